Background: an optimization exercise with open tools, aiming at small area and few clock cycles. Do not read the settings as production practice. In this exercise RTL edits were held to simulation tests only and were not proved equivalent to the original. The runs stand in the order in which they began. Some may have run side by side, so a run need not build on the results above it, and the first need not be the original design. Not every run is shown, and edits may drop behaviour that the tests do not exercise. Power and IR drop assume default switching activity.

==> flow/design.v <==
module oscillator_bank_renderer (
    input  wire        clk,
    input  wire        rst,
    input  wire        cmd_valid,
    output wire        cmd_ready,
    input  wire [31:0] cmd_word,
    output wire        rsp_valid,
    input  wire        rsp_ready,
    output wire [31:0] rsp_data,
    output wire        smp_valid,
    input  wire        smp_ready,
    output wire [7:0]  smp_data
);
    localparam [5:0]  AMP_MAX         = 6'd16;
    localparam [15:0] SLICE_LEN       = 16'd4;
    localparam        FRIC_FREQ_SHIFT = 12;
    localparam [3:0] OP_NOP = 4'h0, OP_WRL = 4'h1, OP_WRH = 4'h2, OP_RD = 4'h3,
                     OP_PLAY = 4'h4, OP_CENV = 4'h5, OP_RFORM = 4'h6,
                     OP_RFRIC = 4'h7, OP_RSIL = 4'h8, OP_RESET = 4'hF;
    localparam [1:0] SRC_SIL = 2'd0, SRC_ASP = 2'd1, SRC_FRIC = 2'd2, SRC_BUZZ = 2'd3;
    localparam [1:0] K_SIL = 2'd0, K_FORM = 2'd1, K_FRIC = 2'd2;
    localparam [3:0] S_IDLE    = 4'd0,
                     S_RESP    = 4'd1,
                     S_INTERP  = 4'd2,    
                     S_IDIV    = 4'd3,    
                     S_CENV    = 4'd4,    
                     S_KSTART  = 4'd5,    
                     S_KDIV1   = 4'd6,    
                     S_KDIV2   = 4'd7,    
                     S_KWRITE  = 4'd8,    
                     S_RENDER  = 4'd9,
                     S_EMIT    = 4'd10;
    logic [6:0][15:0] osc_freq;
    logic [6:0][15:0] osc_phase;
    logic [6:0][7:0]  osc_wave;
    logic [2:0][31:0] fosc_freq;
    logic [2:0][31:0] fosc_phase;
    logic [3:0][15:0] start_r;
    logic [3:0][15:0] end_r;
    logic [3:0][15:0] cur;
    logic             psync;
    logic [1:0]       timbre;
    logic             st_ill;
    logic             st_ovf;
    logic [3:0]       st_cause;
    logic [31:0]      badcmd;
    logic [3:0]       st;
    logic [1:0]       kind;        
    logic             in_play;     
    logic [1:0]       src;         
    logic [15:0]      seg_n;       
    logic [15:0]      seg_i;       
    logic [31:0]      run_cnt;     
    logic [31:0]      run_j;       
    logic [3:0][15:0] seg_s;       
    logic [3:0][15:0] seg_e;       
    logic [1:0]       ch;          
    logic [1:0]       fk;          
    logic [5:0]       wgt;         
    logic [15:0]      env_f0;      
    logic [15:0]      env_h;       
    logic [15:0]      env_r;       
    logic [5:0]       env_ahi;     
    logic             env_mute;    
    logic signed [7:0] out_r;
    logic [31:0]      rsp_r;
    assign cmd_ready = (st == S_IDLE);
    assign rsp_valid = (st == S_RESP);
    assign rsp_data  = rsp_r;
    assign smp_valid = (st == S_EMIT);
    assign smp_data  = out_r;
    wire [3:0]  op    = cmd_word[31:28];
    wire [7:0]  regn  = cmd_word[27:20];
    wire [15:0] imm   = cmd_word[15:0];
    wire [1:0]  c_src = cmd_word[17:16];
    wire is_start_end_cur = (regn >= 8'h10) && (regn <= 8'h1B);
    wire is_osc  = (regn >= 8'h20) && (regn <= 8'h3B) && (regn[1:0] != 2'd3);
    wire is_fosc = (regn >= 8'h40) && (regn <= 8'h45);
    wire reg_impl = (regn <= 8'h03) || is_start_end_cur || is_osc || is_fosc;
    wire [2:0] osc_j  = regn[4:2];
    wire [1:0] fosc_k = regn[2:1];
    reg mbz_fail;
    always @(*) begin
        case (op)
            OP_NOP, OP_RESET:        mbz_fail = (cmd_word[27:0] != 28'd0);
            OP_WRL, OP_WRH:          mbz_fail = (cmd_word[19:16] != 4'd0);
            OP_RD:                   mbz_fail = (cmd_word[19:0] != 20'd0);
            OP_PLAY:                 mbz_fail = (cmd_word[27:18] != 10'd0);
            OP_CENV:                 mbz_fail = (cmd_word[27:18] != 10'd0) || (cmd_word[15:0] != 16'd0);
            OP_RFORM, OP_RFRIC, OP_RSIL: mbz_fail = (cmd_word[27:16] != 12'd0);
            default:                 mbz_fail = 1'b0;
        endcase
    end
    wire op_reserved = (op >= 4'h9) && (op <= 4'hE);
    wire op_regacc   = (op == OP_WRL) || (op == OP_WRH) || (op == OP_RD);
    wire acc_fail    = ((op == OP_WRL) && ((regn == 8'h02) || (regn == 8'h03))) ||
                       ((op == OP_WRH) && !is_fosc);
    wire val_fail    = (op == OP_WRL) &&
                       (((regn == 8'h00) && (imm[15:3] != 13'd0)) ||
                        ((regn == 8'h01) && (imm[15:2] != 14'd0)) ||
                        (is_osc && (regn[1:0] == 2'd2) &&
                         ((imm[15:8] != 8'd0) || (imm[5:0] > AMP_MAX))));
    reg [3:0] cause;
    always @(*) begin
        if (op_reserved)                cause = 4'd1;
        else if (mbz_fail)              cause = 4'd2;
        else if (op_regacc && !reg_impl) cause = 4'd3;
        else if (acc_fail)              cause = 4'd4;
        else if (val_fail)              cause = 4'd5;
        else                            cause = 4'd0;
    end
    reg [31:0] rd_val;
    always @(*) begin
        rd_val = 32'd0;
        if (regn == 8'h00)      rd_val = {29'd0, timbre, psync};
        else if (regn == 8'h01) rd_val = {24'd0, st_cause, 2'b00, st_ovf, st_ill};
        else if (regn == 8'h02) rd_val = {16'd0, SLICE_LEN};
        else if (regn == 8'h03) rd_val = badcmd;
        else if (is_start_end_cur) begin
            case (regn[3:2])
                2'd0:    rd_val = {16'd0, start_r[regn[1:0]]};
                2'd1:    rd_val = {16'd0, end_r[regn[1:0]]};
                default: rd_val = {16'd0, cur[regn[1:0]]};
            endcase
        end else if (is_osc) begin
            case (regn[1:0])
                2'd0:    rd_val = {16'd0, osc_freq[osc_j]};
                2'd1:    rd_val = {16'd0, osc_phase[osc_j]};
                default: rd_val = {24'd0, osc_wave[osc_j]};
            endcase
        end else if (is_fosc) begin
            rd_val = regn[0] ? fosc_phase[fosc_k] : fosc_freq[fosc_k];
        end
    end
    logic [6:0][15:0] ph_next;
    logic [6:0][7:0]  lane_out;
    logic [2:0][31:0] fph_next;
    logic [2:0][7:0]  noise_raw;
    logic [2:0][7:0]  fric_out;
    genvar g;
    generate
        for (g = 0; g < 7; g = g + 1) begin : g_osc
            wire signed [7:0] rom_val;
            assign ph_next[g] = osc_phase[g] + osc_freq[g];
            obr_buzz_rom u_buzz (
                .timbre (osc_wave[g][7:6]),
                .amp    (osc_wave[g][5:0]),
                .idx    (ph_next[g][15:11]),
                .sample (rom_val)
            );
            assign lane_out[g] = (osc_freq[g] == 16'd0) ? 8'd0 : rom_val;
        end
        for (g = 0; g < 3; g = g + 1) begin : g_fosc
            wire signed [7:0] rom_val;
            assign fph_next[g] = fosc_phase[g] + fosc_freq[g];
            obr_noise_rom u_noise (
                .idx    (fph_next[g][31:26]),
                .sample (rom_val)
            );
            assign noise_raw[g] = rom_val;
            assign fric_out[g]  = (fosc_freq[g] == 32'd0) ? 8'd0 : rom_val;
        end
    endgenerate
    wire signed [10:0] form_sum =
        $signed(lane_out[0]) + $signed(lane_out[1]) + $signed(lane_out[2]) +
        $signed(lane_out[3]) + $signed(lane_out[4]) + $signed(lane_out[5]) +
        $signed(lane_out[6]);
    wire signed [15:0] am_prod = $signed(lane_out[0]) * $signed(noise_raw[0]);
    wire signed [8:0]  am_mix  = am_prod >>> 7;    
    wire signed [10:0] fric_sum =
        $signed(fric_out[0]) + $signed(fric_out[1]) + $signed(fric_out[2]) + am_mix;
    wire signed [10:0] acc = (kind == K_FORM) ? form_sum : fric_sum;
    wire acc_ovf = (acc > 11'sd127) || (acc < -11'sd128);
    reg         div_start;
    reg  [31:0] div_dividend;
    reg  [15:0] div_divisor;
    wire [15:0] div_q;
    wire [15:0] div_rem;
    wire        div_busy;
    obr_div u_div (
        .clk       (clk),
        .start     (div_start),
        .dividend  (div_dividend),
        .divisor   (div_divisor),
        .quotient  (div_q),
        .remainder (div_rem),
        .busy      (div_busy)
    );
    wire [15:0] g_s    = seg_s[ch];
    wire [15:0] g_e    = seg_e[ch];
    wire        g_up   = (g_e >= g_s);
    wire [15:0] g_dist = g_up ? (g_e - g_s) : (g_s - g_e);
    wire [16:0] g_mid  = {1'b0, g_s} + {1'b0, g_e};
    wire [31:0] g_prod = g_dist * seg_i;
    wire [15:0] g_val  = g_up ? (g_s + div_q) : (g_s - div_q);
    wire [15:0] k_f     = cur[fk + 2'd1];
    wire [21:0] k_wr    = wgt * div_rem;
    wire [15:0] k_flo   = k_f - env_r;
    wire [15:0] k_fhi   = k_flo + env_f0;
    wire [15:0] k_plo   = env_h * osc_phase[0];
    wire [15:0] k_phi   = k_plo + osc_phase[0];
    wire [5:0]  k_ahi   = env_mute ? 6'd0 : env_ahi;
    wire [5:0]  k_alo   = env_mute ? 6'd0 : (wgt - env_ahi);
    wire [2:0]  k_lo    = {fk, 1'b0} + 3'd1;    
    wire [2:0]  k_hi    = {fk, 1'b0} + 3'd2;    
    always @(*) begin
        div_start    = 1'b0;
        div_dividend = 32'd0;
        div_divisor  = 16'd1;
        case (st)
            S_INTERP: begin
                div_start    = (seg_n != 16'd1);
                div_dividend = g_prod;
                div_divisor  = seg_n - 16'd1;
            end
            S_KSTART: begin
                div_start    = (env_f0 != 16'd0);
                div_dividend = {16'd0, k_f};
                div_divisor  = env_f0;
            end
            S_KDIV1: begin
                div_start    = !div_busy && (k_f != 16'd0);
                div_dividend = {10'd0, k_wr};
                div_divisor  = env_f0;
            end
            default: ;
        endcase
    end
    wire [15:0] cur0_in = cur[0];
    always @(posedge clk) begin
        if (rst || (st == S_IDLE && cmd_valid && op == OP_RESET && cause == 4'd0)) begin
            osc_freq   <= '0;
            osc_phase  <= '0;
            osc_wave   <= '0;
            fosc_freq  <= '0;
            fosc_phase <= '0;
            start_r    <= '0;
            end_r      <= '0;
            cur        <= '0;
            psync      <= 1'b1;
            timbre     <= 2'd0;
            st_ill     <= 1'b0;
            st_ovf     <= 1'b0;
            st_cause   <= 4'd0;
            badcmd     <= 32'd0;
            st         <= S_IDLE;
        end else begin
            case (st)
            S_IDLE: if (cmd_valid) begin
                if (cause != 4'd0) begin
                    if (!st_ill) begin
                        st_ill   <= 1'b1;
                        st_cause <= cause;
                        badcmd   <= cmd_word;
                    end
                    if (op == OP_RD) begin
                        rsp_r <= 32'd0;
                        st    <= S_RESP;
                    end
                end else begin
                    case (op)
                    OP_WRL: begin
                        if (regn == 8'h00) begin
                            psync  <= imm[0];
                            timbre <= imm[2:1];
                        end else if (regn == 8'h01) begin
                            if (imm[0]) begin
                                st_ill   <= 1'b0;
                                st_cause <= 4'd0;
                                badcmd   <= 32'd0;
                            end
                            if (imm[1]) st_ovf <= 1'b0;
                        end else if (is_start_end_cur) begin
                            case (regn[3:2])
                                2'd0:    start_r[regn[1:0]] <= imm;
                                2'd1:    end_r[regn[1:0]]   <= imm;
                                default: cur[regn[1:0]]     <= imm;
                            endcase
                        end else if (is_osc) begin
                            case (regn[1:0])
                                2'd0:    osc_freq[osc_j]  <= imm;
                                2'd1:    osc_phase[osc_j] <= imm;
                                default: osc_wave[osc_j]  <= imm[7:0];
                            endcase
                        end else if (is_fosc) begin
                            if (regn[0]) fosc_phase[fosc_k][15:0] <= imm;
                            else         fosc_freq[fosc_k][15:0]  <= imm;
                        end
                    end
                    OP_WRH: begin
                        if (regn[0]) fosc_phase[fosc_k][31:16] <= imm;
                        else         fosc_freq[fosc_k][31:16]  <= imm;
                    end
                    OP_RD: begin
                        rsp_r <= rd_val;
                        st    <= S_RESP;
                    end
                    OP_CENV: begin
                        if (c_src != SRC_SIL) begin
                            src     <= c_src;
                            in_play <= 1'b0;
                            st      <= S_CENV;
                        end
                    end
                    OP_RFORM, OP_RFRIC, OP_RSIL: begin
                        if (imm != 16'd0) begin
                            kind    <= (op == OP_RFORM) ? K_FORM :
                                       (op == OP_RFRIC) ? K_FRIC : K_SIL;
                            in_play <= 1'b0;
                            run_cnt <= {16'd0, imm};
                            run_j   <= 32'd0;
                            st      <= S_RENDER;
                        end
                    end
                    OP_PLAY: begin
                        if (imm != 16'd0) begin
                            in_play <= 1'b1;
                            src     <= c_src;
                            seg_n   <= imm;
                            if (c_src == SRC_SIL) begin
                                kind    <= K_SIL;
                                run_cnt <= imm * SLICE_LEN;
                                run_j   <= 32'd0;
                                st      <= S_RENDER;
                            end else begin
                                kind  <= (c_src == SRC_BUZZ) ? K_FORM : K_FRIC;
                                for (int c = 0; c < 4; c++) begin
                                    seg_s[c] <= (start_r[c] == 16'd0) ? end_r[c] : start_r[c];
                                    seg_e[c] <= (end_r[c] == 16'd0) ? start_r[c] : end_r[c];
                                end
                                seg_i <= 16'd0;
                                ch    <= 2'd0;
                                st    <= S_INTERP;
                            end
                        end
                    end
                    default: ;    
                    endcase
                end
            end
            S_RESP: if (rsp_ready) st <= S_IDLE;
            S_INTERP: begin
                if (seg_n == 16'd1) begin
                    cur[ch] <= g_mid[16:1];
                    if (ch == 2'd3) st <= S_CENV;
                    else            ch <= ch + 2'd1;
                end else begin
                    st <= S_IDIV;
                end
            end
            S_IDIV: if (!div_busy) begin
                cur[ch] <= g_val;
                if (ch == 2'd3) st <= S_CENV;
                else begin
                    ch <= ch + 2'd1;
                    st <= S_INTERP;
                end
            end
            S_CENV: begin
                if (src == SRC_ASP) begin
                    cur[0]      <= 16'd0;
                    osc_freq[0] <= 16'd0;
                    osc_wave[0] <= {timbre, 6'd0};
                end else begin
                    osc_freq[0] <= cur0_in;
                    osc_wave[0] <= {timbre, (cur0_in != 16'd0) ? AMP_MAX : 6'd0};
                end
                env_f0 <= (src == SRC_ASP) ? 16'd0 : cur0_in;
                if (src == SRC_BUZZ) begin
                    fk  <= 2'd0;
                    wgt <= AMP_MAX;
                    st  <= S_KSTART;
                end else begin
                    for (int k = 0; k < 3; k++)
                        fosc_freq[k] <= {16'd0, cur[k + 1]} << FRIC_FREQ_SHIFT;
                    if (in_play) begin
                        run_cnt <= {16'd0, SLICE_LEN};
                        run_j   <= 32'd0;
                        st      <= S_RENDER;
                    end else begin
                        st <= S_IDLE;
                    end
                end
            end
            S_KSTART: begin
                env_mute <= (env_f0 == 16'd0) || (k_f == 16'd0);
                env_ahi  <= 6'd0;
                if (env_f0 == 16'd0) begin
                    env_h <= 16'd0;
                    env_r <= k_f;
                    st    <= S_KWRITE;
                end else begin
                    st <= S_KDIV1;
                end
            end
            S_KDIV1: if (!div_busy) begin
                env_h <= div_q;
                env_r <= div_rem;
                if (k_f == 16'd0) st <= S_KWRITE;
                else              st <= S_KDIV2;
            end
            S_KDIV2: if (!div_busy) begin
                env_ahi <= div_q[5:0];
                st      <= S_KWRITE;
            end
            S_KWRITE: begin
                osc_freq[k_lo] <= k_flo;
                osc_freq[k_hi] <= k_fhi;
                osc_wave[k_lo] <= {timbre, k_alo};
                osc_wave[k_hi] <= {timbre, k_ahi};
                if (psync) begin
                    osc_phase[k_lo] <= k_plo;
                    osc_phase[k_hi] <= k_phi;
                end
                wgt <= wgt - (wgt >> 2);
                if (fk == 2'd2) begin
                    if (in_play) begin
                        run_cnt <= {16'd0, SLICE_LEN};
                        run_j   <= 32'd0;
                        st      <= S_RENDER;
                    end else begin
                        st <= S_IDLE;
                    end
                end else begin
                    fk <= fk + 2'd1;
                    st <= S_KSTART;
                end
            end
            S_RENDER: begin
                case (kind)
                K_FORM: begin
                    osc_phase <= ph_next;
                    out_r     <= acc[7:0];
                    if (acc_ovf) st_ovf <= 1'b1;
                end
                K_FRIC: begin
                    osc_phase[0] <= ph_next[0];
                    fosc_phase   <= fph_next;
                    out_r        <= acc[7:0];
                    if (acc_ovf) st_ovf <= 1'b1;
                end
                default: out_r <= 8'sd0;
                endcase
                st <= S_EMIT;
            end
            S_EMIT: if (smp_ready) begin
                if (run_j + 32'd1 < run_cnt) begin
                    run_j <= run_j + 32'd1;
                    st    <= S_RENDER;
                end else if (in_play && kind != K_SIL && seg_i + 16'd1 < seg_n) begin
                    seg_i <= seg_i + 16'd1;
                    ch    <= 2'd0;
                    st    <= S_INTERP;
                end else begin
                    st <= S_IDLE;
                end
            end
            default: st <= S_IDLE;
            endcase
        end
    end
endmodule
module obr_div (
    input  wire        clk,
    input  wire        start,
    input  wire [31:0] dividend,
    input  wire [15:0] divisor,
    output reg  [15:0] quotient,
    output wire [15:0] remainder,
    output wire        busy
);
    reg [16:0] rem;       
    reg [15:0] dvs;
    reg [4:0]  count;     
    wire [16:0] shifted = {rem[15:0], quotient[15]};
    wire [17:0] diff    = {1'b0, shifted} - {2'b00, dvs};
    wire        take    = !diff[17];
    assign remainder = rem[15:0];
    assign busy      = (count != 5'd0);
    always @(posedge clk) begin
        if (start) begin
            rem      <= {1'b0, dividend[31:16]};
            quotient <= dividend[15:0];
            dvs      <= divisor;
            count    <= 5'd16;
        end else if (busy) begin
            rem      <= take ? diff[16:0] : shifted;
            quotient <= {quotient[14:0], take};
            count    <= count - 5'd1;
        end
    end
endmodule
module obr_buzz_rom (
    input  wire [1:0]        timbre,
    input  wire [5:0]        amp,
    input  wire [4:0]        idx,
    output wire signed [7:0] sample
);
    reg signed [6:0] tri_v;
    always @(*) begin
        if (idx <= 5'd8)
            tri_v = 7'sd3 * $signed({2'b00, idx});
        else if (idx <= 5'd24)
            tri_v = 7'sd3 * (7'sd16 - $signed({2'b00, idx}));
        else
            tri_v = 7'sd3 * ($signed({2'b00, idx}) - 7'sd32);
    end
    wire        neg = tri_v[6];
    wire [5:0]  mag_tri = neg ? -tri_v[5:0] : tri_v[5:0];
    wire [11:0] prod = amp * mag_tri;
    wire [11:0] q = prod >> (3'd4 + timbre);
    wire [7:0]  qq = q[7:0];
    assign sample = neg ? -qq : qq;
endmodule
module obr_noise_rom (
    input  wire [5:0]        idx,
    output reg  signed [7:0] sample
);
    always @(*) begin
        case (idx)
            6'd0:  sample = 8'sd6;    6'd1:  sample = -8'sd5;
            6'd2:  sample = 8'sd8;    6'd3:  sample = 8'sd17;
            6'd4:  sample = 8'sd3;    6'd5:  sample = -8'sd6;
            6'd6:  sample = -8'sd2;   6'd7:  sample = 8'sd14;
            6'd8:  sample = -8'sd9;   6'd9:  sample = 8'sd0;
            6'd10: sample = -8'sd8;   6'd11: sample = 8'sd6;
            6'd12: sample = 8'sd12;   6'd13: sample = 8'sd15;
            6'd14: sample = -8'sd15;  6'd15: sample = -8'sd3;
            6'd16: sample = 8'sd20;   6'd17: sample = 8'sd3;
            6'd18: sample = -8'sd2;   6'd19: sample = -8'sd11;
            6'd20: sample = 8'sd16;   6'd21: sample = 8'sd10;
            6'd22: sample = 8'sd0;    6'd23: sample = -8'sd8;
            6'd24: sample = -8'sd13;  6'd25: sample = 8'sd18;
            6'd26: sample = 8'sd16;   6'd27: sample = -8'sd19;
            6'd28: sample = -8'sd14;  6'd29: sample = -8'sd13;
            6'd30: sample = 8'sd1;    6'd31: sample = -8'sd11;
            6'd32: sample = 8'sd11;   6'd33: sample = -8'sd6;
            6'd34: sample = -8'sd11;  6'd35: sample = 8'sd15;
            6'd36: sample = 8'sd15;   6'd37: sample = 8'sd2;
            6'd38: sample = -8'sd4;   6'd39: sample = 8'sd17;
            6'd40: sample = 8'sd0;    6'd41: sample = 8'sd3;
            6'd42: sample = -8'sd3;   6'd43: sample = 8'sd0;
            6'd44: sample = 8'sd4;    6'd45: sample = 8'sd8;
            6'd46: sample = -8'sd14;  6'd47: sample = 8'sd1;
            6'd48: sample = -8'sd3;   6'd49: sample = 8'sd10;
            6'd50: sample = 8'sd7;    6'd51: sample = -8'sd5;
            6'd52: sample = 8'sd16;   6'd53: sample = 8'sd0;
            6'd54: sample = -8'sd13;  6'd55: sample = -8'sd1;
            6'd56: sample = -8'sd20;  6'd57: sample = -8'sd7;
            6'd58: sample = -8'sd17;  6'd59: sample = 8'sd8;
            6'd60: sample = -8'sd2;   6'd61: sample = -8'sd11;
            6'd62: sample = -8'sd7;   default: sample = -8'sd17;
        endcase
    end
endmodule
==> flow/run.sh <==
#!/bin/bash
# synth_recipe.tcl (not shown) runs the flow's synth.tcl, then flattens the netlist and writes it again
# the make line also repeats each setting of config.mk as NAME=value (left out here)
make -C /OpenROAD-flow-scripts/flow DESIGN_CONFIG=/design/flow/config.mk WORK_HOME=/design/flow/orfs CLKGATE_MAP_FILE= SYNTH_SCRIPT=/design/flow/synth_recipe.tcl finish
==> flow/config.mk <==
export PLATFORM = sky130hd
export DESIGN_NAME = oscillator_bank_renderer
export DESIGN_NICKNAME = oscillator_bank_renderer
export VERILOG_FILES = /design/flow/design.v
export SDC_FILE = /design/flow/constraint.sdc
export NUM_CORES = 4
export LEC_CHECK = 0
export CAP_MARGIN = 20
export CORE_MARGIN = 2
export CORE_UTILIZATION = 40
export SLEW_MARGIN = 20
==> flow/constraint.sdc <==
create_clock -name core_clock -period 20.0 [get_ports {clk}]
set_input_delay 4.0000 -clock core_clock [delete_from_list [all_inputs] [get_ports {clk}]]
set_output_delay 4.0000 -clock core_clock [all_outputs]
set_load 0.01 [all_outputs]
==> flow_metrics.env, run 1 <==
export IMPL_relSlewSlack_pct=9.74
export IMPL_synth_seq_area_share_pct=22.1
export IMPL_drc=0
export IMPL_yosys_register_bits=1081
export IMPL_syn_cell_area_sq_um=115000
export IMPL_grtUsageTotal_pct=32.7
export IMPL_fin_crit_ps=18520
export IMPL_syn_inst=14100
export IMPL_min_path_cells=2
export IMPL_grt_pass1_wl_mm=717
export IMPL_dieHeight_um=540
export IMPL_hold_path_class="reg -> reg"
export IMPL_tightest_slew_ps=1350
export IMPL_mostFrequentLayoutCells="nand2_1, nor2_1, inv_1"
export IMPL_largest_registers="osc_freq: 112 flops, osc_phase: 112 flops"
export IMPL_layout_commonest_cell="nand2_1"
export IMPL_outcome="no timing/DRC/antenna violations"
export IMPL_core_sq_um=285000
export IMPL_fill_cells=28500
export IMPL_slowest_stage="dfxtp_1"
export IMPL_power_uw=9550
export IMPL_synthArstFlopShare_pct=0
export IMPL_synth_compound_area_share_pct=23.5
export IMPL_drt_iter0_drc=15800
export IMPL_syn_nets=15700
export IMPL_synthAdderAreaFrac_pct=21.1
export IMPL_crit_top_cell="fa_1"
export IMPL_ys_flop_type="dfxtp_1"
export IMPL_routabilityCongestion=1.04
export IMPL_postCtsSetupBuffers=0
export IMPL_fin_cells=17600
export IMPL_pwr_density_cell_nw_per_um2=76.9
export IMPL_grt_pass1_vias=103000
export IMPL_yosysUniqueCellTypes=113
export IMPL_muxShareOfSynthArea_pct=4.43
export IMPL_arrival_ps=19200
export IMPL_clk_latency_ps=860
export IMPL_cpLargestDelayFamily="adder cells"
export IMPL_fmax_mhz=54.0
export IMPL_rr_worst_depth=71
export IMPL_tritoncts="done"
export IMPL_drive_gt1_share_pct=6.40
export IMPL_io_pin_count=80
export IMPL_power_leakage_uw=0.0527
export IMPL_setup_viol=0
export IMPL_cts_buffer_depth=4
export IMPL_ant_nets=0
export IMPL_critPathKind="reg -> reg"
export IMPL_fin_area_sq_um=124000
export IMPL_synth_edf_count=368
export IMPL_cts_root_buffer="clkbuf_16"
export IMPL_clk_pin_slew_worst_paths_ps=60
export IMPL_slew_violations=0
export IMPL_ir_drop_mv=0.0803
export IMPL_start_util_pct=40.2
export IMPL_area_growth_syn_to_layout_pct=8.22
export IMPL_clock_sinks=1081
export IMPL_portBuffers=79
export IMPL_avgSynthCellArea_sq_um=8.14
export IMPL_finish_utilization_pct=43.5
export IMPL_path_max_fanout=22
export IMPL_clock_skew_ps=90.1
export IMPL_antenna_found_initial=55
export IMPL_synth_simple_area_share_pct=17.2
export IMPL_fin_crit_sh_pct=92.6
export IMPL_crit_required_ps=20680
export IMPL_synthXorXnorAreaFrac_pct=4.62
export IMPL_vias=112000
export IMPL_crit_path_start_kind="flip-flop"
export IMPL_drv_cap=0
export IMPL_rsz0062_at_grt="false"
export IMPL_grt_max_degree=202
export IMPL_cts_hold_buf=0
export IMPL_cp_num_buf_inv=8
export IMPL_place_area_sq_um=120000
export IMPL_cp_slowest_stage_delay_ps=830
export IMPL_cts_htree_levels=4
export IMPL_hpwl_mm=361
export IMPL_die_area_sq_um=291000
export IMPL_final_hold_viol_count=0
export IMPL_dp_cells=17300
export IMPL_wire_per_inst_um=28.1
export IMPL_fp_dieW_um=540
export IMPL_critical_path_cell_count=71
export IMPL_cp_end_kind="flip-flop"
export IMPL_cts_buffers=142
export IMPL_wl_mm=495
export IMPL_grt_overflow_total=0
export IMPL_drt_first_pass_iters=10
export IMPL_cts_resized=0
export IMPL_tns_ps=0
export IMPL_vias_per_cell=6.36
export IMPL_yosysWarnings=4
export IMPL_row_count=196
export IMPL_nets=15300
export IMPL_synth_comb_area_leader="compound AO/OA/AOI/OAI gates"
[power breakdown]
part	internal, uW	leakage (uW)	switching [uW]	total, uW
combinational	1440	0.0409	2800	4240
clock	1470	0.00216	1100	2570
sequential	2440	0.00956	303	2740
total	5340	0.0527	4200	9550
[final timing paths]
| kind | from | end | slack, ps |
|---|---|---|---|
| worst max-delay path | osc_phase[1] | st_ovf | 1480 |
| worst min-delay path | badcmd[4] | badcmd[4] | 450 |
| worst max register to register | osc_phase[1] | st_ovf | 1480 |
| worst min register to register | badcmd[4] | badcmd[4] | 450 |
[stage by stage]
stage          worst slack, ps  hold WS, ps
6_report                  1480          452
5_1_grt                    217          467
4_1_cts                   1300          452
3_5_place_dp              1330          444
3_3_place_gp              1510          438
2_1_floorplan             3180          432
[worst reg2reg max path, delay by kind of cell (launching register included)]
family	cells	cell delay (ps)
simple gates	14	2340
flops	1	830
fa+ha+maj	16	6350
xor+xnor	6	2400
buf+inv	8	870
compound gates	26	4920
mux	1	650
[routing by layer]
metal  up-vias  track usage [%]  share of wire (%)  wire length (um)
met2      6877             46.9                 41            203000
li1      49400                -                  -                 -
met5         -                0              0.062               309
met3      1552             9.52                 12             60400
met1     54200             43.1                 40            196000
met4        38             20.1                7.1             35400
[synth_stat cells, drive strengths merged, types with 239 or more instances]
library cell	n	area (sq um)
nand2	1422	5350
nor2	1329	4990
inv	1214	4560
a21oi	986	4940
ha	949	11900
clkbuf	842	3170
o21ai	765	3830
dfxtp	713	14300
fa	614	12300
xnor2	402	3530
edfxtp	368	11100
and2	352	2200
a22oi	327	2450
a21o	290	2180
a211oi	239	1820
[cells by family (layout without fill, tap and decap cells)]
| logic type | after synthesis | count (layout) |
|---|---|---|
| compound gates | 4060 | 4060 |
| xor+xnor | 601 | 601 |
| fa+ha+maj | 1564 | 1564 |
| buf+inv | 2155 | 1863 |
| flops | 1081 | 1081 |
| mux | 336 | 336 |
| other cells | 0 | 42 |
| simple gates | 4303 | 4303 |
[final cells by class]
| type | instances | area (sq um) | area share (%) |
|---|---|---|---|
| flip-flops and latches | 1081 | 25300 | 20.4 |
| clock buffers | 189 | 3860 | 3.11 |
| clock inverters | 53 | 520 | 0.419 |
| diodes | 42 | 105 | 0.0846 |
| multi-input cells | 10900 | 81900 | 65.9 |
| well taps | 3762 | 4710 | 3.79 |
| inverters | 1225 | 4600 | 3.70 |
| repair buffers | 396 | 3170 | 2.55 |
Testbench counts, summed over its fixed seeds: cycles 272,555.
==> run 2: changes to the inputs <==
==> flow/design.v (replaced) <==
module oscillator_bank_renderer (
    input  wire        clk,
    input  wire        rst,
    input  wire        cmd_valid,
    output wire        cmd_ready,
    input  wire [31:0] cmd_word,
    output wire        rsp_valid,
    input  wire        rsp_ready,
    output wire [31:0] rsp_data,
    output wire        smp_valid,
    input  wire        smp_ready,
    output wire [7:0]  smp_data
);
    localparam [4:0]  AMP_MAX   = 5'd16;
    localparam [15:0] SLICE_LEN = 16'd4;
    localparam [3:0] OP_NOP = 4'h0, OP_WRL = 4'h1, OP_WRH = 4'h2, OP_RD = 4'h3,
                     OP_PLAY = 4'h4, OP_CENV = 4'h5, OP_RFORM = 4'h6,
                     OP_RFRIC = 4'h7, OP_RSIL = 4'h8, OP_RESET = 4'hF;
    localparam [1:0] SRC_SIL = 2'd0, SRC_ASP = 2'd1, SRC_FRIC = 2'd2, SRC_BUZZ = 2'd3;
    localparam [1:0] K_SIL = 2'd0, K_FORM = 2'd1, K_FRIC = 2'd2;
    localparam [1:0] S_IDLE = 2'd0, S_RESP = 2'd1, S_RUN = 2'd2;
    localparam [1:0] R_OFF = 2'd0, R_FIRST = 2'd1, R_EMIT = 2'd2;
    logic [6:0][15:0] osc_freq;
    logic [6:0][15:0] osc_phase;
    logic [6:0][1:0]  osc_tmb;     
    logic [6:0][4:0]  osc_amp;     
    logic [2:0][31:0] fosc_freq;
    logic [2:0][31:0] fosc_phase;
    logic [3:0][15:0] start_r;
    logic [3:0][15:0] end_r;
    logic [3:0][15:0] cur;
    logic             psync;
    logic [1:0]       timbre;
    logic             st_ill;
    logic             st_ovf;
    logic [3:0]       st_cause;
    logic [31:0]      badcmd;
    logic [1:0]       st;
    logic [7:0]       rsp_reg;     
    logic             rsp_zero;    
    logic [1:0]       rstate;      
    logic [1:0]       rkind;
    logic [17:0]      rcnt;        
    logic signed [7:0] out_r;
    logic             eng;         
    logic             pl_nr;       
    logic [1:0]       pl_src;
    logic [15:0]      pl_n;        
    logic [15:0]      pl_left;     
    logic             cur_ok;      
    logic [3:0]       gq_ok;       
    logic [3:0][15:0] gl_q;        
    logic [3:0][15:0] gl_r;        
    logic [3:0][15:0] gl_acc;      
    assign cmd_ready = (st == S_IDLE);
    assign rsp_valid = (st == S_RESP);
    assign smp_valid = (rstate == R_EMIT);
    assign smp_data  = out_r;
    wire [3:0]  op    = cmd_word[31:28];
    wire [7:0]  regn  = cmd_word[27:20];
    wire [15:0] imm   = cmd_word[15:0];
    wire [1:0]  c_src = cmd_word[17:16];
    function automatic f_sec(input [7:0] r);
        f_sec = (r >= 8'h10) && (r <= 8'h1B);
    endfunction
    function automatic f_osc(input [7:0] r);
        f_osc = (r >= 8'h20) && (r <= 8'h3B) && (r[1:0] != 2'd3);
    endfunction
    function automatic f_fosc(input [7:0] r);
        f_fosc = (r >= 8'h40) && (r <= 8'h45);
    endfunction
    wire is_start_end_cur = f_sec(regn);
    wire is_osc  = f_osc(regn);
    wire is_fosc = f_fosc(regn);
    wire reg_impl = (regn <= 8'h03) || is_start_end_cur || is_osc || is_fosc;
    wire [2:0] osc_j  = regn[4:2];
    wire [1:0] fosc_k = regn[2:1];
    reg mbz_fail;
    always @(*) begin
        case (op)
            OP_NOP, OP_RESET:        mbz_fail = (cmd_word[27:0] != 28'd0);
            OP_WRL, OP_WRH:          mbz_fail = (cmd_word[19:16] != 4'd0);
            OP_RD:                   mbz_fail = (cmd_word[19:0] != 20'd0);
            OP_PLAY:                 mbz_fail = (cmd_word[27:18] != 10'd0);
            OP_CENV:                 mbz_fail = (cmd_word[27:18] != 10'd0) || (cmd_word[15:0] != 16'd0);
            OP_RFORM, OP_RFRIC, OP_RSIL: mbz_fail = (cmd_word[27:16] != 12'd0);
            default:                 mbz_fail = 1'b0;
        endcase
    end
    wire op_reserved = (op >= 4'h9) && (op <= 4'hE);
    wire op_regacc   = (op == OP_WRL) || (op == OP_WRH) || (op == OP_RD);
    wire acc_fail    = ((op == OP_WRL) && ((regn == 8'h02) || (regn == 8'h03))) ||
                       ((op == OP_WRH) && !is_fosc);
    wire val_fail    = (op == OP_WRL) &&
                       (((regn == 8'h00) && (imm[15:3] != 13'd0)) ||
                        ((regn == 8'h01) && (imm[15:2] != 14'd0)) ||
                        (is_osc && (regn[1:0] == 2'd2) &&
                         ((imm[15:8] != 8'd0) || (imm[5:0] > 6'd16))));
    reg [3:0] cause;
    always @(*) begin
        if (op_reserved)                cause = 4'd1;
        else if (mbz_fail)              cause = 4'd2;
        else if (op_regacc && !reg_impl) cause = 4'd3;
        else if (acc_fail)              cause = 4'd4;
        else if (val_fail)              cause = 4'd5;
        else                            cause = 4'd0;
    end
    wire accept = (st == S_IDLE) && cmd_valid;
    wire legal  = (cause == 4'd0);
    wire [2:0] rs_j = rsp_reg[4:2];
    wire [1:0] rs_k = rsp_reg[2:1];
    reg [31:0] rd_val;
    always @(*) begin
        rd_val = 32'd0;
        if (rsp_zero)                rd_val = 32'd0;
        else if (rsp_reg == 8'h00)   rd_val = {29'd0, timbre, psync};
        else if (rsp_reg == 8'h01)   rd_val = {24'd0, st_cause, 2'b00, st_ovf, st_ill};
        else if (rsp_reg == 8'h02)   rd_val = {16'd0, SLICE_LEN};
        else if (rsp_reg == 8'h03)   rd_val = badcmd;
        else if (f_sec(rsp_reg)) begin
            case (rsp_reg[3:2])
                2'd0:    rd_val = {16'd0, start_r[rsp_reg[1:0]]};
                2'd1:    rd_val = {16'd0, end_r[rsp_reg[1:0]]};
                default: rd_val = {16'd0, cur[rsp_reg[1:0]]};
            endcase
        end else if (f_osc(rsp_reg)) begin
            case (rsp_reg[1:0])
                2'd0:    rd_val = {16'd0, osc_freq[rs_j]};
                2'd1:    rd_val = {16'd0, osc_phase[rs_j]};
                default: rd_val = {24'd0, osc_tmb[rs_j], 1'b0, osc_amp[rs_j]};
            endcase
        end else if (f_fosc(rsp_reg)) begin
            rd_val = rsp_reg[0] ? fosc_phase[rs_k] : fosc_freq[rs_k];
        end
    end
    assign rsp_data = rd_val;
    logic [6:0][15:0] ph_next;
    logic [6:0][7:0]  lane_out;
    logic [2:0][31:0] fph_next;
    logic [2:0][7:0]  noise_raw;
    logic [2:0][7:0]  fric_out;
    genvar g;
    generate
        for (g = 0; g < 7; g = g + 1) begin : g_osc
            wire signed [7:0] rom_val;
            assign ph_next[g] = osc_phase[g] + osc_freq[g];
            obr_buzz_rom u_buzz (
                .timbre (osc_tmb[g]),
                .amp    (osc_amp[g]),
                .idx    (ph_next[g][15:11]),
                .sample (rom_val)
            );
            assign lane_out[g] = (osc_freq[g] == 16'd0) ? 8'd0 : rom_val;
        end
        for (g = 0; g < 3; g = g + 1) begin : g_fosc
            wire signed [7:0] rom_val;
            assign fph_next[g] = fosc_phase[g] + fosc_freq[g];
            obr_noise_rom u_noise (
                .idx    (fph_next[g][31:26]),
                .sample (rom_val)
            );
            assign noise_raw[g] = rom_val;
            assign fric_out[g]  = (fosc_freq[g] == 32'd0) ? 8'd0 : rom_val;
        end
    endgenerate
    wire signed [8:0] form_sum =
        $signed(lane_out[0]) + $signed(lane_out[1]) + $signed(lane_out[2]) +
        $signed(lane_out[3]) + $signed(lane_out[4]) + $signed(lane_out[5]) +
        $signed(lane_out[6]);
    wire form_ovf = (form_sum > 9'sd127) || (form_sum < -9'sd128);
    wire signed [11:0] am_prod = $signed(lane_out[0][5:0]) * $signed(noise_raw[0][5:0]);
    wire signed [4:0]  am_mix  = am_prod[11:7];    
    wire signed [7:0]  fric_sum =
        $signed(fric_out[0]) + $signed(fric_out[1]) + $signed(fric_out[2]) + am_mix;
    logic [3:0][15:0] seg_s, seg_e, g_dist, cur_init, cur_next, acc_next;
    logic [3:0]       g_up;
    wire  [15:0]      imm_m1 = imm - 16'd1;
    wire  [15:0]      n_m1   = pl_n - 16'd1;
    always @(*) begin
        for (int c = 0; c < 4; c++) begin
            logic [16:0] mid, asum, adiff;
            logic [15:0] stp;
            seg_s[c]    = (start_r[c] == 16'd0) ? end_r[c] : start_r[c];
            seg_e[c]    = (end_r[c] == 16'd0) ? start_r[c] : end_r[c];
            g_up[c]     = (seg_e[c] >= seg_s[c]);
            g_dist[c]   = g_up[c] ? (seg_e[c] - seg_s[c]) : (seg_s[c] - seg_e[c]);
            mid         = {1'b0, seg_s[c]} + {1'b0, seg_e[c]};
            cur_init[c] = (imm == 16'd1) ? mid[16:1] : seg_s[c];
            asum        = {1'b0, gl_acc[c]} + {1'b0, gl_r[c]};
            adiff       = asum - {1'b0, n_m1};
            if (!adiff[16]) begin
                acc_next[c] = adiff[15:0];
                stp         = gl_q[c] + 16'd1;
            end else begin
                acc_next[c] = asum[15:0];
                stp         = gl_q[c];
            end
            cur_next[c] = g_up[c] ? (cur[c] + stp) : (cur[c] - stp);
        end
    end
    logic [3:0]       u_ld, u_env, u_busy, u_last, u_mute, u_job;   
    logic [3:0][15:0] u_x, u_dld, u_d, u_q, u_r, u_nq, u_nr;
    logic [3:0][3:0]  u_ahi;
    generate
        for (g = 0; g < 4; g = g + 1) begin : g_div
            localparam [4:0] WK = (g == 1) ? 5'd16 : (g == 2) ? 5'd12 : 5'd9;
            obr_divu #(.W(WK)) u_div (
                .clk    (clk),
                .rst    (rst),
                .ld     (u_ld[g]),
                .ld_env (u_env[g]),
                .x      (u_x[g]),
                .d_ld   (u_dld[g]),
                .d      (u_d[g]),
                .qr     (u_q[g]),
                .rem    (u_r[g]),
                .ahi    (u_ahi[g]),
                .mute   (u_mute[g]),
                .busy   (u_busy[g]),
                .last_q (u_last[g]),
                .nq     (u_nq[g]),
                .nrem   (u_nr[g])
            );
            assign u_d[g] = u_job[g] ? n_m1 : cur[0];
        end
    endgenerate
    wire pl_buzz   = (pl_src == SRC_BUZZ);
    wire env_ready = !pl_buzz || (!(|u_busy[3:1]) && !(|u_job[3:1]));
    wire rend_last = (rstate == R_EMIT) && (rcnt == 18'd1) && smp_ready;
    wire rend_free = (rstate == R_OFF) || rend_last;
    wire w_go      = (st == S_RUN) && eng && (pl_left != 16'd0) && cur_ok && env_ready &&
                     (pl_nr || rend_free);
    wire more      = (pl_left != 16'd1);
    wire g_at_w    = w_go && more && (&gq_ok);
    wire g_late    = (st == S_RUN) && eng && (pl_left != 16'd0) && !cur_ok && (&gq_ok) &&
                     !(pl_buzz && (|u_busy[3:1]));
    wire g_go      = g_at_w || g_late;
    wire adv       = (rstate == R_FIRST) || ((rstate == R_EMIT) && smp_ready && (rcnt != 18'd1));
    wire a_play    = accept && legal && (op == OP_PLAY) && (imm != 16'd0) && (c_src != SRC_SIL);
    wire a_cenv    = accept && legal && (op == OP_CENV) && (c_src == SRC_BUZZ);
    always @(*) begin
        for (int c = 0; c < 4; c++) begin
            u_ld[c]  = 1'b0;
            u_env[c] = 1'b0;
            u_x[c]   = g_dist[c];
            u_dld[c] = n_m1;
            if (a_play) begin
                if (c != 0 && c_src == SRC_BUZZ) begin
                    u_ld[c]  = 1'b1;
                    u_env[c] = 1'b1;
                    u_x[c]   = cur_init[c];
                    u_dld[c] = cur_init[0];
                end else begin
                    u_ld[c]  = (imm != 16'd1);
                    u_dld[c] = imm_m1;
                end
            end else if (a_cenv) begin
                u_ld[c]  = (c != 0);
                u_env[c] = 1'b1;
                u_x[c]   = cur[c];
                u_dld[c] = cur[0];
            end else if (c != 0 && pl_buzz && g_go) begin
                u_ld[c]  = 1'b1;
                u_env[c] = 1'b1;
                u_x[c]   = cur_next[c];
                u_dld[c] = cur_next[0];
            end else if (c != 0 && pl_buzz && w_go && more && !gq_ok[c]) begin
                u_ld[c]  = 1'b1;
            end
        end
    end
    logic [3:1][15:0] k_flo, k_fhi, k_plo, k_phi;
    logic [3:1][4:0]  k_alo, k_ahi;
    always @(*) begin
        for (int k = 1; k < 4; k++) begin
            logic [4:0] wk;
            wk       = (k == 1) ? 5'd16 : (k == 2) ? 5'd12 : 5'd9;
            k_flo[k] = cur[k] - u_r[k];
            k_fhi[k] = k_flo[k] + cur[0];
            k_plo[k] = u_q[k] * osc_phase[0];
            k_phi[k] = k_plo[k] + osc_phase[0];
            k_ahi[k] = u_mute[k] ? 5'd0 : {1'b0, u_ahi[k]};
            k_alo[k] = u_mute[k] ? 5'd0 : (wk - {1'b0, u_ahi[k]});
        end
    end
    always @(posedge clk) begin
        for (int c = 0; c < 4; c++) begin
            if (u_ld[c]) u_job[c] <= !u_env[c];
            if (u_job[c] && u_last[c] && !u_ld[c]) begin
                gl_q[c]  <= u_nq[c];
                gl_r[c]  <= u_nr[c];
                gq_ok[c] <= 1'b1;
            end
        end
        if (rst || (accept && op == OP_RESET && legal)) begin
            osc_freq   <= '0;
            osc_phase  <= '0;
            osc_tmb    <= '0;
            osc_amp    <= '0;
            fosc_freq  <= '0;
            fosc_phase <= '0;
            start_r    <= '0;
            end_r      <= '0;
            cur        <= '0;
            psync      <= 1'b1;
            timbre     <= 2'd0;
            st_ill     <= 1'b0;
            st_ovf     <= 1'b0;
            st_cause   <= 4'd0;
            badcmd     <= 32'd0;
            st         <= S_IDLE;
            rstate     <= R_OFF;
            eng        <= 1'b0;
        end else begin
            if (accept) begin
                if (!legal) begin
                    if (!st_ill) begin
                        st_ill   <= 1'b1;
                        st_cause <= cause;
                        badcmd   <= cmd_word;
                    end
                    if (op == OP_RD) begin
                        rsp_zero <= 1'b1;
                        st       <= S_RESP;
                    end
                end else begin
                    case (op)
                    OP_WRL: begin
                        if (regn == 8'h00) begin
                            psync  <= imm[0];
                            timbre <= imm[2:1];
                        end else if (regn == 8'h01) begin
                            if (imm[0]) begin
                                st_ill   <= 1'b0;
                                st_cause <= 4'd0;
                                badcmd   <= 32'd0;
                            end
                            if (imm[1]) st_ovf <= 1'b0;
                        end else if (is_start_end_cur) begin
                            case (regn[3:2])
                                2'd0:    start_r[regn[1:0]] <= imm;
                                2'd1:    end_r[regn[1:0]]   <= imm;
                                default: cur[regn[1:0]]     <= imm;
                            endcase
                        end else if (is_osc) begin
                            case (regn[1:0])
                                2'd0:    osc_freq[osc_j]  <= imm;
                                2'd1:    osc_phase[osc_j] <= imm;
                                default: begin
                                    osc_tmb[osc_j] <= imm[7:6];
                                    osc_amp[osc_j] <= imm[4:0];
                                end
                            endcase
                        end else if (is_fosc) begin
                            if (regn[0]) fosc_phase[fosc_k][15:0] <= imm;
                            else         fosc_freq[fosc_k][15:0]  <= imm;
                        end
                    end
                    OP_WRH: begin
                        if (regn[0]) fosc_phase[fosc_k][31:16] <= imm;
                        else         fosc_freq[fosc_k][31:16]  <= imm;
                    end
                    OP_RD: begin
                        rsp_zero <= 1'b0;
                        st       <= S_RESP;
                    end
                    OP_CENV: begin
                        if (c_src != SRC_SIL) begin
                            st      <= S_RUN;
                            eng     <= 1'b1;
                            pl_nr   <= 1'b1;
                            pl_src  <= c_src;
                            pl_left <= 16'd1;
                            cur_ok  <= 1'b1;
                        end
                    end
                    OP_RFORM, OP_RFRIC, OP_RSIL: begin
                        if (imm != 16'd0) begin
                            st    <= S_RUN;
                            eng   <= 1'b0;
                            rcnt  <= {2'd0, imm};
                            if (op == OP_RSIL) begin
                                rkind  <= K_SIL;
                                out_r  <= 8'sd0;
                                rstate <= R_EMIT;
                            end else begin
                                rkind  <= (op == OP_RFORM) ? K_FORM : K_FRIC;
                                rstate <= R_FIRST;
                            end
                        end
                    end
                    OP_PLAY: begin
                        if (imm != 16'd0) begin
                            st <= S_RUN;
                            if (c_src == SRC_SIL) begin
                                eng    <= 1'b0;
                                rkind  <= K_SIL;
                                rcnt   <= {imm, 2'b00};
                                out_r  <= 8'sd0;
                                rstate <= R_EMIT;
                            end else begin
                                eng     <= 1'b1;
                                pl_nr   <= 1'b0;
                                pl_src  <= c_src;
                                pl_n    <= imm;
                                pl_left <= imm;
                                cur_ok  <= 1'b1;
                                gq_ok   <= 4'd0;
                                cur     <= cur_init;
                                gl_acc  <= '0;
                            end
                        end
                    end
                    default: ;    
                    endcase
                end
            end
            if (st == S_RESP && rsp_ready) st <= S_IDLE;
            if (adv) begin
                case (rkind)
                K_FORM: begin
                    osc_phase <= ph_next;
                    out_r     <= form_sum[7:0];
                    if (form_ovf) st_ovf <= 1'b1;
                end
                K_FRIC: begin
                    osc_phase[0] <= ph_next[0];
                    fosc_phase   <= fph_next;
                    out_r        <= fric_sum;
                end
                default: out_r <= 8'sd0;
                endcase
            end
            if (rstate == R_FIRST) rstate <= R_EMIT;
            if (rstate == R_EMIT && smp_ready) rcnt <= rcnt - 18'd1;
            if (rend_last && !w_go) begin
                rstate <= R_OFF;
                if (!eng || pl_left == 16'd0) st <= S_IDLE;
            end
            if (g_go) begin
                for (int c = 0; c < 4; c++) begin
                    if (!(c == 0 && pl_src == SRC_ASP)) cur[c] <= cur_next[c];
                    gl_acc[c] <= acc_next[c];
                end
                cur_ok <= 1'b1;
            end
            if (w_go) begin
                pl_left <= pl_left - 16'd1;
                if (more && !g_at_w) cur_ok <= 1'b0;
                if (pl_src == SRC_ASP) begin
                    cur[0]      <= 16'd0;
                    osc_freq[0] <= 16'd0;
                    osc_tmb[0]  <= timbre;
                    osc_amp[0]  <= 5'd0;
                end else begin
                    osc_freq[0] <= cur[0];
                    osc_tmb[0]  <= timbre;
                    osc_amp[0]  <= (cur[0] != 16'd0) ? AMP_MAX : 5'd0;
                end
                if (pl_buzz) begin
                    for (int k = 1; k < 4; k++) begin
                        osc_freq[2*k-1] <= k_flo[k];
                        osc_freq[2*k]   <= k_fhi[k];
                        osc_tmb[2*k-1]  <= timbre;
                        osc_tmb[2*k]    <= timbre;
                        osc_amp[2*k-1]  <= k_alo[k];
                        osc_amp[2*k]    <= k_ahi[k];
                        if (psync) begin
                            osc_phase[2*k-1] <= k_plo[k];
                            osc_phase[2*k]   <= k_phi[k];
                        end
                    end
                end else begin
                    for (int k = 0; k < 3; k++)
                        fosc_freq[k] <= {4'd0, cur[k + 1], 12'd0};
                end
                if (pl_nr) begin
                    st <= S_IDLE;
                end else begin
                    rstate <= R_FIRST;
                    rcnt   <= {2'd0, SLICE_LEN};
                    rkind  <= pl_buzz ? K_FORM : K_FRIC;
                end
            end
        end
    end
    always @(posedge clk) begin
        if (accept) rsp_reg <= regn;
    end
endmodule
module obr_divu #(
    parameter [4:0] W = 5'd16
) (
    input  wire        clk,
    input  wire        rst,
    input  wire        ld,         
    input  wire        ld_env,     
    input  wire [15:0] x,
    input  wire [15:0] d_ld,       
    input  wire [15:0] d,          
    output reg  [15:0] qr,         
    output reg  [15:0] rem,        
    output reg  [3:0]  ahi,
    output reg         mute,
    output wire        busy,
    output wire        last_q,     
    output wire [15:0] nq,         
    output wire [15:0] nrem
);
    reg [2:0] cnt;    
    reg       ah;     
    assign busy   = (cnt != 3'd0) || ah;
    assign last_q = (cnt == 3'd1);
    function automatic [16:0] dstep(input [15:0] r, input b, input [15:0] dv);
        reg [16:0] sh;
        reg [17:0] df;
        begin
            sh = {r, b};
            df = {1'b0, sh} - {2'b00, dv};
            dstep = df[17] ? {1'b0, sh[15:0]} : {1'b1, df[15:0]};
        end
    endfunction
    wire [19:0] wr   = W * rem;
    wire        do_a = (cnt == 3'd0);
    wire [15:0] s_r0 = do_a ? wr[19:4] : rem;
    wire [3:0]  s_b  = do_a ? wr[3:0]  : qr[15:12];
    wire [16:0] s1 = dstep(s_r0,      s_b[3], d);
    wire [16:0] s2 = dstep(s1[15:0],  s_b[2], d);
    wire [16:0] s3 = dstep(s2[15:0],  s_b[1], d);
    wire [16:0] s4 = dstep(s3[15:0],  s_b[0], d);
    wire [3:0]  s_q = {s1[16], s2[16], s3[16], s4[16]};
    assign nq   = {qr[11:0], s_q};
    assign nrem = s4[15:0];
    wire c1 = (x[15:4]  >= d_ld);
    wire c2 = ({4'd0, x[15:8]}  >= d_ld);
    wire c3 = ({12'd0, x[15:12]} >= d_ld);
    always @(posedge clk) begin
        if (rst) begin
            cnt <= 3'd0;
            ah  <= 1'b0;
        end else if (ld) begin
            if (ld_env && (d_ld == 16'd0 || x == 16'd0)) begin
                rem  <= x;
                qr   <= 16'd0;
                cnt  <= 3'd0;
                ah   <= 1'b0;
                ahi  <= 4'd0;
                mute <= 1'b1;
            end else begin
                mute <= 1'b0;
                ah   <= ld_env;
                if (c3) begin
                    rem <= 16'd0;             qr <= x;                cnt <= 3'd4;
                end else if (c2) begin
                    rem <= {12'd0, x[15:12]}; qr <= {x[11:0], 4'd0};  cnt <= 3'd3;
                end else if (c1) begin
                    rem <= {8'd0, x[15:8]};   qr <= {x[7:0], 8'd0};   cnt <= 3'd2;
                end else begin
                    rem <= {4'd0, x[15:4]};   qr <= {x[3:0], 12'd0};  cnt <= 3'd1;
                end
            end
        end else if (cnt != 3'd0) begin
            rem <= s4[15:0];
            qr  <= {qr[11:0], s_q};
            cnt <= cnt - 3'd1;
        end else if (ah) begin
            ahi <= s_q;
            ah  <= 1'b0;
        end
    end
endmodule
module obr_buzz_rom (
    input  wire [1:0]        timbre,
    input  wire [4:0]        amp,       
    input  wire [4:0]        idx,
    output wire signed [7:0] sample
);
    reg signed [6:0] tri_v;
    always @(*) begin
        if (idx <= 5'd8)
            tri_v = 7'sd3 * $signed({2'b00, idx});
        else if (idx <= 5'd24)
            tri_v = 7'sd3 * (7'sd16 - $signed({2'b00, idx}));
        else
            tri_v = 7'sd3 * ($signed({2'b00, idx}) - 7'sd32);
    end
    wire        neg = tri_v[6];
    wire [5:0]  mag_tri = neg ? -tri_v[5:0] : tri_v[5:0];
    wire [10:0] prod = amp * mag_tri;
    wire [10:0] q = prod >> (3'd4 + timbre);
    wire [7:0]  qq = q[7:0];
    assign sample = neg ? -qq : qq;
endmodule
module obr_noise_rom (
    input  wire [5:0]        idx,
    output reg  signed [7:0] sample
);
    always @(*) begin
        case (idx)
            6'd0:  sample = 8'sd6;    6'd1:  sample = -8'sd5;
            6'd2:  sample = 8'sd8;    6'd3:  sample = 8'sd17;
            6'd4:  sample = 8'sd3;    6'd5:  sample = -8'sd6;
            6'd6:  sample = -8'sd2;   6'd7:  sample = 8'sd14;
            6'd8:  sample = -8'sd9;   6'd9:  sample = 8'sd0;
            6'd10: sample = -8'sd8;   6'd11: sample = 8'sd6;
            6'd12: sample = 8'sd12;   6'd13: sample = 8'sd15;
            6'd14: sample = -8'sd15;  6'd15: sample = -8'sd3;
            6'd16: sample = 8'sd20;   6'd17: sample = 8'sd3;
            6'd18: sample = -8'sd2;   6'd19: sample = -8'sd11;
            6'd20: sample = 8'sd16;   6'd21: sample = 8'sd10;
            6'd22: sample = 8'sd0;    6'd23: sample = -8'sd8;
            6'd24: sample = -8'sd13;  6'd25: sample = 8'sd18;
            6'd26: sample = 8'sd16;   6'd27: sample = -8'sd19;
            6'd28: sample = -8'sd14;  6'd29: sample = -8'sd13;
            6'd30: sample = 8'sd1;    6'd31: sample = -8'sd11;
            6'd32: sample = 8'sd11;   6'd33: sample = -8'sd6;
            6'd34: sample = -8'sd11;  6'd35: sample = 8'sd15;
            6'd36: sample = 8'sd15;   6'd37: sample = 8'sd2;
            6'd38: sample = -8'sd4;   6'd39: sample = 8'sd17;
            6'd40: sample = 8'sd0;    6'd41: sample = 8'sd3;
            6'd42: sample = -8'sd3;   6'd43: sample = 8'sd0;
            6'd44: sample = 8'sd4;    6'd45: sample = 8'sd8;
            6'd46: sample = -8'sd14;  6'd47: sample = 8'sd1;
            6'd48: sample = -8'sd3;   6'd49: sample = 8'sd10;
            6'd50: sample = 8'sd7;    6'd51: sample = -8'sd5;
            6'd52: sample = 8'sd16;   6'd53: sample = 8'sd0;
            6'd54: sample = -8'sd13;  6'd55: sample = -8'sd1;
            6'd56: sample = -8'sd20;  6'd57: sample = -8'sd7;
            6'd58: sample = -8'sd17;  6'd59: sample = 8'sd8;
            6'd60: sample = -8'sd2;   6'd61: sample = -8'sd11;
            6'd62: sample = -8'sd7;   default: sample = -8'sd17;
        endcase
    end
endmodule
==> run 2 against run 1 <==
Compared with the run above:
- worst hold slack gained 1.5 ps
- cell area is 30% higher
- die area up 29%
- maximum frequency is 6.1% higher
- critical path depth down 3
- register-to-register slack improved by 1100 ps
- global-route usage rose by 1.4 points
- highest routed layer unchanged
==> flow_metrics.env, run 2 <==
export IMPL_fill_cells=37600
export IMPL_nets=20800
export IMPL_rsz0062_at_grt="false"
export IMPL_outcome="no timing/DRC/antenna violations"
export IMPL_tns_ps=0
export IMPL_synthXorXnorAreaFrac_pct=6.92
export IMPL_die_area_sq_um=377000
export IMPL_grt_overflow_total=0
export IMPL_avgSynthCellArea_sq_um=7.84
export IMPL_layout_commonest_cell="nand2_1"
export IMPL_min_delay_start="badcmd[5]"
export IMPL_synth_simple_area_share_pct=18.2
export IMPL_synthTopCellsByArea="ha_1, dfxtp_1, edfxtp_1, fa_1, a21oi_1"
export IMPL_drive_gt1_share_pct=6.98
export IMPL_clock_sinks=1133
export IMPL_synthArstFlopShare_pct=0
export IMPL_vias=151000
export IMPL_drv_cap=0
export IMPL_vias_per_cell=6.34
export IMPL_synth_top_area_cell="ha_1"
export IMPL_row_count=224
export IMPL_syn_nets=21200
export IMPL_synth_compound_area_share_pct=24.9
export IMPL_grt_pass1_wl_mm=958
export IMPL_drt_first_pass_iters=9
export IMPL_cts_buffers=155
export IMPL_cp_slowest_stage_delay_ps=670
export IMPL_synthAdderAreaFrac_pct=20.6
export IMPL_clock_skew_ps=130
export IMPL_fp_dieW_um=614
export IMPL_io_pin_count=80
export IMPL_final_hold_viol_count=0
export IMPL_grtUsageTotal_pct=34.2
export IMPL_syn_cell_area_sq_um=149000
export IMPL_drc=0
export IMPL_drt_iter0_drc=19300
export IMPL_cts_root_buffer="clkbuf_16"
export IMPL_largest_registers="osc_freq: 112 flops, osc_phase: 112 flops"
export IMPL_clk_latency_ps=950
export IMPL_antenna_found_initial=48
export IMPL_synth_seq_area_share_pct=18.0
export IMPL_hold_path_class="reg -> reg"
export IMPL_path_max_fanout=17
export IMPL_dieHeight_um=614
export IMPL_synthTopCellsByCount="nand2_1, ha_1, nor2_1, a21oi_1, inv_1"
export IMPL_area_growth_syn_to_layout_pct=8.10
export IMPL_clk_pin_slew_worst_paths_ps=70
export IMPL_yosysMostFrequentCell="nand2_1"
export IMPL_synth_top_area_share_pct=14.1
export IMPL_cp_startpoint="osc_phase[1]"
export IMPL_core_sq_um=371000
export IMPL_timing_rr_start="osc_phase[1]"
export IMPL_setup_viol=0
export IMPL_muxShareOfSynthArea_pct=4.75
export IMPL_slowest_stage="nor4_1"
export IMPL_mostFrequentLayoutCells="nand2_1, ha_1, nor2_1"
export IMPL_cts_hold_buf=0
export IMPL_routabilityCongestion=1.04
export IMPL_yosysWarnings=6
export IMPL_wl_mm=668
export IMPL_slew_violations=0
export IMPL_tritoncts="done"
export IMPL_synth_edf_count=412
export IMPL_critPathKind="reg -> reg"
export IMPL_crit_top_cell="fa_1"
export IMPL_syn_inst=19000
export IMPL_postCtsSetupBuffers=0
export IMPL_yosys_register_bits=1133
export IMPL_synth_comb_area_leader="compound AO/OA/AOI/OAI gates"
export IMPL_grt_max_degree=198
export IMPL_fin_crit_sh_pct=87.3
export IMPL_arrival_ps=18070
export IMPL_crit_required_ps=20610
export IMPL_tightest_slew_ps=1400
export IMPL_crit_path_start_kind="flip-flop"
export IMPL_cts_htree_levels=4
export IMPL_cp_end_kind="flip-flop"
export IMPL_hpwl_mm=508
export IMPL_wire_per_inst_um=28.1
export IMPL_cts_resized=0
export IMPL_yosysUniqueCellTypes=127
export IMPL_ant_nets=0
export IMPL_start_util_pct=40.1
export IMPL_grt_pass1_vias=138000
export IMPL_ys_flop_type="dfxtp_1"
export IMPL_fin_crit_ps=17460
export IMPL_portBuffers=79
export IMPL_fmax_mhz=57.3
export IMPL_cts_buffer_depth=4
export IMPL_relSlewSlack_pct=6.79
==> run 2: cell types whose count changed in the layout (fill, tap and decap cells not counted), moves of 144 or more <==
cell | previous run | this run
ha_1 | 944 | 1674
xnor2_1 | 373 | 829
a211oi_1 | 233 | 417
nand3_1 | 200 | 440
nor2_1 | 1313 | 1598
inv_1 | 1209 | 1507
nand2_1 | 1418 | 1788
a21oi_1 | 982 | 1556
mux2_2 | 30 | 174
o21ai_0 | 738 | 970
nor3_1 | 211 | 393
a221oi_1 | 98 | 341
==> run 2: area by class of cell <==
class | count | area [sq um] | area share [%]
diodes | 60 | 150 | 0.0933
clock buffers | 199 | 4410 | 2.74
clock inverters | 80 | 962 | 0.598
inverters | 1528 | 5740 | 3.57
multi-input cells | 15300 | 113000 | 70.1
flip-flops and latches | 1133 | 26800 | 16.7
well taps | 4972 | 6220 | 3.87
repair buffers | 486 | 3850 | 2.39
==> run 2: critical path, delay by kind of cell (launching register included) <==
| family | cells | cell delay, ps |
|---|---|---|
| mux | 3 | 830 |
| xor+xnor | 8 | 2340 |
| compound gates | 21 | 3880 |
| simple gates | 12 | 2300 |
| fa+ha+maj | 16 | 6270 |
| flops | 1 | 600 |
| buf+inv | 8 | 950 |
==> run 2: path summary, 6_finish.rpt <==
path / end / slack, ps / cells after the start
max reg2reg: out_r[7] / 2540 / 68
max: out_r[7] / 2540 / 68
min reg2reg: badcmd[5] / 450 / 2
min: badcmd[5] / 450 / 2
==> run 2: cells by family after synthesis <==
| logic type | after synthesis |
|---|---|
| compound gates | 5625 |
| buf+inv | 2574 |
| simple gates | 5773 |
| flops | 1133 |
| xor+xnor | 1176 |
| fa+ha+maj | 2163 |
| mux | 545 |
==> run 2: metrics by stage <==
| step | instances | instance area (sq um) | utilization [%] | hold slack [ps] | setup slack (ps) |
|---|---|---|---|---|---|
| finish | 23700 | 161000 | 43.3 | 454 | 2540 |
| CTS | 23700 | 161000 | 43.3 | 454 | 2670 |
| detailed placement | 23400 | 155000 | 41.8 | 443 | 2620 |
| global placement | 23400 | 155000 | 41.8 | 431 | 2510 |
| floorplan | 19000 | 149000 | - | 424 | 4190 |
| global route | 23700 | 161000 | 43.3 | 466 | 1150 |
==> run 2: routing by layer <==
metal | wire (um) | vias up | track usage (%) | part of all wire, %
li1 | - | 67600 | - | -
met1 | 262000 | 71900 | 43.1 | 39
met2 | 275000 | 8785 | 50.4 | 41
met3 | 74100 | 2203 | 9.32 | 11
met4 | 55900 | 19 | 23.5 | 8.4
met5 | 516 | - | 0.555 | 0.077
Testbench counts for the RTL of run 2, summed over its fixed seeds: cycles 14,037.
Power of run 2 is left out: the tool's default activity adds up to more than one toggle a clock period on the data nets, which glitch-free logic cannot reach.
==> run 3: changes to the inputs <==
--- a/flow/design.v
+++ b/flow/design.v
@@ -45,7 +45,11 @@
     logic             eng;         
     logic             pl_nr;       
     logic [1:0]       pl_src;
-    logic [15:0]      pl_n;        
+    logic [15:0]      pl_nm1;      
+    logic [3:0]       g_upr;       
+    logic [15:0]      pfin;        
+    logic [3:0][15:0] cur_nx;      
+    logic             nx_ok;       
     logic [15:0]      pl_left;     
     logic             cur_ok;      
     logic [3:0]       gq_ok;       
@@ -105,6 +109,18 @@
         else if (val_fail)              cause = 4'd5;
         else                            cause = 4'd0;
     end
+    function automatic [16:0] radd(input [15:0] a, input [15:0] b, input ci);
+        reg c;
+        integer i;
+        begin
+            c = ci;
+            for (i = 0; i < 16; i = i + 1) begin
+                radd[i] = a[i] ^ b[i] ^ c;
+                c = (a[i] & b[i]) | ((a[i] ^ b[i]) & c);
+            end
+            radd[16] = c;
+        end
+    endfunction
     wire accept = (st == S_IDLE) && cmd_valid;
     wire legal  = (cause == 4'd0);
     wire [2:0] rs_j = rsp_reg[4:2];
@@ -174,35 +190,49 @@
         $signed(fric_out[0]) + $signed(fric_out[1]) + $signed(fric_out[2]) + am_mix;
     logic [3:0][15:0] seg_s, seg_e, g_dist, cur_init, cur_next, acc_next;
     logic [3:0]       g_up;
-    wire  [15:0]      imm_m1 = imm - 16'd1;
-    wire  [15:0]      n_m1   = pl_n - 16'd1;
+    wire  [15:0]      imm_m1 = radd(imm, 16'hFFFF, 1'b0);
     always @(*) begin
         for (int c = 0; c < 4; c++) begin
-            logic [16:0] mid, asum, adiff;
-            logic [15:0] stp;
+            logic [16:0] mid, d_es, d_se, asum, adiff, cn;
+            logic        cy;
             seg_s[c]    = (start_r[c] == 16'd0) ? end_r[c] : start_r[c];
             seg_e[c]    = (end_r[c] == 16'd0) ? start_r[c] : end_r[c];
-            g_up[c]     = (seg_e[c] >= seg_s[c]);
-            g_dist[c]   = g_up[c] ? (seg_e[c] - seg_s[c]) : (seg_s[c] - seg_e[c]);
-            mid         = {1'b0, seg_s[c]} + {1'b0, seg_e[c]};
+            d_es        = radd(seg_e[c], ~seg_s[c], 1'b1);
+            d_se        = radd(seg_s[c], ~seg_e[c], 1'b1);
+            g_up[c]     = d_es[16];
+            g_dist[c]   = g_up[c] ? d_es[15:0] : d_se[15:0];
+            mid         = radd(seg_s[c], seg_e[c], 1'b0);
             cur_init[c] = (imm == 16'd1) ? mid[16:1] : seg_s[c];
-            asum        = {1'b0, gl_acc[c]} + {1'b0, gl_r[c]};
-            adiff       = asum - {1'b0, n_m1};
-            if (!adiff[16]) begin
-                acc_next[c] = adiff[15:0];
-                stp         = gl_q[c] + 16'd1;
-            end else begin
-                acc_next[c] = asum[15:0];
-                stp         = gl_q[c];
-            end
-            cur_next[c] = g_up[c] ? (cur[c] + stp) : (cur[c] - stp);
+            asum        = radd(gl_acc[c], gl_r[c], 1'b0);
+            adiff       = radd(asum[15:0], ~pl_nm1, 1'b1);
+            cy          = asum[16] | adiff[16];
+            acc_next[c] = cy ? adiff[15:0] : asum[15:0];
+            cn          = radd(cur_nx[c], gl_q[c] ^ {16{~g_upr[c]}}, cy ^ ~g_upr[c]);
+            cur_next[c] = cn[15:0];
         end
     end
     logic [3:0]       u_ld, u_env, u_busy, u_last, u_mute, u_job;   
-    logic [3:0][15:0] u_x, u_dld, u_d, u_q, u_r, u_nq, u_nr;
+    logic [3:0][15:0] u_x, u_dld, u_d, u_q, u_r, u_nq, u_nr, u_hp;
     logic [3:0][3:0]  u_ahi;
+    obr_divg u_div0 (
+        .clk    (clk),
+        .rst    (rst),
+        .ld     (u_ld[0]),
+        .x      (u_x[0]),
+        .d      (pl_nm1),
+        .qr     (u_q[0]),
+        .rem    (u_r[0]),
+        .busy   (u_busy[0]),
+        .last_q (u_last[0]),
+        .nq     (u_nq[0]),
+        .nrem   (u_nr[0])
+    );
+    assign u_mute[0] = 1'b0;
+    assign u_ahi[0]  = 4'd0;
+    assign u_hp[0]   = 16'd0;
+    assign u_d[0]    = pl_nm1;
     generate
-        for (g = 0; g < 4; g = g + 1) begin : g_div
+        for (g = 1; g < 4; g = g + 1) begin : g_div
             localparam [4:0] WK = (g == 1) ? 5'd16 : (g == 2) ? 5'd12 : 5'd9;
             obr_divu #(.W(WK)) u_div (
                 .clk    (clk),
@@ -212,8 +242,10 @@
                 .x      (u_x[g]),
                 .d_ld   (u_dld[g]),
                 .d      (u_d[g]),
+                .p      (pfin),
                 .qr     (u_q[g]),
                 .rem    (u_r[g]),
+                .hp     (u_hp[g]),
                 .ahi    (u_ahi[g]),
                 .mute   (u_mute[g]),
                 .busy   (u_busy[g]),
@@ -221,19 +253,21 @@
                 .nq     (u_nq[g]),
                 .nrem   (u_nr[g])
             );
-            assign u_d[g] = u_job[g] ? n_m1 : cur[0];
+            assign u_d[g] = u_job[g] ? pl_nm1 : cur[0];
         end
     endgenerate
     wire pl_buzz   = (pl_src == SRC_BUZZ);
     wire env_ready = !pl_buzz || (!(|u_busy[3:1]) && !(|u_job[3:1]));
     wire rend_last = (rstate == R_EMIT) && (rcnt == 18'd1) && smp_ready;
-    wire rend_free = (rstate == R_OFF) || rend_last;
+    wire rend_keep = (rstate == R_EMIT) && ((rcnt == 18'd2 && smp_ready) || (rcnt == 18'd1 && !smp_ready));
+    wire rend_free = (rstate == R_OFF) || rend_last || rend_keep;
     wire w_go      = (st == S_RUN) && eng && (pl_left != 16'd0) && cur_ok && env_ready &&
                      (pl_nr || rend_free);
     wire more      = (pl_left != 16'd1);
-    wire g_at_w    = w_go && more && (&gq_ok);
-    wire g_late    = (st == S_RUN) && eng && (pl_left != 16'd0) && !cur_ok && (&gq_ok) &&
+    wire g_at_w    = w_go && more && nx_ok;
+    wire g_late    = (st == S_RUN) && eng && (pl_left != 16'd0) && !cur_ok && nx_ok &&
                      !(pl_buzz && (|u_busy[3:1]));
+    wire nx_adv    = (st == S_RUN) && eng && !pl_nr && !nx_ok && (&gq_ok);
     wire g_go      = g_at_w || g_late;
     wire adv       = (rstate == R_FIRST) || ((rstate == R_EMIT) && smp_ready && (rcnt != 18'd1));
     wire a_play    = accept && legal && (op == OP_PLAY) && (imm != 16'd0) && (c_src != SRC_SIL);
@@ -243,7 +277,7 @@
             u_ld[c]  = 1'b0;
             u_env[c] = 1'b0;
             u_x[c]   = g_dist[c];
-            u_dld[c] = n_m1;
+            u_dld[c] = cur[0];
             if (a_play) begin
                 if (c != 0 && c_src == SRC_BUZZ) begin
                     u_ld[c]  = 1'b1;
@@ -252,18 +286,16 @@
                     u_dld[c] = cur_init[0];
                 end else begin
                     u_ld[c]  = (imm != 16'd1);
-                    u_dld[c] = imm_m1;
                 end
-            end else if (a_cenv) begin
-                u_ld[c]  = (c != 0);
+            end else if (c != 0 && a_cenv) begin
+                u_ld[c]  = 1'b1;
                 u_env[c] = 1'b1;
                 u_x[c]   = cur[c];
-                u_dld[c] = cur[0];
             end else if (c != 0 && pl_buzz && g_go) begin
                 u_ld[c]  = 1'b1;
                 u_env[c] = 1'b1;
-                u_x[c]   = cur_next[c];
-                u_dld[c] = cur_next[0];
+                u_x[c]   = cur_nx[c];
+                u_dld[c] = cur_nx[0];
             end else if (c != 0 && pl_buzz && w_go && more && !gq_ok[c]) begin
                 u_ld[c]  = 1'b1;
             end
@@ -273,16 +305,25 @@
     logic [3:1][4:0]  k_alo, k_ahi;
     always @(*) begin
         for (int k = 1; k < 4; k++) begin
-            logic [4:0] wk;
+            logic [4:0]  wk;
+            logic [16:0] t1, t2, t3;
             wk       = (k == 1) ? 5'd16 : (k == 2) ? 5'd12 : 5'd9;
-            k_flo[k] = cur[k] - u_r[k];
-            k_fhi[k] = k_flo[k] + cur[0];
-            k_plo[k] = u_q[k] * osc_phase[0];
-            k_phi[k] = k_plo[k] + osc_phase[0];
+            t1       = radd(cur[k], ~u_r[k], 1'b1);
+            t2       = radd(t1[15:0], cur[0], 1'b0);
+            t3       = radd(u_hp[k], pfin, 1'b0);
+            k_flo[k] = t1[15:0];
+            k_fhi[k] = t2[15:0];
+            k_plo[k] = u_hp[k];
+            k_phi[k] = t3[15:0];
             k_ahi[k] = u_mute[k] ? 5'd0 : {1'b0, u_ahi[k]};
             k_alo[k] = u_mute[k] ? 5'd0 : (wk - {1'b0, u_ahi[k]});
         end
     end
+    wire [16:0] pfin_nx  = radd(pfin, {cur[0][13:0], 2'b00}, 1'b0);
+    wire [16:0] left_dec = radd(pl_left, 16'hFFFF, 1'b0);
+    wire [16:0] rc_lo    = radd(rcnt[15:0], 16'hFFFF, 1'b0);
+    wire [16:0] rc_hi    = radd({14'd0, rcnt[17:16]}, 16'hFFFF, rc_lo[16]);
+    wire [17:0] rcnt_dec = {rc_hi[1:0], rc_lo[15:0]};
     always @(posedge clk) begin
         for (int c = 0; c < 4; c++) begin
             if (u_ld[c]) u_job[c] <= !u_env[c];
@@ -372,6 +413,7 @@
                             pl_src  <= c_src;
                             pl_left <= 16'd1;
                             cur_ok  <= 1'b1;
+                            pfin    <= osc_phase[0];
                         end
                     end
                     OP_RFORM, OP_RFRIC, OP_RSIL: begin
@@ -402,11 +444,15 @@
                                 eng     <= 1'b1;
                                 pl_nr   <= 1'b0;
                                 pl_src  <= c_src;
-                                pl_n    <= imm;
+                                pl_nm1  <= imm_m1;
+                                g_upr   <= g_up;
+                                pfin    <= osc_phase[0];
                                 pl_left <= imm;
                                 cur_ok  <= 1'b1;
                                 gq_ok   <= 4'd0;
                                 cur     <= cur_init;
+                                cur_nx  <= cur_init;
+                                nx_ok   <= 1'b0;
                                 gl_acc  <= '0;
                             end
                         end
@@ -432,20 +478,24 @@
                 endcase
             end
             if (rstate == R_FIRST) rstate <= R_EMIT;
-            if (rstate == R_EMIT && smp_ready) rcnt <= rcnt - 18'd1;
+            if (rstate == R_EMIT && smp_ready) rcnt <= rcnt_dec[17:0];
             if (rend_last && !w_go) begin
                 rstate <= R_OFF;
                 if (!eng || pl_left == 16'd0) st <= S_IDLE;
             end
             if (g_go) begin
-                for (int c = 0; c < 4; c++) begin
-                    if (!(c == 0 && pl_src == SRC_ASP)) cur[c] <= cur_next[c];
-                    gl_acc[c] <= acc_next[c];
-                end
+                for (int c = 0; c < 4; c++)
+                    if (!(c == 0 && pl_src == SRC_ASP)) cur[c] <= cur_nx[c];
                 cur_ok <= 1'b1;
             end
+            if (g_go || nx_adv) begin
+                cur_nx <= cur_next;
+                gl_acc <= acc_next;
+                nx_ok  <= 1'b1;
+            end
             if (w_go) begin
-                pl_left <= pl_left - 16'd1;
+                pl_left <= left_dec[15:0];
+                pfin    <= pfin_nx[15:0];
                 if (more && !g_at_w) cur_ok <= 1'b0;
                 if (pl_src == SRC_ASP) begin
                     cur[0]      <= 16'd0;
@@ -477,8 +527,13 @@
                 if (pl_nr) begin
                     st <= S_IDLE;
                 end else begin
-                    rstate <= R_FIRST;
-                    rcnt   <= {2'd0, SLICE_LEN};
+                    if (rend_keep) begin
+                        rstate <= R_EMIT;
+                        rcnt   <= {2'd0, SLICE_LEN} + 18'd1;
+                    end else begin
+                        rstate <= R_FIRST;
+                        rcnt   <= {2'd0, SLICE_LEN};
+                    end
                     rkind  <= pl_buzz ? K_FORM : K_FRIC;
                 end
             end
@@ -498,8 +553,10 @@
     input  wire [15:0] x,
     input  wire [15:0] d_ld,       
     input  wire [15:0] d,          
+    input  wire [15:0] p,          
     output reg  [15:0] qr,         
     output reg  [15:0] rem,        
+    output reg  [15:0] hp,         
     output reg  [3:0]  ahi,
     output reg         mute,
     output wire        busy,
@@ -509,6 +566,7 @@
 );
     reg [2:0] cnt;    
     reg       ah;     
+    reg       hv;     
     assign busy   = (cnt != 3'd0) || ah;
     assign last_q = (cnt == 3'd1);
     function automatic [16:0] dstep(input [15:0] r, input b, input [15:0] dv);
@@ -520,6 +578,18 @@
             dstep = df[17] ? {1'b0, sh[15:0]} : {1'b1, df[15:0]};
         end
     endfunction
+    function automatic [16:0] radd(input [15:0] a, input [15:0] b, input ci);
+        reg c;
+        integer i;
+        begin
+            c = ci;
+            for (i = 0; i < 16; i = i + 1) begin
+                radd[i] = a[i] ^ b[i] ^ c;
+                c = (a[i] & b[i]) | ((a[i] ^ b[i]) & c);
+            end
+            radd[16] = c;
+        end
+    endfunction
     wire [19:0] wr   = W * rem;
     wire        do_a = (cnt == 3'd0);
     wire [15:0] s_r0 = do_a ? wr[19:4] : rem;
@@ -531,14 +601,21 @@
     wire [3:0]  s_q = {s1[16], s2[16], s3[16], s4[16]};
     assign nq   = {qr[11:0], s_q};
     assign nrem = s4[15:0];
-    wire c1 = (x[15:4]  >= d_ld);
-    wire c2 = ({4'd0, x[15:8]}  >= d_ld);
-    wire c3 = ({12'd0, x[15:12]} >= d_ld);
+    wire [16:0] h1 = radd({hp[11:0], 4'd0}, qr[0] ? p : 16'd0, 1'b0);
+    wire [16:0] h2 = radd(h1[15:0], qr[1] ? {p[14:0], 1'b0} : 16'd0, 1'b0);
+    wire [16:0] h3 = radd(h2[15:0], qr[2] ? {p[13:0], 2'd0} : 16'd0, 1'b0);
+    wire [16:0] h4 = radd(h3[15:0], qr[3] ? {p[12:0], 3'd0} : 16'd0, 1'b0);
+    wire c1 = radd({4'd0, x[15:4]},   ~d_ld, 1'b1) >> 16;
+    wire c2 = radd({8'd0, x[15:8]},   ~d_ld, 1'b1) >> 16;
+    wire c3 = radd({12'd0, x[15:12]}, ~d_ld, 1'b1) >> 16;
     always @(posedge clk) begin
         if (rst) begin
             cnt <= 3'd0;
             ah  <= 1'b0;
+            hv  <= 1'b0;
         end else if (ld) begin
+            hp <= 16'd0;
+            hv <= 1'b0;
             if (ld_env && (d_ld == 16'd0 || x == 16'd0)) begin
                 rem  <= x;
                 qr   <= 16'd0;
@@ -549,7 +626,7 @@
             end else begin
                 mute <= 1'b0;
                 ah   <= ld_env;
-                if (c3) begin
+                if (c3 || !ld_env) begin
                     rem <= 16'd0;             qr <= x;                cnt <= 3'd4;
                 end else if (c2) begin
                     rem <= {12'd0, x[15:12]}; qr <= {x[11:0], 4'd0};  cnt <= 3'd3;
@@ -559,13 +636,71 @@
                     rem <= {4'd0, x[15:4]};   qr <= {x[3:0], 12'd0};  cnt <= 3'd1;
                 end
             end
-        end else if (cnt != 3'd0) begin
-            rem <= s4[15:0];
-            qr  <= {qr[11:0], s_q};
-            cnt <= cnt - 3'd1;
-        end else if (ah) begin
-            ahi <= s_q;
-            ah  <= 1'b0;
+        end else begin
+            if (hv) hp <= h4[15:0];
+            if (cnt != 3'd0) begin
+                rem <= s4[15:0];
+                qr  <= {qr[11:0], s_q};
+                cnt <= cnt - 3'd1;
+                hv  <= 1'b1;
+            end else begin
+                hv <= 1'b0;
+                if (ah) begin
+                    ahi <= s_q;
+                    ah  <= 1'b0;
+                end
+            end
+        end
+    end
+endmodule
+module obr_divg (
+    input  wire        clk,
+    input  wire        rst,
+    input  wire        ld,
+    input  wire [15:0] x,
+    input  wire [15:0] d,          
+    output reg  [15:0] qr,
+    output reg  [15:0] rem,
+    output wire        busy,
+    output wire        last_q,
+    output wire [15:0] nq,
+    output wire [15:0] nrem
+);
+    reg [3:0] cnt;
+    assign busy   = (cnt != 4'd0);
+    assign last_q = (cnt == 4'd1);
+    function automatic [16:0] rstep(input [15:0] r, input b, input [15:0] dv);
+        reg [16:0] sh;
+        reg [16:0] nd;
+        reg [16:0] df;
+        reg        c;
+        integer i;
+        begin
+            sh = {r, b};
+            nd = ~{1'b0, dv};
+            c  = 1'b1;
+            for (i = 0; i < 17; i = i + 1) begin
+                df[i] = sh[i] ^ nd[i] ^ c;
+                c = (sh[i] & nd[i]) | ((sh[i] ^ nd[i]) & c);
+            end
+            rstep = c ? {1'b1, df[15:0]} : {1'b0, sh[15:0]};
+        end
+    endfunction
+    wire [16:0] s1 = rstep(rem,      qr[15], d);
+    wire [16:0] s2 = rstep(s1[15:0], qr[14], d);
+    assign nq   = {qr[13:0], s1[16], s2[16]};
+    assign nrem = s2[15:0];
+    always @(posedge clk) begin
+        if (rst) begin
+            cnt <= 4'd0;
+        end else if (ld) begin
+            rem <= 16'd0;
+            qr  <= x;
+            cnt <= 4'd8;
+        end else if (cnt != 4'd0) begin
+            rem <= nrem;
+            qr  <= nq;
+            cnt <= cnt - 4'd1;
         end
     end
 endmodule
==> run 3 against run 2 <==
Compared with the run above:
- die area decreased by 13%
- utilization increased by 0.45 points
- clock skew is 47 ps lower
- sequential share of layout area up 5.3 points
- maximum frequency is essentially flat
- count of clock-buffer cells in the layout increased by 28
==> flow_metrics.env, run 3 <==
export IMPL_crit_path_start_kind="flip-flop"
export IMPL_grt_max_degree=155
export IMPL_clk_pin_slew_worst_paths_ps=70
export IMPL_nets=16400
export IMPL_synth_edf_count=544
export IMPL_dp_cells=18700
export IMPL_cts_buffers=163
export IMPL_syn_inst=14800
export IMPL_tritoncts="done"
export IMPL_cp_end_kind="flip-flop"
export IMPL_grt_overflow_total=0
export IMPL_clk_latency_ps=930
export IMPL_wire_per_inst_um=28.8
export IMPL_die_area_sq_um=327000
export IMPL_grt_pass1_vias=112000
export IMPL_slowest_stage="a21oi_1"
export IMPL_timing_rr_start="osc_freq[3]"
export IMPL_drt_first_pass_iters=10
export IMPL_fin_crit_ps=17460
export IMPL_finish_utilization_pct=43.8
export IMPL_multi_input_area_sq_um=90700
export IMPL_start_util_pct=40.2
export IMPL_syn_nets=16600
export IMPL_fin_area_sq_um=141000
export IMPL_avgSynthCellArea_sq_um=8.74
export IMPL_drive_gt1_share_pct=7.64
export IMPL_fp_dieW_um=572
export IMPL_cts_root_buffer="clkbuf_16"
export IMPL_drv_cap=0
export IMPL_vias_per_cell=6.28
export IMPL_postCtsSetupBuffers=0
export IMPL_path_max_fanout=11
export IMPL_fmax_mhz=57.3
export IMPL_synth_top_area_share_pct=13.5
export IMPL_grt_pass1_wl_mm=786
export IMPL_hpwl_mm=416
export IMPL_crit_top_cell="fa_1"
export IMPL_area_growth_syn_to_layout_pct=8.92
export IMPL_cts_buffer_depth=4
export IMPL_setup_viol=0
export IMPL_wl_mm=546
export IMPL_core_sq_um=321000
export IMPL_cts_htree_levels=4
export IMPL_layout_commonest_cell="nor2_1"
export IMPL_antenna_found_initial=42
export IMPL_final_hold_viol_count=0
export IMPL_clock_skew_ps=83.0
export IMPL_fill_cells=31700
export IMPL_crit_required_ps=20660
export IMPL_yosys_register_bits=1269
export IMPL_outcome="no timing/DRC/antenna violations"
export IMPL_cts_resized=0
export IMPL_routabilityCongestion=1.07
export IMPL_register_area_sq_um=30800
export IMPL_relSlewSlack_pct=14.0
export IMPL_cp_startpoint="osc_freq[3]"
export IMPL_synthTopCellsByArea="fa_1, edfxtp_1, dfxtp_1, ha_1, nor2_1"
export IMPL_min_delay_start="g_div[2].u_div.qr[9]"
export IMPL_cp_slowest_stage_delay_ps=740
export IMPL_critPathKind="reg -> reg"
export IMPL_synth_top_area_cell="fa_1"
export IMPL_synth_seq_area_share_pct=23.9
export IMPL_yosysWarnings=7
export IMPL_yosysMostFrequentCell="nor2_1"
export IMPL_hold_path_class="reg -> reg"
export IMPL_drt_iter0_drc=15600
export IMPL_mostFrequentLayoutCells="nor2_1, inv_1, nand2_1"
export IMPL_tns_ps=0
export IMPL_ant_nets=0
export IMPL_place_area_sq_um=135000
export IMPL_synthTopCellsByCount="nor2_1, inv_1, nand2_1, a21oi_1, ha_1"
export IMPL_cts_hold_buf=0
export IMPL_clock_sinks=1269
export IMPL_io_pin_count=80
export IMPL_fin_cells=19000
export IMPL_tightest_slew_ps=1280
export IMPL_vias=119000
export IMPL_fin_crit_sh_pct=87.3
export IMPL_slew_violations=0
export IMPL_syn_cell_area_sq_um=129000
export IMPL_portBuffers=79
export IMPL_rsz0062_at_grt="false"
export IMPL_largest_registers="osc_freq: 112 flops, osc_phase: 112 flops"
export IMPL_arrival_ps=18120
export IMPL_drc=0
export IMPL_grtUsageTotal_pct=32.6
export IMPL_ys_flop_type="dfxtp_1"
export IMPL_synthArstFlopShare_pct=0
export IMPL_dieHeight_um=572
export IMPL_row_count=208
export IMPL_yosysUniqueCellTypes=126
run 3: worst paths after layout:
kind / slack [ps] / depth (start not counted) / end
worst min register to register: 420 / 0 / gl_q[45]
worst min-delay path: 420 / 0 / gl_q[45]
worst max-delay path: 2540 / 67 / out_r[7]
worst max register to register: 2540 / 67 / out_r[7]
run 3: worst max-delay path, delay by kind of cell (launching register included):
family          cells  cell delay (ps)
buf+inv             5              500
flops               1              360
simple gates       15             1720
xor+xnor            7             2230
mux                 1              300
fa+ha+maj          18             7260
compound gates     21             4830
run 3: area by class of cell:
| class | count | area share (%) |
|---|---|---|
| diodes | 16 | 0.0285 |
| clock buffers | 227 | 3.32 |
| clock inverters | 71 | 0.633 |
| inverters | 1236 | 3.30 |
| multi-input cells | 11400 | 64.6 |
| flip-flops and latches | 1269 | 22.0 |
| well taps | 4305 | 3.83 |
| repair buffers | 416 | 2.36 |
run 3: routing by layer:
metal / routed length (um) / vias up / global-route usage (%)
met5: 446 / - / 0.265
met4: 43200 / 46 / 21.2
met3: 65600 / 1704 / 10.2
met2: 222000 / 6878 / 46.8
met1: 215000 / 57900 / 42.1
li1: - / 52500 / -
run 3: cells by family after synthesis:
group | after synthesis | synth area share, %
buf+inv | 2058 | 6.07
simple gates | 4228 | 15.1
mux | 625 | 6.19
fa+ha+maj | 1843 | 22.9
compound gates | 4099 | 21.4
flops | 1269 | 23.9
xor+xnor | 637 | 4.33
run 3: through the flow:
step                setup slack (ps)  hold slack, ps
floorplan                       4690             417
global placement                2660             431
detailed placement              2670             438
CTS                             2640             415
global route                    1210             441
finish                          2540             425
Testbench counts for the RTL of run 3, summed over its fixed seeds: cycles 13,606.
Power of run 3 is left out for the same reason.
==> run 4: changes to the inputs <==
--- a/flow/design.v
+++ b/flow/design.v
@@ -151,43 +151,73 @@
     end
     assign rsp_data = rd_val;
     logic [6:0][15:0] ph_next;
-    logic [6:0][7:0]  lane_out;
+    logic [6:0][4:0]  l_mag;      
+    logic [6:0]       l_neg;
     logic [2:0][31:0] fph_next;
-    logic [2:0][7:0]  noise_raw;
-    logic [2:0][7:0]  fric_out;
+    logic [2:0][4:0]  n_mag;      
+    logic [2:0]       n_neg;
+    logic [2:0][4:0]  f_mag;      
+    logic [2:0]       f_neg;
     genvar g;
     generate
         for (g = 0; g < 7; g = g + 1) begin : g_osc
-            wire signed [7:0] rom_val;
+            wire [4:0] mg;
+            wire       ng;
             assign ph_next[g] = osc_phase[g] + osc_freq[g];
             obr_buzz_rom u_buzz (
                 .timbre (osc_tmb[g]),
                 .amp    (osc_amp[g]),
                 .idx    (ph_next[g][15:11]),
-                .sample (rom_val)
+                .neg    (ng),
+                .mag    (mg)
             );
-            assign lane_out[g] = (osc_freq[g] == 16'd0) ? 8'd0 : rom_val;
+            wire z = (osc_freq[g] == 16'd0);
+            assign l_mag[g] = z ? 5'd0 : mg;
+            assign l_neg[g] = ng & ~z;
         end
         for (g = 0; g < 3; g = g + 1) begin : g_fosc
-            wire signed [7:0] rom_val;
+            wire [4:0] mg;
+            wire       ng;
             assign fph_next[g] = fosc_phase[g] + fosc_freq[g];
             obr_noise_rom u_noise (
                 .idx    (fph_next[g][31:26]),
-                .sample (rom_val)
+                .neg    (ng),
+                .mag    (mg)
             );
-            assign noise_raw[g] = rom_val;
-            assign fric_out[g]  = (fosc_freq[g] == 32'd0) ? 8'd0 : rom_val;
+            wire z = (fosc_freq[g] == 32'd0);
+            assign n_mag[g] = mg;
+            assign n_neg[g] = ng;
+            assign f_mag[g] = z ? 5'd0 : mg;
+            assign f_neg[g] = ng & ~z;
         end
     endgenerate
-    wire signed [8:0] form_sum =
-        $signed(lane_out[0]) + $signed(lane_out[1]) + $signed(lane_out[2]) +
-        $signed(lane_out[3]) + $signed(lane_out[4]) + $signed(lane_out[5]) +
-        $signed(lane_out[6]);
-    wire form_ovf = (form_sum > 9'sd127) || (form_sum < -9'sd128);
-    wire signed [11:0] am_prod = $signed(lane_out[0][5:0]) * $signed(noise_raw[0][5:0]);
-    wire signed [4:0]  am_mix  = am_prod[11:7];    
-    wire signed [7:0]  fric_sum =
-        $signed(fric_out[0]) + $signed(fric_out[1]) + $signed(fric_out[2]) + am_mix;
+    function automatic [15:0] sx(input s, input [4:0] m);    
+        sx = {16{s}} ^ {11'd0, m};
+    endfunction
+    wire [16:0] fs_a = radd(sx(l_neg[1], l_mag[1]), sx(l_neg[2], l_mag[2]), l_neg[1]);
+    wire [16:0] fs_b = radd(sx(l_neg[3], l_mag[3]), sx(l_neg[4], l_mag[4]), l_neg[3]);
+    wire [16:0] fs_c = radd(sx(l_neg[5], l_mag[5]), sx(l_neg[6], l_mag[6]), l_neg[5]);
+    wire [16:0] fs_d = radd(fs_a[15:0], fs_b[15:0], l_neg[2]);
+    wire [16:0] fs_e = radd(fs_c[15:0], sx(l_neg[0], l_mag[0]), l_neg[4]);
+    wire [16:0] fs_f = radd(fs_d[15:0], fs_e[15:0], l_neg[6]);
+    wire [16:0] fs_g = radd(fs_f[15:0], 16'd0, l_neg[0]);
+    wire [8:0]  form_sum = fs_g[8:0];
+    wire        form_ovf = form_sum[8] ^ form_sum[7];
+    wire [4:0]  am_b = l_mag[0];
+    wire [4:0]  am_m = n_mag[0];
+    wire [16:0] am_1 = radd({11'd0, am_b & {5{am_m[0]}}}, {10'd0, am_b & {5{am_m[1]}}, 1'b0}, 1'b0);
+    wire [16:0] am_2 = radd({9'd0, am_b & {5{am_m[2]}}, 2'd0}, {8'd0, am_b & {5{am_m[3]}}, 3'd0}, 1'b0);
+    wire [16:0] am_3 = radd(am_1[15:0], am_2[15:0], 1'b0);
+    wire [16:0] am_p = radd(am_3[15:0], {7'd0, am_b & {5{am_m[4]}}, 4'd0}, 1'b0);    
+    wire        am_n = l_neg[0] ^ n_neg[0];
+    wire [2:0]  am_fl = am_p[9:7];
+    wire [16:0] am_ce = radd({13'd0, am_p[9:7]}, 16'd0, |am_p[6:0]);         
+    wire [16:0] am_ng = radd(~am_ce[15:0], 16'd0, 1'b1);
+    wire [15:0] am_mix = am_n ? am_ng[15:0] : {13'd0, am_fl};
+    wire [16:0] fr_a = radd(sx(f_neg[0], f_mag[0]), sx(f_neg[1], f_mag[1]), f_neg[0]);
+    wire [16:0] fr_b = radd(sx(f_neg[2], f_mag[2]), am_mix, f_neg[1]);
+    wire [16:0] fr_c = radd(fr_a[15:0], fr_b[15:0], f_neg[2]);
+    wire [7:0]  fric_sum = fr_c[7:0];
     logic [3:0][15:0] seg_s, seg_e, g_dist, cur_init, cur_next, acc_next;
     logic [3:0]       g_up;
     wire  [15:0]      imm_m1 = radd(imm, 16'hFFFF, 1'b0);
@@ -705,65 +735,142 @@
     end
 endmodule
 module obr_buzz_rom (
-    input  wire [1:0]        timbre,
-    input  wire [4:0]        amp,       
-    input  wire [4:0]        idx,
-    output wire signed [7:0] sample
+    input  wire [1:0] timbre,
+    input  wire [4:0] amp,       
+    input  wire [4:0] idx,
+    output wire       neg,       
+    output wire [4:0] mag        
 );
-    reg signed [6:0] tri_v;
+    function automatic [9:0] radd9(input [8:0] x, input [8:0] y);
+        reg c;
+        integer i;
+        begin
+            c = 1'b0;
+            for (i = 0; i < 9; i = i + 1) begin
+                radd9[i] = x[i] ^ y[i] ^ c;
+                c = (x[i] & y[i]) | ((x[i] ^ y[i]) & c);
+            end
+            radd9[9] = c;
+        end
+    endfunction
+    reg [3:0] m;
+    reg       s;
     always @(*) begin
-        if (idx <= 5'd8)
-            tri_v = 7'sd3 * $signed({2'b00, idx});
-        else if (idx <= 5'd24)
-            tri_v = 7'sd3 * (7'sd16 - $signed({2'b00, idx}));
-        else
-            tri_v = 7'sd3 * ($signed({2'b00, idx}) - 7'sd32);
+        case (idx)
+            5'd0: begin m = 4'd0; s = 1'b0; end
+            5'd1: begin m = 4'd1; s = 1'b0; end
+            5'd2: begin m = 4'd2; s = 1'b0; end
+            5'd3: begin m = 4'd3; s = 1'b0; end
+            5'd4: begin m = 4'd4; s = 1'b0; end
+            5'd5: begin m = 4'd5; s = 1'b0; end
+            5'd6: begin m = 4'd6; s = 1'b0; end
+            5'd7: begin m = 4'd7; s = 1'b0; end
+            5'd8: begin m = 4'd8; s = 1'b0; end
+            5'd9: begin m = 4'd7; s = 1'b0; end
+            5'd10: begin m = 4'd6; s = 1'b0; end
+            5'd11: begin m = 4'd5; s = 1'b0; end
+            5'd12: begin m = 4'd4; s = 1'b0; end
+            5'd13: begin m = 4'd3; s = 1'b0; end
+            5'd14: begin m = 4'd2; s = 1'b0; end
+            5'd15: begin m = 4'd1; s = 1'b0; end
+            5'd16: begin m = 4'd0; s = 1'b0; end
+            5'd17: begin m = 4'd1; s = 1'b1; end
+            5'd18: begin m = 4'd2; s = 1'b1; end
+            5'd19: begin m = 4'd3; s = 1'b1; end
+            5'd20: begin m = 4'd4; s = 1'b1; end
+            5'd21: begin m = 4'd5; s = 1'b1; end
+            5'd22: begin m = 4'd6; s = 1'b1; end
+            5'd23: begin m = 4'd7; s = 1'b1; end
+            5'd24: begin m = 4'd8; s = 1'b1; end
+            5'd25: begin m = 4'd7; s = 1'b1; end
+            5'd26: begin m = 4'd6; s = 1'b1; end
+            5'd27: begin m = 4'd5; s = 1'b1; end
+            5'd28: begin m = 4'd4; s = 1'b1; end
+            5'd29: begin m = 4'd3; s = 1'b1; end
+            5'd30: begin m = 4'd2; s = 1'b1; end
+            5'd31: begin m = 4'd1; s = 1'b1; end
+        endcase
     end
-    wire        neg = tri_v[6];
-    wire [5:0]  mag_tri = neg ? -tri_v[5:0] : tri_v[5:0];
-    wire [10:0] prod = amp * mag_tri;
-    wire [10:0] q = prod >> (3'd4 + timbre);
-    wire [7:0]  qq = q[7:0];
-    assign sample = neg ? -qq : qq;
+    wire [3:0] a4 = amp[3:0];
+    wire [9:0] r1 = radd9({5'd0, a4 & {4{m[0]}}}, {4'd0, a4 & {4{m[1]}}, 1'b0});
+    wire [9:0] r2 = radd9(r1[8:0], {3'd0, a4 & {4{m[2]}}, 2'd0});
+    wire [7:0] ma = amp[4] ? {m, 4'd0} : m[3] ? {1'b0, a4, 3'd0} : r2[7:0];
+    wire [9:0] p3 = radd9({1'b0, ma}, {ma, 1'b0});    
+    wire [4:0] p  = p3[8:4];
+    assign mag = p >> timbre;
+    assign neg = s;
 endmodule
 module obr_noise_rom (
-    input  wire [5:0]        idx,
-    output reg  signed [7:0] sample
+    input  wire [5:0] idx,
+    output reg        neg,
+    output reg  [4:0] mag
 );
     always @(*) begin
         case (idx)
-            6'd0:  sample = 8'sd6;    6'd1:  sample = -8'sd5;
-            6'd2:  sample = 8'sd8;    6'd3:  sample = 8'sd17;
-            6'd4:  sample = 8'sd3;    6'd5:  sample = -8'sd6;
-            6'd6:  sample = -8'sd2;   6'd7:  sample = 8'sd14;
-            6'd8:  sample = -8'sd9;   6'd9:  sample = 8'sd0;
-            6'd10: sample = -8'sd8;   6'd11: sample = 8'sd6;
-            6'd12: sample = 8'sd12;   6'd13: sample = 8'sd15;
-            6'd14: sample = -8'sd15;  6'd15: sample = -8'sd3;
-            6'd16: sample = 8'sd20;   6'd17: sample = 8'sd3;
-            6'd18: sample = -8'sd2;   6'd19: sample = -8'sd11;
-            6'd20: sample = 8'sd16;   6'd21: sample = 8'sd10;
-            6'd22: sample = 8'sd0;    6'd23: sample = -8'sd8;
-            6'd24: sample = -8'sd13;  6'd25: sample = 8'sd18;
-            6'd26: sample = 8'sd16;   6'd27: sample = -8'sd19;
-            6'd28: sample = -8'sd14;  6'd29: sample = -8'sd13;
-            6'd30: sample = 8'sd1;    6'd31: sample = -8'sd11;
-            6'd32: sample = 8'sd11;   6'd33: sample = -8'sd6;
-            6'd34: sample = -8'sd11;  6'd35: sample = 8'sd15;
-            6'd36: sample = 8'sd15;   6'd37: sample = 8'sd2;
-            6'd38: sample = -8'sd4;   6'd39: sample = 8'sd17;
-            6'd40: sample = 8'sd0;    6'd41: sample = 8'sd3;
-            6'd42: sample = -8'sd3;   6'd43: sample = 8'sd0;
-            6'd44: sample = 8'sd4;    6'd45: sample = 8'sd8;
-            6'd46: sample = -8'sd14;  6'd47: sample = 8'sd1;
-            6'd48: sample = -8'sd3;   6'd49: sample = 8'sd10;
-            6'd50: sample = 8'sd7;    6'd51: sample = -8'sd5;
-            6'd52: sample = 8'sd16;   6'd53: sample = 8'sd0;
-            6'd54: sample = -8'sd13;  6'd55: sample = -8'sd1;
-            6'd56: sample = -8'sd20;  6'd57: sample = -8'sd7;
-            6'd58: sample = -8'sd17;  6'd59: sample = 8'sd8;
-            6'd60: sample = -8'sd2;   6'd61: sample = -8'sd11;
-            6'd62: sample = -8'sd7;   default: sample = -8'sd17;
+            6'd0: begin neg = 1'b0; mag = 5'd6; end
+            6'd1: begin neg = 1'b1; mag = 5'd5; end
+            6'd2: begin neg = 1'b0; mag = 5'd8; end
+            6'd3: begin neg = 1'b0; mag = 5'd17; end
+            6'd4: begin neg = 1'b0; mag = 5'd3; end
+            6'd5: begin neg = 1'b1; mag = 5'd6; end
+            6'd6: begin neg = 1'b1; mag = 5'd2; end
+            6'd7: begin neg = 1'b0; mag = 5'd14; end
+            6'd8: begin neg = 1'b1; mag = 5'd9; end
+            6'd9: begin neg = 1'b0; mag = 5'd0; end
+            6'd10: begin neg = 1'b1; mag = 5'd8; end
+            6'd11: begin neg = 1'b0; mag = 5'd6; end
+            6'd12: begin neg = 1'b0; mag = 5'd12; end
+            6'd13: begin neg = 1'b0; mag = 5'd15; end
+            6'd14: begin neg = 1'b1; mag = 5'd15; end
+            6'd15: begin neg = 1'b1; mag = 5'd3; end
+            6'd16: begin neg = 1'b0; mag = 5'd20; end
+            6'd17: begin neg = 1'b0; mag = 5'd3; end
+            6'd18: begin neg = 1'b1; mag = 5'd2; end
+            6'd19: begin neg = 1'b1; mag = 5'd11; end
+            6'd20: begin neg = 1'b0; mag = 5'd16; end
+            6'd21: begin neg = 1'b0; mag = 5'd10; end
+            6'd22: begin neg = 1'b0; mag = 5'd0; end
+            6'd23: begin neg = 1'b1; mag = 5'd8; end
+            6'd24: begin neg = 1'b1; mag = 5'd13; end
+            6'd25: begin neg = 1'b0; mag = 5'd18; end
+            6'd26: begin neg = 1'b0; mag = 5'd16; end
+            6'd27: begin neg = 1'b1; mag = 5'd19; end
+            6'd28: begin neg = 1'b1; mag = 5'd14; end
+            6'd29: begin neg = 1'b1; mag = 5'd13; end
+            6'd30: begin neg = 1'b0; mag = 5'd1; end
+            6'd31: begin neg = 1'b1; mag = 5'd11; end
+            6'd32: begin neg = 1'b0; mag = 5'd11; end
+            6'd33: begin neg = 1'b1; mag = 5'd6; end
+            6'd34: begin neg = 1'b1; mag = 5'd11; end
+            6'd35: begin neg = 1'b0; mag = 5'd15; end
+            6'd36: begin neg = 1'b0; mag = 5'd15; end
+            6'd37: begin neg = 1'b0; mag = 5'd2; end
+            6'd38: begin neg = 1'b1; mag = 5'd4; end
+            6'd39: begin neg = 1'b0; mag = 5'd17; end
+            6'd40: begin neg = 1'b0; mag = 5'd0; end
+            6'd41: begin neg = 1'b0; mag = 5'd3; end
+            6'd42: begin neg = 1'b1; mag = 5'd3; end
+            6'd43: begin neg = 1'b0; mag = 5'd0; end
+            6'd44: begin neg = 1'b0; mag = 5'd4; end
+            6'd45: begin neg = 1'b0; mag = 5'd8; end
+            6'd46: begin neg = 1'b1; mag = 5'd14; end
+            6'd47: begin neg = 1'b0; mag = 5'd1; end
+            6'd48: begin neg = 1'b1; mag = 5'd3; end
+            6'd49: begin neg = 1'b0; mag = 5'd10; end
+            6'd50: begin neg = 1'b0; mag = 5'd7; end
+            6'd51: begin neg = 1'b1; mag = 5'd5; end
+            6'd52: begin neg = 1'b0; mag = 5'd16; end
+            6'd53: begin neg = 1'b0; mag = 5'd0; end
+            6'd54: begin neg = 1'b1; mag = 5'd13; end
+            6'd55: begin neg = 1'b1; mag = 5'd1; end
+            6'd56: begin neg = 1'b1; mag = 5'd20; end
+            6'd57: begin neg = 1'b1; mag = 5'd7; end
+            6'd58: begin neg = 1'b1; mag = 5'd17; end
+            6'd59: begin neg = 1'b0; mag = 5'd8; end
+            6'd60: begin neg = 1'b1; mag = 5'd2; end
+            6'd61: begin neg = 1'b1; mag = 5'd11; end
+            6'd62: begin neg = 1'b1; mag = 5'd7; end
+            default: begin neg = 1'b1; mag = 5'd17; end
         endcase
     end
 endmodule
==> run 4 against run 3 <==
Compared with the run above:
- sequential cell count did not move
- utilization rose by 0.084 points
- synthesized cell count fell by 9.6%
- first-iteration DRC count fell by 0.41%
- count of clock-buffer cells in the layout rose by 7
- critical endpoint unchanged
- global-route usage rose by 0.62 points
- largest cell class unchanged
- wire length fell by 5.4%
- cell count fell by 9.3%
- sequential share of layout area rose by 1.8 points
- clock skew fell by 2.5 ps
- worst hold slack improved by 11 ps
- synthesized area fell by 7.6%
- critical path type unchanged
==> flow_metrics.env, run 4 <==
export IMPL_synth_top_area_share_pct=14.1
export IMPL_synth_top_area_cell="fa_1"
export IMPL_grt_overflow_total=0
export IMPL_yosys_register_bits=1269
export IMPL_largest_registers="osc_freq: 112 flops, osc_phase: 112 flops"
export IMPL_io_pin_count=80
export IMPL_syn_inst=13300
export IMPL_yosysWarnings=7
export IMPL_postCtsSetupBuffers=0
export IMPL_clock_sinks=1269
export IMPL_outcome="no timing/DRC/antenna violations"
export IMPL_hpwl_mm=390
export IMPL_fin_crit_ps=17180
export IMPL_nets=14700
export IMPL_cp_slowest_stage_delay_ps=610
export IMPL_cts_root_buffer="clkbuf_16"
export IMPL_final_hold_viol_count=0
export IMPL_cpLargestDelayFamily="adder cells"
export IMPL_drive_gt1_share_pct=8.34
export IMPL_synthArstFlopShare_pct=0
export IMPL_synth_comb_area_leader="compound AO/OA/AOI/OAI gates"
export IMPL_muxShareOfSynthArea_pct=6.61
export IMPL_rsz0062_at_grt="false"
export IMPL_syn_cell_area_sq_um=119000
export IMPL_antenna_found_initial=40
export IMPL_dieHeight_um=550
export IMPL_critPathKind="reg -> reg"
export IMPL_yosysUniqueCellTypes=115
export IMPL_fp_dieW_um=550
export IMPL_row_count=200
export IMPL_cts_hold_buf=0
export IMPL_drv_cap=0
export IMPL_fmax_mhz=58.2
export IMPL_clk_latency_ps=900
export IMPL_grt_max_degree=168
export IMPL_layout_commonest_cell="nor2_1"
export IMPL_setup_viol=0
export IMPL_synthXorXnorAreaFrac_pct=3.72
export IMPL_slowest_stage="o311ai_0"
export IMPL_start_util_pct=40.2
export IMPL_ant_nets=0
export IMPL_drc=0
export IMPL_synthAdderAreaFrac_pct=21.6
export IMPL_slew_violations=0
export IMPL_synthTopCellsByCount="nor2_1, inv_1, nand2_1, fa_1, a21oi_1"
export IMPL_clk_pin_slew_worst_paths_ps=60
export IMPL_area_growth_syn_to_layout_pct=9.17
export IMPL_fin_area_sq_um=130000
export IMPL_cts_buffer_depth=4
export IMPL_syn_nets=14900
export IMPL_tightest_slew_ps=1330
export IMPL_synth_edf_count=544
export IMPL_wl_mm=517
export IMPL_tritoncts="done"
export IMPL_fin_crit_sh_pct=85.9
export IMPL_fin_cells=17200
export IMPL_wire_per_inst_um=30.0
export IMPL_synth_compound_area_share_pct=21.8
export IMPL_grt_pass1_vias=103000
export IMPL_place_area_sq_um=125000
export IMPL_ys_flop_type="dfxtp_1"
export IMPL_cts_buffers=165
export IMPL_die_area_sq_um=302000
export IMPL_cts_htree_levels=4
export IMPL_portBuffers=79
export IMPL_vias_per_cell=6.44
export IMPL_crit_required_ps=20590
export IMPL_synthTopCellsByArea="fa_1, edfxtp_1, dfxtp_1, ha_1, nor2_1"
export IMPL_yosysMostFrequentCell="nor2_1"
export IMPL_cts_resized=0
export IMPL_tns_ps=0
export IMPL_path_max_fanout=5
export IMPL_arrival_ps=17780
export IMPL_synth_simple_area_share_pct=14.0
export IMPL_routabilityCongestion=1.08
export IMPL_hold_path_class="reg -> reg"
export IMPL_crit_path_start_kind="flip-flop"
export IMPL_dp_cells=16900
export IMPL_cp_end_kind="flip-flop"
export IMPL_relSlewSlack_pct=11.2
export IMPL_finish_utilization_pct=43.9
export IMPL_crit_top_cell="fa_1"
export IMPL_clock_skew_ps=80.4
export IMPL_cp_num_buf_inv=9
export IMPL_avgSynthCellArea_sq_um=8.93
export IMPL_core_sq_um=297000
export IMPL_grt_pass1_wl_mm=737
export IMPL_grtUsageTotal_pct=33.2
export IMPL_drt_first_pass_iters=15
export IMPL_synth_seq_area_share_pct=25.9
export IMPL_mostFrequentLayoutCells="nor2_1, inv_1, nand2_1"
export IMPL_vias=111000
export IMPL_drt_iter0_drc=15600
## run 4: cell count changes after synthesis, moves of 53 or more
cell and change:
xor2_1 -79, nor2_1 -234, a21o_1 -57, a21oi_1 -199, and2_1 -81, inv_1 -57, a32oi_1 +99, a221oi_1 -53
nand2_1 -189, ha_1 -250
## run 4: routing by layer
| layer | vias up | part of all wire, % | global-route usage, % |
|---|---|---|---|
| met1 | 53900 | 38 | 42.5 |
| met4 | 42 | 7.9 | 21.5 |
| met3 | 1788 | 13 | 11.8 |
| met2 | 7132 | 40 | 47.0 |
| met5 | - | 0.17 | 1.08 |
| li1 | 48000 | - | - |
## run 4: area by class of cell
| cell class | count | area [sq um] |
|---|---|---|
| clock inverter | 60 | 480 |
| antenna | 33 | 82.6 |
| multi-input combinational | 10100 | 81100 |
| clock buffer | 234 | 4790 |
| inverter | 1176 | 4410 |
| sequential | 1269 | 30800 |
| tap | 3939 | 4930 |
| fill | 29200 | 166000 |
| timing repair buffer | 441 | 3490 |
## run 4: final timing paths
kind / to / startpoint / cells after the start / slack (ps)
max: out_r[7] / osc_freq[0] / 60 / 2820
min: gl_q[4] / u_div0.qr[2] / 0 / 440
max reg2reg: out_r[7] / osc_freq[0] / 60 / 2820
min reg2reg: gl_q[4] / u_div0.qr[2] / 0 / 440
## run 4: cells by family (layout without fill, tap and decap cells)
group / after synthesis / in the layout
XOR/XNOR: 506 / 506
multiplexers: 624 / 624
buffers and inverters: 2006 / 1911
other: 0 / 33
flip-flops: 1269 / 1269
adder cells (fa/ha/maj): 1558 / 1558
AO/OA/AOI/OAI: 3764 / 3764
AND/OR/NAND/NOR: 3612 / 3612
## run 4: through the flow
stage          hold WS, ps  worst slack [ps]
2_1_floorplan          426              4220
3_3_place_gp           433              2910
3_5_place_dp           434              2960
4_1_cts                443              2920
5_1_grt                447              1870
6_report               436              2820
Testbench counts for the RTL of run 4, summed over its fixed seeds: cycles 13,606.
Power of run 4 is left out for the same reason.
==> run 5: changes to the inputs <==
--- a/flow/design.v
+++ b/flow/design.v
@@ -48,8 +48,8 @@
     logic [15:0]      pl_nm1;      
     logic [3:0]       g_upr;       
     logic [15:0]      pfin;        
-    logic [3:0][15:0] cur_nx;      
-    logic             nx_ok;       
+    logic [3:0]       gl_cy;       
+    logic             cy_ok;       
     logic [15:0]      pl_left;     
     logic             cur_ok;      
     logic [3:0]       gq_ok;       
@@ -219,7 +219,7 @@
     wire [16:0] fr_c = radd(fr_a[15:0], fr_b[15:0], f_neg[2]);
     wire [7:0]  fric_sum = fr_c[7:0];
     logic [3:0][15:0] seg_s, seg_e, g_dist, cur_init, cur_next, acc_next;
-    logic [3:0]       g_up;
+    logic [3:0]       g_up, cy_now;
     wire  [15:0]      imm_m1 = radd(imm, 16'hFFFF, 1'b0);
     always @(*) begin
         for (int c = 0; c < 4; c++) begin
@@ -233,42 +233,26 @@
             g_dist[c]   = g_up[c] ? d_es[15:0] : d_se[15:0];
             mid         = radd(seg_s[c], seg_e[c], 1'b0);
             cur_init[c] = (imm == 16'd1) ? mid[16:1] : seg_s[c];
-            asum        = radd(gl_acc[c], gl_r[c], 1'b0);
+            asum        = radd(gl_acc[c], (c == 0) ? u_r[0] : gl_r[c], 1'b0);
             adiff       = radd(asum[15:0], ~pl_nm1, 1'b1);
             cy          = asum[16] | adiff[16];
+            cy_now[c]   = cy;
             acc_next[c] = cy ? adiff[15:0] : asum[15:0];
-            cn          = radd(cur_nx[c], gl_q[c] ^ {16{~g_upr[c]}}, cy ^ ~g_upr[c]);
+            cn          = radd(cur[c], ((c == 0) ? u_q[0] : gl_q[c]) ^ {16{~g_upr[c]}}, gl_cy[c] ^ ~g_upr[c]);
             cur_next[c] = cn[15:0];
         end
     end
     logic [3:0]       u_ld, u_env, u_busy, u_last, u_mute, u_job;   
     logic [3:0][15:0] u_x, u_dld, u_d, u_q, u_r, u_nq, u_nr, u_hp;
     logic [3:0][3:0]  u_ahi;
-    obr_divg u_div0 (
-        .clk    (clk),
-        .rst    (rst),
-        .ld     (u_ld[0]),
-        .x      (u_x[0]),
-        .d      (pl_nm1),
-        .qr     (u_q[0]),
-        .rem    (u_r[0]),
-        .busy   (u_busy[0]),
-        .last_q (u_last[0]),
-        .nq     (u_nq[0]),
-        .nrem   (u_nr[0])
-    );
-    assign u_mute[0] = 1'b0;
-    assign u_ahi[0]  = 4'd0;
-    assign u_hp[0]   = 16'd0;
-    assign u_d[0]    = pl_nm1;
     generate
-        for (g = 1; g < 4; g = g + 1) begin : g_div
+        for (g = 0; g < 4; g = g + 1) begin : g_div
             localparam [4:0] WK = (g == 1) ? 5'd16 : (g == 2) ? 5'd12 : 5'd9;
             obr_divu #(.W(WK)) u_div (
                 .clk    (clk),
                 .rst    (rst),
                 .ld     (u_ld[g]),
-                .ld_env (u_env[g]),
+                .ld_env (g == 0 ? 1'b0 : u_env[g]),
                 .x      (u_x[g]),
                 .d_ld   (u_dld[g]),
                 .d      (u_d[g]),
@@ -294,10 +278,9 @@
     wire w_go      = (st == S_RUN) && eng && (pl_left != 16'd0) && cur_ok && env_ready &&
                      (pl_nr || rend_free);
     wire more      = (pl_left != 16'd1);
-    wire g_at_w    = w_go && more && nx_ok;
-    wire g_late    = (st == S_RUN) && eng && (pl_left != 16'd0) && !cur_ok && nx_ok &&
+    wire g_at_w    = w_go && more && (&gq_ok) && cy_ok;
+    wire g_late    = (st == S_RUN) && eng && (pl_left != 16'd0) && !cur_ok && (&gq_ok) && cy_ok &&
                      !(pl_buzz && (|u_busy[3:1]));
-    wire nx_adv    = (st == S_RUN) && eng && !pl_nr && !nx_ok && (&gq_ok);
     wire g_go      = g_at_w || g_late;
     wire adv       = (rstate == R_FIRST) || ((rstate == R_EMIT) && smp_ready && (rcnt != 18'd1));
     wire a_play    = accept && legal && (op == OP_PLAY) && (imm != 16'd0) && (c_src != SRC_SIL);
@@ -324,8 +307,8 @@
             end else if (c != 0 && pl_buzz && g_go) begin
                 u_ld[c]  = 1'b1;
                 u_env[c] = 1'b1;
-                u_x[c]   = cur_nx[c];
-                u_dld[c] = cur_nx[0];
+                u_x[c]   = cur_next[c];
+                u_dld[c] = cur_next[0];
             end else if (c != 0 && pl_buzz && w_go && more && !gq_ok[c]) begin
                 u_ld[c]  = 1'b1;
             end
@@ -355,11 +338,15 @@
     wire [16:0] rc_hi    = radd({14'd0, rcnt[17:16]}, 16'hFFFF, rc_lo[16]);
     wire [17:0] rcnt_dec = {rc_hi[1:0], rc_lo[15:0]};
     always @(posedge clk) begin
+        gl_cy <= (&gq_ok) ? cy_now : 4'd0;
+        cy_ok <= !g_go;
         for (int c = 0; c < 4; c++) begin
             if (u_ld[c]) u_job[c] <= !u_env[c];
             if (u_job[c] && u_last[c] && !u_ld[c]) begin
-                gl_q[c]  <= u_nq[c];
-                gl_r[c]  <= u_nr[c];
+                if (c != 0) begin
+                    gl_q[c] <= u_nq[c];
+                    gl_r[c] <= u_nr[c];
+                end
                 gq_ok[c] <= 1'b1;
             end
         end
@@ -481,8 +468,6 @@
                                 cur_ok  <= 1'b1;
                                 gq_ok   <= 4'd0;
                                 cur     <= cur_init;
-                                cur_nx  <= cur_init;
-                                nx_ok   <= 1'b0;
                                 gl_acc  <= '0;
                             end
                         end
@@ -515,13 +500,9 @@
             end
             if (g_go) begin
                 for (int c = 0; c < 4; c++)
-                    if (!(c == 0 && pl_src == SRC_ASP)) cur[c] <= cur_nx[c];
-                cur_ok <= 1'b1;
-            end
-            if (g_go || nx_adv) begin
-                cur_nx <= cur_next;
+                    if (!(c == 0 && pl_src == SRC_ASP)) cur[c] <= cur_next[c];
                 gl_acc <= acc_next;
-                nx_ok  <= 1'b1;
+                cur_ok <= 1'b1;
             end
             if (w_go) begin
                 pl_left <= left_dec[15:0];
@@ -635,9 +616,9 @@
     wire [16:0] h2 = radd(h1[15:0], qr[1] ? {p[14:0], 1'b0} : 16'd0, 1'b0);
     wire [16:0] h3 = radd(h2[15:0], qr[2] ? {p[13:0], 2'd0} : 16'd0, 1'b0);
     wire [16:0] h4 = radd(h3[15:0], qr[3] ? {p[12:0], 3'd0} : 16'd0, 1'b0);
-    wire c1 = radd({4'd0, x[15:4]},   ~d_ld, 1'b1) >> 16;
-    wire c2 = radd({8'd0, x[15:8]},   ~d_ld, 1'b1) >> 16;
-    wire c3 = radd({12'd0, x[15:12]}, ~d_ld, 1'b1) >> 16;
+    wire c1 = ({4'd0, x[15:4]}   >= d_ld);
+    wire c2 = ({8'd0, x[15:8]}   >= d_ld);
+    wire c3 = ({12'd0, x[15:12]} >= d_ld);
     always @(posedge clk) begin
         if (rst) begin
             cnt <= 3'd0;
==> run 5 against run 4 <==
Compared with the run above:
- count of clock-buffer cells in the layout fell by 29
- non-clock buffer count rose by 21
- maximum frequency fell by 2.3%
- critical path type unchanged
- largest cell class unchanged
- highest routed layer unchanged
==> flow_metrics.env, run 5 <==
export IMPL_cp_end_kind="flip-flop"
export IMPL_cts_htree_levels=4
export IMPL_clock_sinks=1176
export IMPL_hpwl_mm=388
export IMPL_mostFrequentLayoutCells="nor2_1, inv_1, nand2_1"
export IMPL_layout_commonest_cell="nor2_1"
export IMPL_fin_crit_ps=17580
export IMPL_crit_top_cell="fa_1"
export IMPL_tritoncts="done"
export IMPL_synth_top_area_share_pct=13.4
export IMPL_clk_latency_ps=930
export IMPL_dieHeight_um=548
export IMPL_critPathKind="reg -> reg"
export IMPL_yosysWarnings=6
export IMPL_grt_overflow_total=0
export IMPL_slew_violations=0
export IMPL_grt_pass1_wl_mm=740
export IMPL_drc=0
export IMPL_drv_cap=0
export IMPL_clock_skew_ps=60.6
export IMPL_finish_utilization_pct=44.0
export IMPL_crit_required_ps=20640
export IMPL_cts_buffers=157
export IMPL_outcome="no timing/DRC/antenna violations"
export IMPL_rsz0062_at_grt="false"
export IMPL_fill_cells=29200
export IMPL_cp_num_buf_inv=9
export IMPL_die_area_sq_um=301000
export IMPL_fin_area_sq_um=129000
export IMPL_drt_iter0_drc=14900
export IMPL_synth_edf_count=447
export IMPL_drive_gt1_share_pct=8.24
export IMPL_cts_hold_buf=0
export IMPL_vias_per_cell=6.34
export IMPL_cts_root_buffer="clkbuf_16"
export IMPL_fin_crit_sh_pct=87.9
export IMPL_hold_end="gl_q[28]"
export IMPL_yosys_register_bits=1176
export IMPL_syn_inst=13800
export IMPL_crit_path_start_kind="flip-flop"
export IMPL_min_path_cells=0
export IMPL_reg2reg_slack_ps=2420
export IMPL_wl_mm=518
export IMPL_yosysUniqueCellTypes=118
export IMPL_portBuffers=79
export IMPL_synth_top_area_cell="fa_1"
export IMPL_syn_cell_area_sq_um=118000
export IMPL_area_growth_syn_to_layout_pct=9.25
export IMPL_dp_cells=17300
export IMPL_antenna_found_initial=34
export IMPL_routabilityCongestion=1.05
export IMPL_syn_nets=15400
export IMPL_r2r_end="out_r[7]"
export IMPL_timing_rr_start="osc_freq[0]"
export IMPL_synth_seq_area_share_pct=23.6
export IMPL_nets=15200
export IMPL_min_delay_start="g_div[1].u_div.qr[8]"
export IMPL_grtUsageTotal_pct=33.4
export IMPL_synthTopCellsByCount="nor2_1, inv_1, nand2_1, a21oi_1, ha_1"
export IMPL_wire_per_inst_um=29.5
export IMPL_grt_pass1_vias=105000
export IMPL_drt_first_pass_iters=7
export IMPL_grt_max_degree=161
export IMPL_fmax_mhz=56.9
export IMPL_synthArstFlopShare_pct=0
export IMPL_fp_dieW_um=548
export IMPL_rr_worst_depth=63
export IMPL_ant_nets=0
export IMPL_path_max_fanout=6
export IMPL_largest_registers="osc_freq: 112 flops, osc_phase: 112 flops"
export IMPL_ys_flop_type="dfxtp_1"
export IMPL_cpLargestDelayFamily="adder cells"
export IMPL_vias=112000
export IMPL_synthTopCellsByArea="fa_1, dfxtp_1, edfxtp_1, ha_1, a21oi_1"
export IMPL_tightest_slew_ps=1310
export IMPL_row_count=199
export IMPL_relSlewSlack_pct=11.3
export IMPL_io_pin_count=80
export IMPL_hold_path_class="reg -> reg"
export IMPL_cts_buffer_depth=4
export IMPL_cts_resized=0
export IMPL_core_sq_um=294000
export IMPL_start_util_pct=40.3
export IMPL_place_area_sq_um=124000
export IMPL_fin_cells=17600
export IMPL_slowest_stage="fa_1"
export IMPL_clk_pin_slew_worst_paths_ps=60
export IMPL_avgSynthCellArea_sq_um=8.61
export IMPL_setup_viol=0
export IMPL_final_hold_viol_count=0
export IMPL_arrival_ps=18230
export IMPL_tns_ps=0
export IMPL_cp_slowest_stage_delay_ps=540
export IMPL_postCtsSetupBuffers=0
export IMPL_yosysMostFrequentCell="nor2_1"
[run 5: cell count changes after synthesis, sizes merged, moves of 83 or more]
| cell | previous run | this run |
|---|---|---|
| nor2 | 1253 | 1344 |
| a32oi | 170 | 22 |
| a21oi | 804 | 1019 |
| nand2 | 1026 | 1109 |
| edfxtp | 544 | 447 |
| nand3 | 195 | 346 |
| ha | 720 | 819 |
[run 5: cell families after synthesis]
logic type / synth area share, %
AND/OR/NAND/NOR: 15.5
adder cells (fa/ha/maj): 22.1
AO/OA/AOI/OAI: 21.3
flip-flops: 23.6
multiplexers: 7.13
buffers and inverters: 6.36
XOR/XNOR: 4.01
[run 5: area by class of cell]
type | count | area, sq um | area share, %
Antenna cell | 21 | 52.6 | 0.0406
Clock inverter | 73 | 697 | 0.538
Timing Repair Buffer | 462 | 3680 | 2.84
Sequential cell | 1176 | 28000 | 21.6
Tap cell | 3919 | 4900 | 3.79
Clock buffer | 205 | 4450 | 3.44
Multi-Input combinational cell | 10600 | 83400 | 64.4
Inverter | 1128 | 4230 | 3.27
[run 5: metrics by stage]
step,hold WS (ps),worst slack [ps]
6_report,466,2420
3_5_place_dp,446,2540
3_3_place_gp,422,2390
4_1_cts,464,2480
2_1_floorplan,417,3860
5_1_grt,477,1290
[run 5: worst max-delay path by stage]
stage / startpoint / to / slack, ps / depth (start not counted)
3_5_place_dp: osc_freq[0] / out_r[7] / 2540 / 63
2_1_floorplan: osc_freq[0] / out_r[7] / 3860 / 62
3_3_place_gp: osc_freq[0] / out_r[7] / 2390 / 63
5_1_grt: osc_freq[0] / out_r[7] / 1290 / 63
4_1_cts: osc_freq[0] / out_r[7] / 2480 / 63
6_report: osc_freq[0] / out_r[7] / 2420 / 63
[run 5: metal layers]
| metal | up-vias | share of wire, % | GRT usage [%] |
|---|---|---|---|
| met3 | 1753 | 12 | 9.42 |
| met2 | 6678 | 42 | 49.6 |
| met5 | - | 0.049 | 0 |
| li1 | 48900 | - | - |
| met4 | 20 | 7.7 | 21.3 |
| met1 | 54200 | 39 | 42.6 |
Testbench counts for the RTL of run 5, summed over its fixed seeds: cycles 12,956.
Power of run 5 is left out for the same reason.
==> run 6: changes to the inputs <==
--- a/flow/design.v
+++ b/flow/design.v
@@ -50,6 +50,11 @@
     logic [15:0]      pfin;        
     logic [3:0]       gl_cy;       
     logic             cy_ok;       
+    logic             pl_sd;       
+    logic [2:0]       sd_cnt;      
+    logic [3:0][1:0]  sd_qx;       
+    logic             g0_pend;     
+    logic             u_j0;        
     logic [15:0]      pl_left;     
     logic             cur_ok;      
     logic [3:0]       gq_ok;       
@@ -128,25 +133,53 @@
     reg [31:0] rd_val;
     always @(*) begin
         rd_val = 32'd0;
-        if (rsp_zero)                rd_val = 32'd0;
-        else if (rsp_reg == 8'h00)   rd_val = {29'd0, timbre, psync};
-        else if (rsp_reg == 8'h01)   rd_val = {24'd0, st_cause, 2'b00, st_ovf, st_ill};
-        else if (rsp_reg == 8'h02)   rd_val = {16'd0, SLICE_LEN};
-        else if (rsp_reg == 8'h03)   rd_val = badcmd;
-        else if (f_sec(rsp_reg)) begin
-            case (rsp_reg[3:2])
-                2'd0:    rd_val = {16'd0, start_r[rsp_reg[1:0]]};
-                2'd1:    rd_val = {16'd0, end_r[rsp_reg[1:0]]};
-                default: rd_val = {16'd0, cur[rsp_reg[1:0]]};
+        if (!rsp_zero) begin
+            case (rsp_reg)
+            8'h00: rd_val = {29'd0, timbre, psync};
+            8'h01: rd_val = {24'd0, st_cause, 2'b00, st_ovf, st_ill};
+            8'h02: rd_val = {16'd0, SLICE_LEN};
+            8'h03: rd_val = badcmd;
+            8'h10: rd_val = {16'd0, start_r[0]};
+            8'h14: rd_val = {16'd0, end_r[0]};
+            8'h18: rd_val = {16'd0, cur[0]};
+            8'h11: rd_val = {16'd0, start_r[1]};
+            8'h15: rd_val = {16'd0, end_r[1]};
+            8'h19: rd_val = {16'd0, cur[1]};
+            8'h12: rd_val = {16'd0, start_r[2]};
+            8'h16: rd_val = {16'd0, end_r[2]};
+            8'h1A: rd_val = {16'd0, cur[2]};
+            8'h13: rd_val = {16'd0, start_r[3]};
+            8'h17: rd_val = {16'd0, end_r[3]};
+            8'h1B: rd_val = {16'd0, cur[3]};
+            8'h20: rd_val = {16'd0, osc_freq[0]};
+            8'h21: rd_val = {16'd0, osc_phase[0]};
+            8'h22: rd_val = {24'd0, osc_tmb[0], 1'b0, osc_amp[0]};
+            8'h24: rd_val = {16'd0, osc_freq[1]};
+            8'h25: rd_val = {16'd0, osc_phase[1]};
+            8'h26: rd_val = {24'd0, osc_tmb[1], 1'b0, osc_amp[1]};
+            8'h28: rd_val = {16'd0, osc_freq[2]};
+            8'h29: rd_val = {16'd0, osc_phase[2]};
+            8'h2A: rd_val = {24'd0, osc_tmb[2], 1'b0, osc_amp[2]};
+            8'h2C: rd_val = {16'd0, osc_freq[3]};
+            8'h2D: rd_val = {16'd0, osc_phase[3]};
+            8'h2E: rd_val = {24'd0, osc_tmb[3], 1'b0, osc_amp[3]};
+            8'h30: rd_val = {16'd0, osc_freq[4]};
+            8'h31: rd_val = {16'd0, osc_phase[4]};
+            8'h32: rd_val = {24'd0, osc_tmb[4], 1'b0, osc_amp[4]};
+            8'h34: rd_val = {16'd0, osc_freq[5]};
+            8'h35: rd_val = {16'd0, osc_phase[5]};
+            8'h36: rd_val = {24'd0, osc_tmb[5], 1'b0, osc_amp[5]};
+            8'h38: rd_val = {16'd0, osc_freq[6]};
+            8'h39: rd_val = {16'd0, osc_phase[6]};
+            8'h3A: rd_val = {24'd0, osc_tmb[6], 1'b0, osc_amp[6]};
+            8'h40: rd_val = fosc_freq[0];
+            8'h41: rd_val = fosc_phase[0];
+            8'h42: rd_val = fosc_freq[1];
+            8'h43: rd_val = fosc_phase[1];
+            8'h44: rd_val = fosc_freq[2];
+            8'h45: rd_val = fosc_phase[2];
+            default: rd_val = 32'd0;
             endcase
-        end else if (f_osc(rsp_reg)) begin
-            case (rsp_reg[1:0])
-                2'd0:    rd_val = {16'd0, osc_freq[rs_j]};
-                2'd1:    rd_val = {16'd0, osc_phase[rs_j]};
-                default: rd_val = {24'd0, osc_tmb[rs_j], 1'b0, osc_amp[rs_j]};
-            endcase
-        end else if (f_fosc(rsp_reg)) begin
-            rd_val = rsp_reg[0] ? fosc_phase[rs_k] : fosc_freq[rs_k];
         end
     end
     assign rsp_data = rd_val;
@@ -233,12 +266,12 @@
             g_dist[c]   = g_up[c] ? d_es[15:0] : d_se[15:0];
             mid         = radd(seg_s[c], seg_e[c], 1'b0);
             cur_init[c] = (imm == 16'd1) ? mid[16:1] : seg_s[c];
-            asum        = radd(gl_acc[c], (c == 0) ? u_r[0] : gl_r[c], 1'b0);
+            asum        = radd(gl_acc[c], gl_r[c], 1'b0);
             adiff       = radd(asum[15:0], ~pl_nm1, 1'b1);
             cy          = asum[16] | adiff[16];
             cy_now[c]   = cy;
             acc_next[c] = cy ? adiff[15:0] : asum[15:0];
-            cn          = radd(cur[c], ((c == 0) ? u_q[0] : gl_q[c]) ^ {16{~g_upr[c]}}, gl_cy[c] ^ ~g_upr[c]);
+            cn          = radd(cur[c], gl_q[c] ^ {16{~g_upr[c]}}, gl_cy[c] ^ ~g_upr[c]);
             cur_next[c] = cn[15:0];
         end
     end
@@ -246,13 +279,13 @@
     logic [3:0][15:0] u_x, u_dld, u_d, u_q, u_r, u_nq, u_nr, u_hp;
     logic [3:0][3:0]  u_ahi;
     generate
-        for (g = 0; g < 4; g = g + 1) begin : g_div
+        for (g = 1; g < 4; g = g + 1) begin : g_div
             localparam [4:0] WK = (g == 1) ? 5'd16 : (g == 2) ? 5'd12 : 5'd9;
             obr_divu #(.W(WK)) u_div (
                 .clk    (clk),
                 .rst    (rst),
                 .ld     (u_ld[g]),
-                .ld_env (g == 0 ? 1'b0 : u_env[g]),
+                .ld_env (u_env[g]),
                 .x      (u_x[g]),
                 .d_ld   (u_dld[g]),
                 .d      (u_d[g]),
@@ -270,6 +303,43 @@
             assign u_d[g] = u_job[g] ? pl_nm1 : cur[0];
         end
     endgenerate
+    assign u_busy[0] = 1'b0;
+    assign u_last[0] = 1'b0;
+    assign u_q[0]    = 16'd0;
+    assign u_r[0]    = 16'd0;
+    assign u_nq[0]   = 16'd0;
+    assign u_nr[0]   = 16'd0;
+    assign u_hp[0]   = 16'd0;
+    assign u_ahi[0]  = 4'd0;
+    assign u_mute[0] = 1'b0;
+    assign u_d[0]    = 16'd0;
+    function automatic [4:0] sdstep(input [3:0] r, input b, input [3:0] dv);   
+        reg [4:0] sh;
+        reg [5:0] df;
+        begin
+            sh = {r, b};
+            df = {1'b0, sh} - {2'b00, dv};
+            sdstep = df[5] ? {1'b0, sh[3:0]} : {1'b1, df[3:0]};
+        end
+    endfunction
+    logic [3:0][15:0] sd_q;
+    logic [3:0][3:0]  sd_r;
+    logic [3:0][1:0]  sd_qxn;
+    always @(*) begin
+        for (int c = 0; c < 4; c++) begin
+            logic [4:0]  a [0:6];
+            logic [17:0] qq;
+            logic [5:0]  qb;
+            qq   = {sd_qx[c], gl_q[c]};        
+            a[0] = {1'b0, gl_r[c][3:0]};
+            for (int i = 0; i < 6; i++) begin
+                a[i+1] = sdstep(a[i][3:0], qq[17-i], pl_nm1[3:0]);
+                qb[5-i] = a[i+1][4];
+            end
+            {sd_qxn[c], sd_q[c]} = {qq[11:0], qb};
+            sd_r[c] = a[6][3:0];
+        end
+    end
     wire pl_buzz   = (pl_src == SRC_BUZZ);
     wire env_ready = !pl_buzz || (!(|u_busy[3:1]) && !(|u_job[3:1]));
     wire rend_last = (rstate == R_EMIT) && (rcnt == 18'd1) && smp_ready;
@@ -285,6 +355,8 @@
     wire adv       = (rstate == R_FIRST) || ((rstate == R_EMIT) && smp_ready && (rcnt != 18'd1));
     wire a_play    = accept && legal && (op == OP_PLAY) && (imm != 16'd0) && (c_src != SRC_SIL);
     wire a_cenv    = accept && legal && (op == OP_CENV) && (c_src == SRC_BUZZ);
+    wire a_sd      = (imm_m1[15:4] == 12'd0);
+    wire g0_ld     = (st == S_RUN) && g0_pend && gq_ok[1] && u_job[1] && !u_busy[1] && !u_j0;
     always @(*) begin
         for (int c = 0; c < 4; c++) begin
             u_ld[c]  = 1'b0;
@@ -298,7 +370,7 @@
                     u_x[c]   = cur_init[c];
                     u_dld[c] = cur_init[0];
                 end else begin
-                    u_ld[c]  = (imm != 16'd1);
+                    u_ld[c]  = (c != 0) && (imm != 16'd1) && !a_sd;
                 end
             end else if (c != 0 && a_cenv) begin
                 u_ld[c]  = 1'b1;
@@ -309,8 +381,11 @@
                 u_env[c] = 1'b1;
                 u_x[c]   = cur_next[c];
                 u_dld[c] = cur_next[0];
-            end else if (c != 0 && pl_buzz && w_go && more && !gq_ok[c]) begin
+            end else if (c != 0 && pl_buzz && w_go && more && !gq_ok[c] && !pl_sd) begin
+                u_ld[c]  = 1'b1;
+            end else if (c == 1 && g0_ld) begin
                 u_ld[c]  = 1'b1;
+                u_x[c]   = g_dist[0];
             end
         end
     end
@@ -340,16 +415,31 @@
     always @(posedge clk) begin
         gl_cy <= (&gq_ok) ? cy_now : 4'd0;
         cy_ok <= !g_go;
-        for (int c = 0; c < 4; c++) begin
+        for (int c = 1; c < 4; c++) begin
             if (u_ld[c]) u_job[c] <= !u_env[c];
             if (u_job[c] && u_last[c] && !u_ld[c]) begin
-                if (c != 0) begin
-                    gl_q[c] <= u_nq[c];
-                    gl_r[c] <= u_nr[c];
+                if (c == 1 && u_j0) begin
+                    gl_q[0]  <= u_nq[1];
+                    gl_r[0]  <= u_nr[1];
+                    gq_ok[0] <= 1'b1;
+                end else begin
+                    gl_q[c]  <= u_nq[c];
+                    gl_r[c]  <= u_nr[c];
+                    gq_ok[c] <= 1'b1;
                 end
-                gq_ok[c] <= 1'b1;
             end
         end
+        if (u_ld[1]) u_j0 <= g0_ld;
+        if (g0_ld) g0_pend <= 1'b0;
+        if (sd_cnt != 3'd0) begin
+            sd_cnt <= sd_cnt - 3'd1;
+            for (int c = 0; c < 4; c++) begin
+                gl_q[c] <= sd_q[c];
+                gl_r[c] <= {12'd0, sd_r[c]};
+            end
+            sd_qx <= sd_qxn;
+            if (sd_cnt == 3'd1) gq_ok <= 4'hF;
+        end
         if (rst || (accept && op == OP_RESET && legal)) begin
             osc_freq   <= '0;
             osc_phase  <= '0;
@@ -369,6 +459,8 @@
             st         <= S_IDLE;
             rstate     <= R_OFF;
             eng        <= 1'b0;
+            sd_cnt     <= 3'd0;
+            g0_pend    <= 1'b0;
         end else begin
             if (accept) begin
                 if (!legal) begin
@@ -467,6 +559,14 @@
                                 pl_left <= imm;
                                 cur_ok  <= 1'b1;
                                 gq_ok   <= 4'd0;
+                                pl_sd   <= a_sd;
+                                g0_pend <= !a_sd && (imm != 16'd1);
+                                if (a_sd && imm != 16'd1) begin
+                                    sd_cnt <= 3'd3;
+                                    gl_q   <= g_dist;
+                                    sd_qx  <= '0;
+                                    gl_r   <= '0;
+                                end
                                 cur     <= cur_init;
                                 gl_acc  <= '0;
                             end
--- a/flow/config.mk
+++ b/flow/config.mk
@@ -5,7 +5,7 @@
 export SDC_FILE = /design/flow/constraint.sdc
 export NUM_CORES = 4
 export LEC_CHECK = 0
-export CAP_MARGIN = 20
+export CAP_MARGIN = 40
 export CORE_MARGIN = 2
 export CORE_UTILIZATION = 40
-export SLEW_MARGIN = 20
+export SLEW_MARGIN = 40
==> run 6 against run 5 <==
Compared with the run above:
- cell area is 0.27% higher
- synthesized cell count up 1.5%
- die area decreased by 0.52%
- count of clock-buffer cells in the layout is 12 higher
- wire length up 15%
- still clean
==> flow_metrics.env, run 6 <==
export IMPL_outcome="no timing/DRC/antenna violations"
export IMPL_die_area_sq_um=299000
export IMPL_start_util_pct=40.2
export IMPL_drc=0
export IMPL_layout_commonest_cell="nor2_1"
export IMPL_routabilityCongestion=1.09
export IMPL_synthTopCellsByCount="nor2_1, nand2_1, inv_1, a21oi_1, dfxtp_1"
export IMPL_synth_top_area_share_pct=14.7
export IMPL_ys_flop_type="dfxtp_1"
export IMPL_path_max_fanout=8
export IMPL_crit_path_start_kind="flip-flop"
export IMPL_drt_first_pass_iters=13
export IMPL_io_pin_count=80
export IMPL_vias=116000
export IMPL_avgSynthCellArea_sq_um=8.44
export IMPL_crit_required_ps=20620
export IMPL_timing_rr_start="osc_freq[0]"
export IMPL_rr_worst_depth=62
export IMPL_tns_ps=0
export IMPL_synth_seq_area_share_pct=22.9
export IMPL_grt_pass1_vias=108000
export IMPL_arrival_ps=17830
export IMPL_yosysUniqueCellTypes=116
export IMPL_wire_per_inst_um=33.3
export IMPL_antenna_found_initial=46
export IMPL_synth_top_area_cell="dfxtp_1"
export IMPL_synthArstFlopShare_pct=0
export IMPL_setup_viol=0
export IMPL_clk_pin_slew_worst_paths_ps=70
export IMPL_synth_edf_count=321
export IMPL_fin_crit_ps=17210
export IMPL_cp_startpoint="osc_freq[0]"
export IMPL_postCtsSetupBuffers=0
export IMPL_vias_per_cell=6.52
export IMPL_slew_violations=0
export IMPL_drt_iter0_drc=17000
export IMPL_row_count=199
export IMPL_cts_hold_buf=0
export IMPL_largest_registers="osc_freq: 112 flops, osc_phase: 112 flops"
export IMPL_syn_nets=15600
export IMPL_mostFrequentLayoutCells="nor2_1, nand2_1, inv_1"
export IMPL_min_path_cells=2
export IMPL_tritoncts="done"
export IMPL_syn_inst=14000
export IMPL_cts_resized=0
export IMPL_yosys_register_bits=1187
export IMPL_wl_mm=595
export IMPL_rsz0062_at_grt="false"
export IMPL_fin_crit_sh_pct=86.1
export IMPL_grt_pass1_wl_mm=829
export IMPL_area_growth_syn_to_layout_pct=10.1
export IMPL_yosysWarnings=10
export IMPL_slowest_stage="fa_1"
export IMPL_relSlewSlack_pct=34.4
export IMPL_yosysMostFrequentCell="nor2_1"
export IMPL_drv_cap=0
export IMPL_fmax_mhz=58.1
export IMPL_grt_overflow_total=0
export IMPL_clock_skew_ps=88.9
export IMPL_cts_buffers=162
export IMPL_final_hold_viol_count=0
export IMPL_fill_cells=29100
export IMPL_portBuffers=79
export IMPL_ant_nets=0
export IMPL_min_delay_start="badcmd[11]"
export IMPL_grtUsageTotal_pct=38.5
export IMPL_clk_latency_ps=900
export IMPL_syn_cell_area_sq_um=118000
export IMPL_grt_max_degree=180
export IMPL_nets=15500
export IMPL_crit_top_cell="fa_1"
export IMPL_fp_dieW_um=547
export IMPL_cts_root_buffer="clkbuf_16"
export IMPL_reg2reg_slack_ps=2790
export IMPL_cp_end_kind="flip-flop"
export IMPL_cts_htree_levels=4
export IMPL_critPathKind="reg -> reg"
export IMPL_hold_path_class="reg -> reg"
export IMPL_clock_sinks=1187
export IMPL_cts_buffer_depth=4
export IMPL_cp_slowest_stage_delay_ps=540
export IMPL_tightest_slew_ps=984
export IMPL_dieHeight_um=547
export IMPL_hpwl_mm=456
export IMPL_synthTopCellsByArea="dfxtp_1, fa_1, ha_1, edfxtp_1, a21oi_1"
export IMPL_core_sq_um=294000
export IMPL_drive_gt1_share_pct=8.10
## run 6: cell types whose count changed in the layout (fill, tap and decap cells not counted), sizes merged, moves of 40 or more
cell    delta
dfxtp    +137
edfxtp   -126
o211ai   +119
mux4     -103
nor2      -95
a22oi     +93
a211oi    +71
o21ai     -59
a222oi    +58
a22o      +57
nand2     +56
buf       +54
mux2      -44
a221oi    +40
## run 6: layer usage
layer,vias up,part of all wire (%),track usage [%],wire length (um)
met5,-,0.057,0.332,337
met4,36,9.1,27.8,54000
met3,2001,13,14.4,79000
met2,7704,40,53.8,236000
li1,50100,-,-,-
met1,56600,38,48.1,226000
## run 6: worst paths after layout
path | endpoint
setup / recovery | out_r[7]
hold / removal | badcmd[11]
setup reg to reg | out_r[7]
hold reg to reg | badcmd[11]
## run 6: area by class of cell
cell class,count,area (sq um),share of cell area (%)
Tap cell,3919,4900,3.78
Antenna cell,26,65.1,0.0501
Inverter,1142,4290,3.31
Sequential cell,1187,27000,20.8
Multi-Input combinational cell,10800,84100,64.8
Timing Repair Buffer,517,4180,3.22
Clock buffer,217,4540,3.50
Clock inverter,63,754,0.581
## run 6: worst max-delay path: cells and delay by family, from the launching register on
family          cells  cell delay (ps)
simple gates        6              840
compound gates     10             2070
mux                 3              450
buf+inv             9              560
xor+xnor            4              850
fa+ha+maj          30            11740
flops               1              440
## run 6: kinds of logic after synthesis
family                   Yosys count  share of synthesized area, %
AO/OA/AOI/OAI                   4026                          23.4
XOR/XNOR                         560                          4.17
adder cells (fa/ha/maj)         1640                          22.6
buffers and inverters           2003                          6.48
flip-flops                      1187                          22.9
multiplexers                     517                          4.57
AND/OR/NAND/NOR                 4027                          15.9
## run 6: per-stage QoR
step / setup WS [ps] / cells / cell area [sq um] / hold WS, ps / utilization (%)
floorplan: 4000 / 14000 / 118000 / 432 / -
global placement: 2690 / 17500 / 124000 / 439 / 42.1
detailed placement: 2850 / 17500 / 124000 / 445 / 42.3
CTS: 2820 / 17800 / 130000 / 453 / 44.1
global route: 1810 / 17800 / 130000 / 475 / 44.2
finish: 2790 / 17800 / 130000 / 453 / 44.2
Testbench counts for the RTL of run 6, summed over its fixed seeds: cycles 12,151.
Power of run 6 is left out for the same reason.
==> run 7: changes to the inputs <==
--- a/flow/config.mk
+++ b/flow/config.mk
@@ -8,4 +8,6 @@
 export CAP_MARGIN = 40
 export CORE_MARGIN = 2
 export CORE_UTILIZATION = 40
+export CTS_CLUSTER_DIAMETER = 80
+export CTS_CLUSTER_SIZE = 25
 export SLEW_MARGIN = 40
==> run 7 against run 6 <==
Compared with the run above:
- still clean
- utilization fell by 0.46 points
- first-iteration DRC count is 2.2% higher
- critical path depth stayed put
- sequential cell count unchanged
==> flow_metrics.env, run 7 <==
export IMPL_outcome="no timing/DRC/antenna violations"
export IMPL_crit_path_start_kind="flip-flop"
export IMPL_critPathKind="reg -> reg"
export IMPL_cts_root_buffer="clkbuf_16"
export IMPL_tns_ps=0
export IMPL_layout_commonest_cell="nor2_1"
export IMPL_drv_cap=0
export IMPL_clock_sinks=1187
export IMPL_syn_nets=15600
export IMPL_fin_area_sq_um=128000
export IMPL_syn_cell_area_sq_um=118000
export IMPL_die_area_sq_um=299000
export IMPL_grt_pass1_wl_mm=825
export IMPL_slowest_stage="fa_1"
export IMPL_fin_crit_sh_pct=86.4
export IMPL_area_growth_syn_to_layout_pct=8.98
export IMPL_cp_num_buf_inv=9
export IMPL_synth_top_area_cell="dfxtp_1"
export IMPL_fp_dieW_um=547
export IMPL_worst_slack_ps=2730
export IMPL_drc=0
export IMPL_synthTopCellsByArea="dfxtp_1, fa_1, ha_1, edfxtp_1, a21oi_1"
export IMPL_clock_skew_ps=93.4
export IMPL_start_util_pct=40.2
export IMPL_cp_slowest_stage_delay_ps=540
export IMPL_drt_iter0_drc=17400
export IMPL_mostFrequentLayoutCells="nor2_1, nand2_1, inv_1"
export IMPL_drive_gt1_share_pct=7.83
export IMPL_crit_required_ps=20570
export IMPL_path_max_fanout=8
export IMPL_timing_rr_start="osc_freq[0]"
export IMPL_synth_seq_area_share_pct=22.9
export IMPL_io_pin_count=80
export IMPL_hpwl_mm=456
export IMPL_synth_edf_count=321
export IMPL_yosysMostFrequentCell="nor2_1"
export IMPL_ys_flop_type="dfxtp_1"
export IMPL_fin_cells=17800
export IMPL_avgSynthCellArea_sq_um=8.44
export IMPL_clk_latency_ps=870
export IMPL_dp_cells=17500
export IMPL_synth_top_area_share_pct=14.7
export IMPL_arrival_ps=17850
export IMPL_drt_first_pass_iters=10
export IMPL_setup_worst_path_end="out_r[7]"
export IMPL_min_path_cells=2
export IMPL_rr_worst_depth=62
export IMPL_reg2reg_slack_ps=2730
export IMPL_setup_viol=0
export IMPL_fin_crit_ps=17270
export IMPL_yosysWarnings=10
export IMPL_row_count=199
export IMPL_tightest_slew_ps=1030
export IMPL_dieHeight_um=547
export IMPL_grtUsageTotal_pct=38.3
export IMPL_cts_buffer_depth=3
export IMPL_synthTopCellsByCount="nor2_1, nand2_1, inv_1, a21oi_1, dfxtp_1"
export IMPL_cp_end_kind="flip-flop"
export IMPL_clk_pin_slew_worst_paths_ps=100
export IMPL_vias_per_cell=6.53
export IMPL_final_hold_viol_count=0
export IMPL_cts_buffers=108
export IMPL_ant_nets=0
export IMPL_slew_violations=0
export IMPL_postCtsSetupBuffers=0
export IMPL_hold_path_class="reg -> reg"
export IMPL_place_area_sq_um=124000
export IMPL_synthArstFlopShare_pct=0
export IMPL_r2r_end="out_r[7]"
export IMPL_yosysUniqueCellTypes=116
export IMPL_wire_per_inst_um=33.4
export IMPL_rsz0062_at_grt="false"
export IMPL_cpLargestDelayFamily="adder cells"
export IMPL_vias=116000
export IMPL_portBuffers=79
export IMPL_grt_overflow_total=0
export IMPL_core_sq_um=294000
export IMPL_nets=15400
export IMPL_fmax_mhz=57.9
export IMPL_critical_path_cell_count=62
export IMPL_grt_max_degree=180
export IMPL_pre_cts_ws_ps=2850
export IMPL_largest_registers="osc_freq: 112 flops, osc_phase: 112 flops"
export IMPL_routabilityCongestion=1.09
export IMPL_cts_resized=0
export IMPL_syn_inst=14000
export IMPL_cts_htree_levels=3
export IMPL_cp_startpoint="osc_freq[0]"
export IMPL_yosys_register_bits=1187
export IMPL_antenna_found_initial=45
export IMPL_wl_mm=593
export IMPL_grt_pass1_vias=107000
export IMPL_relSlewSlack_pct=30.5
export IMPL_crit_top_cell="fa_1"
export IMPL_cts_hold_buf=0
export IMPL_tritoncts="done"
run 7: cell counts after synthesis:
Identical to the previous run, type by type.
run 7: how the worst min path moves through the flow:
stage / startpoint / endpoint / slack (ps)
after floorplan: badcmd[25] / badcmd[25] / 430
after global placement: badcmd[1] / badcmd[1] / 440
after detailed placement: sd_qx[0] / sd_qx[0] / 450
after CTS: badcmd[11] / badcmd[11] / 460
after global routing: sd_qx[3] / sd_qx[3] / 480
final: badcmd[11] / badcmd[11] / 460
run 7: layout make-up:
class	instances	area (sq um)
antenna	29	72.6
clock buffer	120	2880
clock inverter	85	1080
fill	29200	165000
inverter	1142	4290
multi-input combinational	10800	84100
sequential	1187	27000
tap	3919	4900
timing repair buffer	515	4150
run 7: through the flow:
stage	util, %	hold slack (ps)
final	43.8	458
after global routing	43.7	477
after CTS	43.7	458
after detailed placement	42.3	445
after global placement	42.1	439
after floorplan	-	432
run 7: logic make-up (layout without fill, tap and decap cells):
group / after synthesis / in the layout / share of synthesized area (%)
xor gates and xnor gates: 560 / 560 / 4.17
DFF: 1187 / 1187 / 22.9
muxes: 517 / 517 / 4.57
AOI/OAI and AO/OA: 4026 / 4026 / 23.4
other: 0 / 29 / 0
and+or+nand+nor: 4027 / 4027 / 15.9
adders and majority gates: 1640 / 1640 / 22.6
buffers and inverters: 2003 / 1862 / 6.48
run 7: worst min-delay path: stages (launching register included):
cell	delay [ps]
dfxtp_1	320
nand2_1	50
a21oi_1	50
run 7: metal layers:
metal / wire [um] / GRT usage [%] / up-vias
met5: 393 / 0.301 / -
met4: 51600 / 26.7 / 36
met3: 77700 / 14.2 / 1906
met2: 237000 / 54.0 / 7548
met1: 227000 / 48.0 / 56600
li1: - / - / 50000
Power of run 7 is left out for the same reason.
==> run 8: changes to the inputs <==
--- a/flow/design.v
+++ b/flow/design.v
@@ -128,8 +128,6 @@
     endfunction
     wire accept = (st == S_IDLE) && cmd_valid;
     wire legal  = (cause == 4'd0);
-    wire [2:0] rs_j = rsp_reg[4:2];
-    wire [1:0] rs_k = rsp_reg[2:1];
     reg [31:0] rd_val;
     always @(*) begin
         rd_val = 32'd0;
@@ -261,7 +259,7 @@
             seg_s[c]    = (start_r[c] == 16'd0) ? end_r[c] : start_r[c];
             seg_e[c]    = (end_r[c] == 16'd0) ? start_r[c] : end_r[c];
             d_es        = radd(seg_e[c], ~seg_s[c], 1'b1);
-            d_se        = radd(seg_s[c], ~seg_e[c], 1'b1);
+            d_se        = radd(~d_es[15:0], 16'd0, 1'b1);       
             g_up[c]     = d_es[16];
             g_dist[c]   = g_up[c] ? d_es[15:0] : d_se[15:0];
             mid         = radd(seg_s[c], seg_e[c], 1'b0);
--- a/flow/config.mk
+++ b/flow/config.mk
@@ -8,6 +8,6 @@
 export CAP_MARGIN = 40
 export CORE_MARGIN = 2
 export CORE_UTILIZATION = 40
-export CTS_CLUSTER_DIAMETER = 80
+export CTS_CLUSTER_DIAMETER = 100
 export CTS_CLUSTER_SIZE = 25
 export SLEW_MARGIN = 40
==> run 8 against run 7 <==
Compared with the run above:
- count of clock-buffer cells in the layout decreased by 26
- utilization decreased by 0.23 points
- cell count up 0.74%
- setup slack better by 110 ps
- non-clock buffer count is 30 higher
- still clean
- cell area up 0.31%
- via count up 2.8%
- first-iteration DRC count grew 1.8%
- worst hold slack improved by 1.8 ps
- global-route usage increased by 3.1 points
- die area up 0.70%
- clock skew decreased by 34 ps
==> flow_metrics.env, run 8 <==
export IMPL_row_count=200
export IMPL_mostFrequentLayoutCells="nand2_1, inv_1, nor2_1"
export IMPL_largest_registers="osc_freq: 112 flops, osc_phase: 112 flops"
export IMPL_rsz0062_at_grt="false"
export IMPL_cp_slowest_stage_delay_ps=560
export IMPL_die_area_sq_um=301000
export IMPL_cts_htree_levels=3
export IMPL_grt_pass1_vias=110000
export IMPL_core_sq_um=296000
export IMPL_drv_cap=0
export IMPL_crit_required_ps=20540
export IMPL_tns_ps=0
export IMPL_yosysWarnings=10
export IMPL_drt_iter0_drc=17700
export IMPL_avgSynthCellArea_sq_um=8.42
export IMPL_cts_buffer_depth=3
export IMPL_drt_first_pass_iters=10
export IMPL_yosys_register_bits=1187
export IMPL_cp_end_kind="flip-flop"
export IMPL_io_pin_count=80
export IMPL_hold_path_class="reg -> reg"
export IMPL_synth_seq_area_share_pct=22.7
export IMPL_register_area_sq_um=27000
export IMPL_grt_max_degree=136
export IMPL_arrival_ps=17700
export IMPL_postCtsSetupBuffers=0
export IMPL_ys_flop_type="dfxtp_1"
export IMPL_cts_buffers=88
export IMPL_rr_worst_depth=60
export IMPL_synth_top_area_cell="dfxtp_1"
export IMPL_crit_top_cell="fa_1"
export IMPL_slowest_stage="fa_1"
export IMPL_dp_cells=17700
export IMPL_grt_pass1_wl_mm=882
export IMPL_cts_resized=0
export IMPL_synth_edf_count=321
export IMPL_fp_dieW_um=549
export IMPL_grtUsageTotal_pct=41.4
export IMPL_nets=15500
export IMPL_critPathKind="reg -> reg"
export IMPL_clock_skew_ps=59.7
export IMPL_yosysUniqueCellTypes=115
export IMPL_outcome="no timing/DRC/antenna violations"
export IMPL_fin_crit_ps=17160
export IMPL_syn_cell_area_sq_um=119000
export IMPL_setup_viol=0
export IMPL_portBuffers=79
export IMPL_syn_nets=15800
export IMPL_drive_gt1_share_pct=8.05
export IMPL_tightest_slew_ps=996
export IMPL_synthArstFlopShare_pct=0
export IMPL_path_max_fanout=6
export IMPL_fill_cells=29800
export IMPL_clk_pin_slew_worst_paths_ps=110
export IMPL_clock_sinks=1187
export IMPL_syn_inst=14100
export IMPL_hpwl_mm=494
export IMPL_fin_area_sq_um=129000
export IMPL_wl_mm=642
export IMPL_fmax_mhz=58.3
export IMPL_slew_violations=0
export IMPL_wire_per_inst_um=35.9
export IMPL_clk_latency_ps=840
export IMPL_cts_root_buffer="clkbuf_16"
export IMPL_synth_top_area_share_pct=14.6
export IMPL_vias_per_cell=6.67
export IMPL_grt_overflow_total=0
export IMPL_antenna_found_initial=86
export IMPL_fin_crit_sh_pct=85.8
export IMPL_tritoncts="done"
export IMPL_dieHeight_um=549
export IMPL_crit_path_start_kind="flip-flop"
export IMPL_start_util_pct=40.1
export IMPL_layout_commonest_cell="nand2_1"
export IMPL_drc=0
export IMPL_fin_cells=17900
export IMPL_synthTopCellsByCount="nor2_1, nand2_1, inv_1, a21oi_1, ha_1"
export IMPL_synthTopCellsByArea="dfxtp_1, fa_1, ha_1, edfxtp_1, a21oi_1"
export IMPL_yosysMostFrequentCell="nor2_1"
export IMPL_area_growth_syn_to_layout_pct=8.56
export IMPL_relSlewSlack_pct=31.7
export IMPL_min_path_cells=2
export IMPL_routabilityCongestion=1.09
export IMPL_place_area_sq_um=125000
export IMPL_multi_input_area_sq_um=85000
export IMPL_vias=119000
export IMPL_ant_nets=0
export IMPL_final_hold_viol_count=0
export IMPL_cts_hold_buf=0
[run 8: final timing paths]
path / from / endpoint / slack, ps
setup / recovery: osc_freq[0] / out_r[7] / 2840
hold / removal: badcmd[3] / badcmd[3] / 460
setup reg to reg: osc_freq[0] / out_r[7] / 2840
hold reg to reg: badcmd[3] / badcmd[3] / 460
[run 8: per-layer routing]
layer / GRT usage [%] / part of all wire, %
met2: 59.3 / 41
met3: 13.2 / 12
met5: 0 / 0.048
met4: 32.7 / 9.7
met1: 51.2 / 38
[run 8: logic make-up (layout without fill, tap and decap cells)]
logic type / Yosys count / count (layout) / share of synthesized area, %
mux: 528 / 528 / 4.70
xor+xnor: 534 / 534 / 3.94
buf+inv: 2018 / 1825 / 6.49
other cells: 0 / 52 / 0
simple gates: 3887 / 3887 / 15.4
flops: 1187 / 1187 / 22.7
compound gates: 4302 / 4302 / 24.5
fa+ha+maj: 1645 / 1645 / 22.2
[run 8: final cells by class]
class	instances	area share [%]
repair buffers	545	3.37
clock inverters	71	0.760
inverters	1115	3.25
diodes	52	0.101
flip-flops and latches	1187	20.9
multi-input cells	10900	66.0
clock buffers	94	1.76
well taps	3939	3.82
[run 8: per-stage QoR]
stage               hold WS, ps  setup slack, ps  utilization [%]
detailed placement          448             2790             42.3
CTS                         461             2710             43.4
finish                      459             2840             43.5
global placement            440             2800             42.1
global route                487             2000             43.5
floorplan                   431             4280                -
[run 8: worst max-delay path: cells and delay by family (launching register included)]
kind	cells	cell delay, ps
adder cells (fa/ha/maj)	30	11580
AO/OA/AOI/OAI	8	1980
AND/OR/NAND/NOR	7	1070
XOR/XNOR	3	670
buffers and inverters	9	610
multiplexers	3	570
flip-flops	1	390
Testbench counts for the RTL of run 8, summed over its fixed seeds: cycles 12,151.
Power of run 8 is left out for the same reason.
==> run 9: changes to the inputs <==
--- a/flow/design.v
+++ b/flow/design.v
@@ -128,6 +128,8 @@
     endfunction
     wire accept = (st == S_IDLE) && cmd_valid;
     wire legal  = (cause == 4'd0);
+    wire [2:0] rs_j = rsp_reg[4:2];
+    wire [1:0] rs_k = rsp_reg[2:1];
     reg [31:0] rd_val;
     always @(*) begin
         rd_val = 32'd0;
@@ -259,7 +261,7 @@
             seg_s[c]    = (start_r[c] == 16'd0) ? end_r[c] : start_r[c];
             seg_e[c]    = (end_r[c] == 16'd0) ? start_r[c] : end_r[c];
             d_es        = radd(seg_e[c], ~seg_s[c], 1'b1);
-            d_se        = radd(~d_es[15:0], 16'd0, 1'b1);       
+            d_se        = radd(seg_s[c], ~seg_e[c], 1'b1);
             g_up[c]     = d_es[16];
             g_dist[c]   = g_up[c] ? d_es[15:0] : d_se[15:0];
             mid         = radd(seg_s[c], seg_e[c], 1'b0);
--- a/flow/config.mk
+++ b/flow/config.mk
@@ -5,9 +5,10 @@
 export SDC_FILE = /design/flow/constraint.sdc
 export NUM_CORES = 4
 export LEC_CHECK = 0
-export CAP_MARGIN = 40
+export CAP_MARGIN = 30
 export CORE_MARGIN = 2
 export CORE_UTILIZATION = 40
-export CTS_CLUSTER_DIAMETER = 100
+export CTS_CLUSTER_DIAMETER = 80
 export CTS_CLUSTER_SIZE = 25
-export SLEW_MARGIN = 40
+export PLACE_DENSITY = 0.7
+export SLEW_MARGIN = 30
==> run 9 against run 8 <==
Compared with the run above:
- still clean
- non-clock buffer count is 53 lower
- register-to-register slack worse by 240 ps
- first-iteration DRC count is 13% higher
==> flow_metrics.env, run 9 <==
export IMPL_outcome="no timing/DRC/antenna violations"
export IMPL_largest_registers="osc_freq: 112 flops, osc_phase: 112 flops"
export IMPL_synth_top_area_cell="dfxtp_1"
export IMPL_yosysUniqueCellTypes=116
export IMPL_crit_required_ps=20570
export IMPL_clock_skew_ps=113
export IMPL_slowest_stage="fa_1"
export IMPL_yosysWarnings=10
export IMPL_crit_path_start_kind="flip-flop"
export IMPL_clock_sinks=1187
export IMPL_clk_pin_slew_worst_paths_ps=90
export IMPL_avgSynthCellArea_sq_um=8.44
export IMPL_portBuffers=79
export IMPL_cp_slowest_stage_delay_ps=540
export IMPL_drt_iter0_drc=20100
export IMPL_start_util_pct=40.2
export IMPL_grt_pass1_vias=108000
export IMPL_yosysMostFrequentCell="nor2_1"
export IMPL_cts_root_buffer="clkbuf_16"
export IMPL_synth_top_area_share_pct=14.7
export IMPL_synthArstFlopShare_pct=0
export IMPL_relSlewSlack_pct=18.5
export IMPL_arrival_ps=17970
export IMPL_drt_first_pass_iters=13
export IMPL_synthTopCellsByCount="nor2_1, nand2_1, inv_1, a21oi_1, dfxtp_1"
export IMPL_fp_dieW_um=547
export IMPL_syn_cell_area_sq_um=118000
export IMPL_cts_buffers=110
export IMPL_postCtsSetupBuffers=0
export IMPL_place_area_sq_um=124000
export IMPL_reg2reg_slack_ps=2590
export IMPL_setup_viol=0
export IMPL_area_growth_syn_to_layout_pct=8.74
export IMPL_vias=118000
export IMPL_grt_overflow_total=0
export IMPL_cts_resized=0
export IMPL_vias_per_cell=6.62
export IMPL_cp_startpoint="osc_freq[0]"
export IMPL_syn_nets=15600
export IMPL_io_pin_count=80
export IMPL_grt_pass1_wl_mm=820
export IMPL_cp_end_kind="flip-flop"
export IMPL_mostFrequentLayoutCells="nor2_1, nand2_1, inv_1"
export IMPL_hpwl_mm=451
export IMPL_layout_commonest_cell="nor2_1"
export IMPL_crit_top_cell="fa_1"
export IMPL_hold_path_class="reg -> reg"
export IMPL_synth_seq_area_share_pct=22.9
export IMPL_nets=15400
export IMPL_cp_num_buf_inv=9
export IMPL_min_delay_start="sd_qx[3]"
export IMPL_yosys_register_bits=1187
export IMPL_grtUsageTotal_pct=37.9
export IMPL_rsz0062_at_grt="false"
export IMPL_clk_latency_ps=870
export IMPL_fmax_mhz=57.4
export IMPL_dieHeight_um=547
export IMPL_holdWs_ps=462
export IMPL_critPathKind="reg -> reg"
export IMPL_drc=0
export IMPL_cts_buffer_depth=3
export IMPL_fin_area_sq_um=128000
export IMPL_cpLargestDelayFamily="adder cells"
export IMPL_tightest_slew_ps=1220
export IMPL_pre_cts_ws_ps=2580
export IMPL_ys_flop_type="dfxtp_1"
export IMPL_fin_crit_sh_pct=87.0
export IMPL_routabilityCongestion=1.12
export IMPL_tritoncts="done"
export IMPL_final_hold_viol_count=0
export IMPL_ant_nets=0
export IMPL_timing_rr_start="osc_freq[0]"
export IMPL_path_max_fanout=8
export IMPL_wire_per_inst_um=33.1
export IMPL_worst_slack_ps=2590
export IMPL_die_area_sq_um=299000
export IMPL_core_sq_um=294000
export IMPL_drv_cap=0
export IMPL_synth_edf_count=321
export IMPL_drive_gt1_share_pct=7.50
export IMPL_grt_max_degree=161
export IMPL_synthTopCellsByArea="dfxtp_1, fa_1, ha_1, edfxtp_1, a21oi_1"
export IMPL_tns_ps=0
export IMPL_fin_crit_ps=17410
export IMPL_slew_violations=0
export IMPL_cts_htree_levels=3
export IMPL_syn_inst=14000
export IMPL_antenna_found_initial=47
export IMPL_row_count=199
export IMPL_wl_mm=587
export IMPL_cts_hold_buf=0
-- run 9: changes by cell type in the layout (fill, tap and decap cells not counted), moves of 53 or more --
| cell | before | now |
|---|---|---|
| a221oi_1 | 337 | 399 |
| a22oi_1 | 415 | 300 |
| nand2_1 | 1102 | 1155 |
| nor2_1 | 1078 | 1202 |
| o21ai_0 | 634 | 548 |
-- run 9: worst reg2reg max path: cells and delay by family, from the launching register on --
kind,cells,cell delay (ps)
AO/OA/AOI/OAI,10,2210
XOR/XNOR,4,900
adder cells (fa/ha/maj),30,11740
buffers and inverters,9,570
flip-flops,1,430
multiplexers,3,450
AND/OR/NAND/NOR,6,820
-- run 9: logic make-up after synthesis --
logic type / after synthesis / share of synthesized area (%)
compound gates: 4026 / 23.4
xor+xnor: 560 / 4.17
fa+ha+maj: 1640 / 22.6
buf+inv: 2003 / 6.48
flops: 1187 / 22.9
mux: 517 / 4.57
simple gates: 4027 / 15.9
-- run 9: metrics by stage --
stage               util (%)  cells
floorplan                  -  14000
global placement        42.1  17500
detailed placement      42.2  17500
CTS                     43.6  17700
global route            43.6  17700
finish                  43.7  17800
-- run 9: final timing paths --
kind              endpoint  depth (start not counted)
hold reg to reg   sd_qx[3]                          2
setup / recovery  out_r[7]                         62
setup reg to reg  out_r[7]                         62
hold / removal    sd_qx[3]                          2
-- run 9: area by class of cell --
cell class | instances | area [sq um]
Fill cell | 29000 | 165000
Multi-Input combinational cell | 10800 | 83900
Sequential cell | 1187 | 27000
Tap cell | 3919 | 4900
Inverter | 1142 | 4290
Timing Repair Buffer | 492 | 3870
Clock buffer | 117 | 2860
Clock inverter | 92 | 1270
Antenna cell | 31 | 77.6
-- run 9: routing by layer --
layer	vias up	part of all wire, %	routed length [um]	GRT usage [%]
met4	34	9.0	52700	27.1
li1	50000	-	-	-
met2	8458	39	230000	52.4
met1	57000	38	222000	48.4
met3	2061	14	82000	13.6
met5	-	0.081	477	0.570
Testbench counts for the RTL of run 9, summed over its fixed seeds: cycles 12,151.
Power of run 9 is left out for the same reason.
==> run 10: changes to the inputs <==
--- a/flow/config.mk
+++ b/flow/config.mk
@@ -5,10 +5,10 @@
 export SDC_FILE = /design/flow/constraint.sdc
 export NUM_CORES = 4
 export LEC_CHECK = 0
-export CAP_MARGIN = 30
+export CAP_MARGIN = 40
 export CORE_MARGIN = 2
 export CORE_UTILIZATION = 40
 export CTS_CLUSTER_DIAMETER = 80
 export CTS_CLUSTER_SIZE = 25
-export PLACE_DENSITY = 0.7
-export SLEW_MARGIN = 30
+export PLACE_DENSITY = 0.75
+export SLEW_MARGIN = 40
==> run 10 against run 9 <==
Compared with the run above:
- cell area rose by 0.27%
- highest routed layer unchanged
- still clean on timing, DRC and antenna
- utilization rose by 0.12 points
- largest cell class unchanged
- synthesized area did not move
==> flow_metrics.env, run 10 <==
export IMPL_portBuffers=79
export IMPL_core_sq_um=294000
export IMPL_tightest_slew_ps=1060
export IMPL_cts_root_buffer="clkbuf_16"
export IMPL_dieHeight_um=547
export IMPL_routabilityCongestion=1.11
export IMPL_hold_path_class="reg -> reg"
export IMPL_fin_crit_ps=17470
export IMPL_row_count=199
export IMPL_synth_edf_count=321
export IMPL_vias_per_cell=6.63
export IMPL_layout_commonest_cell="nor2_1"
export IMPL_grtUsageTotal_pct=37.9
export IMPL_syn_nets=15600
export IMPL_cts_htree_levels=3
export IMPL_start_util_pct=40.2
export IMPL_slew_violations=0
export IMPL_tritoncts="done"
export IMPL_clock_skew_ps=108
export IMPL_synthArstFlopShare_pct=0
export IMPL_cts_buffer_depth=3
export IMPL_arrival_ps=18040
export IMPL_synthTopCellsByArea="dfxtp_1, fa_1, ha_1, edfxtp_1, a21oi_1"
export IMPL_largest_registers="osc_freq: 112 flops, osc_phase: 112 flops"
export IMPL_critPathKind="reg -> reg"
export IMPL_crit_required_ps=20570
export IMPL_cts_buffers=108
export IMPL_synthTopCellsByCount="nor2_1, nand2_1, inv_1, a21oi_1, dfxtp_1"
export IMPL_cts_resized=0
export IMPL_wire_per_inst_um=33.1
export IMPL_drive_gt1_share_pct=7.86
export IMPL_area_growth_syn_to_layout_pct=9.04
export IMPL_yosys_register_bits=1187
export IMPL_ant_nets=0
export IMPL_cts_hold_buf=0
export IMPL_final_hold_viol_count=0
export IMPL_met2_length_mm=229
export IMPL_yosysWarnings=10
export IMPL_highest_layer="met5"
export IMPL_io_pin_count=80
export IMPL_synth_top_area_share_pct=14.7
export IMPL_crit_top_cell="fa_1"
export IMPL_hpwl_mm=454
export IMPL_avgSynthCellArea_sq_um=8.44
export IMPL_fin_crit_sh_pct=87.3
export IMPL_fmax_mhz=57.2
export IMPL_slowest_stage="fa_1"
export IMPL_path_max_fanout=8
export IMPL_drv_cap=0
export IMPL_fp_dieW_um=547
export IMPL_wl_met3_mm=82.9
export IMPL_relSlewSlack_pct=28.4
export IMPL_clock_sinks=1187
export IMPL_vias=118000
export IMPL_mostFrequentLayoutCells="nor2_1, nand2_1, inv_1"
export IMPL_outcome="no timing/DRC/antenna violations"
export IMPL_cp_slowest_stage_delay_ps=540
export IMPL_drt_first_pass_iters=10
export IMPL_nets=15400
export IMPL_clk_pin_slew_worst_paths_ps=80
export IMPL_yosysUniqueCellTypes=116
export IMPL_wl_mm=588
export IMPL_synth_top_area_cell="dfxtp_1"
export IMPL_drt_iter0_drc=18800
export IMPL_ys_flop_type="dfxtp_1"
export IMPL_antenna_found_initial=56
export IMPL_die_area_sq_um=299000
export IMPL_grt_overflow_total=0
export IMPL_clk_latency_ps=900
export IMPL_setup_viol=0
export IMPL_tns_ps=0
export IMPL_met1Wirelength_mm=219
export IMPL_crit_path_start_kind="flip-flop"
export IMPL_postCtsSetupBuffers=0
export IMPL_cp_end_kind="flip-flop"
export IMPL_drc=0
export IMPL_yosysMostFrequentCell="nor2_1"
export IMPL_syn_inst=14000
export IMPL_grt_pass1_wl_mm=820
export IMPL_synth_seq_area_share_pct=22.9
export IMPL_grt_pass1_vias=109000
export IMPL_rsz0062_at_grt="false"
export IMPL_syn_cell_area_sq_um=118000
export IMPL_grt_max_degree=96
==> run 10: final timing paths <==
kind                from    endpoint  slack, ps  depth (start not counted)
max reg2reg  osc_freq[0]    out_r[7]       2530                         62
max          osc_freq[0]    out_r[7]       2530                         62
min           badcmd[24]  badcmd[24]        460                          2
min reg2reg   badcmd[24]  badcmd[24]        460                          2
==> run 10: final cells by class <==
cell class                 count  area [sq um]
fill                       28800        165000
clock inverter                92          1230
inverter                    1142          4290
sequential                  1187         27000
timing repair buffer         518          4200
multi-input combinational  10800         84100
clock buffer                 112          2750
antenna                       28          70.1
tap                         3919          4900
==> run 10: worst max-delay path: cells and delay by family (launching register included) <==
family / cells / cell delay (ps)
compound gates: 10 / 2280
xor+xnor: 4 / 860
flops: 1 / 440
fa+ha+maj: 30 / 11740
buf+inv: 9 / 580
mux: 3 / 460
simple gates: 6 / 860
==> run 10: cell families after synthesis <==
kind of cell / after synthesis / synth area share [%]
buf+inv: 2003 / 6.48
simple gates: 4027 / 15.9
mux: 517 / 4.57
flops: 1187 / 22.9
fa+ha+maj: 1640 / 22.6
compound gates: 4026 / 23.4
xor+xnor: 560 / 4.17
==> run 10: through the flow <==
step	setup WS, ps	area, sq um	std cells	util (%)	hold slack [ps]
after global placement	2450	124000	17500	42.1	439
after global routing	1450	128000	17700	43.8	475
after detailed placement	2670	124000	17500	42.3	446
after floorplan	4000	118000	14000	-	432
final	2530	129000	17800	43.8	461
after CTS	2620	128000	17700	43.7	458
==> run 10: routing by layer <==
layer	track usage (%)	up-vias
li1	-	50000
met1	47.5	57000
met2	52.5	8605
met3	14.4	2201
met4	28.0	38
met5	0.696	-
Power of run 10 is left out for the same reason.

-- re-timing with driven ports --
The flow's constraints put no driver on any port. The routed layouts listed below were extracted and timed again, unchanged, in two steps. Step 1 sets driving cells, clkbuf_16 on the clock port and buf_2 on the other inputs (assumed; they add their load-dependent delay and slew). Step 2 moves the port delays by t, midway between the first and last clock arrival at a register: inputs arrive t later, outputs are due t later. That takes back most of the time a late clock gives input paths. Three values: ideal ports, drivers, drivers and shift; two values: the first two.
run	t, ns	setup slack, ns	slew at the worst register clock pin (ns)
run 1	0.919	1.478 / 1.478 / 1.478	0.07 / 0.07
run 2	0.988	2.538 / 2.538 / 2.538	0.09 / 0.09
run 3	0.994	2.545 / 2.545 / 2.545	0.07 / 0.07
run 4	0.958	2.816 / 2.816 / 2.816	0.07 / 0.07
run 5	0.992	2.418 / 2.418 / 2.418	0.07 / 0.07
run 6	0.956	2.789 / 2.789 / 2.789	0.07 / 0.07
run 7	0.913	2.726 / 2.726 / 2.726	0.11 / 0.11
run 8	0.914	2.836 / 2.836 / 2.836	0.12 / 0.12
run 9	0.933	2.591 / 2.591 / 2.591	0.11 / 0.11
run 10	0.942	2.531 / 2.531 / 2.531	0.11 / 0.11
After both steps setup and hold are still met in every run listed.
